This design comes from an exercise in tuning for a short achievable clock period on the open sky130 flow, not from production work.
At most, simulation tests tie the RTL to the original design; equivalence was not proved.
Order is by start time. A run may have started before the one above it ended, and the first run may already hold edits.
Not every run is shown, and edits may drop behaviour that the tests do not exercise.
No functional check of the RTL was part of runs 2, 4 to 9, 11 to 16, 21 and 22.
Power figures rest on the tool's default switching activity, not on a simulated workload.

## run.sh

```bash
#!/bin/bash
# synth_recipe.tcl (not shown) runs the flow's synth.tcl, then flattens the netlist and writes it again
# the make line also repeats each setting of config.mk as NAME=value (left out here)
make -C /OpenROAD-flow-scripts/flow DESIGN_CONFIG=/design/flow/config.mk WORK_HOME=/design/flow/orfs CLKGATE_MAP_FILE= SYNTH_SCRIPT=/design/flow/synth_recipe.tcl finish
```

## config.mk

```make
export PLATFORM = sky130hd
export DESIGN_NAME = ajq_top
export DESIGN_NICKNAME = ajq_top
export VERILOG_FILES = /design/flow/design.v
export SDC_FILE = /design/flow/constraint.sdc
export NUM_CORES = 4
export LEC_CHECK = 0
export CAP_MARGIN = 20
export CORE_MARGIN = 2
export CORE_UTILIZATION = 40
export SLEW_MARGIN = 20
```

## constraint.sdc

```tcl
create_clock -name core_clock -period 4.0 [get_ports {clk}]
set_input_delay 0.8000 -clock core_clock [delete_from_list [all_inputs] [get_ports {clk}]]
set_output_delay 0.8000 -clock core_clock [all_outputs]
set_load 0.01 [all_outputs]
```

## design.v

```verilog
module ajq_bq #(
    parameter N  = 16,
    parameter IW = (N > 1) ? $clog2(N) : 1,
    parameter CW = $clog2(N + 1)
) (
    input  wire       clk,
    input  wire       rst,
    input  wire       a_push,
    input  wire       a_pop,
    input  wire [7:0] a_data,
    output wire       a_ok,
    output wire [7:0] a_rdata,
    input  wire       b_init,
    input  wire       b_push,
    input  wire       b_pop,
    input  wire [7:0] b_data,
    output wire       b_ok,
    output wire [7:0] b_rdata,
    output wire       empty,
    output wire       full
);
    reg [7:0]    buf_q [0:N-1];
    reg [IW-1:0] start_q, end_q;
    reg [CW-1:0] count_q;
    function [IW-1:0] inc;
        input [IW-1:0] i;
        begin
            if (i == N - 1) inc = {IW{1'b0}};
            else            inc = i + 1'b1;
        end
    endfunction
    assign empty = (count_q == 0);
    assign full  = (count_q == N);
    wire a_push_ok = a_push && (count_q != N);
    wire a_pop_ok  = a_pop  && (count_q != 0);
    assign a_ok    = a_push_ok | a_pop_ok;
    assign a_rdata = a_pop_ok ? buf_q[start_q] : 8'h00;
    wire [IW-1:0] start_a = a_pop_ok  ? inc(start_q) : start_q;
    wire [IW-1:0] end_a   = a_push_ok ? inc(end_q)   : end_q;
    wire [CW-1:0] count_a = a_push_ok ? count_q + 1'b1 :
                            a_pop_ok  ? count_q - 1'b1 : count_q;
    wire b_push_ok = b_push && (count_a != N);
    wire b_pop_ok  = b_pop  && (count_a != 0);
    assign b_ok    = b_init | b_push_ok | b_pop_ok;
    wire [7:0] b_head = (a_push_ok && (start_a == end_q)) ? a_data : buf_q[start_a];
    assign b_rdata = b_pop_ok ? b_head : 8'h00;
    always @(posedge clk) begin
        if (rst) begin
            start_q <= {IW{1'b0}};
            end_q   <= {IW{1'b0}};
            count_q <= {CW{1'b0}};
        end else if (b_init) begin
            start_q <= {IW{1'b0}};
            end_q   <= {IW{1'b0}};
            count_q <= {CW{1'b0}};
        end else begin
            start_q <= b_pop_ok  ? inc(start_a) : start_a;
            end_q   <= b_push_ok ? inc(end_a)   : end_a;
            count_q <= b_push_ok ? count_a + 1'b1 :
                       b_pop_ok  ? count_a - 1'b1 : count_a;
        end
    end
    always @(posedge clk) begin
        if (!rst && a_push_ok)
            buf_q[end_q] <= a_data;
        if (!rst && b_push_ok)
            buf_q[end_a] <= b_data;
    end
endmodule
module ajq_top #(
    parameter N_RX = 16,
    parameter N_TX = 16
) (
    input  wire        clk,
    input  wire        rst,
    input  wire        drx_req_valid,
    input  wire [39:0] drx_req,
    output wire        drx_req_ready,
    output reg         drx_rsp_valid,
    output reg  [33:0] drx_rsp,
    input  wire        dtx_req_valid,
    input  wire [39:0] dtx_req,
    output wire        dtx_req_ready,
    output reg         dtx_rsp_valid,
    output reg  [33:0] dtx_rsp,
    input  wire        m_req_valid,
    input  wire [39:0] m_req,
    output wire        m_req_ready,
    output reg         m_rsp_valid,
    output reg  [33:0] m_rsp,
    output wire        rxq_empty,
    output wire        rxq_full,
    output wire        txq_empty,
    output wire        txq_full,
    output wire        tx_irq_en,
    output wire [31:0] pkt
);
    localparam [3:0] OP_NOP      = 4'h0,
                     OP_Q_INIT   = 4'h1,
                     OP_Q_PUSH   = 4'h2,
                     OP_Q_POP    = 4'h3,
                     OP_TP_INIT  = 4'h4,
                     OP_RX_EVENT = 4'h5,
                     OP_TX_EVENT = 4'h6,
                     OP_TRY_RECV = 4'h7,
                     OP_TRY_SEND = 4'h8,
                     OP_FR_INIT  = 4'h9,
                     OP_FEED     = 4'hA,
                     OP_POLL     = 4'hB,
                     OP_ENCODE   = 4'hC;
    reg        tx_irq_en_q;
    reg  [7:0] fw_q [0:4];       
    reg  [2:0] position_q;       
    reg  [7:0] pkt_q [0:3];      
    reg        enc_busy_q;
    reg  [2:0] enc_idx_q;
    reg  [7:0] enc_b_q [0:4];
    assign drx_req_ready = 1'b1;
    assign dtx_req_ready = 1'b1;
    assign m_req_ready   = ~enc_busy_q;
    assign tx_irq_en     = tx_irq_en_q;
    assign pkt           = {pkt_q[0], pkt_q[1], pkt_q[2], pkt_q[3]};
    wire       drx_acc = drx_req_valid && !rst;
    wire [3:0] drx_op  = drx_req[39:36];
    wire       dtx_acc = dtx_req_valid && !rst;
    wire [3:0] dtx_op  = dtx_req[39:36];
    wire       m_acc   = m_req_valid && !enc_busy_q && !rst;
    wire [3:0] m_op    = m_req[39:36];
    wire       m_q     = m_req[35];
    wire [7:0] m_b     = m_req[7:0];
    wire       enc_step = enc_busy_q && !rst;    
    wire rx_event = drx_acc && (drx_op == OP_RX_EVENT);
    wire tx_event = dtx_acc && (dtx_op == OP_TX_EVENT) && tx_irq_en_q;
    wire m_is = m_acc;
    wire m_tp_init  = m_is && (m_op == OP_TP_INIT);
    wire m_q_init   = m_is && (m_op == OP_Q_INIT);
    wire m_q_push   = m_is && (m_op == OP_Q_PUSH);
    wire m_q_pop    = m_is && (m_op == OP_Q_POP);
    wire m_try_recv = m_is && (m_op == OP_TRY_RECV);
    wire m_try_send = m_is && (m_op == OP_TRY_SEND);
    wire m_fr_init  = m_is && (m_op == OP_FR_INIT);
    wire m_feed     = m_is && (m_op == OP_FEED);
    wire m_poll     = m_is && (m_op == OP_POLL);
    wire m_encode   = m_is && (m_op == OP_ENCODE);
    wire [7:0] enc_c  = m_req[31:24];
    wire [7:0] enc_p1 = m_req[23:16];
    wire [7:0] enc_p2 = m_req[15:8];
    wire [7:0] enc_p3 = m_req[7:0];
    wire [7:0] enc_ck = enc_c ^ enc_p1 ^ enc_p2 ^ enc_p3;
    wire       rxq_a_ok, rxq_b_ok, txq_a_ok, txq_b_ok;
    wire [7:0] rxq_a_rdata, rxq_b_rdata, txq_a_rdata, txq_b_rdata;
    wire rxq_b_init = m_tp_init || (m_q_init && !m_q);
    wire rxq_b_push = m_q_push && !m_q;
    wire rxq_b_pop  = (m_q_pop && !m_q) || m_try_recv || m_poll;
    wire       txq_b_init = m_tp_init || (m_q_init && m_q);
    wire       txq_b_pop  = m_q_pop && m_q;
    wire       txq_b_push = (m_q_push && m_q) || m_try_send || m_encode || enc_step;
    wire [7:0] txq_b_data = enc_step ? enc_b_q[enc_idx_q] :
                            m_encode ? enc_c : m_b;
    ajq_bq #(.N(N_RX)) u_rxq (
        .clk(clk), .rst(rst),
        .a_push(rx_event), .a_pop(1'b0), .a_data(drx_req[7:0]),
        .a_ok(rxq_a_ok), .a_rdata(rxq_a_rdata),
        .b_init(rxq_b_init), .b_push(rxq_b_push), .b_pop(rxq_b_pop), .b_data(m_b),
        .b_ok(rxq_b_ok), .b_rdata(rxq_b_rdata),
        .empty(rxq_empty), .full(rxq_full)
    );
    ajq_bq #(.N(N_TX)) u_txq (
        .clk(clk), .rst(rst),
        .a_push(1'b0), .a_pop(tx_event), .a_data(8'h00),
        .a_ok(txq_a_ok), .a_rdata(txq_a_rdata),
        .b_init(txq_b_init), .b_push(txq_b_push), .b_pop(txq_b_pop), .b_data(txq_b_data),
        .b_ok(txq_b_ok), .b_rdata(txq_b_rdata),
        .empty(txq_empty), .full(txq_full)
    );
    wire       feed_go = m_feed || (m_poll && rxq_b_ok);
    wire [7:0] feed_b  = m_feed ? m_b : rxq_b_rdata;
    wire [7:0] feed_x  = fw_q[0] ^ fw_q[1] ^ fw_q[2] ^ fw_q[3];
    wire       feed_at_ck = (position_q == 3'd4);
    wire       feed_match = feed_go && feed_at_ck && (feed_x == feed_b);
    wire [31:0] fw_word  = {fw_q[0], fw_q[1], fw_q[2], fw_q[3]};
    integer i;
    always @(posedge clk) begin
        if (rst) begin
            position_q <= 3'd0;
        end else if (m_fr_init) begin
            position_q <= 3'd0;
        end else if (feed_go) begin
            if (!feed_at_ck) begin
                fw_q[position_q] <= feed_b;
                position_q <= position_q + 3'd1;
            end else if (feed_match) begin
                fw_q[4] <= feed_b;
                for (i = 0; i < 4; i = i + 1)
                    pkt_q[i] <= fw_q[i];
                position_q <= 3'd0;
            end else begin
                fw_q[0] <= fw_q[1];
                fw_q[1] <= fw_q[2];
                fw_q[2] <= fw_q[3];
                fw_q[3] <= feed_b;
                fw_q[4] <= feed_b;
            end
        end
    end
    always @(posedge clk) begin
        if (rst) begin
            enc_busy_q <= 1'b0;
        end else if (m_encode) begin
            enc_busy_q  <= txq_b_ok;
            enc_idx_q   <= 3'd1;
            enc_b_q[0]  <= enc_c;
            enc_b_q[1]  <= enc_p1;
            enc_b_q[2]  <= enc_p2;
            enc_b_q[3]  <= enc_p3;
            enc_b_q[4]  <= enc_ck;
        end else if (enc_step) begin
            if (!txq_b_ok || enc_idx_q == 3'd4)
                enc_busy_q <= 1'b0;
            enc_idx_q <= enc_idx_q + 3'd1;
        end
    end
    always @(posedge clk) begin
        if (rst)
            tx_irq_en_q <= 1'b0;
        else if (m_tp_init)
            tx_irq_en_q <= 1'b0;
        else if ((m_try_send || m_encode || enc_step) && txq_b_ok)
            tx_irq_en_q <= 1'b1;
        else if (tx_event && !txq_a_ok)
            tx_irq_en_q <= 1'b0;
    end
    localparam [33:0] RSP_ERR = {2'b10, 32'h0};
    always @(posedge clk) begin
        if (rst) begin
            drx_rsp_valid <= 1'b0;
        end else begin
            drx_rsp_valid <= drx_acc;
            case (drx_op)
                OP_NOP:      drx_rsp <= {2'b01, 32'h0};
                OP_RX_EVENT: drx_rsp <= {1'b0, rxq_a_ok, 32'h0};
                default:     drx_rsp <= RSP_ERR;
            endcase
        end
    end
    always @(posedge clk) begin
        if (rst) begin
            dtx_rsp_valid <= 1'b0;
        end else begin
            dtx_rsp_valid <= dtx_acc;
            if (dtx_op == OP_NOP)
                dtx_rsp <= {2'b01, 32'h0};
            else if (tx_event)
                dtx_rsp <= {1'b0, txq_a_ok, 24'h0, txq_a_rdata};
            else
                dtx_rsp <= RSP_ERR;
        end
    end
    always @(posedge clk) begin
        if (rst) begin
            m_rsp_valid <= 1'b0;
        end else if (enc_step) begin
            m_rsp_valid <= !txq_b_ok || (enc_idx_q == 3'd4);
            m_rsp       <= {1'b0, txq_b_ok, 32'h0};
        end else begin
            m_rsp_valid <= m_acc && !(m_encode && txq_b_ok);
            case (m_op)
                OP_NOP, OP_TP_INIT, OP_FR_INIT, OP_Q_INIT:
                    m_rsp <= {2'b01, 32'h0};
                OP_Q_PUSH:
                    m_rsp <= {1'b0, m_q ? txq_b_ok : rxq_b_ok, 32'h0};
                OP_TRY_SEND, OP_ENCODE:
                    m_rsp <= {1'b0, txq_b_ok, 32'h0};
                OP_Q_POP:
                    m_rsp <= m_q ? {1'b0, txq_b_ok, 24'h0, txq_b_rdata}
                                 : {1'b0, rxq_b_ok, 24'h0, rxq_b_rdata};
                OP_TRY_RECV:
                    m_rsp <= {1'b0, rxq_b_ok, 24'h0, rxq_b_rdata};
                OP_FEED, OP_POLL:
                    m_rsp <= feed_match ? {2'b01, fw_word} : {2'b00, 32'h0};
                default:
                    m_rsp <= RSP_ERR;
            endcase
        end
    end
endmodule
```

==> summary.txt, run 1 <==
* Clk root buf: clkbuf_16
* Total die area at 0.0585 sq mm
* Met3 wire length at 4040 um
* Setup violators final at 0
* Via count at 15700
* Top_reg_cell synth: edfxtp_1
* HPWL Detailed at 46100 um
* Critical Path Fanout Max at 16
* Detail Route met2 WL at approximately 32000 um
* Largest stage delay on the critical path at 0.64 ns
* Num CTS Buffers at 50
* Yosys warning count at 4
* Drt wl/cell at 22.5 um
* CP Launch Type: input pin
* Peak VDD IR at 307 uV
* Worst Path Buf+Inv at 4
* Worst clock skew at 0.0212 ns
* Initial Utilization at 40.3%
* Max clock buf depth at 3
* Grt ovf at 0
* Data required, critical path at 4.33 ns
* Clock period minus worst slack at roughly 3.9 ns
* Pins Over Slew Limit at 0
* Highest routed layer: met5
* Die X at 242 um
* CP Cell Sequence: clkdlybuf4s50_1 > nand4b_1 > buf_4 > or3_4 > or2_4 > buf_4 > mux2_2 > nand3_1 > o2111ai_1 > or4_4 > nand2_4 > buf_12 > mux2_1
* Post-CTS Hold Fix Bufs at 0
* Initial antenna violation count at 4
* Total GRT Usage at a little over a fifth
* Hold_ws at 0.498 ns
* P per Cell Area at 371 mW/mm^2
* Fmax at 256 MHz
* Post-Syn Area at 0.0226 sq mm
* Synth Area per Inst at 13.2 sq um
* Area grow syn2layout at 26.5%
* EDFF count, synth at 409
* Fin crit share at 97.6%
* Final WL at 64200 um
* # H-tree levels at 2
* DRT met1 WL at 26800 um
* Placeable core area at 0.0562 sq mm
* Drt first pass iters at 6
* FILL cells at 4824
* Vias/cell at 5.51
* Final net count at 2207
* Clock transition at path regs at 0.06 ns
* CP max-delay cell: or4_4
* Synth async-reset ratio at 0%
* IO Count at 270
* Synth area leader: edfxtp_1
* Outcome: no timing/DRC/antenna violations
* Slew @ Worst Pin at 0.988 ns
* CP Class: in2reg
* Initial DRC count at between 1000 and 1500
* Drt drc at 0
* Synth top area share at 54.3%
* Sequential-to-total area share from yosys stat at 57.6%
* Die Height at 242 um
* Final GP Congestion at 0.878
* Pin count of the biggest net entering global routing at 49
* First-pass GRT wire length at about 97000 um
* Yosys reg bits at 447
* Input/output buffers at about 140
* CTS tree: built
* Leakage at between 10 and 15 nW
* Count of standard-cell rows at 87
* Setup Total Neg Slack at 0 ns
* Largest cells by area after synthesis: edfxtp_1 (54%), mux4_2 (7.2%), mux2_2 (6.5%)
* Cell count after synthesis at 1717
* Slew headroom at between 30% and 40%
* Max Cap Viol at 0
* RSZ-0062 raised after global routing: true
* Share of cells above drive strength 1 at 27.3%
* CP dominant cell by count: buf_4
* Clk latency of the worst-skew pair at ~0.60 ns
* Vias in the first global route at 15900
* Count of different cell masters after synthesis at 78
* Hold Crit Class: reg2reg
* Worst Setup End Kind: register
* Sinks on Clock Net at 447
* Final hold vios at 0
* Worst Path Arrival at 4.23 ns
* Cell family with most CP delay: simple AND/OR/NAND/NOR gates
* Remaining antenna violation count at 0
[metal layers]
layer / vias up / global-route usage (%)
met1: 7955 / 27.8
met4: 4 / 7.23
met2: 544 / 36.7
met3: 102 / 4.66
met5: - / 0
li1: 7088 / -
[kinds of logic after synthesis]
family | synth area share, %
simple gates | 10.0
fa+ha+maj | 1.66
buf+inv | 4.58
flops | 57.6
mux | 15.8
other cells | 0.0332
compound gates | 7.25
xor+xnor | 3.02
[registers in the layout, indices dropped and copies added (netlist names), 5 cells and up, named ones only]
register,flops
fw_q,32
u_txq.buf_q,128
u_rxq.count_q,5
enc_b_q,40
u_txq.count_q,5
dtx_rsp,10
pkt_q,32
u_rxq.buf_q,128
m_rsp,34
[synthesized netlist by cell type (3+ instances only)]
master and number:
a22oi_1 38, a21bo_2 3, clkbuf_1 91, buf_4 59
ha_1 30, nand4_1 7, mux2i_1 19, nand4b_1 3
a21oi_1 50, nor3b_1 7, a31oi_1 22, dfxtp_1 38
nor2_1 57, and2_1 23, a211oi_1 15, xor2_1 14
or3_1 4, mux4_2 72, mux2_2 131, nor3_1 21
o2111ai_1 3, xnor2_1 64, buf_1 11, nand2b_1 4
a41oi_1 6, o31ai_1 9, a311oi_1 18, nor2b_1 10
inv_1 36, a22o_1 4, o22ai_1 4, nand2_1 200
o21ai_0 39, nand3_1 34, mux2_1 24, and3_1 72
buf_2 9, edfxtp_1 409, a221o_1 9
[area by class of cell]
cell class / count / area (sq um) / share of cell area, %
sequential: 447 / 13000 / 45.6
multi-input combinational: 1116 / 8860 / 31.0
timing repair buffer: 400 / 3910 / 13.7
clock buffer: 55 / 1290 / 4.51
tap: 756 / 946 / 3.31
clock inverter: 36 / 415 / 1.45
inverter: 37 / 144 / 0.503
antenna: 2 / 5.00 / 0.0175
[timing repair]
action / 4_1_cts / 5_1_grt
pin swaps: 2 / 2
setup endpoints to repair: 41 / 113
setup buffers: 7 / 1
gates resized for setup: 4 / 7
[placed cells by master (no fill, tap or decap), drive strengths merged, types with 9 or more instances in the layout]
master / netlist / layout
o31ai: 9 / 9
nor3: 22 / 22
xnor2: 64 / 64
a31oi: 22 / 22
inv: 36 / 37
and2: 23 / 23
a221o: 9 / 9
clkdlybuf4s50: 0 / 143
edfxtp: 409 / 409
a22oi: 38 / 38
clkbuf: 92 / 55
a211oi: 15 / 15
bufinv: 0 / 9
mux2i: 19 / 19
a21oi: 50 / 50
nand2: 201 / 201
nor2b: 10 / 10
dfxtp: 38 / 38
ha: 30 / 30
nor2: 57 / 57
clkinv: 1 / 23
nand3: 34 / 34
a311oi: 18 / 18
mux2: 156 / 156
o21ai: 41 / 41
mux4: 72 / 72
and3: 72 / 72
conb: 2 / 58
buf: 81 / 256
xor2: 14 / 14
[power breakdown]
part / leakage, nW / total (mW) / internal (mW) / switching [mW]
clock: 0.830 / 4.82 / 2.90 / 1.91
combinational: 5.44 / 0.651 / 0.298 / 0.353
sequential: 4.10 / 5.14 / 5.12 / 0.0168
total: 10.4 / 10.6 / 8.32 / 2.28
[worst reg2reg max path, stage by stage, from the launching register on]
cell       delay (ns)
dfxtp_2          0.38
buf_12           0.21
mux4_2           0.58
a22oi_1          0.40
nand2_1          0.12
mux2_2           0.29
a22oi_1          0.14
o2111ai_1        0.20
or4_4            0.64
nand2_4          0.13
buf_12           0.16
mux2_1           0.33
[stage by stage]
step	utilization, %	instances	total power [mW]	area [sq um]	worst slack (ns)
floorplan	-	1773	5.60	22900	-0.717
global placement	47.7	2748	5.86	26800	-0.604
detailed placement	47.7	2748	5.88	26800	-0.640
CTS	50.9	2846	10.7	28600	0.0625
global route	50.9	2849	10.9	28600	-0.00395
finish	50.9	2849	10.6	28600	0.0976
[path summary, 6_finish.rpt]
path,from,endpoint,slack [ns],cells after the start
hold / removal,fw_q[0][4],pkt_q[0][4],0.50,0
setup / recovery,drx_req[36],fw_q[0][4],0.1,13
setup reg to reg,register,fw_q[0][4],0.17,11
hold reg to reg,fw_q[0][4],pkt_q[0][4],0.50,0
==> run 2: changes to the inputs <==
==> design.v (replaced) <==
module ajq_bq (
    input  wire        clk,
    input  wire [15:0] we0,
    input  wire [7:0]  wd0,
    input  wire [15:0] we1,
    input  wire [7:0]  wd1,
    input  wire [3:0]  ra0,
    output wire [7:0]  rd0,
    input  wire [3:0]  ra1,
    output wire [7:0]  rd1
);
    reg [127:0] buf_q;
    assign rd0 = buf_q[ra0*8 +: 8];
    assign rd1 = buf_q[ra1*8 +: 8];
    genvar g;
    generate
        for (g = 0; g < 16; g = g + 1) begin : ent
            always @(posedge clk) begin
                if (we0[g])      buf_q[g*8 +: 8] <= wd0;
                else if (we1[g]) buf_q[g*8 +: 8] <= wd1;
            end
        end
    endgenerate
endmodule
module ajq_top #(
    parameter N_RX = 16,
    parameter N_TX = 16
) (
    input  wire        clk,
    input  wire        rst,
    input  wire        drx_req_valid,
    input  wire [39:0] drx_req,
    output wire        drx_req_ready,
    output reg         drx_rsp_valid,
    output wire [33:0] drx_rsp,
    input  wire        dtx_req_valid,
    input  wire [39:0] dtx_req,
    output wire        dtx_req_ready,
    output reg         dtx_rsp_valid,
    output wire [33:0] dtx_rsp,
    input  wire        m_req_valid,
    input  wire [39:0] m_req,
    output wire        m_req_ready,
    output reg         m_rsp_valid,
    output reg  [33:0] m_rsp,
    output wire        rxq_empty,
    output wire        rxq_full,
    output wire        txq_empty,
    output wire        txq_full,
    output wire        tx_irq_en,
    output wire [31:0] pkt
);
    reg [15:0] rt_q;         
    reg        rxe_q;        
    reg        rxf_q;        
    reg [3:0]  rs_q;         
    reg [15:0] re_q;         
    reg [7:0]  rh_q;         
    reg [15:0] tt_q;
    reg        txe_q;
    reg        txf_q;
    reg [3:0]  ts_q;
    reg [15:0] te_q;
    reg        irq_q;
    reg [4:0]  pos_q;        
    reg [7:0]  f0_q, f1_q, f2_q, f3_q;
    reg [7:0]  fx_q;         
    reg [31:0] pkt_q;
    reg        rdy_q;        
    reg [3:0]  es_q;         
    reg [31:0] esh_q;        
    reg [1:0]  drx_rsp_q;    
    reg [1:0]  dtx_st_q;     
    reg [7:0]  dtx_d_q;
    assign drx_req_ready = 1'b1;
    assign dtx_req_ready = 1'b1;
    assign m_req_ready   = rdy_q;
    assign rxq_empty     = rxe_q;
    assign rxq_full      = rxf_q;
    assign txq_empty     = txe_q;
    assign txq_full      = txf_q;
    assign tx_irq_en     = irq_q;
    assign pkt           = pkt_q;
    assign drx_rsp       = {drx_rsp_q, 32'h0};
    assign dtx_rsp       = {dtx_st_q, 24'h0, dtx_d_q};
    wire [3:0] drx_op = drx_req[39:36];
    wire [7:0] drx_b  = drx_req[7:0];
    wire [3:0] dtx_op = dtx_req[39:36];
    wire [3:0] m_op   = m_req[39:36];
    wire       m_q    = m_req[35];
    wire [7:0] m_b    = m_req[7:0];
    wire m_acc    = m_req_valid && rdy_q && !rst;
    wire enc_step = !rdy_q && !rst;
    wire op_nop   = (m_op == 4'h0);
    wire op_qinit = (m_op == 4'h1);
    wire op_qpush = (m_op == 4'h2);
    wire op_qpop  = (m_op == 4'h3);
    wire op_tinit = (m_op == 4'h4);
    wire op_recv  = (m_op == 4'h7);
    wire op_send  = (m_op == 4'h8);
    wire op_finit = (m_op == 4'h9);
    wire op_feed  = (m_op == 4'hA);
    wire op_poll  = (m_op == 4'hB);
    wire op_enc   = (m_op == 4'hC);
    wire op_fp    = (m_op[3:1] == 3'b101);    
    wire op_bad   = (m_op == 4'h5) || (m_op == 4'h6) || (m_op[3:2] == 2'b11 && m_op[1:0] != 2'b00);
    wire rx_a      = drx_req_valid && !rst && (drx_op == 4'h5);
    wire rx_a_ok   = rx_a && !rt_q[15];
    wire rx_emp_a  = !rt_q[0] && !rx_a;               
    wire rx_full_a = rt_q[15] || (rx_a && rt_q[14]);  
    wire rx_b_init = m_acc && (op_tinit || (op_qinit && !m_q));
    wire rx_b_push = m_acc && op_qpush && !m_q;
    wire rx_b_pop  = m_acc && ((op_qpop && !m_q) || op_recv || op_poll);
    wire rx_push_ok = rx_b_push && !rx_full_a;
    wire rx_pop_ok  = rx_b_pop && !rx_emp_a;
    wire [7:0] rx_rd = rt_q[0] ? rh_q : drx_b;
    wire [7:0] rx_rd1;       
    wire [15:0] re_rot = {re_q[14:0], re_q[15]};
    wire [15:0] rx_we0 = rx_a_ok ? re_q : 16'h0;
    wire [15:0] rx_we1 = rx_push_ok ? (rx_a_ok ? re_rot : re_q) : 16'h0;
    wire [7:0]  rx_unused;
    ajq_bq u_rxq (
        .clk(clk),
        .we0(rx_we0), .wd0(drx_b),
        .we1(rx_we1), .wd1(m_b),
        .ra0(rs_q + 4'd1), .rd0(rx_rd1),
        .ra1(rs_q), .rd1(rx_unused)
    );
    always @(posedge clk) begin
        if (rst || rx_b_init) begin
            rt_q  <= 16'h0;
            rxe_q <= 1'b1;
            rxf_q <= 1'b0;
            rs_q  <= 4'd0;
            re_q  <= 16'h1;
        end else begin
            if (rx_a_ok && rx_push_ok) begin
                rt_q  <= {rt_q[13:0], 2'b11};
                rxe_q <= 1'b0;
                rxf_q <= rt_q[13];
            end else if (rx_a_ok ? !rx_pop_ok : rx_push_ok) begin
                rt_q  <= {rt_q[14:0], 1'b1};
                rxe_q <= 1'b0;
                rxf_q <= rt_q[14];
            end else if (!rx_a_ok && rx_pop_ok) begin
                rt_q  <= {1'b0, rt_q[15:1]};
                rxe_q <= !rt_q[1];
                rxf_q <= 1'b0;
            end
            if (rx_pop_ok)
                rs_q <= rs_q + 4'd1;
            if (rx_a_ok && rx_push_ok)
                re_q <= {re_q[13:0], re_q[15:14]};
            else if (rx_a_ok || rx_push_ok)
                re_q <= re_rot;
        end
    end
    always @(posedge clk) begin
        if (!rt_q[0])
            rh_q <= rx_a ? drx_b : m_b;
        else if (rx_pop_ok)
            rh_q <= rt_q[1] ? rx_rd1 : drx_b;
    end
    wire tx_a      = dtx_req_valid && !rst && (dtx_op == 4'h6) && irq_q;
    wire tx_a_ok   = tx_a && tt_q[0];
    wire tx_emp_a  = !tt_q[0] || (tx_a && !tt_q[1]);
    wire tx_full_a = tt_q[15] && !tx_a;
    wire tx_b_init = m_acc && (op_tinit || (op_qinit && m_q));
    wire tx_b_send = (m_acc && (op_send || op_enc)) || enc_step;   
    wire tx_b_push = tx_b_send || (m_acc && op_qpush && m_q);
    wire tx_b_pop  = m_acc && op_qpop && m_q;
    wire tx_push_ok = tx_b_push && !tx_full_a;
    wire tx_pop_ok  = tx_b_pop && !tx_emp_a;
    wire tx_send_ok = tx_b_send && !tx_full_a;
    wire [7:0] tx_wd = !rdy_q   ? esh_q[7:0] :
                       m_op[2]  ? m_req[31:24] : m_b;
    wire [7:0] tx_rd0, tx_rd1;
    wire [7:0] tx_rd_b = tx_a_ok ? tx_rd1 : tx_rd0;
    ajq_bq u_txq (
        .clk(clk),
        .we0(tx_push_ok ? te_q : 16'h0), .wd0(tx_wd),
        .we1(16'h0), .wd1(8'h00),
        .ra0(ts_q), .rd0(tx_rd0),
        .ra1(ts_q + 4'd1), .rd1(tx_rd1)
    );
    always @(posedge clk) begin
        if (rst || tx_b_init) begin
            tt_q  <= 16'h0;
            txe_q <= 1'b1;
            txf_q <= 1'b0;
            ts_q  <= 4'd0;
            te_q  <= 16'h1;
        end else begin
            if (tx_a_ok && tx_pop_ok) begin
                tt_q  <= {2'b00, tt_q[15:2]};
                txe_q <= !tt_q[2];
                txf_q <= 1'b0;
            end else if (tx_push_ok ? !tx_a_ok : 1'b0) begin
                tt_q  <= {tt_q[14:0], 1'b1};
                txe_q <= 1'b0;
                txf_q <= tt_q[14];
            end else if (tx_push_ok ? 1'b0 : (tx_a_ok || tx_pop_ok)) begin
                tt_q  <= {1'b0, tt_q[15:1]};
                txe_q <= !tt_q[1];
                txf_q <= 1'b0;
            end
            if (tx_a_ok && tx_pop_ok)
                ts_q <= ts_q + 4'd2;
            else if (tx_a_ok || tx_pop_ok)
                ts_q <= ts_q + 4'd1;
            if (tx_push_ok)
                te_q <= {te_q[14:0], te_q[15]};
        end
    end
    always @(posedge clk) begin
        if (rst || (m_acc && op_tinit))
            irq_q <= 1'b0;
        else if (tx_send_ok)
            irq_q <= 1'b1;
        else if (tx_a && !tt_q[0])
            irq_q <= 1'b0;
    end
    wire [7:0] feed_b  = m_op[0] ? rx_rd : m_b;
    wire       feed_go = m_acc && (op_feed || (op_poll && !rx_emp_a));
    wire       eq_m    = (m_b == fx_q);
    wire       eq_drx  = (drx_b == fx_q);
    wire       eq_head = (rh_q == fx_q);
    wire       match_u = pos_q[4] && (m_op[0] ? (rt_q[0] ? eq_head : (rx_a && eq_drx)) : eq_m);
    wire       match   = m_acc && op_fp && match_u;
    always @(posedge clk) begin
        if (rst || (m_acc && op_finit)) begin
            pos_q <= 5'b00001;
        end else if (feed_go) begin
            if (pos_q[4]) begin
                f0_q  <= f1_q;
                f1_q  <= f2_q;
                f2_q  <= f3_q;
                f3_q  <= feed_b;
                fx_q  <= fx_q ^ f0_q ^ feed_b;
                if (match_u)
                    pos_q <= 5'b00001;
            end else begin
                if (pos_q[0]) f0_q <= feed_b;
                if (pos_q[1]) f1_q <= feed_b;
                if (pos_q[2]) f2_q <= feed_b;
                if (pos_q[3]) f3_q <= feed_b;
                fx_q  <= (pos_q[0] ? 8'h00 : fx_q) ^ feed_b;
                pos_q <= {pos_q[3:0], 1'b0};
            end
        end
    end
    always @(posedge clk) begin
        if (match)
            pkt_q <= {f0_q, f1_q, f2_q, f3_q};
    end
    wire [7:0] enc_c  = m_req[31:24];
    wire [7:0] enc_p1 = m_req[23:16];
    wire [7:0] enc_p2 = m_req[15:8];
    wire [7:0] enc_p3 = m_req[7:0];
    always @(posedge clk) begin
        if (rst)
            rdy_q <= 1'b1;
        else if (!rdy_q)
            rdy_q <= tx_full_a || es_q[3];
        else
            rdy_q <= !(m_acc && op_enc && !tx_full_a);
    end
    always @(posedge clk) begin
        if (!rdy_q) begin
            es_q  <= {es_q[2:0], 1'b0};
            esh_q <= {8'h00, esh_q[31:8]};
        end else begin
            es_q  <= 4'b0001;
            esh_q <= {enc_c ^ enc_p1 ^ enc_p2 ^ enc_p3, enc_p3, enc_p2, enc_p1};
        end
    end
    always @(posedge clk) begin
        if (rst) begin
            drx_rsp_valid <= 1'b0;
            dtx_rsp_valid <= 1'b0;
            m_rsp_valid   <= 1'b0;
        end else begin
            drx_rsp_valid <= drx_req_valid;
            dtx_rsp_valid <= dtx_req_valid;
            if (!rdy_q)
                m_rsp_valid <= tx_full_a || es_q[3];
            else
                m_rsp_valid <= m_req_valid && !(op_enc && !tx_full_a);
        end
    end
    always @(posedge clk) begin
        if (drx_op == 4'h0)      drx_rsp_q <= 2'b01;
        else if (drx_op == 4'h5) drx_rsp_q <= {1'b0, !rt_q[15]};
        else                     drx_rsp_q <= 2'b10;
        if (dtx_op == 4'h0) begin
            dtx_st_q <= 2'b01;
            dtx_d_q  <= 8'h00;
        end else if (dtx_op == 4'h6 && irq_q) begin
            dtx_st_q <= {1'b0, tt_q[0]};
            dtx_d_q  <= tx_rd0;
        end else begin
            dtx_st_q <= 2'b10;
            dtx_d_q  <= 8'h00;
        end
    end
    always @(posedge clk) begin
        if (!rdy_q) begin
            m_rsp <= {1'b0, !tx_full_a, 32'h0};
        end else begin
            m_rsp[33] <= op_bad;
            m_rsp[32] <= op_nop || op_tinit || op_finit || op_qinit ||
                         (op_qpush && (m_q ? !tx_full_a : !rx_full_a)) ||
                         ((op_send || op_enc) && !tx_full_a) ||
                         (op_qpop && (m_q ? !tx_emp_a : !rx_emp_a)) ||
                         (op_recv && !rx_emp_a) ||
                         (op_fp && match_u);
            m_rsp[31:8] <= (op_fp && match_u) ? {f0_q, f1_q, f2_q} : 24'h0;
            m_rsp[7:0]  <= (op_qpop && m_q)         ? tx_rd_b :
                           (op_qpop || op_recv)     ? rx_rd :
                           (op_fp && match_u)       ? f3_q : 8'h00;
        end
    end
endmodule
--- a/config.mk
+++ b/config.mk
@@ -5,7 +5,10 @@
 export SDC_FILE = /design/flow/constraint.sdc
 export NUM_CORES = 4
 export LEC_CHECK = 0
+export ABC_CLOCK_PERIOD_IN_PS = 1500
 export CAP_MARGIN = 20
 export CORE_MARGIN = 2
 export CORE_UTILIZATION = 40
+export SETUP_SLACK_MARGIN = 2.4
 export SLEW_MARGIN = 20
+export TNS_END_PERCENT = 100
==> run 2 against run 1 <==
- flip-flop and latch count increased by 55
- power increased by 7.7%
- worst setup slack improved by 1.5 ns
- clock-buffer cell count increased by 26
- design area increased by 15%
- clock power increased by 3%
- core utilization increased by 5.9 points
- global-route usage increased by 1.0 points
- routed wire length increased by 12%
- critical path type is now reg2reg
==> summary.txt, run 2 <==
* Worst Setup End Kind: register
* Hold Crit Class: in2reg
* Top flop regs: u_rxq.buf_q (128), u_txq.buf_q (128), m_rsp (34)
* Data required, critical path at 4.46 ns
* Clk latency of the worst-skew pair at 0.61 ns
* RSZ-0062 raised after global routing: true
* Cell count after synthesis at ~1700
* Largest stage delay on the critical path at 0.51 ns
* Placed Instance Area at 0.0266 sq mm
* Input/output buffers at 144
* Post-layout util at 56.9%
* Worst clock skew at 0.0290 ns
* Placeable core area at 0.0579 sq mm
* Yosys warning count at 2
* Clk root buf: clkbuf_16
* First-pass GRT wire length at 102000 um
* Drt wl/cell at 25.0 um
* Grt ovf at 0
* CP Class: reg2reg
* R2r endpoint: m_rsp[7]
* Max Cap Viol at 0
* Synth async-reset ratio at 0%
* Synth top cells by count: edfxtp_1 (336), dfxtp_1 (166), mux2_2 (152)
* Critical Path Fanout Max at 4
* IO Count at 270
* R2R depth at 6
* Total die area at 0.0606 sq mm
* Final hold vios at 0
* Die X at 246 um
* Vias/cell at 5.65
* Setup violators final at 0
* Hold endpoint: drx_rsp_valid
* Most common cell after layout, fill and taps aside: edfxtp_1
* Peak VDD IR at 321 uV
* Leakage at approximately 12 nW
* Drt first pass iters at 7
* Clock period minus worst slack at roughly 2.5 ns
* Initial DRC count at between 1000 and 1500
* CP max-delay cell: mux4_2
* HPWL Detailed at 41600 um
* Hold path startpoint: rst
* Slew @ Worst Pin at 0.734 ns
* Hold Path Cell Cnt at 2
* Slew headroom at 51.0%
* EDFF count, synth at 336
* FILL cells at 4481
* Initial antenna violation count at 2
* Remaining antenna violation count at 0
* # H-tree levels at 2
* CP Launch Type: register
* Total Power at 11.4 mW
* Top_reg_cell synth: edfxtp_1
* Final instance area at 0.0330 sq mm
* Most frequent cells in the layout: edfxtp_1 (336), mux2_2 (150), dfxtp_1 (128)
* Count of different cell masters after synthesis at 75
* Synth area leader: edfxtp_1
* Final GP Congestion at 0.835
* CTS tree: built
* Largest cells by area after synthesis: edfxtp_1 (43%), dfxtp_1 (14%), mux4_2 (11%)
* Max clock buf depth at 3
* Final net count at 2197
* Area grow syn2layout at 40.3%
* Fmax at 408 MHz
* Setup Total Neg Slack at 0 ns
* Final WL at 71900 um
* Synth top area share at 43.0%
* Vias in the first global route at 16000
* Pin count of the biggest net entering global routing at 40
* CP Cell Sequence: ha_4 > buf_6 > mux4_2 > mux4_2 > o211ai_1 > a311oi_2
* Post-Syn Area at 0.0235 sq mm
* Fin crit share at 61.3%
* CP dominant cell by count: mux4_2
* Drt drc at 0
* Initial Utilization at 40.5%
* Die Height at 246 um
* Yosys reg bits at 502
* FF-to-FF Start: ts_q[1]
* Share of cells above drive strength 1 at 51.6%
* P per Cell Area at 347 mW/mm^2
* Pins Over Slew Limit at 0
* Total GRT Usage at a little under a quarter
* Slack of the worst reg-to-reg path at 1.55 ns
* Clock transition at path regs at 0.06 ns
* Count of standard-cell rows at between 80 and 90
* Sinks on Clock Net at approximately 500
* Sequential-to-total area share from yosys stat at between 50 and 60%
* Worst Path Arrival at 2.91 ns
* Count leader, synth: edfxtp_1
* Num CTS Buffers at 55
* Via count at 16300
* Outcome: no timing/DRC/antenna violations
* Synth Area per Inst at approximately 14 sq um
[run 2: logic make-up (layout without fill, tap and decap cells)]
kind of cell    Yosys count  count (layout)  synth area share, %
other cells               2              59               0.0320
flops                   502             502                 57.1
simple gates            315             321                 6.57
compound gates          268             270                 8.38
buf+inv                 242             577                 5.10
mux                     303             304                 19.8
xor+xnor                 72              72                 2.72
fa+ha+maj                 6               6                0.320
[run 2: per-stage QoR]
| step | instances | setup slack [ns] | hold slack (ns) |
|---|---|---|---|
| floorplan | 1766 | 1.39 | 0.390 |
| global placement | 2535 | 0.483 | 0.429 |
| detailed placement | 2535 | 0.443 | 0.425 |
| CTS | 2783 | 1.61 | 0.388 |
| global route | 2875 | 1.54 | 0.402 |
| finish | 2876 | 1.55 | 0.411 |
[run 2: power by group]
group          internal [mW]  switching [mW]
logic                  0.382           0.453
clock network           2.87            2.09
registers               5.60          0.0346
total                   8.85            2.57
[run 2: routing by layer]
| metal | global-route usage [%] | up-vias | wire [um] |
|---|---|---|---|
| li1 | - | 7172 | - |
| met1 | 30.4 | 8326 | 29800 |
| met2 | 37.4 | 604 | 35000 |
| met3 | 3.92 | 156 | 4680 |
| met4 | 8.04 | 0 | 2460 |
| met5 | 0 | - | 0 |
[run 2: worst max-delay path, delay by kind of cell, from the launching register on]
family                   cells  cell delay [ns]
adder cells (fa/ha/maj)      1             0.31
multiplexers                 2             0.99
flip-flops                   1             0.35
AO/OA/AOI/OAI                2             0.52
buffers and inverters        1             0.13
[run 2: cell type report]
class                   instances  area, sq um  area share (%)
well taps                     765          957            2.90
diodes                          1         2.50         0.00759
multi-input cells            1031        11500            34.9
clock inverters                20          205           0.623
inverters                      49          389            1.18
flip-flops and latches        502        13500            40.9
repair inverters                1         11.3          0.0342
repair buffers                426         4900            14.9
clock buffers                  81         1510            4.59
[run 2: repair_timing]
| action | 4_1_cts | 5_1_grt |
|---|---|---|
| setup endpoints to repair | 858 | 804 |
| setup buffers | 119 | 84 |
| gates cloned | 28 | 8 |
| pin swaps | 72 | 94 |
| hold buffers | 0 | 0 |
| resized for setup | 709 | 261 |
| endpoints found under the hold margin | 0 | 0 |
[run 2: worst max path at each step]
stage	from	endpoint	slack, ns	cells past startpoint
after floorplan	rst	u_rxq.buf_q[0]	1.39	5
after global placement	rst	u_rxq.buf_q[93]	0.48	8
after detailed placement	rst	u_rxq.buf_q[56]	0.44	8
after CTS	ts_q[0]	m_rsp[7]	1.61	6
after global routing	ts_q[1]	m_rsp[2]	1.54	7
final	ts_q[1]	m_rsp[7]	1.55	6
==> run 3: changes to the inputs <==
==> design.v (replaced) <==
module ajq_bq (
    input  wire        clk,
    input  wire [15:0] we0,
    input  wire [7:0]  wd0,
    input  wire [15:0] we1,
    input  wire [7:0]  wd1,
    input  wire [15:0] rs0,
    output reg  [7:0]  rd0,
    input  wire [15:0] rs1,
    output reg  [7:0]  rd1
);
    reg [127:0] buf_q;
    integer k;
    always @(*) begin
        rd0 = 8'h00;
        rd1 = 8'h00;
        for (k = 0; k < 16; k = k + 1) begin
            rd0 = rd0 | (buf_q[k*8 +: 8] & {8{rs0[k]}});
            rd1 = rd1 | (buf_q[k*8 +: 8] & {8{rs1[k]}});
        end
    end
    genvar g;
    generate
        for (g = 0; g < 16; g = g + 1) begin : ent
            always @(posedge clk) begin
                if (we0[g])      buf_q[g*8 +: 8] <= wd0;
                else if (we1[g]) buf_q[g*8 +: 8] <= wd1;
            end
        end
    endgenerate
endmodule
module ajq_top #(
    parameter N_RX = 16,
    parameter N_TX = 16
) (
    input  wire        clk,
    input  wire        rst,
    input  wire        drx_req_valid,
    input  wire [39:0] drx_req,
    output wire        drx_req_ready,
    output reg         drx_rsp_valid,
    output wire [33:0] drx_rsp,
    input  wire        dtx_req_valid,
    input  wire [39:0] dtx_req,
    output wire        dtx_req_ready,
    output reg         dtx_rsp_valid,
    output wire [33:0] dtx_rsp,
    input  wire        m_req_valid,
    input  wire [39:0] m_req,
    output wire        m_req_ready,
    output reg         m_rsp_valid,
    output reg  [33:0] m_rsp,
    output wire        rxq_empty,
    output wire        rxq_full,
    output wire        txq_empty,
    output wire        txq_full,
    output wire        tx_irq_en,
    output wire [31:0] pkt
);
    reg [14:0] rt_q;         
    reg        rnf_q;        
    reg        rxe_q;        
    reg        rxf_q;        
    reg [15:0] rs_q;         
    reg [15:0] re_q;         
    reg [7:0]  rh_q;         
    reg [14:0] tt_q;
    reg        tnf_q;
    reg        txe_q;
    reg        txf_q;
    reg [15:0] ts_q;
    reg [15:0] te_q;
    reg        irq_q;        
    reg        nirq_q;       
    reg [4:0]  pos_q;        
    reg [7:0]  f0_q, f1_q, f2_q, f3_q;
    reg [7:0]  fx_q;         
    reg [31:0] pkt_q;
    reg        rdy_q;        
    reg        busy_q;       
    reg [3:0]  es_q;         
    reg [31:0] esh_q;        
    reg [1:0]  drx_rsp_q;    
    reg [1:0]  dtx_st_q;     
    reg [7:0]  dtx_d_q;
    assign drx_req_ready = 1'b1;
    assign dtx_req_ready = 1'b1;
    assign m_req_ready   = rdy_q;
    assign rxq_empty     = rxe_q;
    assign rxq_full      = rxf_q;
    assign txq_empty     = txe_q;
    assign txq_full      = txf_q;
    assign tx_irq_en     = irq_q;
    assign pkt           = pkt_q;
    assign drx_rsp       = {drx_rsp_q, 32'h0};
    assign dtx_rsp       = {dtx_st_q, 24'h0, dtx_d_q};
    wire [3:0] drx_op = drx_req[39:36];
    wire [7:0] drx_b  = drx_req[7:0];
    wire [3:0] dtx_op = dtx_req[39:36];
    wire [3:0] m_op   = m_req[39:36];
    wire       m_q    = m_req[35];
    wire [7:0] m_b    = m_req[7:0];
    wire m_acc_d  = m_req_valid && !busy_q;
    wire m_acc    = m_acc_d && !rst;
    wire enc_step = busy_q && !rst;
    wire op_nop   = (m_op == 4'h0);
    wire op_qinit = (m_op == 4'h1);
    wire op_qpush = (m_op == 4'h2);
    wire op_qpop  = (m_op == 4'h3);
    wire op_tinit = (m_op == 4'h4);
    wire op_recv  = (m_op == 4'h7);
    wire op_send  = (m_op == 4'h8);
    wire op_finit = (m_op == 4'h9);
    wire op_feed  = (m_op == 4'hA);
    wire op_poll  = (m_op == 4'hB);
    wire op_enc   = (m_op == 4'hC);
    wire op_fp    = (m_op[3:1] == 3'b101);    
    wire op_bad   = (m_op == 4'h5) || (m_op == 4'h6) || (m_op[3:2] == 2'b11 && m_op[1:0] != 2'b00);
    wire rx_a_d    = drx_req_valid && (drx_op == 4'h5);
    wire rx_a      = rx_a_d && !rst;
    wire rx_a_ok   = rx_a && rnf_q;
    wire rx_emp_a  = !rt_q[0] && !rx_a;               
    wire rx_full_a = !rnf_q || (rx_a && rt_q[14]);    
    wire rx_b_init = m_acc && (op_tinit || (op_qinit && !m_q));
    wire rx_b_push = m_acc && op_qpush && !m_q;
    wire rx_b_pop  = m_acc && ((op_qpop && !m_q) || op_recv || op_poll);
    wire rx_push_ok = rx_b_push && !rx_full_a;
    wire rx_pop_ok  = rx_b_pop && !rx_emp_a;
    wire rx_a_ok_d    = rx_a_d && rnf_q;
    wire rx_push_ok_d = m_acc_d && op_qpush && !m_q &&
                        rnf_q && !(rx_a_d && rt_q[14]);
    wire [7:0] rx_rd = rt_q[0] ? rh_q : drx_b;
    wire [7:0]  rx_rd1;      
    wire [7:0]  rx_unused;
    wire [15:0] re_rot = {re_q[14:0], re_q[15]};
    wire [15:0] rs_rot = {rs_q[14:0], rs_q[15]};
    wire [15:0] rx_we0 = rx_a_ok_d ? re_q : 16'h0;
    wire [15:0] rx_we1 = rx_push_ok_d ? (rx_a_ok_d ? re_rot : re_q) : 16'h0;
    ajq_bq u_rxq (
        .clk(clk),
        .we0(rx_we0), .wd0(drx_b),
        .we1(rx_we1), .wd1(m_b),
        .rs0(rs_rot), .rd0(rx_rd1),
        .rs1(16'h0),  .rd1(rx_unused)
    );
    always @(posedge clk) begin
        if (rst || rx_b_init) begin
            rt_q  <= 15'h0;
            rnf_q <= 1'b1;
            rxe_q <= 1'b1;
            rxf_q <= 1'b0;
            rs_q  <= 16'h1;
            re_q  <= 16'h1;
        end else begin
            if (rx_a_ok && rx_push_ok) begin
                rt_q  <= {rt_q[12:0], 2'b11};
                rnf_q <= !rt_q[13];
                rxe_q <= 1'b0;
                rxf_q <= rt_q[13];
            end else if (rx_a_ok ? !rx_pop_ok : rx_push_ok) begin
                rt_q  <= {rt_q[13:0], 1'b1};
                rnf_q <= !rt_q[14];
                rxe_q <= 1'b0;
                rxf_q <= rt_q[14];
            end else if (!rx_a_ok && rx_pop_ok) begin
                rt_q  <= {!rnf_q, rt_q[14:1]};
                rnf_q <= 1'b1;
                rxe_q <= !rt_q[1];
                rxf_q <= 1'b0;
            end
            if (rx_pop_ok)
                rs_q <= rs_rot;
            if (rx_a_ok && rx_push_ok)
                re_q <= {re_q[13:0], re_q[15:14]};
            else if (rx_a_ok || rx_push_ok)
                re_q <= re_rot;
        end
    end
    always @(posedge clk) begin
        if (!rt_q[0])
            rh_q <= rx_a_d ? drx_b : m_b;
        else if (m_acc_d && ((op_qpop && !m_q) || op_recv || op_poll))
            rh_q <= rt_q[1] ? rx_rd1 : drx_b;
    end
    wire tx_a_d    = dtx_req_valid && (dtx_op == 4'h6) && !nirq_q;
    wire tx_a      = tx_a_d && !rst;
    wire tx_a_ok   = tx_a && tt_q[0];
    wire tx_emp_a  = !tt_q[0] || (tx_a && !tt_q[1]);
    wire tx_full_a = !tnf_q && !tx_a;
    wire tx_b_init = m_acc && (op_tinit || (op_qinit && m_q));
    wire tx_b_send = (m_acc && (op_send || op_enc)) || enc_step;   
    wire tx_b_push = tx_b_send || (m_acc && op_qpush && m_q);
    wire tx_b_pop  = m_acc && op_qpop && m_q;
    wire tx_push_ok = tx_b_push && !tx_full_a;
    wire tx_pop_ok  = tx_b_pop && !tx_emp_a;
    wire tx_send_ok = tx_b_send && !tx_full_a;
    wire tx_push_ok_d = (busy_q || (m_acc_d && (op_send || op_enc || (op_qpush && m_q)))) &&
                        (tnf_q || tx_a_d);
    wire [7:0] tx_wd = busy_q   ? esh_q[7:0] :
                       m_op[2]  ? m_req[31:24] : m_b;
    wire [7:0]  tx_rd0, tx_rd1;
    wire [15:0] ts_rot = {ts_q[14:0], ts_q[15]};
    wire [7:0]  tx_rd_b = tx_a_d ? tx_rd1 : tx_rd0;    
    ajq_bq u_txq (
        .clk(clk),
        .we0(tx_push_ok_d ? te_q : 16'h0), .wd0(tx_wd),
        .we1(16'h0), .wd1(8'h00),
        .rs0(ts_q),   .rd0(tx_rd0),
        .rs1(ts_rot), .rd1(tx_rd1)
    );
    always @(posedge clk) begin
        if (rst || tx_b_init) begin
            tt_q  <= 15'h0;
            tnf_q <= 1'b1;
            txe_q <= 1'b1;
            txf_q <= 1'b0;
            ts_q  <= 16'h1;
            te_q  <= 16'h1;
        end else begin
            if (tx_a_ok && tx_pop_ok) begin
                tt_q  <= {1'b0, !tnf_q, tt_q[14:2]};
                tnf_q <= 1'b1;
                txe_q <= !tt_q[2];
                txf_q <= 1'b0;
            end else if (tx_push_ok && !tx_a_ok) begin
                tt_q  <= {tt_q[13:0], 1'b1};
                tnf_q <= !tt_q[14];
                txe_q <= 1'b0;
                txf_q <= tt_q[14];
            end else if (!tx_push_ok && (tx_a_ok || tx_pop_ok)) begin
                tt_q  <= {!tnf_q, tt_q[14:1]};
                tnf_q <= 1'b1;
                txe_q <= !tt_q[1];
                txf_q <= 1'b0;
            end
            if (tx_a_ok && tx_pop_ok)
                ts_q <= {ts_q[13:0], ts_q[15:14]};
            else if (tx_a_ok || tx_pop_ok)
                ts_q <= ts_rot;
            if (tx_push_ok)
                te_q <= {te_q[14:0], te_q[15]};
        end
    end
    always @(posedge clk) begin
        if (rst || (m_acc && op_tinit)) begin
            irq_q  <= 1'b0;
            nirq_q <= 1'b1;
        end else if (tx_send_ok) begin
            irq_q  <= 1'b1;
            nirq_q <= 1'b0;
        end else if (tx_a && !tt_q[0]) begin
            irq_q  <= 1'b0;
            nirq_q <= 1'b1;
        end
    end
    wire [7:0] feed_b  = m_op[0] ? rx_rd : m_b;
    wire       feed_go = m_acc && (op_feed || (op_poll && !rx_emp_a));
    wire       feed_go_d = m_acc_d && (op_feed || (op_poll && (rt_q[0] || rx_a_d)));
    wire       eq_m    = (m_b == fx_q);
    wire       eq_drx  = (drx_b == fx_q);
    wire       eq_head = (rh_q == fx_q);
    wire       match_u = pos_q[4] && (m_op[0] ? (rt_q[0] ? eq_head : (rx_a_d && eq_drx)) : eq_m);
    wire       match_d = m_acc_d && op_fp && match_u;
    always @(posedge clk) begin
        if (rst || (m_acc && op_finit))
            pos_q <= 5'b00001;
        else if (feed_go)
            pos_q <= pos_q[4] ? (match_u ? 5'b00001 : 5'b10000) : {pos_q[3:0], 1'b0};
    end
    always @(posedge clk) begin
        if (feed_go_d) begin
            if (pos_q[4]) begin
                f0_q  <= f1_q;
                f1_q  <= f2_q;
                f2_q  <= f3_q;
                f3_q  <= feed_b;
                fx_q  <= fx_q ^ f0_q ^ feed_b;
            end else begin
                if (pos_q[0]) f0_q <= feed_b;
                if (pos_q[1]) f1_q <= feed_b;
                if (pos_q[2]) f2_q <= feed_b;
                if (pos_q[3]) f3_q <= feed_b;
                fx_q  <= (pos_q[0] ? 8'h00 : fx_q) ^ feed_b;
            end
        end
    end
    always @(posedge clk) begin
        if (match_d)
            pkt_q <= {f0_q, f1_q, f2_q, f3_q};
    end
    wire [7:0] enc_c  = m_req[31:24];
    wire [7:0] enc_p1 = m_req[23:16];
    wire [7:0] enc_p2 = m_req[15:8];
    wire [7:0] enc_p3 = m_req[7:0];
    wire       enc_go = m_acc && op_enc && !tx_full_a;
    wire       enc_end = tx_full_a || es_q[3];
    always @(posedge clk) begin
        if (rst) begin
            rdy_q  <= 1'b1;
            busy_q <= 1'b0;
        end else if (busy_q) begin
            rdy_q  <= enc_end;
            busy_q <= !enc_end;
        end else begin
            rdy_q  <= !enc_go;
            busy_q <= enc_go;
        end
    end
    always @(posedge clk) begin
        if (busy_q) begin
            es_q  <= {es_q[2:0], 1'b0};
            esh_q <= {8'h00, esh_q[31:8]};
        end else begin
            es_q  <= 4'b0001;
            esh_q <= {enc_c ^ enc_p1 ^ enc_p2 ^ enc_p3, enc_p3, enc_p2, enc_p1};
        end
    end
    always @(posedge clk) begin
        if (rst) begin
            drx_rsp_valid <= 1'b0;
            dtx_rsp_valid <= 1'b0;
            m_rsp_valid   <= 1'b0;
        end else begin
            drx_rsp_valid <= drx_req_valid;
            dtx_rsp_valid <= dtx_req_valid;
            if (busy_q)
                m_rsp_valid <= enc_end;
            else
                m_rsp_valid <= m_req_valid && !(op_enc && !tx_full_a);
        end
    end
    always @(posedge clk) begin
        if (drx_op == 4'h0)      drx_rsp_q <= 2'b01;
        else if (drx_op == 4'h5) drx_rsp_q <= {1'b0, rnf_q};
        else                     drx_rsp_q <= 2'b10;
        if (dtx_op == 4'h0) begin
            dtx_st_q <= 2'b01;
            dtx_d_q  <= 8'h00;
        end else if (dtx_op == 4'h6 && !nirq_q) begin
            dtx_st_q <= {1'b0, tt_q[0]};
            dtx_d_q  <= tx_rd0;
        end else begin
            dtx_st_q <= 2'b10;
            dtx_d_q  <= 8'h00;
        end
    end
    always @(posedge clk) begin
        if (busy_q) begin
            m_rsp <= {1'b0, !tx_full_a, 32'h0};
        end else begin
            m_rsp[33] <= op_bad;
            m_rsp[32] <= op_nop || op_tinit || op_finit || op_qinit ||
                         (op_qpush && (m_q ? !tx_full_a : !rx_full_a)) ||
                         ((op_send || op_enc) && !tx_full_a) ||
                         (op_qpop && (m_q ? !tx_emp_a : !rx_emp_a)) ||
                         (op_recv && !rx_emp_a) ||
                         (op_fp && match_u);
            m_rsp[31:8] <= (op_fp && match_u) ? {f0_q, f1_q, f2_q} : 24'h0;
            m_rsp[7:0]  <= (op_qpop && m_q)         ? tx_rd_b :
                           (op_qpop || op_recv)     ? rx_rd :
                           (op_fp && match_u)       ? f3_q : 8'h00;
        end
    end
endmodule
==> run 3 against run 2 <==
- still clean on timing, DRC and antenna
- power grew 9.3%
- cell count increased by 8.0%
- non-clock buffer count fell by 14
- critical endpoint is now pkt_q[4]
- highest routed layer is now met5
==> summary.txt, run 3 <==
* Highest routed layer: met5
* Count leader, synth: edfxtp_1
* DRT met1 WL at 31100 um
* Remaining antenna violation count at 0
* Pin count of the biggest net entering global routing at 62
* Vias/cell at 5.91
* Final hold vios at 0
* Critical Path Fanout Max at 8
* RSZ-0062 raised after global routing: true
* Grt ovf at 0
* Worst clock skew at 0.0410 ns
* Synth Area per Inst at 12.0 sq um
* Max clock buf depth at 3
* Hold Crit Class: in2reg
* First-pass GRT wire length at 112000 um
* Place WS at 0.424 ns
* Synth top area share at 42.5%
* Clock period minus worst slack at 2.23 ns
* Num CTS Buffers at 57
* Most common cell after layout, fill and taps aside: edfxtp_1
* Final WL at 78300 um
* Cell-internal power at 9.67 mW
* Clock transition at path regs at 0.06 ns
* Input/output buffers at 144
* Data required, critical path at 4.34 ns
* Peak VDD IR at around 350 uV
* Via count at 18400
* Total GRT Usage at 24.2%
* Share of cells above drive strength 1 at 42.2%
* Fin crit share at 55.8%
* Vias in the first global route at about 18000
* CP max-delay cell: clkdlybuf4s50_1
* Largest stage delay on the critical path at 0.49 ns
* Pins Over Slew Limit at 0
* Detail Route met2 WL at 38100 um
* Clk root buf: clkbuf_16
* FILL cells at 4661
* Synth top cells by count: edfxtp_1 (336), dfxtp_1 (194), nand2_1 (155)
* Die X at 248 um
* Slew @ Worst Pin at 0.878 ns
* Count of different cell masters after synthesis at 67
* Clk latency of the worst-skew pair at 0.64 ns
* Gate power share at 6.9%
* Total Power at about 12 mW
* CP Launch Type: input pin
* HPWL Detailed at roughly 45000 um
* # diodes at 0
* Drt drc at 0
* Met3 wire length at 6200 um
* Initial Utilization at 40.4%
* Synth area leader: edfxtp_1
* Final WS setup at 1.77 ns
* Leakage at 11.6 nW
* Hold_ws at 0.362 ns
* Slew headroom at 41.4%
* Total die area at 0.0613 sq mm
* P per Cell Area at about 380 mW/mm^2
* Cell count after synthesis at 1981
* CP Class: in2reg
* Max Cap Viol at 0
* Fmax at 448 MHz
* Slack of the worst reg-to-reg path at 1.78 ns
* Outcome: no timing/DRC/antenna violations
* Drt wl/cell at roughly 25 um
* Setup violators final at 0
* Final GP Congestion at 0.886
* IO Count at 270
* Drt first pass iters at 6
* P_sw at between 2 and 3 mW
* Initial DRC count at 1698
* Setup Total Neg Slack at 0 ns
* Worst Path Buf+Inv at 4
* Clock network fraction of total power at between 40 and 50%
* Largest cells by area after synthesis: edfxtp_1 (43%), dfxtp_1 (16%), mux2_2 (7.2%)
* Yosys warning count at 2
* Sequential-to-total area share from yosys stat at 58.9%
* Seq pwr share at 47.5%
* CTS tree: built
* CP Cell Sequence: clkdlybuf4s50_1 > xor2_1 > nor3_1 > a211oi_4 > nor3_4 > buf_6 > buf_12 > buf_16
* Placeable core area at slightly below 0.06 sq mm
* Post-Syn Area at 0.0237 sq mm
* Area grow syn2layout at 37.0%
* Worst Setup End Kind: register
* Synth async-reset ratio at 0%
* Sinks on Clock Net at 530
* Cell family with most CP delay: buffers and inverters
* Initial antenna violation count at 2
* Worst Path Arrival at 2.57 ns
* Switch share at 22.5%
* EDFF count, synth at 336
* Die Height at 248 um
* # H-tree levels at 2
* Yosys reg bits at 530
* Top_reg_cell synth: edfxtp_1
* Most frequent cells in the layout: edfxtp_1 (336), mux2_2 (144), buf_4 (127)
* Final net count at 2412
* Count of standard-cell rows at 89
* Top flop regs: u_rxq.buf_q (128), u_txq.buf_q (128), m_rsp (34)
==> run 3: cell count changes after synthesis, moves of 31 or more <==
cell | previous run | this run
nand2_1 | 98 | 155
mux4_2 | 110 | 0
nor2_1 | 84 | 115
inv_1 | 49 | 17
a22oi_1 | 20 | 102
a22o_1 | 24 | 77
nand3_1 | 9 | 41
==> run 3: final cells by class <==
class / instances / area (sq um) / area share [%]
repair buffers: 412 / 4480 / 13.8
well taps: 773 / 967 / 2.97
clock buffers: 74 / 1620 / 4.99
multi-input cells: 1269 / 10900 / 33.4
clock inverters: 32 / 415 / 1.28
flip-flops and latches: 530 / 14100 / 43.4
inverters: 17 / 67.6 / 0.208
==> run 3: cells by family after synthesis <==
logic type	after synthesis	synth area share, %
other	2	0.0316
DFF	530	58.9
and+or+nand+nor	448	8.97
buffers and inverters	245	5.14
AOI/OAI and AO/OA	485	15.1
xor gates and xnor gates	64	2.36
muxes	207	9.53
==> run 3: repair_timing <==
item	in CTS	in global routing
gates resized for setup	892	212
setup buffers	106	81
cloned	29	4
hold buffers	0	0
pin swaps	123	112
setup endpoints to repair	904	807
==> run 3: stage by stage <==
stage               instances  cell area [sq um]  utilization, %
finish                   3107              32500            55.3
global route             3107              32500            55.3
CTS                      3022              30900            52.5
detailed placement       2781              26000            44.3
global placement         2781              26000            44.3
floorplan                2037              24600               -
==> run 3: power by group through the flow <==
stage | Sequential [mW] | Combinational [mW] | Clock, mW
global placement | 6.04 | 0.611 | 0
detailed placement | 6.05 | 0.626 | 0
CTS | 5.93 | 0.777 | 5.75
global route | 5.93 | 0.916 | 5.99
floorplan | 6.03 | 0.438 | 0
finish | 5.93 | 0.866 | 5.69
==> run 3: final timing paths <==
kind / from / to / depth (start not counted)
setup / recovery: m_req[2] / pkt_q[4] / 8
hold / removal: rst / dtx_rsp_valid / 2
setup reg to reg: fx_q[1] / pkt_q[4] / 8
hold reg to reg: nirq_q / nirq_q / 1
==> run 3: routing by layer <==
metal  up-vias  GRT usage [%]
met2       911           40.1
met1      9268           32.0
met5         -              0
met3       190           3.94
li1       7986              -
met4         2           9.02
==> run 4: changes to the inputs <==
--- a/design.v
+++ b/design.v
@@ -176,11 +176,14 @@
                 re_q <= re_rot;
         end
     end
-    always @(posedge clk) begin
-        if (!rt_q[0])
-            rh_q <= rx_a_d ? drx_b : m_b;
-        else if (m_acc_d && ((op_qpop && !m_q) || op_recv || op_poll))
-            rh_q <= rt_q[1] ? rx_rd1 : drx_b;
+    wire       rh_upd = !rt_q[0] || (m_acc_d && ((op_qpop && !m_q) || op_recv || op_poll));
+    wire [7:0] rh_nv  = !rt_q[0] ? (rx_a_d ? drx_b : m_b) :
+                        (rt_q[1] ? rx_rd1 : drx_b);
+    always @(posedge clk) begin
+        if (rst)
+            rh_q <= 8'h00;
+        else if (rh_upd)
+            rh_q <= rh_nv;
     end
     wire tx_a_d    = dtx_req_valid && (dtx_op == 4'h6) && !nirq_q;
     wire tx_a      = tx_a_d && !rst;
@@ -274,17 +277,21 @@
                 f1_q  <= f2_q;
                 f2_q  <= f3_q;
                 f3_q  <= feed_b;
-                fx_q  <= fx_q ^ f0_q ^ feed_b;
             end else begin
                 if (pos_q[0]) f0_q <= feed_b;
                 if (pos_q[1]) f1_q <= feed_b;
                 if (pos_q[2]) f2_q <= feed_b;
                 if (pos_q[3]) f3_q <= feed_b;
-                fx_q  <= (pos_q[0] ? 8'h00 : fx_q) ^ feed_b;
             end
         end
     end
     always @(posedge clk) begin
+        if (rst)
+            fx_q <= 8'h00;
+        else if (feed_go_d)
+            fx_q <= (pos_q[0] ? 8'h00 : fx_q) ^ (pos_q[4] ? f0_q : 8'h00) ^ feed_b;
+    end
+    always @(posedge clk) begin
         if (match_d)
             pkt_q <= {f0_q, f1_q, f2_q, f3_q};
     end
==> flow/run.sh (new file) <==
#!/bin/bash
set -euo pipefail
export BUFFER_PORTS_ARGS="-buffer_cell sky130_fd_sc_hd__buf_4"
bash standard.sh MATCH_CELL_FOOTPRINT=0 finish > flow_make.log 2>&1
==> standard.sh (new file) <==
#!/bin/bash
# synth_recipe.tcl (not shown) runs the flow's synth.tcl, then flattens the netlist and writes it again
# the make line also repeats each setting of config.mk as NAME=value (left out here)
make -C /OpenROAD-flow-scripts/flow DESIGN_CONFIG=/design/flow/config.mk WORK_HOME=/design/flow/orfs CLKGATE_MAP_FILE= SYNTH_SCRIPT=/design/flow/synth_recipe.tcl "${@:-finish}"
removed: run.sh
==> run 4 against run 3 <==
- via count shrank 0.43%
- clock-buffer cell count grew 6
- routed wire length grew 1.5%
- synthesized cell count grew 1.1%
- core utilization shrank 1.0 points
- register-to-register slack gained 0.08 ns
- global-route usage grew 0.11 points
- critical path type unchanged
- highest routed layer is now met4
==> summary.txt, run 4 <==
* Drt wl/cell at between 20 and 30 um
* Largest cells by area after synthesis: edfxtp_1 (41%), dfxtp_1 (18%), mux2_2 (7.6%)
* Fin crit share at 54.5%
* Initial DRC count at 1775
* Via count at about 18000
* Initial antenna violation count at 4
* Critical Path Fanout Max at 16
* Final net count at 2360
* Most common cell after layout, fill and taps aside: edfxtp_1
* CP Launch Type: input pin
* Count of standard-cell rows at 89
* # H-tree levels at 2
* Fmax at 459 MHz
* Place WS at 0.599 ns
* P per Cell Area at approximately 370 mW/mm^2
* Post-layout util at 54.3%
* Setup violators final at 0
* Synth top cells by count: edfxtp_1 (320), dfxtp_1 (210), nand2_1 (185)
* IO Count at 270
* DRT met1 WL at 31400 um
* R2R depth at 8
* Cell count after synthesis at 2003
* Max Cap Viol at 0
* Synth async-reset ratio at 0%
* FF-to-FF Start: fx_q[3]
* Synth area leader: edfxtp_1
* Sequential-to-total area share from yosys stat at 58.2%
* Remaining antenna violation count at 0
* Hold Crit Class: in2reg
* Final hold vios at 0
* Sinks on Clock Net at 530
* Max clock buf depth at 3
* Initial Utilization at 40.3%
* Total die area at 0.0612 sq mm
* Num CTS Buffers at 56
* Grt ovf at 0
* FILL cells at 4772
* Pins Over Slew Limit at 0
* Drt first pass iters at 8
* Worst Setup End Kind: register
* Peak VDD IR at 433 uV
* Placed Instance Area at 0.0259 sq mm
* Final GP Congestion at 0.897
* Input/output buffers at 144
* Die X at 247 um
* Total GRT Usage at 24.4%
* Vias in the first global route at 17300
* Die Height at 247 um
* Leakage at roughly 11 nW
* CP Class: in2reg
* Final WL at 79400 um
* Post-CTS Hold Fix Bufs at 0
* Synth Area per Inst at between 10 and 15 sq um
* Setup Total Neg Slack at 0 ns
* Share of cells above drive strength 1 at between 40 and 50%
* Yosys warning count at 2
* Final WS setup at 1.82 ns
* Pin count of the biggest net entering global routing at 47
* Worst Setup SP: m_req[39]
* Count of different cell masters after synthesis at 68
* Slew headroom at 50.3%
* HPWL Detailed at 46400 um
* Synth top area share at 40.5%
* Outcome: no timing/DRC/antenna violations
* Clk root buf: clkbuf_16
* Slack of the worst reg-to-reg path at about 1.9 ns
* First-pass GRT wire length at about 110000 um
* Highest routed layer: met4
* Placeable core area at 0.0588 sq mm
* Post-Syn Area at 0.0237 sq mm
* Met3 wire length at 6210 um
* Slew @ Worst Pin at 0.745 ns
* Detail Route met2 WL at 38000 um
* R2r endpoint: pkt_q[26]
* RSZ-0062 raised after global routing: true
* EDFF count, synth at 320
* Drt drc at 0
* Area grow syn2layout at 34.6%
* Count leader, synth: edfxtp_1
* Clock period minus worst slack at 2.18 ns
* Final instance area at about 0.032 sq mm
* Data required, critical path at 4.52 ns
* Clock transition at path regs at around 0.06 ns
* Top_reg_cell synth: edfxtp_1
* Critical Path Sink: tt_q[12]
* Hold_ws at between 0.4 and 0.5 ns
* Most frequent cells in the layout: edfxtp_1 (320), mux2_2 (151), buf_6 (149)
* CTS tree: built
* Top flop regs: u_rxq.buf_q (128), u_txq.buf_q (128), m_rsp (34)
* Worst Path Arrival at 2.70 ns
* Vias/cell at 5.98
* Clk latency of the worst-skew pair at between 0.6 and 0.7 ns
* Yosys reg bits at 530
* Worst clock skew at 0.0273 ns
## run 4: cell types whose count changed after synthesis, moves of 18 or more
cell / delta
a22o_1: +20
nor2_1: -18
o21ai_0: +24
mux2i_1: -26
xnor2_1: -19
a22oi_1: -64
a221oi_1: +24
nand2_1: +30
## run 4: routing by layer
layer / track usage, % / vias to the layer above
li1: - / 7990
met1: 32.0 / 9195
met2: 40.0 / 874
met3: 3.70 / 219
met4: 10.4 / 0
met5: 0 / -
## run 4: how the worst min path moves through the flow
stage                       start             to  slack, ns  cells after the start
finish              drx_req_valid  drx_rsp_valid       0.42                      2
global route            m_req[12]      esh_q[12]       0.40                      2
CTS                   drx_req[39]   drx_rsp_q[1]       0.37                      3
detailed placement        es_q[0]        es_q[1]       0.42                      1
global placement          es_q[0]        es_q[1]       0.42                      1
floorplan                 es_q[0]        es_q[1]       0.41                      1
## run 4: timing repair
action / in CTS / in global routing
setup buffers: 103 / 42
setup endpoints to repair: 874 / 779
gates resized for setup: 412 / 212
gates cloned: 19 / 8
pin swaps: 79 / 89
## run 4: logic make-up (layout without fill, tap and decap cells)
| logic type | after synthesis | in the layout | synth area share, % |
|---|---|---|---|
| simple gates | 463 | 464 | 9.64 |
| other cells | 2 | 60 | 0.0317 |
| compound gates | 513 | 519 | 16.0 |
| mux | 189 | 189 | 8.82 |
| flops | 530 | 530 | 58.2 |
| buf+inv | 249 | 466 | 5.14 |
| xor+xnor | 57 | 57 | 2.11 |
## run 4: where the power goes
group	switching [mW]	internal (mW)
logic	0.498	0.396
registers	0.0577	5.86
clock network	2.24	2.91
## run 4: final cells by class
type | count | area, sq um | share of cell area, %
clock buffers | 80 | 1590 | 4.99
repair buffers | 338 | 3990 | 12.5
clock inverters | 26 | 215 | 0.674
inverters | 22 | 86.3 | 0.270
flip-flops and latches | 530 | 14000 | 43.8
multi-input cells | 1287 | 11100 | 34.8
well taps | 773 | 967 | 3.03
diodes | 2 | 5.00 | 0.0157
## run 4: stage by stage
| step | power (mW) | cells |
|---|---|---|
| after global routing | 12.3 | 3057 |
| after detailed placement | 6.69 | 2778 |
| after global placement | 6.67 | 2778 |
| after floorplan | 6.52 | 2059 |
| final | 12.0 | 3058 |
| after CTS | 11.9 | 3006 |
## run 4: critical path, cell delays in order
cell and delay (ns):
buf_12 0.11, buf_4 0.16, nor3b_1 0.48, nand4_1 0.26, or2_4 0.44, nand3_4 0.15
nor2_2 0.04, nor4_1 0.26
==> run 5: changes to the inputs <==
==> flow/run.sh (replaced) <==
#!/bin/bash
set -euo pipefail
export BUFFER_PORTS_ARGS="-buffer_cell sky130_fd_sc_hd__buf_8"
bash standard.sh MATCH_CELL_FOOTPRINT=0 finish > flow_make.log 2>&1
==> run 5 against run 4 <==
- still clean
- critical path depth down 2
- worst setup slack worse by 0.029 ns
- maximum frequency down 1.3%
- design area up 1.2%
- clock-buffer cell count up 5
- flip-flop and latch count unchanged
- global-route usage down 0.48 points
- sequential power about the same
- critical endpoint is now rt_q[1]
- largest power group unchanged
- highest routed layer unchanged
==> summary.txt, run 5 <==
* Outcome: no timing/DRC/antenna violations
* Final WS setup at 1.79 ns
* # diodes at 0
* DRT met1 WL at 31100 um
* Die Height at 247 um
* Final hold vios at 0
* Cell family with most CP delay: compound AO/OA/AOI/OAI gates
* Critical Path Fanout Max at 10
* Post-CTS Hold Fix Bufs at 0
* Initial antenna violation count at 2
* Synth Area per Inst at around 12 sq um
* Critical path depth in cells at 6
* Slew headroom at between 40% and 50%
* Final GP Congestion at 0.853
* EDFF count, synth at 320
* Gate power share at 7.5%
* Most common cell after layout, fill and taps aside: edfxtp_1
* Setup violators final at 0
* Clk latency of the worst-skew pair at 0.63 ns
* Vias/cell at 5.96
* Num CTS Buffers at 57
* Setup Total Neg Slack at 0 ns
* Yosys warning count at 2
* Via count at approximately 18000
* P_sw at roughly 2.7 mW
* Hold Crit Class: in2reg
* Yosys reg bits at 530
* Grt ovf at 0
* Worst Path Buf+Inv at 1
* Initial DRC count at 1735
* Count of standard-cell rows at 89
* Vias in the first global route at 17200
* Clk root buf: clkbuf_16
* Place WS at between 0.6 and 0.7 ns
* Count of different cell masters after synthesis at 68
* Peak VDD IR at 345 uV
* CP Cell Sequence: nor2b_1 > o211ai_1 > a32oi_4 > buf_12 > mux2i_1 > a31oi_1
* Post-Syn Area at 0.0237 sq mm
* Initial Utilization at between 40% and 50%
* CP max-delay cell: nor2b_1
* Worst Path Arrival at approximately 2.7 ns
* Input/output buffers at 144
* Clock period minus worst slack at roughly 2.2 ns
* Area grow syn2layout at 36.2%
* CP Launch Type: register
* Cell-internal power at 9.36 mW
* Fin crit share at 55.2%
* Total die area at ~0.06 sq mm
* Synth top area share at 40.5%
* HPWL Detailed at 46100 um
* Top_reg_cell synth: edfxtp_1
* Drt first pass iters at 5
* P per Cell Area at between 300 and 400 mW/mm^2
* Share of cells above drive strength 1 at 42.9%
* Total GRT Usage at 23.9%
* IO Count at 270
* Met3 wire length at 6420 um
* CP Class: reg2reg
* First-pass GRT wire length at between 100000 and 150000 um
* Top flop regs: u_rxq.buf_q (128), u_txq.buf_q (128), m_rsp (34)
* Pin count of the biggest net entering global routing at 60
* Max clock buf depth at 3
* Drt drc at 0
* Worst clock skew at 0.0319 ns
* Remaining antenna violation count at 0
* FILL cells at 4775
* CTS tree: built
* # H-tree levels at 2
* Synth top cells by count: edfxtp_1 (320), dfxtp_1 (210), nand2_1 (185)
* Sequential-to-total area share from yosys stat at 58.2%
* Count leader, synth: edfxtp_1
* RSZ-0062 raised after global routing: true
* Data required, critical path at 4.49 ns
* Pins Over Slew Limit at 0
* Synth async-reset ratio at 0%
* Fmax at 453 MHz
* Hold path startpoint: m_req[10]
* Largest stage delay on the critical path at 0.61 ns
* Leakage at 11.5 nW
* Seq pwr share at between 40 and 50%
* Highest routed layer: met4
* Slew @ Worst Pin at around 0.76 ns
* Cell count after synthesis at 2003
* Worst Setup SP: rnf_q
* Largest cells by area after synthesis: edfxtp_1 (41%), dfxtp_1 (18%), mux2_2 (7.6%)
* Final net count at 2351
* Switch share at between 20% and 30%
* R2R depth at 6
* Clock network fraction of total power at 43.6%
* Placeable core area at 0.0588 sq mm
* Die X at 247 um
* Drt wl/cell at 25.5 um
* Max Cap Viol at 0
* Detail Route met2 WL at 37000 um
* Most frequent cells in the layout: edfxtp_1 (320), mux2_2 (150), buf_8 (145)
* Worst Setup End Kind: register
* Sinks on Clock Net at 530
* Final WL at 77700 um
* Clock transition at path regs at 0.06 ns
* FF-to-FF Start: rnf_q
* Hold Path Cell Cnt at 2
* Synth area leader: edfxtp_1
-- run 5: stage by stage --
stage | util [%] | cell area [sq um] | instances | hold WS [ns] | total power, mW
3_3_place_gp | 45.8 | 26900 | 2771 | 0.417 | 6.73
5_1_grt | 54.9 | 32300 | 3046 | 0.372 | 12.5
3_5_place_dp | 45.8 | 26900 | 2771 | 0.422 | 6.75
4_1_cts | 52.6 | 30900 | 2985 | 0.365 | 12.1
2_1_floorplan | - | 25100 | 2059 | 0.412 | 6.52
6_report | 54.9 | 32300 | 3046 | 0.388 | 12.1
-- run 5: worst paths after layout --
kind	slack [ns]	end
max reg2reg	1.79	rt_q[1]
min	0.39	esh_q[10]
max	1.79	rt_q[1]
min reg2reg	0.44	es_q[2]
-- run 5: kinds of logic (layout without fill, tap and decap cells) --
family                 count (synthesis)  after routing  share of synthesized area [%]
buffers and inverters                249            448                           5.14
other                                  2             58                         0.0317
XOR/XNOR                              57             57                           2.11
AO/OA/AOI/OAI                        513            519                           16.0
flip-flops                           530            530                           58.2
AND/OR/NAND/NOR                      463            472                           9.64
multiplexers                         189            189                           8.82
-- run 5: worst register-to-register path, cell delays in order, from the launching register on --
cell and delay, ns:
dfxtp_2 0.40, nor2b_1 0.61, o211ai_1 0.23, a32oi_4 0.32, buf_12 0.19, mux2i_1 0.23
a31oi_1 0.11
-- run 5: timing repair --
| action | CTS | global route |
|---|---|---|
| setup endpoints to repair | 885 | 850 |
| pin swaps | 76 | 94 |
| hold endpoints to repair | 0 | 0 |
| gates cloned | 15 | 15 |
| resized for setup | 304 | 192 |
| setup buffers | 93 | 46 |
-- run 5: area by class of cell --
cell class / instances / area [sq um] / area share (%)
multi-input cells: 1295 / 11100 / 34.4
repair buffers: 320 / 4320 / 13.4
inverters: 22 / 86.3 / 0.267
well taps: 773 / 967 / 2.99
clock buffers: 85 / 1630 / 5.05
flip-flops and latches: 530 / 14000 / 43.2
clock inverters: 21 / 230 / 0.713
-- run 5: power groups by stage --
stage | registers, mW | clock network (mW) | logic, mW
6_report | 5.92 | 5.27 | 0.905
5_1_grt | 5.92 | 5.57 | 0.960
3_3_place_gp | 6.03 | 0 | 0.699
2_1_floorplan | 6.01 | 0 | 0.511
3_5_place_dp | 6.03 | 0 | 0.714
4_1_cts | 5.92 | 5.33 | 0.821
-- run 5: per-layer routing --
layer | global-route usage (%) | vias up
li1 | - | 7989
met1 | 31.9 | 9050
met2 | 39.1 | 938
met3 | 3.56 | 191
met4 | 9.32 | 0
met5 | 0 | -
==> run 6: changes to the inputs <==
==> flow/run.sh (replaced) <==
#!/bin/bash
set -euo pipefail
export BUFFER_PORTS_ARGS="-buffer_cell sky130_fd_sc_hd__buf_4"
export POST_GLOBAL_ROUTE_TCL="$PWD/flow/extra_repair.tcl"
export EXTRA_REPAIR_MARGINS="1.8 2.1 2.4"
bash standard.sh MATCH_CELL_FOOTPRINT=0 finish > flow_make.log 2>&1
==> flow/extra_repair.tcl (new file) <==
# Extra setup repair on global-route parasitics, aiming at a period well
# below the 4 ns target in steps; each pass is legalised and rerouted.
foreach m $::env(EXTRA_REPAIR_MARGINS) {
  estimate_parasitics -global_routing
  log_cmd repair_timing -setup -setup_margin $m -repair_tns 100 -verbose
  global_route -start_incremental
  detailed_placement
  global_route -end_incremental
}
estimate_parasitics -global_routing
report_worst_slack -max
write_guides $::env(RESULTS_DIR)/route.guide
--- a/config.mk
+++ b/config.mk
@@ -9,6 +9,6 @@
 export CAP_MARGIN = 20
 export CORE_MARGIN = 2
 export CORE_UTILIZATION = 40
-export SETUP_SLACK_MARGIN = 2.4
+export SETUP_SLACK_MARGIN = 2.2
 export SLEW_MARGIN = 20
 export TNS_END_PERCENT = 100
==> run 6 against run 5 <==
- still clean
- maximum frequency up 3.0%
- design area down 1.2%
- register-to-register slack better by 0.09 ns
- global-route usage down 0.31 points
- critical path type is now in2reg
==> summary.txt, run 6 <==
* Outcome: no timing/DRC/antenna violations
* Placeable core area at 0.0588 sq mm
* Initial Utilization at 40.3%
* Fin crit share at 53.6%
* Initial DRC count at between 1500 and 2000
* Most frequent cells in the layout: edfxtp_1 (320), buf_6 (169), mux2_2 (150)
* First-pass GRT wire length at 109000 um
* Yosys warning count at 2
* Slew headroom at a little under three fifths
* CP max-delay cell: or3_4
* Final WL at 77800 um
* FILL cells at 4649
* Die Height at 247 um
* Post-CTS Setup Repair Bufs at 89
* Final instance area at 0.0319 sq mm
* Busiest layer in global routing: met2
* EDFF count, synth at 320
* Clk latency of the worst-skew pair at 0.63 ns
* Clock period minus worst slack at 2.14 ns
* Sequential-to-total area share from yosys stat at 58.2%
* GRT met3 Usage at 3.72%
* Initial antenna violation count at 2
* Clock transition at path regs at 0.06 ns
* IO Count at 270
* Synth async-reset ratio at 0%
* Clk root buf: clkbuf_16
* Via count at 18400
* Count of standard-cell rows at 89
* Yosys reg bits at 530
* Leakage at between 10 and 15 nW
* CP Cell Sequence: buf_16 > or3_4 > or3_4 > nor2_4 > and3_4 > clkbuf_16 > a22o_4
* Count leader, synth: edfxtp_1
* Vias/cell at between 6 and 7
* Drt wl/cell at between 20 and 30 um
* Pin count of the biggest net entering global routing at 50
* Setup violators final at 0
* Count of different cell masters after synthesis at 68
* Critical Path Fanout Max at 8
* Most common cell after layout, fill and taps aside: edfxtp_1
* CP Class: in2reg
* CP dominant cell by count: or3_4
* Met2 Usage GRT at 38.9%
* HPWL Detailed at 45700 um
* Num CTS Buffers at 56
* Remaining antenna violation count at 0
* Synth top area share at between 40% and 50%
* Routing usage on met1 at 31.0%
* Share of cells above drive strength 1 at between 40% and 50%
* Fmax at 466 MHz
* CTS tree: built
* Final GP Congestion at 0.904
* Setup Total Neg Slack at 0 ns
* Vias in the first global route at 17400
* Cell-internal power at 9.40 mW
* Top_reg_cell synth: edfxtp_1
* Area grow syn2layout at 34.5%
* Worst Setup End Kind: register
* Drt first pass iters at 6
* Switch share at roughly 23%
* Max Cap Viol at 0
* Drt drc at 0
* Post-Syn Area at approximately 0.024 sq mm
* Data required, critical path at ~4.3 ns
* Worst Path Arrival at between 2 and 2.5 ns
* CP Launch Type: input pin
* Grt ovf at 0
* Slew @ Worst Pin at roughly 0.66 ns
* Synth top cells by count: edfxtp_1 (320), dfxtp_1 (210), nand2_1 (185)
* Top flop regs: u_rxq.buf_q (128), u_txq.buf_q (128), m_rsp (34)
* Hold Crit Class: in2reg
* Largest stage delay on the critical path at roughly 0.4 ns
* Synth Area per Inst at 11.8 sq um
* Input/output buffers at roughly 140
* Cell family with most CP delay: simple AND/OR/NAND/NOR gates
* Post-CTS Hold Fix Bufs at 0
* Placed Instance Area at approximately 0.026 sq mm
* Total GRT Usage at roughly a quarter
* Synth area leader: edfxtp_1
* Worst Path Buf+Inv at 2
* Cell count after synthesis at 2003
* Final net count at 2350
* Largest cells by area after synthesis: edfxtp_1 (41%), dfxtp_1 (18%), mux2_2 (7.6%)
* P per Cell Area at around 380 mW/mm^2
* Die X at 247 um
* Seq pwr share at around 48%
* Pins Over Slew Limit at 0
* Sinks on Clock Net at 530
* Gate power share at 7.0%
* Clock network fraction of total power at 44.6%
* P_sw at 2.81 mW
* # H-tree levels at 2
* Final hold vios at 0
* Peak VDD IR at 364 uV
* Hold_ws at ~0.38 ns
* Max clock buf depth at 3
* Total die area at 0.0612 sq mm
* Worst clock skew at 0.0197 ns
* Post_cts resized at approximately 380
-- run 6: cell types whose count changed in the layout (fill, tap and decap cells not counted), sizes merged, moves of 2 or more --
cell / delta
buf: +7
clkbuf: -6
inv: +6
and4: -3
clkinv: -3
a22o: +2
and3: -2
-- run 6: stage by stage --
step                power [mW]  setup slack (ns)  cells  utilization [%]
finish                    12.2              1.86   3045             54.3
CTS                       12.2              1.87   2979             51.1
detailed placement        6.68             0.668   2773             44.0
global placement          6.66             0.713   2773             44.0
floorplan                 6.52              1.31   2059                -
-- run 6: logic make-up (layout without fill, tap and decap cells) --
group,after synthesis,after routing,synth area share [%]
xor+xnor,57,57,2.11
buf+inv,249,452,5.14
mux,189,189,8.82
other cells,2,59,0.0317
simple gates,463,464,9.64
flops,530,530,58.2
compound gates,513,521,16.0
-- run 6: worst paths after layout --
| kind | startpoint | end | slack, ns | cells past startpoint |
|---|---|---|---|---|
| hold reg to reg | es_q[0] | es_q[1] | 0.43 | 1 |
| setup / recovery | m_req[38] | u_rxq.buf_q[66] | 1.86 | 7 |
| setup reg to reg | busy_q | txe_q | 1.88 | 7 |
| hold / removal | dtx_req[36] | dtx_st_q[0] | 0.38 | 2 |
-- run 6: layout make-up --
| cell class | count | area (sq um) | area share [%] |
|---|---|---|---|
| Inverter | 22 | 82.6 | 0.259 |
| Tap cell | 773 | 967 | 3.03 |
| Sequential cell | 530 | 14000 | 43.8 |
| Antenna cell | 1 | 2.50 | 0.00784 |
| Clock buffer | 80 | 1660 | 5.20 |
| Multi-Input combinational cell | 1289 | 11300 | 35.5 |
| Timing Repair Buffer | 326 | 3610 | 11.3 |
| Clock inverter | 24 | 279 | 0.875 |
-- run 6: power groups by stage --
stage | Clock (mW) | Sequential (mW) | Combinational (mW)
after floorplan | 0 | 6.01 | 0.510
after global placement | 0 | 6.03 | 0.636
after CTS | 5.50 | 5.91 | 0.746
final | 5.44 | 5.91 | 0.851
after detailed placement | 0 | 6.03 | 0.652
-- run 6: per-layer routing --
layer / part of all wire (%) / vias up
li1: - / 7973
met5: 0 / -
met1: 39 / 9280
met2: 48 / 963
met4: 4.9 / 0
met3: 8.0 / 220
==> run 7: changes to the inputs <==
==> flow/run.sh (replaced) <==
#!/bin/bash
set -euo pipefail
export BUFFER_PORTS_ARGS="-buffer_cell sky130_fd_sc_hd__buf_4"
bash standard.sh MATCH_CELL_FOOTPRINT=0 finish > flow_make.log 2>&1
--- a/config.mk
+++ b/config.mk
@@ -9,6 +9,6 @@
 export CAP_MARGIN = 20
 export CORE_MARGIN = 2
 export CORE_UTILIZATION = 40
-export SETUP_SLACK_MARGIN = 2.2
+export SETUP_SLACK_MARGIN = 1.9
 export SLEW_MARGIN = 20
 export TNS_END_PERCENT = 100
removed: flow/extra_repair.tcl
==> run 7 against run 6 <==
- power about the same
- still clean
- area after synthesis unchanged
- via count decreased by 4.8%
- design area decreased by 9.0%
- worst hold slack got worse by 0.011 ns
- routed wire length decreased by 6.2%
- flip-flop and latch count unchanged
==> summary.txt, run 7 <==
* Sequential-to-total area share from yosys stat at 58.2%
* Slew headroom at 46.5%
* Clock network fraction of total power at 45.6%
* Initial antenna violation count at 0
* Hold Crit Class: in2reg
* Hold path startpoint: dtx_req[39]
* Top_reg_cell synth: edfxtp_1
* Total die area at 0.0612 sq mm
* Worst Path Arrival at 2.50 ns
* Critical Path Fanout Max at 16
* Synth area leader: edfxtp_1
* Grt ovf at 0
* IO Count at 270
* Slew @ Worst Pin at between 0.7 and 0.8 ns
* Synth Area per Inst at about 12 sq um
* Post-layout util at between 40% and 50%
* Max Cap Viol at 0
* Largest cells by area after synthesis: edfxtp_1 (41%), dfxtp_1 (18%), mux2_2 (7.6%)
* Cell-internal power at 9.48 mW
* Placed Instance Area at 0.0258 sq mm
* Num CTS Buffers at 56
* Worst Setup End Kind: register
* Simple-gate share of the synthesized area at 9.64%
* FF-to-FF Start: fx_q[3]
* Max clock buf depth at 3
* Placed instance count at 2787
* CTS tree: built
* First-pass GRT wire length at around 110000 um
* Clock transition at path regs at 0.06 ns
* Total GRT Usage at 22.9%
* Pins Over Slew Limit at 0
* Remaining antenna violation count at 0
* Main combinational cell family by area after synthesis: compound AO/OA/AOI/OAI gates
* Final net count at 2262
* EDFF count, synth at 320
* Sinks on Clock Net at 530
* CP Class: in2reg
* Switch share at 22.3%
* Final instance area at 0.0290 sq mm
* Final hold vios at 0
* Seq pwr share at 48.5%
* Yosys reg bits at 530
* Count leader, synth: edfxtp_1
* RSZ-0062 raised after global routing: true
* Cell count after synthesis at approximately 2000
* Fmax at about 450 MHz
* Mux contribution to synthesized area at 8.82%
* Synth async-reset ratio at 0%
* Count of different cell masters after synthesis at 68
* Initial DRC count at 1964
* Setup violators final at 0
* Count of standard-cell rows at 89
* Area grow syn2layout at 22.5%
* Setup Total Neg Slack at 0 ns
* Gate power share at 5.9%
* Initial Utilization at 40.3%
* Post-Syn Area at approximately 0.024 sq mm
* Most frequent cells in the layout: edfxtp_1 (320), buf_4 (199), dfxtp_1 (184)
* Placeable core area at 0.0588 sq mm
* # H-tree levels at 2
* Input/output buffers at 144
* Final GP Congestion at 0.901
* Worst Setup SP: m_req[35]
* Vias in the first global route at 16400
* Clock period minus worst slack at 2.21 ns
* Die X at 247 um
* Share of cells above drive strength 1 at 31.4%
* # diodes at 0
* Via count at 17500
* Leakage at 10.4 nW
* Peak VDD IR at 355 uV
* Yosys warning count at 2
* Data required, critical path at between 4 and 5 ns
* XOR/XNOR Fraction of Synth Area at 2.11%
* Drt drc at 0
* Worst clock skew at 0.0408 ns
* Synth top cells by count: edfxtp_1 (320), dfxtp_1 (210), nand2_1 (185)
* HPWL Detailed at 46200 um
* Top flop regs: u_rxq.buf_q (128), u_txq.buf_q (128), m_rsp (34)
* Synth top area share at 40.5%
* Drt wl/cell at between 20 and 25 um
* Final Non-Filler Cells at 2958
* Post-synthesis compound-gate area fraction at 16.0%
* Final WL at 73000 um
* Pin count of the biggest net entering global routing at 61
* Drt first pass iters at 5
* Outcome: no timing/DRC/antenna violations
* Post-synthesis adder-cell area fraction at 0%
* Most common cell after layout, fill and taps aside: edfxtp_1
* P_sw at 2.72 mW
* Vias/cell at 5.93
* Die Height at 247 um
* P per Cell Area at 420 mW/mm^2
* Fin crit share at 55.3%
* CP Launch Type: input pin
* Clk root buf: clkbuf_16
* Clk latency of the worst-skew pair at 0.64 ns
## run 7: logic make-up (layout without fill, tap and decap cells)
kind of cell	count (synthesis)	in the layout
muxes	189	189
and+or+nand+nor	463	463
buffers and inverters	249	374
other	2	58
DFF	530	530
xor gates and xnor gates	57	57
AOI/OAI and AO/OA	513	514
## run 7: worst max-delay path, stage by stage
cell and delay, ns:
buf_8 0.11, or3_4 0.38, or3_4 0.36, nor2_4 0.17, a21o_4 0.34, a22o_4 0.32
## run 7: final timing paths
| kind | slack, ns | cells after the start | endpoint |
|---|---|---|---|
| setup / recovery | 1.79 | 6 | u_rxq.buf_q[3] |
| hold / removal | 0.36 | 2 | dtx_st_q[0] |
| setup reg to reg | 1.87 | 7 | pkt_q[29] |
| hold reg to reg | 0.43 | 1 | es_q[1] |
## run 7: final cells by class
type | instances | area, sq um
clock buffer | 76 | 1560
clock inverter | 30 | 432
fill | 5067 | 29800
inverter | 22 | 82.6
multi-input combinational | 1281 | 9910
sequential | 530 | 13900
tap | 773 | 967
timing repair buffer | 246 | 2230
## run 7: stage by stage
step | hold slack (ns) | total power, mW | setup slack (ns)
final | 0.364 | 12.2 | 1.79
after global routing | 0.351 | 12.5 | 1.79
after CTS | 0.335 | 12.2 | 1.85
after detailed placement | 0.417 | 6.67 | 0.660
after global placement | 0.414 | 6.65 | 0.709
after floorplan | 0.412 | 6.48 | 1.31
## run 7: layer usage
metal | GRT usage, % | part of all wire, % | vias up
met3 | 4.36 | 8.8 | 143
met1 | 31.4 | 41 | 8796
met4 | 7.33 | 3.0 | 0
li1 | - | - | 7764
met5 | 0 | 0 | -
met2 | 36.5 | 47 | 844
## run 7: power by group through the flow
stage          Sequential, mW  Clock [mW]  Combinational (mW)
2_1_floorplan            6.01           0               0.474
3_3_place_gp             6.02           0               0.626
3_5_place_dp             6.03           0               0.639
4_1_cts                  5.91        5.63               0.684
5_1_grt                  5.91        5.84               0.773
6_report                 5.91        5.56               0.720
## run 7: repair_timing
item | 4_1_cts | 5_1_grt
hold buffers | 0 | 0
resized for setup | 92 | 72
pin swaps | 22 | 30
cloned | 3 | 5
setup buffers | 46 | 11
endpoints found under the setup margin | 503 | 446
==> run 8: changes to the inputs <==
--- a/config.mk
+++ b/config.mk
@@ -5,10 +5,10 @@
 export SDC_FILE = /design/flow/constraint.sdc
 export NUM_CORES = 4
 export LEC_CHECK = 0
-export ABC_CLOCK_PERIOD_IN_PS = 1500
+export ABC_CLOCK_PERIOD_IN_PS = 700
 export CAP_MARGIN = 20
 export CORE_MARGIN = 2
 export CORE_UTILIZATION = 40
-export SETUP_SLACK_MARGIN = 1.9
+export SETUP_SLACK_MARGIN = 2.2
 export SLEW_MARGIN = 20
 export TNS_END_PERCENT = 100
==> run 8 against run 7 <==
- power down 0.21%
- first-iteration DRC count down 14%
- clock-buffer cell count up 4
- cell count up 2.3%
- critical endpoint is now rs_q[14]
==> summary.txt, run 8 <==
* Share of cells above drive strength 1 at 43.5%
* Hold Path Cell Cnt at 2
* Largest stage delay on the critical path at 0.45 ns
* Final instance area at 0.0314 sq mm
* Simple-gate share of the synthesized area at 9.64%
* Total die area at a little over 0.06 sq mm
* Vias/cell at 6.02
* Top flop regs: u_rxq.buf_q (128), u_txq.buf_q (128), m_rsp (34)
* XOR/XNOR Fraction of Synth Area at 2.11%
* Total GRT Usage at 23.6%
* Cell count after synthesis at about 2000
* # H-tree levels at 2
* Clock period minus worst slack at 2.21 ns
* Placed instance count at roughly 2800
* Vias in the first global route at 17400
* IO Count at 270
* Via count at 18200
* Count leader, synth: edfxtp_1
* Yosys warning count at 2
* Initial antenna violation count at 2
* CP max-delay cell: or3b_4
* P per Cell Area at just under 400 mW/mm^2
* R2r endpoint: u_txq.buf_q[82]
* Drt first pass iters at 5
* Die Height at 247 um
* Clk root buf: clkbuf_16
* Place WS at 0.668 ns
* Post-synthesis compound-gate area fraction at 16.0%
* Num CTS Buffers at 56
* RSZ-0062 raised after global routing: true
* Final WL at 76400 um
* Input/output buffers at 144
* Hold Crit Class: in2reg
* Slew headroom at between 30% and 40%
* Final Non-Filler Cells at ~3000
* Sequential-to-total area share from yosys stat at between 50% and 60%
* Hold endpoint: dtx_st_q[0]
* CTS tree: built
* Drt wl/cell at between 20 and 30 um
* Worst Setup End Kind: register
* Most frequent cells in the layout: edfxtp_1 (320), buf_6 (156), mux2_2 (150)
* Largest cells by area after synthesis: edfxtp_1 (41%), dfxtp_1 (18%), mux2_2 (7.6%)
* Max clock buf depth at 3
* Mux contribution to synthesized area at between 8 and 9%
* Remaining antenna violation count at 0
* Clock transition at path regs at about 0.06 ns
* CP Class: in2reg
* CP Launch Type: input pin
* Slack of the worst reg-to-reg path at 1.81 ns
* Post-layout util at 53.3%
* Area grow syn2layout at 32.2%
* Final WS setup at 1.79 ns
* Count of standard-cell rows at between 80 and 90
* Synth Area per Inst at roughly 12 sq um
* Leakage at ~11 nW
* Outcome: no timing/DRC/antenna violations
* CP dominant cell by count: buf_6
* Synth async-reset ratio at 0%
* Post-synthesis adder-cell area fraction at 0%
* Max Cap Viol at 0
* Top_reg_cell synth: edfxtp_1
* Sinks on Clock Net at 530
* Yosys reg bits at 530
* Critical Path Fanout Max at 5
* Fin crit share at 55.3%
* Peak VDD IR at about 370 uV
* Clk latency of the worst-skew pair at 0.63 ns
* Most common cell after layout, fill and taps aside: edfxtp_1
* FF-to-FF Start: tnf_q
* Die X at 247 um
* Pin count of the biggest net entering global routing at 50
* R2R depth at 4
* Slew @ Worst Pin at 0.919 ns
* Placed Instance Area at 0.0259 sq mm
* CP Cell Sequence: buf_8 > or3b_4 > buf_6 > buf_6 > nor3_4 > buf_4 > buf_6 > nor2_4 > nor2_4 > buf_6 > nand2_1 > a21oi_2
* Final net count at 2330
* Synth top cells by count: edfxtp_1 (320), dfxtp_1 (210), nand2_1 (185)
* Worst Setup SP: drx_req[37]
* Post-CTS Hold Fix Bufs at 0
* Pins Over Slew Limit at 0
* Main combinational cell family by area after synthesis: compound AO/OA/AOI/OAI gates
* HPWL Detailed at approximately 46000 um
* Post-Syn Area at 0.0237 sq mm
* FILL cells at ~4800
* Count of different cell masters after synthesis at 68
* Worst clock skew at 0.0277 ns
* Worst Path Arrival at between 2 and 3 ns
* Hold_ws at 0.379 ns
* Initial DRC count at about 1700
* Final GP Congestion at 0.904
* Synth top area share at between 40 and 50%
* Synth area leader: edfxtp_1
* Placeable core area at 0.0588 sq mm
* EDFF count, synth at 320
* Setup Total Neg Slack at 0 ns
* Hold path startpoint: dtx_req[39]
* Total Power at 12.2 mW
* First-pass GRT wire length at 109000 um
* Setup violators final at 0
* Grt ovf at 0
* Drt drc at 0
* Initial Utilization at between 40% and 50%
* Data required, critical path at roughly 4.5 ns
* Fmax at 452 MHz
* Final hold vios at 0
==> run 8: cell counts after synthesis <==
Identical to the previous run, type by type.
==> run 8: worst max-delay path, delay by kind of cell <==
kind                   cells  cell delay [ns]
and+or+nand+nor            5             0.98
buffers and inverters      6             0.77
AOI/OAI and AO/OA          1             0.19
==> run 8: worst max path at each step <==
stage	endpoint	slack, ns	cells past startpoint
final	rs_q[14]	1.79	12
after global routing	rs_q[14]	1.73	12
after CTS	u_rxq.buf_q[82]	1.87	7
after detailed placement	u_txq.buf_q[110]	0.67	6
after global placement	u_txq.buf_q[110]	0.71	6
after floorplan	pkt_q[0]	1.31	7
==> run 8: timing repair <==
item / 4_1_cts / 5_1_grt
endpoints found under the setup margin: 806 / 704
cloned: 13 / 5
pin swaps: 79 / 110
setup buffers: 89 / 40
gates resized for setup: 383 / 223
==> run 8: layout make-up <==
type	instances	area (sq um)	share of cell area, %
diodes	1	2.50	0.00798
clock buffers	80	1660	5.29
clock inverters	24	279	0.890
inverters	22	82.6	0.263
multi-input cells	1289	11100	35.3
flip-flops and latches	530	14000	44.5
well taps	773	967	3.08
repair buffers	306	3340	10.6
==> run 8: where the power goes <==
part	total (mW)	switching, mW	internal, mW
combinational	0.820	0.465	0.355
clock	5.43	2.26	3.17
sequential	5.91	0.0557	5.86
==> run 8: cell families after synthesis <==
family,after synthesis
compound gates,513
xor+xnor,57
buf+inv,249
flops,530
mux,189
other cells,2
simple gates,463
==> run 8: metal layers <==
layer  global-route usage (%)  vias up  wire length, um
li1                         -     7945                -
met1                     31.0     9152            30200
met2                     38.9      901            36800
met3                     3.72      222             5730
met4                     9.53        0             3610
met5                        0        -                0
==> run 9: changes to the inputs <==
--- a/design.v
+++ b/design.v
@@ -1,8 +1,8 @@
 module ajq_bq (
     input  wire        clk,
-    input  wire [15:0] we0,
+    input  wire [15:0] we,
+    input  wire [15:0] wsel,
     input  wire [7:0]  wd0,
-    input  wire [15:0] we1,
     input  wire [7:0]  wd1,
     input  wire [15:0] rs0,
     output reg  [7:0]  rd0,
@@ -23,8 +23,8 @@
     generate
         for (g = 0; g < 16; g = g + 1) begin : ent
             always @(posedge clk) begin
-                if (we0[g])      buf_q[g*8 +: 8] <= wd0;
-                else if (we1[g]) buf_q[g*8 +: 8] <= wd1;
+                if (we[g])
+                    buf_q[g*8 +: 8] <= wsel[g] ? wd0 : wd1;
             end
         end
     endgenerate
@@ -126,20 +126,19 @@
     wire rx_b_pop  = m_acc && ((op_qpop && !m_q) || op_recv || op_poll);
     wire rx_push_ok = rx_b_push && !rx_full_a;
     wire rx_pop_ok  = rx_b_pop && !rx_emp_a;
-    wire rx_a_ok_d    = rx_a_d && rnf_q;
-    wire rx_push_ok_d = m_acc_d && op_qpush && !m_q &&
-                        rnf_q && !(rx_a_d && rt_q[14]);
+    wire rx_b_push_d = m_acc_d && op_qpush && !m_q;
     wire [7:0] rx_rd = rt_q[0] ? rh_q : drx_b;
     wire [7:0]  rx_rd1;      
     wire [7:0]  rx_unused;
     wire [15:0] re_rot = {re_q[14:0], re_q[15]};
     wire [15:0] rs_rot = {rs_q[14:0], rs_q[15]};
-    wire [15:0] rx_we0 = rx_a_ok_d ? re_q : 16'h0;
-    wire [15:0] rx_we1 = rx_push_ok_d ? (rx_a_ok_d ? re_rot : re_q) : 16'h0;
+    wire [7:0]  rx_wd_a = rx_a_d ? drx_b : m_b;
+    wire [15:0] rx_we   = ({16{rx_a_d || rx_b_push_d}} & re_q & {16{rnf_q}}) |
+                          ({16{rx_a_d && rx_b_push_d}} & re_rot & {16{!rt_q[14]}});
     ajq_bq u_rxq (
         .clk(clk),
-        .we0(rx_we0), .wd0(drx_b),
-        .we1(rx_we1), .wd1(m_b),
+        .we(rx_we), .wsel(re_q),
+        .wd0(rx_wd_a), .wd1(m_b),
         .rs0(rs_rot), .rd0(rx_rd1),
         .rs1(16'h0),  .rd1(rx_unused)
     );
@@ -206,8 +205,8 @@
     wire [7:0]  tx_rd_b = tx_a_d ? tx_rd1 : tx_rd0;    
     ajq_bq u_txq (
         .clk(clk),
-        .we0(tx_push_ok_d ? te_q : 16'h0), .wd0(tx_wd),
-        .we1(16'h0), .wd1(8'h00),
+        .we(tx_push_ok_d ? te_q : 16'h0), .wsel(16'hffff),
+        .wd0(tx_wd), .wd1(8'h00),
         .rs0(ts_q),   .rd0(tx_rd0),
         .rs1(ts_rot), .rd1(tx_rd1)
     );
--- a/config.mk
+++ b/config.mk
@@ -5,7 +5,7 @@
 export SDC_FILE = /design/flow/constraint.sdc
 export NUM_CORES = 4
 export LEC_CHECK = 0
-export ABC_CLOCK_PERIOD_IN_PS = 700
+export ABC_CLOCK_PERIOD_IN_PS = 1500
 export CAP_MARGIN = 20
 export CORE_MARGIN = 2
 export CORE_UTILIZATION = 40
==> run 9 against run 8 <==
- still clean
- cell count up 6.1%
- clock-buffer cell count increased by 12
- synthesized cell count up 8.9%
- global-route usage rose by 1.4 points
- power increased by 2.6%
- die area down 0.50%
- worst setup slack worse by 0.017 ns
- worst hold slack got worse by 0.026 ns
- sequential share of layout area fell by 0.30 points
- critical path depth shrank 2
- routed wire length up 4.8%
- first-iteration DRC count rose by 40%
- critical endpoint is now ts_q[9]
- largest power group unchanged
==> summary.txt, run 9 <==
* Outcome: no timing/DRC/antenna violations
* Setup Total Neg Slack at 0 ns
* Input/output buffers at 144
* Top flop regs: u_rxq.buf_q (128), u_txq.buf_q (128), m_rsp (34)
* Peak VDD IR at between 300 and 400 uV
* CP max-delay cell: or3b_4
* Via count at 19100
* Drt drc at 0
* RSZ-0062 raised after global routing: true
* Total GRT Usage at 24.9%
* Mux contribution to synthesized area at 3.08%
* Most common cell after layout, fill and taps aside: edfxtp_1
* Count leader, synth: edfxtp_1
* Slew headroom at 23.3%
* Slew @ Worst Pin at 1.15 ns
* CP Class: in2reg
* Max clock buf depth at 3
* Synth area leader: edfxtp_1
* Cell count after synthesis at 2181
* Final net count at 2512
* Clock period minus worst slack at 2.23 ns
* HPWL Detailed at 47000 um
* Largest stage delay on the critical path at 0.42 ns
* Worst Setup End Kind: register
* Initial antenna violation count at 1
* Top_reg_cell synth: edfxtp_1
* Cell family with most CP delay: simple AND/OR/NAND/NOR gates
* Synth top area share at 40.7%
* Post-Syn Area at 0.0236 sq mm
* Initial Utilization at 40.2%
* # H-tree levels at 2
* Worst clock skew at 0.0366 ns
* Fin crit share at a little under three fifths
* Vias/cell at about 6
* Remaining antenna violation count at 0
* Clk latency of the worst-skew pair at around 0.64 ns
* Data required, critical path at 4.53 ns
* Clk root buf: clkbuf_16
* Yosys warning count at 2
* Simple-gate share of the synthesized area at 12.0%
* XOR/XNOR Fraction of Synth Area at 2.08%
* Post-synthesis adder-cell area fraction at 0%
* Final hold vios at 0
* CP dominant cell by count: buf_6
* Main combinational cell family by area after synthesis: compound AO/OA/AOI/OAI gates
* Post-CTS Hold Fix Bufs at 0
* IO Count at 270
* Yosys reg bits at 530
* Synth Area per Inst at approximately 11 sq um
* Final GP Congestion at slightly below 0.9
* Largest cells by area after synthesis: edfxtp_1 (41%), dfxtp_1 (18%), a21oi_1 (4.5%)
* Placeable core area at slightly below 0.06 sq mm
* Fmax at 449 MHz
* CTS tree: built
* EDFF count, synth at 320
* Synth async-reset ratio at 0%
* Total die area at 0.0609 sq mm
* Drt wl/cell at 25.0 um
* Die Height at about 250 um
* Setup violators final at 0
* Die X at 247 um
* Worst Path Buf+Inv at 5
* Vias in the first global route at 18000
* Count of different cell masters after synthesis at 73
* Pin count of the biggest net entering global routing at 54
* Sequential-to-total area share from yosys stat at 58.5%
* Drt first pass iters at 5
* Worst Path Arrival at 2.76 ns
* CP Cell Sequence: buf_12 > buf_6 > buf_6 > or3b_4 > nor3_4 > buf_6 > and3_4 > clkbuf_16 > nand2_1 > a311oi_2
* Num CTS Buffers at 58
* Initial DRC count at between 2000 and 2500
* FILL cells at 4910
* Count of standard-cell rows at 89
* Max Cap Viol at 0
* Area grow syn2layout at 33.8%
* CP Launch Type: input pin
* Share of cells above drive strength 1 at 38.6%
* Final WL at 80100 um
* Synth top cells by count: edfxtp_1 (320), nor2_1 (253), a21oi_1 (212)
* Sinks on Clock Net at 530
* Leakage at 11.4 nW
* Clock transition at path regs at 0.06 ns
* First-pass GRT wire length at 114000 um
* Hold Crit Class: in2reg
* Critical Path Fanout Max at 6
* Most frequent cells in the layout: edfxtp_1 (320), nor2_1 (240), buf_4 (161)
* Grt ovf at 0
* Post-synthesis compound-gate area fraction at 18.7%
* Hold_ws at 0.353 ns
* Pins Over Slew Limit at 0
* P per Cell Area at about 400 mW/mm^2
run 9: path summary, 6_finish.rpt:
| path | depth (start not counted) | start | slack [ns] | to |
|---|---|---|---|---|
| worst max-delay path | 10 | m_req[39] | 1.77 | ts_q[9] |
| worst min-delay path | 2 | drx_req[39] | 0.35 | drx_rsp_q[0] |
| worst max register to register | 7 | rh_q[5] | 1.79 | pkt_q[9] |
| worst min register to register | 1 | es_q[2] | 0.44 | es_q[3] |
run 9: final cells by class:
class	instances	area, sq um	area share [%]
Multi-Input combinational cell	1443	10800	34.2
Tap cell	773	967	3.06
Clock inverter	17	170	0.539
Antenna cell	1	2.50	0.00793
Timing Repair Buffer	338	3730	11.8
Clock buffer	92	1880	5.95
Sequential cell	530	14000	44.2
Inverter	16	62.6	0.198
run 9: what timing repair did:
item,in CTS,in global routing
setup buffers,102,43
endpoints found under the setup margin,832,645
pin swaps,77,105
cloned,19,8
hold endpoints to repair,0,0
resized for setup,346,184
run 9: cells by family (layout without fill, tap and decap cells):
logic type	after synthesis	after routing
other cells	2	59
mux	68	69
flops	530	530
xor+xnor	56	56
simple gates	613	621
buf+inv	274	463
compound gates	638	639
run 9: metal layers:
metal	track usage, %	vias up	wire (um)
li1	-	8430	-
met1	34.2	9440	32900
met2	38.9	1084	37000
met3	5.23	168	7620
met4	8.95	0	2530
met5	0	-	0
run 9: where the power goes:
part           internal (mW)  switching (mW)
sequential              5.87          0.0720
combinational          0.387           0.531
clock                   3.35            2.27
total                   9.61            2.88
run 9: metrics by stage:
step / instances / cell area (sq um) / utilization (%) / total power, mW / setup slack, ns
floorplan: 2237 / 24900 / - / 6.56 / 1.38
global placement: 2928 / 25700 / 43.8 / 6.73 / 0.796
detailed placement: 2928 / 25700 / 43.8 / 6.75 / 0.785
CTS: 3158 / 30300 / 51.6 / 12.5 / 1.83
global route: 3210 / 31600 / 53.8 / 12.8 / 1.76
finish: 3210 / 31600 / 53.8 / 12.5 / 1.77
run 9: worst register-to-register path, stage by stage, from the launching register on:
cell,delay [ns]
dfxtp_2,0.39
xnor2_2,0.13
nand3_1,0.10
or4_4,0.56
a31oi_4,0.26
buf_12,0.14
and2_4,0.18
buf_12,0.14
==> run 10: changes to the inputs <==
==> design.v: back to that of run 3 <==
--- a/config.mk
+++ b/config.mk
@@ -9,6 +9,6 @@
 export CAP_MARGIN = 20
 export CORE_MARGIN = 2
 export CORE_UTILIZATION = 40
-export SETUP_SLACK_MARGIN = 2.2
+export SETUP_SLACK_MARGIN = 2.4
 export SLEW_MARGIN = 20
 export TNS_END_PERCENT = 100
==> run 10 against run 9 <==
- still clean on timing, DRC and antenna
- clock skew decreased by 0.022 ns
- power down 2.8%
- maximum frequency increased by 5.2%
- combinational power fell by 8.6%
- sequential share of layout area down 0.67 points
- area after synthesis is 0.62% higher
- global-route usage down 1.2 points
- worst hold slack better by 0.015 ns
- die area grew 0.61%
- largest cell class unchanged
==> summary.txt, run 10 <==
* Input/output buffers at 144
* Hold path startpoint: dtx_req[39]
* Worst Path Buf+Inv at 4
* Total GRT Usage at 23.7%
* Count of standard-cell rows at just under 90
* Clock transition at path regs at 0.06 ns
* Initial Utilization at 40.4%
* Top flop regs: u_rxq.buf_q (128), u_txq.buf_q (128), m_rsp (34)
* Synth top cells by count: edfxtp_1 (336), dfxtp_1 (194), nand2_1 (155)
* Largest stage delay on the critical path at 0.38 ns
* Via count at 18300
* Area grow syn2layout at 36.6%
* Slew @ Worst Pin at between 0.8 and 0.9 ns
* Max Cap Viol at 0
* Synth async-reset ratio at 0%
* Leakage at 11.7 nW
* Critical Path Fanout Max at 5
* Slack of the worst reg-to-reg path at 1.88 ns
* Vias/cell at 5.97
* Clock network fraction of total power at 44.2%
* Yosys warning count at 2
* Critical Path Sink: rt_q[2]
* # H-tree levels at 2
* HPWL Detailed at 43300 um
* Top_reg_cell synth: edfxtp_1
* Slew headroom at 46.4%
* Most frequent cells in the layout: edfxtp_1 (336), buf_4 (155), mux2_2 (140)
* Die Height at ~250 um
* Hold_ws at 0.368 ns
* Outcome: no timing/DRC/antenna violations
* Drt wl/cell at 25.1 um
* Count of different cell masters after synthesis at 67
* Final WL at 77100 um
* Cell-internal power at ~9.4 mW
* Final GP Congestion at 0.884
* FILL cells at 4555
* Fmax at roughly 470 MHz
* CP dominant cell by count: buf_6
* Worst clock skew at between 0.01 and 0.015 ns
* Seq pwr share at 48.9%
* Cell family with most CP delay: simple AND/OR/NAND/NOR gates
* Data required, critical path at about 4.6 ns
* Pin count of the biggest net entering global routing at 52
* Synth area leader: edfxtp_1
* Pins Over Slew Limit at 0
* Synth top area share at 42.5%
* Synth Area per Inst at approximately 12 sq um
* Setup Total Neg Slack at 0 ns
* Initial DRC count at about 1700
* Sinks on Clock Net at 530
* Setup violators final at 0
* Drt first pass iters at 5
* CP Class: reg2reg
* Final hold vios at 0
* Count leader, synth: edfxtp_1
* Gate power share at 6.9%
* Yosys reg bits at 530
* Grt ovf at 0
* Share of cells above drive strength 1 at 45.3%
* Fin crit share at 53.0%
* Hold Crit Class: in2reg
* Placeable core area at between 0.05 and 0.06 sq mm
* Num CTS Buffers at between 50 and 60
* Most common cell after layout, fill and taps aside: edfxtp_1
* Switch share at 22.3%
* Max clock buf depth at 3
* Clock period minus worst slack at 2.12 ns
* Worst Setup End Kind: register
* Clk root buf: clkbuf_16
* Total die area at 0.0613 sq mm
* R2R depth at 9
* P per Cell Area at between 300 and 400 mW/mm^2
* Critical path depth in cells at 9
* Clk latency of the worst-skew pair at 0.62 ns
* CTS tree: built
* Initial antenna violation count at 1
* Post-Syn Area at roughly 0.024 sq mm
* RSZ-0062 raised after global routing: true
* Die X at ~250 um
* CP Launch Type: register
* Largest cells by area after synthesis: edfxtp_1 (43%), dfxtp_1 (16%), mux2_2 (7.2%)
* IO Count at between 200 and 300
* Sequential-to-total area share from yosys stat at 58.9%
* Worst Setup SP: rnf_q
* Peak VDD IR at 343 uV
* P_sw at between 2 and 3 mW
* Vias in the first global route at 17200
* Worst Path Arrival at between 2 and 3 ns
* CP max-delay cell: dfxtp_4
* # diodes at 0
* FF-to-FF Start: rnf_q
* EDFF count, synth at 336
* Remaining antenna violation count at 0
* Final net count at ~2400
* CP Cell Sequence: nor3b_4 > and2_4 > buf_6 > nand4_1 > buf_6 > buf_4 > clkbuf_16 > a211oi_1 > a31o_1
* First-pass GRT wire length at approximately 110000 um
* Cell count after synthesis at 1981
* R2r endpoint: rt_q[2]
* Drt drc at 0
run 10: cell count changes in the layout (fill, tap and decap cells not counted), moves of 34 or more:
cell | before | now
a21oi_1 | 107 | 51
a21oi_2 | 103 | 28
a22oi_1 | 44 | 93
mux2_2 | 25 | 140
nand2_1 | 129 | 95
nor2_1 | 240 | 85
run 10: cell families (layout without fill, tap and decap cells):
logic type / count (synthesis) / in the layout / synth area share (%)
multiplexers: 207 / 207 / 9.53
AO/OA/AOI/OAI: 485 / 490 / 15.1
AND/OR/NAND/NOR: 448 / 453 / 8.97
buffers and inverters: 245 / 490 / 5.14
flip-flops: 530 / 530 / 58.9
XOR/XNOR: 64 / 64 / 2.36
other: 2 / 58 / 0.0316
run 10: per-layer routing:
| metal | GRT usage (%) | vias to the layer above | routed length (um) |
|---|---|---|---|
| met1 | 31.6 | 9165 | 30800 |
| met2 | 38.4 | 1004 | 36300 |
| met3 | 4.50 | 223 | 6580 |
| met4 | 9.12 | 0 | 3340 |
| met5 | 0 | - | 0 |
| li1 | - | 7915 | - |
run 10: metrics by stage:
step	total power, mW	utilization (%)	area [sq um]	cells	setup WS [ns]
after global placement	6.61	43.1	25400	2750	0.690
after CTS	12.1	52.1	30600	3001	1.91
after global routing	12.5	55.2	32400	3065	1.79
final	12.1	55.2	32400	3065	1.88
after floorplan	6.46	-	24400	2037	1.33
after detailed placement	6.62	43.1	25400	2750	0.581
run 10: worst min path at each step:
stage                     slack, ns  cells past startpoint          end
after floorplan                0.41                      1      es_q[1]
after global placement         0.41                      1      es_q[1]
after detailed placement       0.42                      1      es_q[1]
after CTS                      0.34                      2  dtx_st_q[0]
after global routing           0.36                      2  dtx_st_q[0]
final                          0.37                      2  dtx_st_q[0]
run 10: timing repair:
item | in CTS | in global routing
gates cloned | 23 | 10
endpoints found under the setup margin | 877 | 788
hold buffers | 0 | 0
pin swaps | 111 | 123
resized for setup | 505 | 271
setup buffers | 123 | 54
run 10: cell type report:
class                   count  area (sq um)  share of cell area, %
clock inverters            21           199                  0.613
repair buffers            368          4210                   13.0
multi-input cells        1272         11100                   34.3
well taps                 773           967                   2.98
clock buffers              84          1730                   5.32
inverters                  17          70.1                  0.216
flip-flops and latches    530         14100                   43.6
run 10: worst reg2reg max path: cells and delay by family, from the launching register on:
family,cells,cell delay (ns)
and+or+nand+nor,3,0.68
buffers and inverters,4,0.59
AOI/OAI and AO/OA,2,0.42
DFF,1,0.38
run 10: power groups by stage:
stage / sequential, mW / clock [mW] / combinational [mW]
global placement: 6.04 / 0 / 0.566
CTS: 5.93 / 5.43 / 0.726
finish: 5.93 / 5.37 / 0.839
floorplan: 6.03 / 0 / 0.433
detailed placement: 6.04 / 0 / 0.579
global route: 5.93 / 5.66 / 0.890
==> run 11: changes to the inputs <==
==> design.v: back to that of run 9 <==
--- a/config.mk
+++ b/config.mk
@@ -8,7 +8,8 @@
 export ABC_CLOCK_PERIOD_IN_PS = 1500
 export CAP_MARGIN = 20
 export CORE_MARGIN = 2
-export CORE_UTILIZATION = 40
-export SETUP_SLACK_MARGIN = 2.4
+export CORE_UTILIZATION = 65
+export PLACE_DENSITY = 0.75
+export SETUP_SLACK_MARGIN = 2.2
 export SLEW_MARGIN = 20
 export TNS_END_PERCENT = 100
==> run 11 against run 10 <==
- maximum frequency is 19% lower
- register-to-register slack worse by 0.45 ns
- worst setup slack worse by 0.50 ns
- combinational power is 15% higher
- first-iteration DRC count is 140% higher
- core utilization is 32 points higher
- clock power is 8.9% lower
- routed wire length is 9.8% higher
- via count is 13% higher
- largest cell class unchanged
==> summary.txt, run 11 <==
* Initial Utilization at 66.2%
* Most common cell after layout, fill and taps aside: edfxtp_1
* Synth async-reset ratio at 0%
* Worst clock skew at 0.0211 ns
* CP Launch Type: input pin
* Met3 wire length at roughly 14000 um
* Detail Route met2 WL at 37100 um
* Synth Area per Inst at 10.8 sq um
* Slack of the worst reg-to-reg path at 1.43 ns
* HPWL Detailed at ~43000 um
* Area grow syn2layout at 31.3%
* Top flop regs: u_rxq.buf_q (128), u_txq.buf_q (128), m_rsp (34)
* Clk latency of the worst-skew pair at about 0.63 ns
* Num CTS Buffers at 52
* # H-tree levels at 2
* Worst Path Arrival at roughly 3.1 ns
* Final GP Congestion at 0.923
* Post-Syn Area at 0.0236 sq mm
* Pins Over Slew Limit at 0
* Final hold vios at 0
* Die Height at 195 um
* Hold Crit Class: in2reg
* Final WL at 84600 um
* Yosys reg bits at 530
* Peak VDD IR at 363 uV
* Top_reg_cell synth: edfxtp_1
* Remaining antenna violation count at 0
* Critical Path Fanout Max at 30
* Outcome: no timing/DRC/antenna violations
* Place WS at 0.867 ns
* Worst Setup End Kind: register
* Total GRT Usage at 40.1%
* EDFF count, synth at 320
* Highest routed layer: met5
* Placeable core area at 0.0357 sq mm
* Data required, critical path at 4.49 ns
* Setup violators final at 0
* Pin count of the biggest net entering global routing at 54
* Count of standard-cell rows at 69
* First-pass GRT wire length at 115000 um
* Drt first pass iters at 8
* Leakage at approximately 11 nW
* DRT met1 WL at 28800 um
* Sinks on Clock Net at 530
* R2R depth at 6
* Cell count after synthesis at 2181
* Grt ovf at 0
* Hold Path Cell Cnt at 2
* CP Class: in2reg
* Initial DRC count at slightly above 4000
* R2r endpoint: rt_q[14]
* Largest cells by area after synthesis: edfxtp_1 (41%), dfxtp_1 (18%), a21oi_1 (4.5%)
* Vias/cell at 7.17
* Final net count at around 2500
* Clock period minus worst slack at 2.62 ns
* FILL cells at 1569
* Input/output buffers at roughly 140
* Synth area leader: edfxtp_1
* Final WS setup at about 1.4 ns
* Sequential-to-total area share from yosys stat at 58.5%
* Via count at roughly 21000
* Slew @ Worst Pin at 1.14 ns
* CTS tree: built
* Share of cells above drive strength 1 at 39.5%
* Fin crit share at 65.6%
* Synth top area share at 40.7%
* Clock transition at path regs at 0.06 ns
* Fmax at 381 MHz
* Slew headroom at between 20% and 30%
* RSZ-0062 raised after global routing: true
* Die X at 195 um
* Clk root buf: clkbuf_16
* Yosys warning count at 2
* IO Count at 270
* FF-to-FF Start: rnf_q
* Multi-input logic area at between 0.01 and 0.015 sq mm
* Count of different cell masters after synthesis at 73
* Post-CTS Hold Fix Bufs at 0
* Max clock buf depth at 3
* Initial antenna violation count at 3
* Max Cap Viol at 0
* P per Cell Area at ~380 mW/mm^2
* Setup Total Neg Slack at 0 ns
* Synth top cells by count: edfxtp_1 (320), nor2_1 (253), a21oi_1 (212)
* Count leader, synth: edfxtp_1
* Drt drc at 0
* Hold endpoint: drx_rsp_q[0]
* Vias in the first global route at between 15000 and 20000
* Total die area at 0.0378 sq mm
* FF/Latch Area at 0.0139 sq mm
* Drt wl/cell at 29.2 um
* Most frequent cells in the layout: edfxtp_1 (320), nor2_1 (226), buf_4 (168)
* Hold path startpoint: drx_req[39]
[run 11: layer usage]
layer	vias up	global-route usage (%)
met2	2023	59.7
li1	8413	-
met1	9871	54.6
met5	-	0
met3	448	10.9
met4	2	20.0
[run 11: where the power goes]
group | switching (mW) | internal [mW]
sequential | 0.0735 | 5.87
clock | 2.18 | 2.71
combinational | 0.577 | 0.391
total | 2.83 | 8.97
[run 11: area by class of cell]
type | instances | share of cell area [%]
multi-input cells | 1447 | 35.4
diodes | 1 | 0.00807
clock inverters | 25 | 0.525
clock buffers | 73 | 4.88
flip-flops and latches | 530 | 45.0
well taps | 461 | 1.86
repair buffers | 341 | 12.1
inverters | 16 | 0.202
[run 11: logic make-up after synthesis]
family                 count (synthesis)  synth area share [%]
multiplexers                          68                  3.08
AO/OA/AOI/OAI                        638                  18.7
flip-flops                           530                  58.5
XOR/XNOR                              56                  2.08
buffers and inverters                274                  5.55
other                                  2                0.0318
AND/OR/NAND/NOR                      613                  12.0
[run 11: stage by stage]
step / hold WS, ns / total power, mW / cells / area (sq um) / utilization, %
6_report: 0.358 / 11.8 / 2894 / 31000 / 86.9
5_1_grt: 0.357 / 12.0 / 2893 / 31000 / 86.9
4_1_cts: 0.366 / 11.6 / 2847 / 29900 / 83.8
3_5_place_dp: 0.425 / 6.73 / 2613 / 25300 / 71.0
3_3_place_gp: 0.420 / 6.70 / 2613 / 25300 / 71.0
2_1_floorplan: 0.412 / 6.56 / 2237 / 24900 / -
[run 11: worst max-delay path, stage by stage]
cell and delay, ns:
buf_4 0.21, buf_12 0.25, nor2b_1 0.10, buf_4 0.24
and4_2 0.36, nor4b_4 0.48, o22ai_1 0.24, o31ai_1 0.39
[run 11: timing repair]
| item | 4_1_cts | 5_1_grt |
|---|---|---|
| resized for setup | 412 | 163 |
| setup buffers | 113 | 41 |
| cloned | 23 | 5 |
| endpoints found under the setup margin | 714 | 588 |
| pin swaps | 127 | 81 |
[run 11: worst max path at each step]
stage	startpoint	end	cells after the start
final	rst	rt_q[14]	8
after global routing	rst	rt_q[14]	8
after CTS	fx_q[5]	pkt_q[23]	6
after detailed placement	m_req[36]	tt_q[14]	7
after global placement	m_req_valid	rt_q[0]	7
after floorplan	m_req[38]	re_q[15]	10
==> run 12: changes to the inputs <==
--- a/design.v
+++ b/design.v
@@ -57,19 +57,24 @@
     output wire        tx_irq_en,
     output wire [31:0] pkt
 );
-    reg [14:0] rt_q;         
+    reg [4:0]  rc_q;         
+    reg        rnz_q;        
     reg        rnf_q;        
+    reg        rg2_q;        
+    reg        rg15_q;       
     reg        rxe_q;        
     reg        rxf_q;        
-    reg [15:0] rs_q;         
-    reg [15:0] re_q;         
+    reg [3:0]  rs_q;         
+    reg [3:0]  re_q;         
     reg [7:0]  rh_q;         
-    reg [14:0] tt_q;
+    reg [4:0]  tc_q;
+    reg        tnz_q;
     reg        tnf_q;
+    reg        tg2_q;
     reg        txe_q;
     reg        txf_q;
-    reg [15:0] ts_q;
-    reg [15:0] te_q;
+    reg [3:0]  ts_q;
+    reg [3:0]  te_q;
     reg        irq_q;        
     reg        nirq_q;       
     reg [4:0]  pos_q;        
@@ -119,65 +124,83 @@
     wire rx_a_d    = drx_req_valid && (drx_op == 4'h5);
     wire rx_a      = rx_a_d && !rst;
     wire rx_a_ok   = rx_a && rnf_q;
-    wire rx_emp_a  = !rt_q[0] && !rx_a;               
-    wire rx_full_a = !rnf_q || (rx_a && rt_q[14]);    
+    wire rx_emp_a  = !rnz_q && !rx_a;                 
+    wire rx_full_a = !rnf_q || (rx_a && rg15_q);      
     wire rx_b_init = m_acc && (op_tinit || (op_qinit && !m_q));
     wire rx_b_push = m_acc && op_qpush && !m_q;
     wire rx_b_pop  = m_acc && ((op_qpop && !m_q) || op_recv || op_poll);
     wire rx_push_ok = rx_b_push && !rx_full_a;
     wire rx_pop_ok  = rx_b_pop && !rx_emp_a;
     wire rx_b_push_d = m_acc_d && op_qpush && !m_q;
-    wire [7:0] rx_rd = rt_q[0] ? rh_q : drx_b;
+    wire [7:0] rx_rd = rnz_q ? rh_q : drx_b;
+    wire [15:0] re_oh  = 16'h1 << re_q;
+    wire [15:0] rs_oh  = 16'h1 << rs_q;
+    wire [15:0] re_rot = {re_oh[14:0], re_oh[15]};
+    wire [15:0] rs_rot = {rs_oh[14:0], rs_oh[15]};
     wire [7:0]  rx_rd1;      
     wire [7:0]  rx_unused;
-    wire [15:0] re_rot = {re_q[14:0], re_q[15]};
-    wire [15:0] rs_rot = {rs_q[14:0], rs_q[15]};
     wire [7:0]  rx_wd_a = rx_a_d ? drx_b : m_b;
-    wire [15:0] rx_we   = ({16{rx_a_d || rx_b_push_d}} & re_q & {16{rnf_q}}) |
-                          ({16{rx_a_d && rx_b_push_d}} & re_rot & {16{!rt_q[14]}});
+    wire [15:0] rx_we   = ({16{rx_a_d || rx_b_push_d}} & re_oh & {16{rnf_q}}) |
+                          ({16{rx_a_d && rx_b_push_d}} & re_rot & {16{!rg15_q && rnf_q}});
     ajq_bq u_rxq (
         .clk(clk),
-        .we(rx_we), .wsel(re_q),
+        .we(rx_we), .wsel(re_oh),
         .wd0(rx_wd_a), .wd1(m_b),
         .rs0(rs_rot), .rd0(rx_rd1),
         .rs1(16'h0),  .rd1(rx_unused)
     );
+    wire rx_up2 = rx_a_ok && rx_push_ok;
+    wire rx_up1 = rx_a_ok ? !rx_push_ok && !rx_pop_ok : rx_push_ok;
+    wire rx_dn1 = !rx_a_ok && rx_pop_ok;
+    wire [4:0] rc = rc_q;
     always @(posedge clk) begin
         if (rst || rx_b_init) begin
-            rt_q  <= 15'h0;
-            rnf_q <= 1'b1;
-            rxe_q <= 1'b1;
-            rxf_q <= 1'b0;
-            rs_q  <= 16'h1;
-            re_q  <= 16'h1;
+            rc_q   <= 5'd0;
+            rnz_q  <= 1'b0;
+            rnf_q  <= 1'b1;
+            rg2_q  <= 1'b0;
+            rg15_q <= 1'b0;
+            rxe_q  <= 1'b1;
+            rxf_q  <= 1'b0;
+            rs_q   <= 4'd0;
+            re_q   <= 4'd0;
         end else begin
-            if (rx_a_ok && rx_push_ok) begin
-                rt_q  <= {rt_q[12:0], 2'b11};
-                rnf_q <= !rt_q[13];
-                rxe_q <= 1'b0;
-                rxf_q <= rt_q[13];
-            end else if (rx_a_ok ? !rx_pop_ok : rx_push_ok) begin
-                rt_q  <= {rt_q[13:0], 1'b1};
-                rnf_q <= !rt_q[14];
-                rxe_q <= 1'b0;
-                rxf_q <= rt_q[14];
-            end else if (!rx_a_ok && rx_pop_ok) begin
-                rt_q  <= {!rnf_q, rt_q[14:1]};
-                rnf_q <= 1'b1;
-                rxe_q <= !rt_q[1];
-                rxf_q <= 1'b0;
+            if (rx_up2) begin
+                rc_q   <= rc + 5'd2;
+                rnz_q  <= 1'b1;
+                rnf_q  <= rc != 5'd14;
+                rg2_q  <= 1'b1;
+                rg15_q <= rc >= 5'd13;
+                rxe_q  <= 1'b0;
+                rxf_q  <= rc == 5'd14;
+            end else if (rx_up1) begin
+                rc_q   <= rc + 5'd1;
+                rnz_q  <= 1'b1;
+                rnf_q  <= rc != 5'd15;
+                rg2_q  <= rnz_q;
+                rg15_q <= rc >= 5'd14;
+                rxe_q  <= 1'b0;
+                rxf_q  <= rc == 5'd15;
+            end else if (rx_dn1) begin
+                rc_q   <= rc - 5'd1;
+                rnz_q  <= rc != 5'd1;
+                rnf_q  <= 1'b1;
+                rg2_q  <= rc >= 5'd3;
+                rg15_q <= !rnf_q;
+                rxe_q  <= rc == 5'd1;
+                rxf_q  <= 1'b0;
             end
             if (rx_pop_ok)
-                rs_q <= rs_rot;
-            if (rx_a_ok && rx_push_ok)
-                re_q <= {re_q[13:0], re_q[15:14]};
+                rs_q <= rs_q + 4'd1;
+            if (rx_up2)
+                re_q <= re_q + 4'd2;
             else if (rx_a_ok || rx_push_ok)
-                re_q <= re_rot;
+                re_q <= re_q + 4'd1;
         end
     end
-    wire       rh_upd = !rt_q[0] || (m_acc_d && ((op_qpop && !m_q) || op_recv || op_poll));
-    wire [7:0] rh_nv  = !rt_q[0] ? (rx_a_d ? drx_b : m_b) :
-                        (rt_q[1] ? rx_rd1 : drx_b);
+    wire       rh_upd = !rnz_q || (m_acc_d && ((op_qpop && !m_q) || op_recv || op_poll));
+    wire [7:0] rh_nv  = !rnz_q ? (rx_a_d ? drx_b : m_b) :
+                        (rg2_q ? rx_rd1 : drx_b);
     always @(posedge clk) begin
         if (rst)
             rh_q <= 8'h00;
@@ -186,8 +209,8 @@
     end
     wire tx_a_d    = dtx_req_valid && (dtx_op == 4'h6) && !nirq_q;
     wire tx_a      = tx_a_d && !rst;
-    wire tx_a_ok   = tx_a && tt_q[0];
-    wire tx_emp_a  = !tt_q[0] || (tx_a && !tt_q[1]);
+    wire tx_a_ok   = tx_a && tnz_q;
+    wire tx_emp_a  = !tnz_q || (tx_a && !tg2_q);
     wire tx_full_a = !tnf_q && !tx_a;
     wire tx_b_init = m_acc && (op_tinit || (op_qinit && m_q));
     wire tx_b_send = (m_acc && (op_send || op_enc)) || enc_step;   
@@ -200,47 +223,61 @@
                         (tnf_q || tx_a_d);
     wire [7:0] tx_wd = busy_q   ? esh_q[7:0] :
                        m_op[2]  ? m_req[31:24] : m_b;
+    wire [15:0] te_oh  = 16'h1 << te_q;
+    wire [15:0] ts_oh  = 16'h1 << ts_q;
+    wire [15:0] ts_rot = {ts_oh[14:0], ts_oh[15]};
     wire [7:0]  tx_rd0, tx_rd1;
-    wire [15:0] ts_rot = {ts_q[14:0], ts_q[15]};
     wire [7:0]  tx_rd_b = tx_a_d ? tx_rd1 : tx_rd0;    
     ajq_bq u_txq (
         .clk(clk),
-        .we(tx_push_ok_d ? te_q : 16'h0), .wsel(16'hffff),
+        .we(tx_push_ok_d ? te_oh : 16'h0), .wsel(16'hffff),
         .wd0(tx_wd), .wd1(8'h00),
-        .rs0(ts_q),   .rd0(tx_rd0),
+        .rs0(ts_oh),  .rd0(tx_rd0),
         .rs1(ts_rot), .rd1(tx_rd1)
     );
+    wire tx_dn2 = tx_a_ok && tx_pop_ok;
+    wire tx_up1 = tx_push_ok && !tx_a_ok;
+    wire tx_dn1 = !tx_push_ok && (tx_a_ok != tx_pop_ok);
+    wire [4:0] tc = tc_q;
     always @(posedge clk) begin
         if (rst || tx_b_init) begin
-            tt_q  <= 15'h0;
+            tc_q  <= 5'd0;
+            tnz_q <= 1'b0;
             tnf_q <= 1'b1;
+            tg2_q <= 1'b0;
             txe_q <= 1'b1;
             txf_q <= 1'b0;
-            ts_q  <= 16'h1;
-            te_q  <= 16'h1;
+            ts_q  <= 4'd0;
+            te_q  <= 4'd0;
         end else begin
-            if (tx_a_ok && tx_pop_ok) begin
-                tt_q  <= {1'b0, !tnf_q, tt_q[14:2]};
+            if (tx_dn2) begin
+                tc_q  <= tc - 5'd2;
+                tnz_q <= tc != 5'd2;
                 tnf_q <= 1'b1;
-                txe_q <= !tt_q[2];
+                tg2_q <= tc >= 5'd4;
+                txe_q <= tc == 5'd2;
                 txf_q <= 1'b0;
-            end else if (tx_push_ok && !tx_a_ok) begin
-                tt_q  <= {tt_q[13:0], 1'b1};
-                tnf_q <= !tt_q[14];
+            end else if (tx_up1) begin
+                tc_q  <= tc + 5'd1;
+                tnz_q <= 1'b1;
+                tnf_q <= tc != 5'd15;
+                tg2_q <= tnz_q;
                 txe_q <= 1'b0;
-                txf_q <= tt_q[14];
-            end else if (!tx_push_ok && (tx_a_ok || tx_pop_ok)) begin
-                tt_q  <= {!tnf_q, tt_q[14:1]};
+                txf_q <= tc == 5'd15;
+            end else if (tx_dn1) begin
+                tc_q  <= tc - 5'd1;
+                tnz_q <= tc != 5'd1;
                 tnf_q <= 1'b1;
-                txe_q <= !tt_q[1];
+                tg2_q <= tc >= 5'd3;
+                txe_q <= tc == 5'd1;
                 txf_q <= 1'b0;
             end
-            if (tx_a_ok && tx_pop_ok)
-                ts_q <= {ts_q[13:0], ts_q[15:14]};
+            if (tx_dn2)
+                ts_q <= ts_q + 4'd2;
             else if (tx_a_ok || tx_pop_ok)
-                ts_q <= ts_rot;
+                ts_q <= ts_q + 4'd1;
             if (tx_push_ok)
-                te_q <= {te_q[14:0], te_q[15]};
+                te_q <= te_q + 4'd1;
         end
     end
     always @(posedge clk) begin
@@ -250,18 +287,18 @@
         end else if (tx_send_ok) begin
             irq_q  <= 1'b1;
             nirq_q <= 1'b0;
-        end else if (tx_a && !tt_q[0]) begin
+        end else if (tx_a && !tnz_q) begin
             irq_q  <= 1'b0;
             nirq_q <= 1'b1;
         end
     end
     wire [7:0] feed_b  = m_op[0] ? rx_rd : m_b;
     wire       feed_go = m_acc && (op_feed || (op_poll && !rx_emp_a));
-    wire       feed_go_d = m_acc_d && (op_feed || (op_poll && (rt_q[0] || rx_a_d)));
+    wire       feed_go_d = m_acc_d && (op_feed || (op_poll && (rnz_q || rx_a_d)));
     wire       eq_m    = (m_b == fx_q);
     wire       eq_drx  = (drx_b == fx_q);
     wire       eq_head = (rh_q == fx_q);
-    wire       match_u = pos_q[4] && (m_op[0] ? (rt_q[0] ? eq_head : (rx_a_d && eq_drx)) : eq_m);
+    wire       match_u = pos_q[4] && (m_op[0] ? (rnz_q ? eq_head : (rx_a_d && eq_drx)) : eq_m);
     wire       match_d = m_acc_d && op_fp && match_u;
     always @(posedge clk) begin
         if (rst || (m_acc && op_finit))
@@ -343,7 +380,7 @@
             dtx_st_q <= 2'b01;
             dtx_d_q  <= 8'h00;
         end else if (dtx_op == 4'h6 && !nirq_q) begin
-            dtx_st_q <= {1'b0, tt_q[0]};
+            dtx_st_q <= {1'b0, tnz_q};
             dtx_d_q  <= tx_rd0;
         end else begin
             dtx_st_q <= 2'b10;
--- a/config.mk
+++ b/config.mk
@@ -8,8 +8,7 @@
 export ABC_CLOCK_PERIOD_IN_PS = 1500
 export CAP_MARGIN = 20
 export CORE_MARGIN = 2
-export CORE_UTILIZATION = 65
-export PLACE_DENSITY = 0.75
+export CORE_UTILIZATION = 40
 export SETUP_SLACK_MARGIN = 2.2
 export SLEW_MARGIN = 20
 export TNS_END_PERCENT = 100
==> run 12 against run 11 <==
- register-to-register slack better by 0.13 ns
- global-route usage is 15 points lower
- largest power group unchanged
- design area is 5.2% higher
- sequential share of layout area is 6.1 points lower
- still clean
- core utilization is 29 points lower
- clock-buffer cell count is 6 higher
- clock skew is 0.0010 ns lower
==> summary.txt, run 12 <==
* Num CTS Buffers at between 50 and 60
* HPWL Detailed at about 45000 um
* # H-tree levels at 2
* Slew @ Worst Pin at 0.791 ns
* Pin count of the biggest net entering global routing at 52
* Post-layout util at between 50 and 60%
* Most frequent cells in the layout: edfxtp_1 (320), nand2_1 (216), buf_4 (204)
* Grt ovf at 0
* Setup Total Neg Slack at 0 ns
* Data required, critical path at 4.48 ns
* Fin crit share at 61.0%
* Input/output buffers at 144
* Post-Syn Area at 0.0228 sq mm
* IO Count at 270
* Die Height at 243 um
* Outcome: no timing/DRC/antenna violations
* Drt wl/cell at about 25 um
* FF-to-FF Start: ts_q[0]
* Placed instance count at 2908
* Worst Path Arrival at between 2 and 3 ns
* Top flop regs: u_rxq.buf_q (128), u_txq.buf_q (128), m_rsp (34)
* Max clock buf depth at 3
* Vias in the first global route at 18400
* Yosys warning count at 2
* P per Cell Area at 335 mW/mm^2
* Fmax at between 400 and 500 MHz
* Area grow syn2layout at 43.1%
* Total die area at 0.0588 sq mm
* EDFF count, synth at between 300 and 400
* Final Non-Filler Cells at 3273
* Sinks on Clock Net at 467
* Slew headroom at 46.9%
* Setup violators final at 0
* Most common cell after layout, fill and taps aside: edfxtp_1
* Synth async-reset ratio at 0%
* Initial DRC count at 2118
* R2r endpoint: m_rsp[3]
* CP Cell Sequence: ha_4 > ha_4 > buf_6 > a221o_1 > a21oi_2 > a31oi_1 > nor4b_2 > a2111oi_2 > buf_4 > a311o_1
* Synth top cells by count: edfxtp_1 (320), nand2_1 (235), o21ai_0 (185)
* First-pass GRT wire length at 113000 um
* Initial Utilization at approximately 40%
* Clock period minus worst slack at 2.44 ns
* CP Class: reg2reg
* Count of standard-cell rows at 87
* Die X at 243 um
* R2R depth at 10
* Count leader, synth: edfxtp_1
* Worst Setup SP: ts_q[0]
* Drt first pass iters at 6
* CTS tree: built
* Cell family with most CP delay: compound AO/OA/AOI/OAI gates
* Critical Path Sink: m_rsp[3]
* CP Launch Type: register
* Placeable core area at 0.0564 sq mm
* Largest stage delay on the critical path at 0.39 ns
* Total GRT Usage at 25.0%
* Initial antenna violation count at 1
* Synth area leader: edfxtp_1
* Share of cells above drive strength 1 at 42.1%
* CP dominant cell by count: ha_4
* Final hold vios at 0
* Clk root buf: clkbuf_16
* Vias/cell at between 5 and 6
* Pins Over Slew Limit at 0
* Worst Path Buf+Inv at 2
* Drt drc at 0
* Critical Path Fanout Max at 6
* Worst clock skew at 0.0200 ns
* Sequential-to-total area share from yosys stat at ~55%
* Final WL at 80500 um
* Clk latency of the worst-skew pair at 0.60 ns
* Clock transition at path regs at 0.06 ns
* Hold Crit Class: in2reg
* Leakage at between 10 and 15 nW
* Synth top area share at a little over two fifths
* Max Cap Viol at 0
* CP max-delay cell: nor4b_2
* Critical path depth in cells at 10
* Count of different cell masters after synthesis at 80
* Via count at between 15000 and 20000
* Worst Setup End Kind: register
* Remaining antenna violation count at 0
* Final net count at 2651
* Slack of the worst reg-to-reg path at 1.56 ns
* Top_reg_cell synth: edfxtp_1
* Peak VDD IR at 245 uV
* RSZ-0062 raised after global routing: true
* Largest cells by area after synthesis: edfxtp_1 (42%), dfxtp_1 (13%), o21ai_0 (4.1%)
* Synth Area per Inst at between 10 and 15 sq um
* Final GP Congestion at 0.858
* Cell count after synthesis at 2131
* Hold path startpoint: drx_req[37]
* Yosys reg bits at 467
## run 12: cell types whose count changed in the layout (fill, tap and decap cells not counted), sizes merged, moves of 65 or more
cell	previous run	this run
o21ai	85	186
buf	329	441
a22o	84	17
a21oi	213	106
nand2	171	236
nor2	253	114
## run 12: area by class of cell
| class | count | area [sq um] |
|---|---|---|
| tap | 756 | 946 |
| antenna | 1 | 2.50 |
| clock buffer | 79 | 1540 |
| sequential | 467 | 12700 |
| fill | 4399 | 23800 |
| timing repair buffer | 458 | 5230 |
| inverter | 44 | 189 |
| multi-input combinational | 1455 | 11900 |
| clock inverter | 13 | 111 |
## run 12: how the worst min path moves through the flow
stage	to	depth (start not counted)
floorplan	es_q[1]	1
global placement	es_q[2]	1
detailed placement	es_q[3]	1
CTS	dtx_st_q[0]	2
global route	drx_rsp_q[0]	2
finish	drx_rsp_q[0]	2
## run 12: power breakdown
group          leakage (nW)  switching (mW)  internal (mW)
Clock                 0.809            1.99           2.72
Combinational          7.06           0.533          0.415
Sequential             4.11          0.0448           5.22
Total                  12.0            2.56           8.36
## run 12: repair_timing
action | in CTS | in global routing
endpoints found under the setup margin | 786 | 694
hold buffers | 0 | 0
endpoints found under the hold margin | 0 | 0
gates resized for setup | 481 | 331
pin swaps | 145 | 142
setup buffers | 181 | 67
cloned | 12 | 12
## run 12: cell families after synthesis
group	after synthesis	synth area share [%]
compound gates	600	17.5
simple gates	586	12.2
flops	467	55.1
buf+inv	268	5.51
mux	97	4.53
xor+xnor	62	2.39
fa+ha+maj	49	2.69
other cells	2	0.0330
## run 12: layer usage
metal | GRT usage, % | vias to the layer above | share of wire, %
li1 | - | 8547 | -
met1 | 32.7 | 9523 | 38
met2 | 40.9 | 1218 | 47
met3 | 4.38 | 296 | 9.8
met4 | 10.7 | 0 | 5.5
met5 | 0 | - | 0
## run 12: metrics by stage
step           area (sq um)  setup WS, ns  power (mW)  hold slack, ns
6_report              32600          1.56        10.9           0.356
5_1_grt               32600          1.54        11.2           0.351
4_1_cts               30700          1.64        10.8           0.361
3_5_place_dp          25100         0.642        6.02           0.429
3_3_place_gp          25100         0.693        6.00           0.421
2_1_floorplan         24100          1.32        5.84           0.412
==> run 13: changes to the inputs <==
--- a/design.v
+++ b/design.v
@@ -29,6 +29,25 @@
         end
     endgenerate
 endmodule
+module ajq_fmatch (
+    input  wire       m_valid,
+    input  wire       busy,
+    input  wire [3:0] m_op,
+    input  wire [7:0] m_b,
+    input  wire       rx_a,       
+    input  wire [7:0] drx_b,
+    input  wire [7:0] head,       
+    input  wire       rx_nz,      
+    input  wire [7:0] fx,         
+    input  wire       pos4,       
+    output wire       hit,        
+    output wire       hit_acc     
+);
+    wire op_fp = (m_op[3:1] == 3'b101);
+    wire ok = m_op[0] ? (rx_nz ? (head == fx) : (rx_a && (drx_b == fx))) : (m_b == fx);
+    assign hit     = op_fp && pos4 && ok;
+    assign hit_acc = hit && m_valid && !busy;
+endmodule
 module ajq_top #(
     parameter N_RX = 16,
     parameter N_TX = 16
@@ -57,24 +76,19 @@
     output wire        tx_irq_en,
     output wire [31:0] pkt
 );
-    reg [4:0]  rc_q;         
-    reg        rnz_q;        
+    reg [14:0] rt_q;         
     reg        rnf_q;        
-    reg        rg2_q;        
-    reg        rg15_q;       
     reg        rxe_q;        
     reg        rxf_q;        
-    reg [3:0]  rs_q;         
-    reg [3:0]  re_q;         
+    reg [15:0] rs_q;         
+    reg [15:0] re_q;         
     reg [7:0]  rh_q;         
-    reg [4:0]  tc_q;
-    reg        tnz_q;
+    reg [14:0] tt_q;
     reg        tnf_q;
-    reg        tg2_q;
     reg        txe_q;
     reg        txf_q;
-    reg [3:0]  ts_q;
-    reg [3:0]  te_q;
+    reg [15:0] ts_q;
+    reg [15:0] te_q;
     reg        irq_q;        
     reg        nirq_q;       
     reg [4:0]  pos_q;        
@@ -124,83 +138,65 @@
     wire rx_a_d    = drx_req_valid && (drx_op == 4'h5);
     wire rx_a      = rx_a_d && !rst;
     wire rx_a_ok   = rx_a && rnf_q;
-    wire rx_emp_a  = !rnz_q && !rx_a;                 
-    wire rx_full_a = !rnf_q || (rx_a && rg15_q);      
+    wire rx_emp_a  = !rt_q[0] && !rx_a;               
+    wire rx_full_a = !rnf_q || (rx_a && rt_q[14]);    
     wire rx_b_init = m_acc && (op_tinit || (op_qinit && !m_q));
     wire rx_b_push = m_acc && op_qpush && !m_q;
     wire rx_b_pop  = m_acc && ((op_qpop && !m_q) || op_recv || op_poll);
     wire rx_push_ok = rx_b_push && !rx_full_a;
     wire rx_pop_ok  = rx_b_pop && !rx_emp_a;
     wire rx_b_push_d = m_acc_d && op_qpush && !m_q;
-    wire [7:0] rx_rd = rnz_q ? rh_q : drx_b;
-    wire [15:0] re_oh  = 16'h1 << re_q;
-    wire [15:0] rs_oh  = 16'h1 << rs_q;
-    wire [15:0] re_rot = {re_oh[14:0], re_oh[15]};
-    wire [15:0] rs_rot = {rs_oh[14:0], rs_oh[15]};
+    wire [7:0] rx_rd = rt_q[0] ? rh_q : drx_b;
     wire [7:0]  rx_rd1;      
     wire [7:0]  rx_unused;
+    wire [15:0] re_rot = {re_q[14:0], re_q[15]};
+    wire [15:0] rs_rot = {rs_q[14:0], rs_q[15]};
     wire [7:0]  rx_wd_a = rx_a_d ? drx_b : m_b;
-    wire [15:0] rx_we   = ({16{rx_a_d || rx_b_push_d}} & re_oh & {16{rnf_q}}) |
-                          ({16{rx_a_d && rx_b_push_d}} & re_rot & {16{!rg15_q && rnf_q}});
+    wire [15:0] rx_we   = ({16{rx_a_d || rx_b_push_d}} & re_q & {16{rnf_q}}) |
+                          ({16{rx_a_d && rx_b_push_d}} & re_rot & {16{!rt_q[14]}});
     ajq_bq u_rxq (
         .clk(clk),
-        .we(rx_we), .wsel(re_oh),
+        .we(rx_we), .wsel(re_q),
         .wd0(rx_wd_a), .wd1(m_b),
         .rs0(rs_rot), .rd0(rx_rd1),
         .rs1(16'h0),  .rd1(rx_unused)
     );
-    wire rx_up2 = rx_a_ok && rx_push_ok;
-    wire rx_up1 = rx_a_ok ? !rx_push_ok && !rx_pop_ok : rx_push_ok;
-    wire rx_dn1 = !rx_a_ok && rx_pop_ok;
-    wire [4:0] rc = rc_q;
     always @(posedge clk) begin
         if (rst || rx_b_init) begin
-            rc_q   <= 5'd0;
-            rnz_q  <= 1'b0;
-            rnf_q  <= 1'b1;
-            rg2_q  <= 1'b0;
-            rg15_q <= 1'b0;
-            rxe_q  <= 1'b1;
-            rxf_q  <= 1'b0;
-            rs_q   <= 4'd0;
-            re_q   <= 4'd0;
+            rt_q  <= 15'h0;
+            rnf_q <= 1'b1;
+            rxe_q <= 1'b1;
+            rxf_q <= 1'b0;
+            rs_q  <= 16'h1;
+            re_q  <= 16'h1;
         end else begin
-            if (rx_up2) begin
-                rc_q   <= rc + 5'd2;
-                rnz_q  <= 1'b1;
-                rnf_q  <= rc != 5'd14;
-                rg2_q  <= 1'b1;
-                rg15_q <= rc >= 5'd13;
-                rxe_q  <= 1'b0;
-                rxf_q  <= rc == 5'd14;
-            end else if (rx_up1) begin
-                rc_q   <= rc + 5'd1;
-                rnz_q  <= 1'b1;
-                rnf_q  <= rc != 5'd15;
-                rg2_q  <= rnz_q;
-                rg15_q <= rc >= 5'd14;
-                rxe_q  <= 1'b0;
-                rxf_q  <= rc == 5'd15;
-            end else if (rx_dn1) begin
-                rc_q   <= rc - 5'd1;
-                rnz_q  <= rc != 5'd1;
-                rnf_q  <= 1'b1;
-                rg2_q  <= rc >= 5'd3;
-                rg15_q <= !rnf_q;
-                rxe_q  <= rc == 5'd1;
-                rxf_q  <= 1'b0;
+            if (rx_a_ok && rx_push_ok) begin
+                rt_q  <= {rt_q[12:0], 2'b11};
+                rnf_q <= !rt_q[13];
+                rxe_q <= 1'b0;
+                rxf_q <= rt_q[13];
+            end else if (rx_a_ok ? !rx_pop_ok : rx_push_ok) begin
+                rt_q  <= {rt_q[13:0], 1'b1};
+                rnf_q <= !rt_q[14];
+                rxe_q <= 1'b0;
+                rxf_q <= rt_q[14];
+            end else if (!rx_a_ok && rx_pop_ok) begin
+                rt_q  <= {!rnf_q, rt_q[14:1]};
+                rnf_q <= 1'b1;
+                rxe_q <= !rt_q[1];
+                rxf_q <= 1'b0;
             end
             if (rx_pop_ok)
-                rs_q <= rs_q + 4'd1;
-            if (rx_up2)
-                re_q <= re_q + 4'd2;
+                rs_q <= rs_rot;
+            if (rx_a_ok && rx_push_ok)
+                re_q <= {re_q[13:0], re_q[15:14]};
             else if (rx_a_ok || rx_push_ok)
-                re_q <= re_q + 4'd1;
+                re_q <= re_rot;
         end
     end
-    wire       rh_upd = !rnz_q || (m_acc_d && ((op_qpop && !m_q) || op_recv || op_poll));
-    wire [7:0] rh_nv  = !rnz_q ? (rx_a_d ? drx_b : m_b) :
-                        (rg2_q ? rx_rd1 : drx_b);
+    wire       rh_upd = !rt_q[0] || (m_acc_d && ((op_qpop && !m_q) || op_recv || op_poll));
+    wire [7:0] rh_nv  = !rt_q[0] ? (rx_a_d ? drx_b : m_b) :
+                        (rt_q[1] ? rx_rd1 : drx_b);
     always @(posedge clk) begin
         if (rst)
             rh_q <= 8'h00;
@@ -209,8 +205,8 @@
     end
     wire tx_a_d    = dtx_req_valid && (dtx_op == 4'h6) && !nirq_q;
     wire tx_a      = tx_a_d && !rst;
-    wire tx_a_ok   = tx_a && tnz_q;
-    wire tx_emp_a  = !tnz_q || (tx_a && !tg2_q);
+    wire tx_a_ok   = tx_a && tt_q[0];
+    wire tx_emp_a  = !tt_q[0] || (tx_a && !tt_q[1]);
     wire tx_full_a = !tnf_q && !tx_a;
     wire tx_b_init = m_acc && (op_tinit || (op_qinit && m_q));
     wire tx_b_send = (m_acc && (op_send || op_enc)) || enc_step;   
@@ -223,61 +219,47 @@
                         (tnf_q || tx_a_d);
     wire [7:0] tx_wd = busy_q   ? esh_q[7:0] :
                        m_op[2]  ? m_req[31:24] : m_b;
-    wire [15:0] te_oh  = 16'h1 << te_q;
-    wire [15:0] ts_oh  = 16'h1 << ts_q;
-    wire [15:0] ts_rot = {ts_oh[14:0], ts_oh[15]};
     wire [7:0]  tx_rd0, tx_rd1;
+    wire [15:0] ts_rot = {ts_q[14:0], ts_q[15]};
     wire [7:0]  tx_rd_b = tx_a_d ? tx_rd1 : tx_rd0;    
     ajq_bq u_txq (
         .clk(clk),
-        .we(tx_push_ok_d ? te_oh : 16'h0), .wsel(16'hffff),
+        .we(tx_push_ok_d ? te_q : 16'h0), .wsel(16'hffff),
         .wd0(tx_wd), .wd1(8'h00),
-        .rs0(ts_oh),  .rd0(tx_rd0),
+        .rs0(ts_q),   .rd0(tx_rd0),
         .rs1(ts_rot), .rd1(tx_rd1)
     );
-    wire tx_dn2 = tx_a_ok && tx_pop_ok;
-    wire tx_up1 = tx_push_ok && !tx_a_ok;
-    wire tx_dn1 = !tx_push_ok && (tx_a_ok != tx_pop_ok);
-    wire [4:0] tc = tc_q;
     always @(posedge clk) begin
         if (rst || tx_b_init) begin
-            tc_q  <= 5'd0;
-            tnz_q <= 1'b0;
+            tt_q  <= 15'h0;
             tnf_q <= 1'b1;
-            tg2_q <= 1'b0;
             txe_q <= 1'b1;
             txf_q <= 1'b0;
-            ts_q  <= 4'd0;
-            te_q  <= 4'd0;
+            ts_q  <= 16'h1;
+            te_q  <= 16'h1;
         end else begin
-            if (tx_dn2) begin
-                tc_q  <= tc - 5'd2;
-                tnz_q <= tc != 5'd2;
+            if (tx_a_ok && tx_pop_ok) begin
+                tt_q  <= {1'b0, !tnf_q, tt_q[14:2]};
                 tnf_q <= 1'b1;
-                tg2_q <= tc >= 5'd4;
-                txe_q <= tc == 5'd2;
+                txe_q <= !tt_q[2];
                 txf_q <= 1'b0;
-            end else if (tx_up1) begin
-                tc_q  <= tc + 5'd1;
-                tnz_q <= 1'b1;
-                tnf_q <= tc != 5'd15;
-                tg2_q <= tnz_q;
+            end else if (tx_push_ok && !tx_a_ok) begin
+                tt_q  <= {tt_q[13:0], 1'b1};
+                tnf_q <= !tt_q[14];
                 txe_q <= 1'b0;
-                txf_q <= tc == 5'd15;
-            end else if (tx_dn1) begin
-                tc_q  <= tc - 5'd1;
-                tnz_q <= tc != 5'd1;
+                txf_q <= tt_q[14];
+            end else if (!tx_push_ok && (tx_a_ok || tx_pop_ok)) begin
+                tt_q  <= {!tnf_q, tt_q[14:1]};
                 tnf_q <= 1'b1;
-                tg2_q <= tc >= 5'd3;
-                txe_q <= tc == 5'd1;
+                txe_q <= !tt_q[1];
                 txf_q <= 1'b0;
             end
-            if (tx_dn2)
-                ts_q <= ts_q + 4'd2;
+            if (tx_a_ok && tx_pop_ok)
+                ts_q <= {ts_q[13:0], ts_q[15:14]};
             else if (tx_a_ok || tx_pop_ok)
-                ts_q <= ts_q + 4'd1;
+                ts_q <= ts_rot;
             if (tx_push_ok)
-                te_q <= te_q + 4'd1;
+                te_q <= {te_q[14:0], te_q[15]};
         end
     end
     always @(posedge clk) begin
@@ -287,19 +269,30 @@
         end else if (tx_send_ok) begin
             irq_q  <= 1'b1;
             nirq_q <= 1'b0;
-        end else if (tx_a && !tnz_q) begin
+        end else if (tx_a && !tt_q[0]) begin
             irq_q  <= 1'b0;
             nirq_q <= 1'b1;
         end
     end
     wire [7:0] feed_b  = m_op[0] ? rx_rd : m_b;
     wire       feed_go = m_acc && (op_feed || (op_poll && !rx_emp_a));
-    wire       feed_go_d = m_acc_d && (op_feed || (op_poll && (rnz_q || rx_a_d)));
+    wire       feed_go_d = m_acc_d && (op_feed || (op_poll && (rt_q[0] || rx_a_d)));
     wire       eq_m    = (m_b == fx_q);
     wire       eq_drx  = (drx_b == fx_q);
     wire       eq_head = (rh_q == fx_q);
-    wire       match_u = pos_q[4] && (m_op[0] ? (rnz_q ? eq_head : (rx_a_d && eq_drx)) : eq_m);
-    wire       match_d = m_acc_d && op_fp && match_u;
+    wire       match_u = pos_q[4] && (m_op[0] ? (rt_q[0] ? eq_head : (rx_a_d && eq_drx)) : eq_m);
+    wire [3:0] hit, hit_acc;
+    genvar gm;
+    generate
+        for (gm = 0; gm < 4; gm = gm + 1) begin : fm
+            ajq_fmatch u_fm (
+                .m_valid(m_req_valid), .busy(busy_q), .m_op(m_op), .m_b(m_b),
+                .rx_a(rx_a_d), .drx_b(drx_b), .head(rh_q), .rx_nz(rt_q[0]),
+                .fx(fx_q), .pos4(pos_q[4]),
+                .hit(hit[gm]), .hit_acc(hit_acc[gm])
+            );
+        end
+    endgenerate
     always @(posedge clk) begin
         if (rst || (m_acc && op_finit))
             pos_q <= 5'b00001;
@@ -328,8 +321,10 @@
             fx_q <= (pos_q[0] ? 8'h00 : fx_q) ^ (pos_q[4] ? f0_q : 8'h00) ^ feed_b;
     end
     always @(posedge clk) begin
-        if (match_d)
-            pkt_q <= {f0_q, f1_q, f2_q, f3_q};
+        if (hit_acc[0]) pkt_q[31:24] <= f0_q;
+        if (hit_acc[1]) pkt_q[23:16] <= f1_q;
+        if (hit_acc[2]) pkt_q[15:8]  <= f2_q;
+        if (hit_acc[3]) pkt_q[7:0]   <= f3_q;
     end
     wire [7:0] enc_c  = m_req[31:24];
     wire [7:0] enc_p1 = m_req[23:16];
@@ -380,7 +375,7 @@
             dtx_st_q <= 2'b01;
             dtx_d_q  <= 8'h00;
         end else if (dtx_op == 4'h6 && !nirq_q) begin
-            dtx_st_q <= {1'b0, tnz_q};
+            dtx_st_q <= {1'b0, tt_q[0]};
             dtx_d_q  <= tx_rd0;
         end else begin
             dtx_st_q <= 2'b10;
@@ -398,10 +393,12 @@
                          (op_qpop && (m_q ? !tx_emp_a : !rx_emp_a)) ||
                          (op_recv && !rx_emp_a) ||
                          (op_fp && match_u);
-            m_rsp[31:8] <= (op_fp && match_u) ? {f0_q, f1_q, f2_q} : 24'h0;
+            m_rsp[31:24] <= hit[0] ? f0_q : 8'h00;
+            m_rsp[23:16] <= hit[1] ? f1_q : 8'h00;
+            m_rsp[15:8]  <= hit[2] ? f2_q : 8'h00;
             m_rsp[7:0]  <= (op_qpop && m_q)         ? tx_rd_b :
                            (op_qpop || op_recv)     ? rx_rd :
-                           (op_fp && match_u)       ? f3_q : 8'h00;
+                           hit[3]                   ? f3_q : 8'h00;
         end
     end
 endmodule
--- a/config.mk
+++ b/config.mk
@@ -11,4 +11,6 @@
 export CORE_UTILIZATION = 40
 export SETUP_SLACK_MARGIN = 2.2
 export SLEW_MARGIN = 20
+export SYNTH_HIERARCHICAL = 1
+export SYNTH_MINIMUM_KEEP_SIZE = 0
 export TNS_END_PERCENT = 100
==> run 13 against run 12 <==
- sequential share of layout area up 0.35 points
- cell count up 7.1%
- via count up 2.2%
- maximum frequency up 5.7%
- first-iteration DRC count down 14%
- global-route usage down 2.6 points
- clock-buffer cell count up 5
- core utilization down 4.6 points
- clock skew up 0.014 ns
- worst hold slack worse by 0.022 ns
- area after synthesis up 18%
==> summary.txt, run 13 <==
* Detail Route met2 WL at ~40000 um
* Most common cell after layout, fill and taps aside: edfxtp_1
* Worst Path Buf+Inv at 2
* Vias/cell at ~5.7
* Final net count at 2708
* Total GRT Usage at around 22%
* Worst Setup End Kind: register
* FF-to-FF Start: busy_q
* Clock network fraction of total power at a little over two fifths
* HPWL Detailed at 54000 um
* Clk root buf: clkbuf_16
* DRT met1 WL at between 30000 and 40000 um
* Slew @ Worst Pin at 0.966 ns
* Clock period minus worst slack at roughly 2.3 ns
* Worst Path Arrival at 2.79 ns
* Post-Syn Area at 0.0269 sq mm
* CP Cell Sequence: buf_8 > or4b_4 > or4_4 > or3_4 > buf_12 > nand2_1 > a311oi_2
* Placeable core area at 0.0669 sq mm
* Hold Path Cell Cnt at 2
* Drt first pass iters at 6
* Yosys warning count at 8
* Grt ovf at 0
* IO Count at 270
* Total die area at between 0.06 and 0.07 sq mm
* Clock transition at path regs at 0.06 ns
* Outcome: no timing/DRC/antenna violations
* Met3 wire length at 5270 um
* R2R depth at 8
* Hold endpoint: drx_rsp_q[0]
* Final WL at 82300 um
* CTS tree: built
* Pins Over Slew Limit at 0
* Seq pwr share at 46.8%
* Worst clock skew at 0.0337 ns
* First-pass GRT wire length at 120000 um
* Final instance area at 0.0356 sq mm
* Final GP Congestion at 0.884
* Die X at around 260 um
* Max Cap Viol at 0
* Drt wl/cell at 23.5 um
* Die Height at 263 um
* Vias in the first global route at 19400
* Critical Path Fanout Max at 16
* CP Launch Type: input pin
* Via count at 20000
* Place WS at 0.616 ns
* CP Class: in2reg
* Cell-internal power at 9.67 mW
* Remaining antenna violation count at 0
* Top flop regs: u_rxq.buf_q (128), u_txq.buf_q (128), m_rsp (34)
* Hold Crit Class: in2reg
* Gate power share at 11.0%
* Final hold vios at 0
* # H-tree levels at 2
* Cell family with most CP delay: simple AND/OR/NAND/NOR gates
* Fin crit share at 57.7%
* Input/output buffers at around 140
* Count of standard-cell rows at 95
* # diodes at 0
* Placed Instance Area at between 0.03 and 0.04 sq mm
* Pin count of the biggest net entering global routing at 69
* Switch share at 23.9%
* RSZ-0062 raised after global routing: true
* Synth Area per Inst at 11.5 sq um
* Fmax at 433 MHz
* Slack of the worst reg-to-reg path at 1.88 ns
* Clk latency of the worst-skew pair at ~0.64 ns
* Most frequent cells in the layout: edfxtp_1 (320), mux2_4 (258), nand2_1 (154)
* Data required, critical path at 4.48 ns
* Highest routed layer: met4
* Slew headroom at around 35%
* Initial antenna violation count at 1
* P per Cell Area at between 300 and 400 mW/mm^2
* P_sw at 3.03 mW
* Share of cells above drive strength 1 at 41.6%
* Num CTS Buffers at 57
* Leakage at 13.2 nW
* Area grow syn2layout at 32.2%
* Initial DRC count at 1826
* Setup violators final at 0
* Max clock buf depth at 3
* Cell count after synthesis at 2338
* R2r endpoint: re_q[2]
* Final WS setup at 1.69 ns
* Setup Total Neg Slack at 0 ns
* Peak VDD IR at 330 uV
* Initial Utilization at 40.2%
* Sinks on Clock Net at 530
* Largest stage delay on the critical path at 0.53 ns
* CP max-delay cell: or4b_4
* Hold path startpoint: drx_req[39]
* Drt drc at 0
==> run 13: worst max-delay path by stage <==
stage | cells after the start | startpoint | endpoint
3_5_place_dp | 7 | m_req[36] | rt_q[9]
6_report | 7 | m_req[35] | re_q[3]
5_1_grt | 7 | m_req[36] | re_q[3]
4_1_cts | 7 | m_req[36] | rt_q[9]
2_1_floorplan | 8 | m_req[36] | rt_q[10]
3_3_place_gp | 7 | m_req[36] | re_q[3]
==> run 13: timing repair <==
| item | CTS | global route |
|---|---|---|
| gates cloned | 8 | 7 |
| setup buffers | 56 | 63 |
| gates resized for setup | 360 | 198 |
| endpoints found under the setup margin | 715 | 768 |
| hold buffers | 0 | 0 |
| pin swaps | 71 | 60 |
==> run 13: per-layer routing <==
metal,vias up,GRT usage (%)
met5,-,0
met4,0,4.97
met3,123,3.32
met2,704,38.7
met1,10100,29.6
li1,9083,-
==> run 13: area by class of cell <==
class | instances | area (sq um)
fill | 5576 | 31400
multi-input combinational | 1645 | 15000
sequential | 530 | 14000
timing repair buffer | 310 | 3370
clock buffer | 84 | 1750
tap | 873 | 1090
clock inverter | 23 | 188
inverter | 39 | 173
==> run 13: power by group through the flow <==
stage	clock network [mW]	registers, mW	logic [mW]
2_1_floorplan	0	6.03	0.941
3_3_place_gp	0	6.06	1.14
3_5_place_dp	0	6.06	1.17
4_1_cts	5.44	5.94	1.26
5_1_grt	5.65	5.95	1.48
6_report	5.36	5.94	1.40
==> run 13: metrics by stage <==
step	instances	util, %	hold slack (ns)	power, mW
2_1_floorplan	2466	-	0.412	6.97
3_3_place_gp	3263	45.0	0.419	7.20
3_5_place_dp	3263	45.0	0.422	7.23
4_1_cts	3434	50.8	0.312	12.6
5_1_grt	3504	53.1	0.321	13.1
6_report	3504	53.1	0.335	12.7
==> run 14: changes to the inputs <==
==> design.v: back to that of run 9 <==
--- a/config.mk
+++ b/config.mk
@@ -8,9 +8,7 @@
 export ABC_CLOCK_PERIOD_IN_PS = 1500
 export CAP_MARGIN = 20
 export CORE_MARGIN = 2
-export CORE_UTILIZATION = 40
+export CORE_UTILIZATION = 30
 export SETUP_SLACK_MARGIN = 2.2
 export SLEW_MARGIN = 20
-export SYNTH_HIERARCHICAL = 1
-export SYNTH_MINIMUM_KEEP_SIZE = 0
 export TNS_END_PERCENT = 100
==> run 14 against run 13 <==
- still clean
- synthesized cell count shrank 6.7%
- clock-buffer cell count shrank 10
- routed wire length grew 4.3%
- maximum frequency grew 3.9%
- first-iteration DRC count grew 39%
- core utilization shrank 11 points
- power shrank 3.1%
- global-route usage shrank 2.5 points
- clock skew is essentially flat
- flip-flop and latch count is the same
- critical path type unchanged
==> summary.txt, run 14 <==
* Grt ovf at 0
* Total die area at about 0.081 sq mm
* Most frequent cells in the layout: edfxtp_1 (320), nor2_1 (228), buf_4 (172)
* R2r endpoint: pkt_q[9]
* EDFF count, synth at 320
* Synth Area per Inst at ~11 sq um
* Final Non-Filler Cells at about 3500
* CP Launch Type: input pin
* Outcome: no timing/DRC/antenna violations
* Max Cap Viol at 0
* Share of cells above drive strength 1 at 41.6%
* Die Height at 284 um
* Cell count after synthesis at 2181
* Initial antenna violation count at 2
* Post-synthesis compound-gate area fraction at 18.7%
* Vias in the first global route at 18700
* Final GP Congestion at 0.832
* Final instance area at 0.0325 sq mm
* Pin count of the biggest net entering global routing at 49
* Initial Utilization at 30.4%
* Seq pwr share at 48.3%
* Input/output buffers at 144
* Switch share at 23.5%
* Drt first pass iters at 8
* Drt wl/cell at 24.6 um
* Yosys warning count at 2
* Sequential-to-total area share from yosys stat at approximately three fifths
* IO Count at 270
* Fin crit share at between 50 and 60%
* Clk root buf: clkbuf_16
* Clk latency of the worst-skew pair at roughly 0.63 ns
* P per Cell Area at 378 mW/mm^2
* Num CTS Buffers at 54
* CTS tree: built
* Worst clock skew at 0.0338 ns
* Worst Setup End Kind: register
* # H-tree levels at 2
* # diodes at 0
* Critical Path Fanout Max at 8
* Placed Instance Area at 0.0261 sq mm
* Slew headroom at 23.1%
* Gate power share at 8.1%
* Synth top area share at 40.7%
* Hold path startpoint: drx_req[39]
* R2R depth at 6
* Hold endpoint: drx_rsp_q[0]
* Drt drc at 0
* Cell-internal power at 9.41 mW
* Synth top cells by count: edfxtp_1 (320), nor2_1 (253), a21oi_1 (212)
* P_sw at 2.89 mW
* Clock network fraction of total power at between 40% and 50%
* Post-synthesis adder-cell area fraction at 0%
* Final hold vios at 0
* Pins Over Slew Limit at 0
* Mux contribution to synthesized area at between 3 and 4%
* First-pass GRT wire length at 122000 um
* Worst Path Arrival at 2.56 ns
* XOR/XNOR Fraction of Synth Area at 2.08%
* Vias/cell at ~5.6
* Most common cell after layout, fill and taps aside: edfxtp_1
* Sinks on Clock Net at 530
* Placeable core area at 0.0777 sq mm
* Slack of the worst reg-to-reg path at between 1.5 and 2 ns
* Initial DRC count at 2533
* Post-CTS Hold Fix Bufs at 0
* Slew @ Worst Pin at ~1.2 ns
* Hold Path Cell Cnt at 2
* Total GRT Usage at 19.8%
* Peak VDD IR at 340 uV
* Hold Crit Class: in2reg
* Setup violators final at 0
* Fmax at 450 MHz
* Largest cells by area after synthesis: edfxtp_1 (41%), dfxtp_1 (18%), a21oi_1 (4.5%)
* Remaining antenna violation count at 0
* CP Class: in2reg
* RSZ-0062 raised after global routing: true
* Clock period minus worst slack at 2.22 ns
* Post-layout util at 41.8%
* Yosys reg bits at 530
* Placed instance count at 3197
* Main combinational cell family by area after synthesis: compound AO/OA/AOI/OAI gates
* HPWL Detailed at 49300 um
* FF-to-FF Start: fx_q[7]
* Synth area leader: edfxtp_1
* Top_reg_cell synth: edfxtp_1
* Top flop regs: u_rxq.buf_q (128), u_txq.buf_q (128), m_rsp (34)
* Count of different cell masters after synthesis at 73
* Setup Total Neg Slack at 0 ns
* Count of standard-cell rows at 102
* Via count at 19700
* Leakage at around 11 nW
* Synth async-reset ratio at 0%
* Max clock buf depth at 3
* Count leader, synth: edfxtp_1
* Data required, critical path at 4.33 ns
* Clock transition at path regs at 0.07 ns
* Post-Syn Area at 0.0236 sq mm
* Simple-gate share of the synthesized area at 12.0%
* Area grow syn2layout at 37.8%
* Die X at 284 um
* Final WL at around 86000 um
* Final net count at 2534
## run 14: area by class of cell
class,instances,area (sq um)
fillers,6956,45200
flip-flops and latches,530,14000
repair buffers,357,4020
well taps,1040,1300
clock inverters,28,353
inverters,16,60.1
clock buffers,74,1520
multi-input cells,1450,11300
## run 14: critical path, stage by stage
cell and delay [ns]:
buf_12 0.11, or4b_4 0.59, nor3_4 0.23, nor2_4 0.10
nor2b_4 0.19, buf_6 0.14, buf_12 0.15, a22o_4 0.24
## run 14: per-layer routing
metal	GRT usage (%)	wire, um	up-vias
li1	-	-	8457
met1	25.9	33300	9806
met2	32.7	41200	1176
met3	3.43	8050	209
met4	7.46	3290	4
met5	0	25	-
## run 14: kinds of logic after synthesis
logic type | after synthesis
xor gates and xnor gates | 56
other | 2
buffers and inverters | 274
and+or+nand+nor | 613
muxes | 68
AOI/OAI and AO/OA | 638
DFF | 530
## run 14: how the worst max path moves through the flow
stage / start / end / slack, ns / depth (start not counted)
6_report: m_req[39] / u_rxq.buf_q[7] / 1.78 / 8
5_1_grt: fx_q[7] / pkt_q[9] / 1.71 / 6
3_3_place_gp: rst / tt_q[10] / 0.67 / 7
2_1_floorplan: m_req[38] / re_q[15] / 1.38 / 10
4_1_cts: fx_q[7] / pkt_q[9] / 1.83 / 6
3_5_place_dp: m_req[36] / tt_q[4] / 0.65 / 7
## run 14: power by group through the flow
stage | sequential [mW] | clock, mW | combinational [mW]
6_report | 5.94 | 5.37 | 0.994
2_1_floorplan | 6.01 | 0 | 0.544
5_1_grt | 5.95 | 5.63 | 1.05
3_3_place_gp | 6.05 | 0 | 0.694
4_1_cts | 5.94 | 5.41 | 0.898
3_5_place_dp | 6.05 | 0 | 0.714
## run 14: timing repair
| action | CTS | global route |
|---|---|---|
| pin swaps | 114 | 123 |
| gates resized for setup | 395 | 254 |
| setup buffers | 109 | 51 |
| cloned | 33 | 3 |
| setup endpoints to repair | 847 | 625 |
## run 14: stage by stage
| stage | total power, mW | hold WS, ns | setup slack (ns) |
|---|---|---|---|
| 2_1_floorplan | 6.56 | 0.412 | 1.38 |
| 3_3_place_gp | 6.74 | 0.417 | 0.667 |
| 3_5_place_dp | 6.77 | 0.426 | 0.652 |
| 4_1_cts | 12.2 | 0.342 | 1.83 |
| 5_1_grt | 12.6 | 0.338 | 1.71 |
| 6_report | 12.3 | 0.354 | 1.78 |
==> run 15: changes to the inputs <==
--- a/config.mk
+++ b/config.mk
@@ -5,10 +5,10 @@
 export SDC_FILE = /design/flow/constraint.sdc
 export NUM_CORES = 4
 export LEC_CHECK = 0
-export ABC_CLOCK_PERIOD_IN_PS = 1500
+export ABC_CLOCK_PERIOD_IN_PS = 100
 export CAP_MARGIN = 20
 export CORE_MARGIN = 2
-export CORE_UTILIZATION = 30
+export CORE_UTILIZATION = 40
 export SETUP_SLACK_MARGIN = 2.2
 export SLEW_MARGIN = 20
 export TNS_END_PERCENT = 100
==> run 15 against run 14 <==
- still clean
- clock power is 4.7% higher
- sequential power hardly changed
- design area is 2.9% lower
- cell count is 8.2% lower
- die area is 25% lower
- global-route usage is 5.1 points higher
- area after synthesis stayed put
- clock-buffer cell count is 18 higher
- via count is 2.7% lower
- critical path depth is 2 higher
- first-iteration DRC count is 6.6% lower
- critical path type unchanged
- highest routed layer is now met4
==> summary.txt, run 15 <==
* RSZ-0062 raised after global routing: true
* Grt ovf at 0
* Vias/cell at 5.96
* Largest cells by area after synthesis: edfxtp_1 (41%), dfxtp_1 (18%), a21oi_1 (4.5%)
* Leakage at 11.4 nW
* Hold endpoint: drx_rsp_q[0]
* Final Non-Filler Cells at 3210
* Worst Path Arrival at around 2.8 ns
* XOR/XNOR Fraction of Synth Area at 2.08%
* Total GRT Usage at 24.9%
* Share of cells above drive strength 1 at 38.6%
* Clock period minus worst slack at 2.23 ns
* Post-Syn Area at 0.0236 sq mm
* Slew @ Worst Pin at 1.15 ns
* Slew headroom at 23.3%
* # H-tree levels at 2
* Max Cap Viol at 0
* P per Cell Area at 395 mW/mm^2
* Post-layout util at 53.8%
* Final instance area at ~0.032 sq mm
* Placed Instance Area at 0.0257 sq mm
* Outcome: no timing/DRC/antenna violations
* Most frequent cells in the layout: edfxtp_1 (320), nor2_1 (240), buf_4 (161)
* R2r endpoint: pkt_q[9]
* Pins Over Slew Limit at 0
* Pin count of the biggest net entering global routing at 54
* Synth top area share at 40.7%
* Total Power at 12.5 mW
* CP Launch Type: input pin
* Clock transition at path regs at approximately 0.060 ns
* Num CTS Buffers at 58
* Final WL at approximately 80000 um
* Initial antenna violation count at 1
* Yosys reg bits at 530
* Initial Utilization at 40.2%
* Hold Crit Class: in2reg
* Hold path startpoint: drx_req[39]
* Input/output buffers at roughly 140
* Clk root buf: clkbuf_16
* Final GP Congestion at 0.893
* Die X at roughly 250 um
* Critical Path Fanout Max at 6
* Vias in the first global route at 18000
* Area grow syn2layout at 33.8%
* Simple-gate share of the synthesized area at a little under an eighth
* Count of standard-cell rows at 89
* Synth Area per Inst at 10.8 sq um
* HPWL Detailed at 47000 um
* R2R depth at 7
* Synth async-reset ratio at 0%
* Sinks on Clock Net at 530
* Total die area at 0.0609 sq mm
* Slack of the worst reg-to-reg path at between 1.5 and 2 ns
* Worst Setup End Kind: register
* Worst clock skew at 0.0366 ns
* Mux contribution to synthesized area at under 10%
* Setup Total Neg Slack at 0 ns
* CTS tree: built
* Cell count after synthesis at 2181
* First-pass GRT wire length at ~110000 um
* Post-CTS Hold Fix Bufs at 0
* Initial DRC count at 2365
* Yosys warning count at 2
* Remaining antenna violation count at 0
* Sequential-to-total area share from yosys stat at 58.5%
* Top_reg_cell synth: edfxtp_1
* Top flop regs: u_rxq.buf_q (128), u_txq.buf_q (128), m_rsp (34)
* Synth area leader: edfxtp_1
* Die Height at around 250 um
* Main combinational cell family by area after synthesis: compound AO/OA/AOI/OAI gates
* EDFF count, synth at 320
* Most common cell after layout, fill and taps aside: edfxtp_1
* Placed instance count at 2928
* FF-to-FF Start: rh_q[5]
* Data required, critical path at 4.53 ns
* Post-synthesis compound-gate area fraction at 18.7%
* Clk latency of the worst-skew pair at 0.64 ns
* Drt wl/cell at 25.0 um
* Hold Path Cell Cnt at 2
* Setup violators final at 0
* Drt drc at 0
* Count of different cell masters after synthesis at 73
* CP Class: in2reg
* Max clock buf depth at 3
* Via count at about 19000
* Fmax at around 450 MHz
* Final net count at 2512
* Placeable core area at roughly 0.059 sq mm
* Post-synthesis adder-cell area fraction at 0%
* Final hold vios at 0
* Count leader, synth: edfxtp_1
* IO Count at 270
* Drt first pass iters at 5
* Peak VDD IR at between 300 and 400 uV
* Fin crit share at 55.7%
* Synth top cells by count: edfxtp_1 (320), nor2_1 (253), a21oi_1 (212)
run 15: cell counts after synthesis:
Identical to the previous run, type by type.
run 15: how the worst max path moves through the flow:
stage	from	endpoint	slack, ns
after floorplan	m_req[38]	re_q[15]	1.38
after global placement	m_req[36]	u_rxq.buf_q[17]	0.80
after detailed placement	m_req[36]	u_rxq.buf_q[17]	0.78
after CTS	fx_q[0]	pkt_q[19]	1.83
after global routing	rh_q[5]	pkt_q[9]	1.76
final	m_req[39]	ts_q[9]	1.77
run 15: area by class of cell:
| type | count | area, sq um |
|---|---|---|
| multi-input combinational | 1443 | 10800 |
| timing repair buffer | 338 | 3730 |
| sequential | 530 | 14000 |
| clock buffer | 92 | 1880 |
| tap | 773 | 967 |
| clock inverter | 17 | 170 |
| inverter | 16 | 62.6 |
| fill | 4910 | 27100 |
| antenna | 1 | 2.50 |
run 15: what timing repair did:
item                                    in CTS  in global routing
hold endpoints to repair                     0                  0
cloned                                      19                  8
setup buffers                              102                 43
endpoints found under the setup margin     832                645
pin swaps                                   77                105
gates resized for setup                    346                184
run 15: logic make-up (layout without fill, tap and decap cells):
kind of cell | Yosys count | count (layout)
AO/OA/AOI/OAI | 638 | 639
XOR/XNOR | 56 | 56
buffers and inverters | 274 | 463
flip-flops | 530 | 530
multiplexers | 68 | 69
other | 2 | 59
AND/OR/NAND/NOR | 613 | 621
run 15: through the flow:
step | hold WS (ns) | setup slack [ns]
4_1_cts | 0.330 | 1.83
3_3_place_gp | 0.418 | 0.796
6_report | 0.353 | 1.77
5_1_grt | 0.346 | 1.76
3_5_place_dp | 0.423 | 0.785
2_1_floorplan | 0.412 | 1.38
run 15: routing by layer:
metal | up-vias | share of wire [%] | wire, um | global-route usage (%)
li1 | 8430 | - | - | -
met1 | 9440 | 41 | 32900 | 34.2
met2 | 1084 | 46 | 37000 | 38.9
met3 | 168 | 9.5 | 7620 | 5.23
met4 | 0 | 3.2 | 2530 | 8.95
met5 | - | 0 | 0 | 0
run 15: critical path, stage by stage:
cell and delay [ns]:
buf_12 0.11, buf_6 0.11, buf_6 0.11, or3b_4 0.42
nor3_4 0.21, buf_6 0.15, and3_4 0.30, clkbuf_16 0.19
nand2_1 0.07, a311oi_2 0.29
run 15: power breakdown:
group          internal [mW]  switching [mW]  total, mW
combinational          0.387           0.531      0.918
sequential              5.87          0.0720       5.94
clock                   3.35            2.27       5.62
==> run 16: changes to the inputs <==
--- a/design.v
+++ b/design.v
@@ -1,8 +1,8 @@
 module ajq_bq (
     input  wire        clk,
-    input  wire [15:0] we,
-    input  wire [15:0] wsel,
+    input  wire [15:0] we0,
     input  wire [7:0]  wd0,
+    input  wire [15:0] we1,
     input  wire [7:0]  wd1,
     input  wire [15:0] rs0,
     output reg  [7:0]  rd0,
@@ -23,8 +23,8 @@
     generate
         for (g = 0; g < 16; g = g + 1) begin : ent
             always @(posedge clk) begin
-                if (we[g])
-                    buf_q[g*8 +: 8] <= wsel[g] ? wd0 : wd1;
+                if (we0[g])      buf_q[g*8 +: 8] <= wd0;
+                else if (we1[g]) buf_q[g*8 +: 8] <= wd1;
             end
         end
     endgenerate
@@ -126,19 +126,20 @@
     wire rx_b_pop  = m_acc && ((op_qpop && !m_q) || op_recv || op_poll);
     wire rx_push_ok = rx_b_push && !rx_full_a;
     wire rx_pop_ok  = rx_b_pop && !rx_emp_a;
-    wire rx_b_push_d = m_acc_d && op_qpush && !m_q;
+    wire rx_a_ok_d    = rx_a_d && rnf_q;
+    wire rx_push_ok_d = m_acc_d && op_qpush && !m_q &&
+                        rnf_q && !(rx_a_d && rt_q[14]);
     wire [7:0] rx_rd = rt_q[0] ? rh_q : drx_b;
     wire [7:0]  rx_rd1;      
     wire [7:0]  rx_unused;
     wire [15:0] re_rot = {re_q[14:0], re_q[15]};
     wire [15:0] rs_rot = {rs_q[14:0], rs_q[15]};
-    wire [7:0]  rx_wd_a = rx_a_d ? drx_b : m_b;
-    wire [15:0] rx_we   = ({16{rx_a_d || rx_b_push_d}} & re_q & {16{rnf_q}}) |
-                          ({16{rx_a_d && rx_b_push_d}} & re_rot & {16{!rt_q[14]}});
+    wire [15:0] rx_we0 = rx_a_ok_d ? re_q : 16'h0;
+    wire [15:0] rx_we1 = rx_push_ok_d ? (rx_a_ok_d ? re_rot : re_q) : 16'h0;
     ajq_bq u_rxq (
         .clk(clk),
-        .we(rx_we), .wsel(re_q),
-        .wd0(rx_wd_a), .wd1(m_b),
+        .we0(rx_we0), .wd0(drx_b),
+        .we1(rx_we1), .wd1(m_b),
         .rs0(rs_rot), .rd0(rx_rd1),
         .rs1(16'h0),  .rd1(rx_unused)
     );
@@ -205,8 +206,8 @@
     wire [7:0]  tx_rd_b = tx_a_d ? tx_rd1 : tx_rd0;    
     ajq_bq u_txq (
         .clk(clk),
-        .we(tx_push_ok_d ? te_q : 16'h0), .wsel(16'hffff),
-        .wd0(tx_wd), .wd1(8'h00),
+        .we0(tx_push_ok_d ? te_q : 16'h0), .wd0(tx_wd),
+        .we1(16'h0), .wd1(8'h00),
         .rs0(ts_q),   .rd0(tx_rd0),
         .rs1(ts_rot), .rd1(tx_rd1)
     );
@@ -291,7 +292,9 @@
             fx_q <= (pos_q[0] ? 8'h00 : fx_q) ^ (pos_q[4] ? f0_q : 8'h00) ^ feed_b;
     end
     always @(posedge clk) begin
-        if (match_d)
+        if (rst)
+            pkt_q <= 32'h0;
+        else if (match_d)
             pkt_q <= {f0_q, f1_q, f2_q, f3_q};
     end
     wire [7:0] enc_c  = m_req[31:24];
--- a/config.mk
+++ b/config.mk
@@ -5,10 +5,10 @@
 export SDC_FILE = /design/flow/constraint.sdc
 export NUM_CORES = 4
 export LEC_CHECK = 0
-export ABC_CLOCK_PERIOD_IN_PS = 100
+export ABC_CLOCK_PERIOD_IN_PS = 1500
 export CAP_MARGIN = 20
 export CORE_MARGIN = 2
 export CORE_UTILIZATION = 40
-export SETUP_SLACK_MARGIN = 2.2
+export SETUP_SLACK_MARGIN = 2.4
 export SLEW_MARGIN = 20
 export TNS_END_PERCENT = 100
==> run 16 against run 15 <==
- via count shrank 1.8%
- core utilization up 0.68 points
- worst hold slack better by 0.050 ns
- critical path type unchanged
- clock-buffer cell count fell by 5
==> summary.txt, run 16 <==
* Clk root buf: clkbuf_16
* # diodes at 0
* Die Height at around 250 um
* Via count at 18800
* Slack of the worst reg-to-reg path at between 1.5 and 2 ns
* Worst clock skew at 0.0294 ns
* Critical Path Sink: pkt_q[18]
* Final net count at 2427
* Final hold vios at 0
* Gate power share at 7.6%
* Top_reg_cell synth: edfxtp_1
* Setup Total Neg Slack at 0 ns
* Most common cell after layout, fill and taps aside: edfxtp_1
* Fmax at about 450 MHz
* Placed instance count at 2812
* Sequential-to-total area share from yosys stat at 56.8%
* P_sw at roughly 2.8 mW
* Fin crit share at 55.2%
* Slew @ Worst Pin at 0.701 ns
* Post-Syn Area at 0.0238 sq mm
* Data required, critical path at 4.47 ns
* Share of cells above drive strength 1 at 43.9%
* Worst Setup End Kind: register
* IO Count at 270
* FILL cells at 4792
* Yosys reg bits at 530
* Cell count after synthesis at 2040
* Drt wl/cell at 25.9 um
* Clock network fraction of total power at between 40% and 50%
* CTS tree: built
* Leakage at 11.5 nW
* Count of standard-cell rows at 89
* Num CTS Buffers at 57
* Worst Setup SP: drx_req[3]
* Die X at 248 um
* Setup violators final at 0
* R2R depth at 8
* Placeable core area at 0.0589 sq mm
* RSZ-0062 raised after global routing: true
* Hold Path Cell Cnt at 3
* Yosys warning count at 2
* Slew headroom at ~53%
* Input/output buffers at between 100 and 150
* Worst Path Arrival at 2.68 ns
* Max clock buf depth at 3
* P per Cell Area at around 380 mW/mm^2
* Vias/cell at 6.01
* Outcome: no timing/DRC/antenna violations
* Max Cap Viol at 0
* Final Non-Filler Cells at 3124
* Multi-input logic area at 0.0114 sq mm
* Drt drc at 0
* Cell-internal power at about 9.4 mW
* Most frequent cells in the layout: edfxtp_1 (288), buf_4 (158), buf_6 (154)
* R2r endpoint: pkt_q[18]
* Total die area at 0.0614 sq mm
* Count leader, synth: edfxtp_1
* Pins Over Slew Limit at 0
* Initial Utilization at 40.3%
* Vias in the first global route at 18000
* Final GP Congestion at 0.871
* Initial DRC count at roughly 2000
* CP Launch Type: input pin
* Grt ovf at 0
* Synth top cells by count: edfxtp_1 (288), dfxtp_1 (242), nand2_1 (170)
* Initial antenna violation count at 1
* Synth area leader: edfxtp_1
* First-pass GRT wire length at 115000 um
* Final WL at 80800 um
* Synth top area share at 36.4%
* Clk latency of the worst-skew pair at roughly 0.64 ns
* Pin count of the biggest net entering global routing at 63
* Drt first pass iters at 5
* Synth Area per Inst at 11.6 sq um
* Peak VDD IR at ~390 uV
* Count of different cell masters after synthesis at 73
* Largest cells by area after synthesis: edfxtp_1 (36%), dfxtp_1 (20%), mux2_2 (7.6%)
* Remaining antenna violation count at 0
* Total GRT Usage at 24.9%
* # H-tree levels at 2
* CP Class: in2reg
* EDFF count, synth at 288
* Seq pwr share at around half
* FF/Latch Area at 0.0137 sq mm
* Critical Path Fanout Max at 20
* Clock transition at path regs at about 0.060 ns
* Clock period minus worst slack at 2.21 ns
* HPWL Detailed at 47200 um
* Hold Crit Class: in2reg
* Top flop regs: u_rxq.buf_q (128), u_txq.buf_q (128), m_rsp (34)
* Switch share at a little under a quarter
* FF-to-FF Start: fx_q[3]
* Area grow syn2layout at 35.1%
* Sinks on Clock Net at 530
* Synth async-reset ratio at 0%
[run 16: cell types whose count changed in the layout (fill, tap and decap cells not counted), moves of 32 or more]
cell and change:
mux2_2 +127, nor2_1 -122, a21oi_2 -92, a21oi_1 -41, mux2i_1 +40, buf_6 +35
edfxtp_1 -32
[run 16: kinds of logic after synthesis]
| kind of cell | share of synthesized area [%] |
|---|---|
| and+or+nand+nor | 9.90 |
| muxes | 11.0 |
| other | 0.0316 |
| AOI/OAI and AO/OA | 15.1 |
| xor gates and xnor gates | 2.10 |
| DFF | 56.8 |
| buffers and inverters | 5.11 |
[run 16: power by group through the flow]
stage	logic, mW	clock network, mW	registers [mW]
after detailed placement	0.669	0	5.98
after global routing	0.981	5.66	5.87
after global placement	0.655	0	5.98
after floorplan	0.504	0	5.96
after CTS	0.822	5.43	5.87
final	0.927	5.39	5.87
[run 16: layout make-up]
type	instances	area share, %
clock inverter	21	0.710
inverter	20	0.234
sequential	530	42.7
clock buffer	87	5.31
tap	773	3.01
timing repair buffer	367	12.5
multi-input combinational	1326	35.6
[run 16: stage by stage]
| stage | hold slack, ns | utilization [%] | total power [mW] | cell area (sq um) | worst slack (ns) |
|---|---|---|---|---|---|
| after detailed placement | 0.420 | 43.7 | 6.65 | 25800 | 0.789 |
| after global routing | 0.396 | 54.5 | 12.5 | 32100 | 1.71 |
| final | 0.403 | 54.5 | 12.2 | 32100 | 1.79 |
| after floorplan | 0.412 | - | 6.47 | 24900 | 1.34 |
| after global placement | 0.416 | 43.7 | 6.63 | 25800 | 0.847 |
| after CTS | 0.368 | 52.4 | 12.1 | 30800 | 1.82 |
[run 16: timing repair]
item | CTS | global route
setup buffers | 124 | 48
hold endpoints to repair | 0 | 0
setup endpoints to repair | 858 | 823
gates resized for setup | 468 | 177
hold buffers | 0 | 0
gates cloned | 25 | 7
pin swaps | 73 | 104
[run 16: critical path: stages]
cell	delay, ns
buf_4	0.28
xor2_1	0.17
nor4_4	0.29
a31oi_4	0.18
nor4b_4	0.27
buf_6	0.20
clkbuf_16	0.19
mux2i_1	0.22
nor2_1	0.06
[run 16: how the worst min path moves through the flow]
stage	from	endpoint	slack, ns
floorplan	es_q[0]	es_q[1]	0.41
global placement	es_q[0]	es_q[1]	0.42
detailed placement	es_q[2]	es_q[3]	0.42
CTS	drx_req[39]	drx_rsp_q[1]	0.37
global route	m_req[23]	esh_q[7]	0.40
finish	drx_req[37]	drx_rsp_q[1]	0.40
[run 16: routing by layer]
metal | track usage (%) | part of all wire, % | vias to the layer above
met3 | 3.21 | 8.4 | 235
met1 | 33.5 | 40 | 9366
li1 | - | - | 8158
met4 | 10.7 | 4.4 | 2
met2 | 40.4 | 47 | 1013
met5 | 0 | 0.0099 | -
==> run 17: changes to the inputs <==
--- a/design.v
+++ b/design.v
@@ -176,14 +176,11 @@
                 re_q <= re_rot;
         end
     end
-    wire       rh_upd = !rt_q[0] || (m_acc_d && ((op_qpop && !m_q) || op_recv || op_poll));
-    wire [7:0] rh_nv  = !rt_q[0] ? (rx_a_d ? drx_b : m_b) :
-                        (rt_q[1] ? rx_rd1 : drx_b);
-    always @(posedge clk) begin
-        if (rst)
-            rh_q <= 8'h00;
-        else if (rh_upd)
-            rh_q <= rh_nv;
+    always @(posedge clk) begin
+        if (!rt_q[0])
+            rh_q <= rx_a_d ? drx_b : m_b;
+        else if (m_acc_d && ((op_qpop && !m_q) || op_recv || op_poll))
+            rh_q <= rt_q[1] ? rx_rd1 : drx_b;
     end
     wire tx_a_d    = dtx_req_valid && (dtx_op == 4'h6) && !nirq_q;
     wire tx_a      = tx_a_d && !rst;
@@ -277,24 +274,18 @@
                 f1_q  <= f2_q;
                 f2_q  <= f3_q;
                 f3_q  <= feed_b;
+                fx_q  <= fx_q ^ f0_q ^ feed_b;
             end else begin
                 if (pos_q[0]) f0_q <= feed_b;
                 if (pos_q[1]) f1_q <= feed_b;
                 if (pos_q[2]) f2_q <= feed_b;
                 if (pos_q[3]) f3_q <= feed_b;
+                fx_q  <= (pos_q[0] ? 8'h00 : fx_q) ^ feed_b;
             end
         end
     end
     always @(posedge clk) begin
-        if (rst)
-            fx_q <= 8'h00;
-        else if (feed_go_d)
-            fx_q <= (pos_q[0] ? 8'h00 : fx_q) ^ (pos_q[4] ? f0_q : 8'h00) ^ feed_b;
-    end
-    always @(posedge clk) begin
-        if (rst)
-            pkt_q <= 32'h0;
-        else if (match_d)
+        if (match_d)
             pkt_q <= {f0_q, f1_q, f2_q, f3_q};
     end
     wire [7:0] enc_c  = m_req[31:24];
==> flow/run.sh (replaced) <==
#!/bin/bash
set -euo pipefail
export BUFFER_PORTS_ARGS="-buffer_cell sky130_fd_sc_hd__buf_4"
export POST_GLOBAL_ROUTE_TCL="$PWD/flow/extra_repair.tcl"
export EXTRA_REPAIR_MARGINS="1.8 2.1 2.4"
bash standard.sh MATCH_CELL_FOOTPRINT=0 finish > flow_make.log 2>&1
==> flow/extra_repair.tcl (new file) <==
# Extra setup repair on global-route parasitics, aiming at a period well
# below the 4 ns target in steps; each pass is legalised and rerouted.
foreach m $::env(EXTRA_REPAIR_MARGINS) {
  estimate_parasitics -global_routing
  log_cmd repair_timing -setup -setup_margin $m -repair_tns 100 -verbose
  global_route -start_incremental
  detailed_placement
  global_route -end_incremental
}
estimate_parasitics -global_routing
report_worst_slack -max
write_guides $::env(RESULTS_DIR)/route.guide
--- a/config.mk
+++ b/config.mk
@@ -9,6 +9,6 @@
 export CAP_MARGIN = 20
 export CORE_MARGIN = 2
 export CORE_UTILIZATION = 40
-export SETUP_SLACK_MARGIN = 2.4
+export SETUP_SLACK_MARGIN = 2.2
 export SLEW_MARGIN = 20
 export TNS_END_PERCENT = 100
==> run 17 against run 16 <==
- flip-flop and latch count stayed put
- cell count is 1.6% lower
- power is 2.0% lower
- register-to-register slack worse by 0.09 ns
- sequential power is 1% higher
- global-route usage is 2.1 points lower
- worst hold slack worse by 0.031 ns
- clock-buffer cell count is 9 lower
- synthesized cell count is 2.9% lower
- first-iteration DRC count is 17% lower
==> summary.txt, run 17 <==
* Post_cts resized at 316
* CTS tree: built
* Clk latency of the worst-skew pair at 0.62 ns
* CP Class: reg2reg
* # H-tree levels at 2
* Placed instance count at 2752
* Synth async-reset ratio at 0%
* Synth top cells by count: edfxtp_1 (336), dfxtp_1 (194), nand2_1 (155)
* Initial Utilization at 40.4%
* FILL cells at 4598
* Max Cap Viol at 0
* Cell count after synthesis at 1981
* First-pass GRT wire length at 105000 um
* Cell-internal power at 9.20 mW
* Clk root buf: clkbuf_16
* Drt drc at 0
* Final GP Congestion at 0.879
* Outcome: no timing/DRC/antenna violations
* Worst Setup SP: busy_q
* Largest cells by area after synthesis: edfxtp_1 (43%), dfxtp_1 (16%), mux2_2 (7.2%)
* Slew @ Worst Pin at 0.624 ns
* Count of different cell masters after synthesis at 67
* Num CTS Buffers at 56
* Worst Path Arrival at 2.74 ns
* Hold Crit Class: in2reg
* Synth top area share at 42.5%
* Clock period minus worst slack at 2.27 ns
* Final Non-Filler Cells at approximately 3100
* Seq pwr share at about half
* Hold Path Cell Cnt at 2
* P per Cell Area at 367 mW/mm^2
* Top flop regs: u_rxq.buf_q (128), u_txq.buf_q (128), m_rsp (34)
* Leakage at 11.5 nW
* Final net count at 2379
* Fmax at between 400 and 500 MHz
* Final hold vios at 0
* P_sw at 2.75 mW
* Most common cell after layout, fill and taps aside: edfxtp_1
* Top_reg_cell synth: edfxtp_1
* Post-layout util at 55.3%
* Pins Over Slew Limit at 0
* Fin crit share at 56.8%
* IO Count at 270
* Switch share at 23.0%
* CP Launch Type: register
* Clock network fraction of total power at between 40% and 50%
* Initial antenna violation count at 0
* Post-Syn Area at 0.0237 sq mm
* Synth area leader: edfxtp_1
* Most frequent cells in the layout: edfxtp_1 (336), buf_4 (154), buf_6 (147)
* Total GRT Usage at 22.8%
* Count leader, synth: edfxtp_1
* Slew headroom at between 50% and 60%
* Yosys reg bits at 530
* Die X at 248 um
* Worst clock skew at around 0.02 ns
* Die Height at ~250 um
* Total Power at 11.9 mW
* EDFF count, synth at roughly 340
* Gate power share at ~7.0%
* Post-CTS Setup Repair Bufs at 58
* Input/output buffers at approximately 140
* Vias in the first global route at between 15000 and 20000
* Slack of the worst reg-to-reg path at between 1.5 and 2 ns
* Critical Path Fanout Max at 7
* Sequential-to-total area share from yosys stat at roughly three fifths
* Clock transition at path regs at 0.07 ns
* Hold_ws at between 0.3 and 0.4 ns
* # diodes at 0
* Via count at 18100
* Remaining antenna violation count at 0
* Post-CTS Hold Fix Bufs at 0
* R2R depth at 9
* Sinks on Clock Net at 530
* Count of standard-cell rows at 89
* R2r endpoint: tt_q[14]
* FF-to-FF Start: busy_q
* Drt first pass iters at 5
* HPWL Detailed at ~44000 um
* Pin count of the biggest net entering global routing at 33
* Data required, critical path at 4.47 ns
* Peak VDD IR at 412 uV
* Max clock buf depth at 3
* Yosys warning count at 2
* Grt ovf at 0
* Drt wl/cell at between 20 and 30 um
* Setup violators final at 0
* Setup Total Neg Slack at 0 ns
* Initial DRC count at between 1500 and 2000
* Total die area at between 0.06 and 0.07 sq mm
* Share of cells above drive strength 1 at 46.1%
* Final WL at 78100 um
* Vias/cell at 5.90
* Hold endpoint: drx_rsp_q[0]
* Worst Setup End Kind: register
* Area grow syn2layout at 37.0%
* Synth Area per Inst at 12.0 sq um
* Hold path startpoint: drx_req[37]
* Placeable core area at 0.0588 sq mm
run 17: changes by cell type after synthesis, moves of 19 or more:
cell	change
nor2_1	-23
o221ai_1	-19
edfxtp_1	+48
xnor2_1	+19
and2_1	+25
a22oi_1	+44
dfxtp_1	-48
and3_1	-22
nand3_1	+22
mux2i_1	-25
run 17: worst max-delay path by stage:
stage / slack, ns / endpoint / cells after the start
final: 1.73 / tt_q[14] / 9
after CTS: 1.93 / re_q[5] / 6
after detailed placement: 0.58 / tt_q[13] / 8
after global placement: 0.64 / tt_q[13] / 8
after floorplan: 1.33 / pkt_q[0] / 5
run 17: cell type report:
class / instances / area [sq um] / area share (%)
Clock inverter: 28 / 235 / 0.723
Tap cell: 773 / 967 / 2.97
Multi-Input combinational cell: 1274 / 11200 / 34.6
Inverter: 17 / 67.6 / 0.208
Clock buffer: 78 / 1580 / 4.84
Sequential cell: 530 / 14100 / 43.5
Timing Repair Buffer: 375 / 4300 / 13.2
run 17: cell families (layout without fill, tap and decap cells):
group           after synthesis  count (layout)  share of synthesized area, %
mux                         207             207                          9.53
flops                       530             530                          58.9
xor+xnor                     64              64                          2.36
other cells                   2              58                        0.0316
buf+inv                     245             498                          5.14
simple gates                448             453                          8.97
compound gates              485             492                          15.1
run 17: per-layer routing:
metal	track usage [%]	share of wire [%]
met5	0	0
met4	7.96	4.7
met3	3.47	7.7
met2	38.1	48
met1	30.1	40
run 17: stage by stage:
stage	setup slack, ns	area [sq um]
after floorplan	1.33	24400
after global placement	0.641	25400
after detailed placement	0.581	25400
after CTS	1.93	29000
final	1.73	32500
run 17: power by group through the flow:
stage / clock, mW / sequential (mW) / combinational [mW]
3_3_place_gp: 0 / 6.04 / 0.564
2_1_floorplan: 0 / 6.03 / 0.431
3_5_place_dp: 0 / 6.04 / 0.579
4_1_cts: 5.22 / 5.93 / 0.647
6_report: 5.18 / 5.93 / 0.839
run 17: critical path, cell delays in order (launching register included):
cell	delay (ns)
dfxtp_4	0.39
nor3b_4	0.25
nor4b_4	0.33
buf_4	0.19
o21ai_4	0.09
buf_6	0.14
buf_6	0.11
nand2_8	0.11
nor2_2	0.07
nor4_1	0.44
==> run 18: changes to the inputs <==
==> flow/run.sh (replaced) <==
#!/bin/bash
set -euo pipefail
export BUFFER_PORTS_ARGS="-buffer_cell sky130_fd_sc_hd__buf_4"
bash standard.sh MATCH_CELL_FOOTPRINT=0 finish > flow_make.log 2>&1
--- a/config.mk
+++ b/config.mk
@@ -9,6 +9,7 @@
 export CAP_MARGIN = 20
 export CORE_MARGIN = 2
 export CORE_UTILIZATION = 40
-export SETUP_SLACK_MARGIN = 2.2
+export GPL_ROUTABILITY_DRIVEN = 0
+export SETUP_SLACK_MARGIN = 3.0
 export SLEW_MARGIN = 20
 export TNS_END_PERCENT = 100
removed: flow/extra_repair.tcl
==> run 18 against run 17 <==
- core utilization rose by 3.1 points
- maximum frequency grew 2.1%
- register-to-register slack gained 0.05 ns
- design area up 5.6%
- critical path type is now in2reg
- flip-flop and latch count stayed put
- die area is the same
- highest routed layer unchanged
- non-clock buffer count grew 100
- clock skew is 0.00091 ns lower
- sequential share of layout area down 2.3 points
- cell count rose by 3.4%
- synthesized cell count stayed put
- still clean
- via count increased by 5.8%
==> summary.txt, run 18 <==
* Share of cells above drive strength 1 at 50.0%
* Drt drc at 0
* Num CTS Buffers at 56
* Synth Area per Inst at roughly 12 sq um
* Fin crit share at 55.6%
* EDFF count, synth at 336
* Setup violators final at 0
* Pins Over Slew Limit at 0
* Clock period minus worst slack at around 2.2 ns
* Placeable core area at 0.0588 sq mm
* Slack of the worst reg-to-reg path at 1.78 ns
* Count of different cell masters after synthesis at 67
* Die Height at 248 um
* Clock transition at path regs at 0.06 ns
* Slew @ Worst Pin at around 0.86 ns
* Yosys reg bits at 530
* Sequential-to-total area share from yosys stat at 58.9%
* Final WS setup at 1.77 ns
* Hold Path Cell Cnt at 2
* Most frequent cells in the layout: edfxtp_1 (336), buf_4 (198), buf_6 (172)
* Most common cell after layout, fill and taps aside: edfxtp_1
* Worst clock skew at 0.0190 ns
* Total die area at 0.0613 sq mm
* Clk latency of the worst-skew pair at 0.62 ns
* Area grow syn2layout at 44.7%
* Vias in the first global route at 17900
* P per Cell Area at 359 mW/mm^2
* Clk root buf: clkbuf_16
* RSZ-0062 raised after global routing: true
* # H-tree levels at 2
* Final WL at 83500 um
* Yosys warning count at 2
* CTS tree: built
* Synth async-reset ratio at 0%
* Final net count at approximately 2500
* Post-Syn Area at 0.0237 sq mm
* Setup Total Neg Slack at 0 ns
* Final hold vios at 0
* Top_reg_cell synth: edfxtp_1
* Input/output buffers at 144
* Synth top area share at 42.5%
* IO Count at 270
* R2r endpoint: tt_q[13]
* Hold endpoint: dtx_st_q[0]
* Synth top cells by count: edfxtp_1 (336), dfxtp_1 (194), nand2_1 (155)
* Sinks on Clock Net at 530
* Initial Utilization at around 40%
* Peak VDD IR at 383 uV
* Largest cells by area after synthesis: edfxtp_1 (43%), dfxtp_1 (16%), mux2_2 (7.2%)
* Cell count after synthesis at 1981
* Max clock buf depth at 3
* Count of standard-cell rows at 89
* Grt ovf at 0
* Place WS at 0.581 ns
* Slew headroom at 42.6%
* Worst Path Arrival at 2.72 ns
* Initial DRC count at roughly 2000
* CP Launch Type: input pin
* Hold Crit Class: in2reg
* Pin count of the biggest net entering global routing at 53
* Synth area leader: edfxtp_1
* Drt wl/cell at 26.3 um
* Fmax at roughly 450 MHz
* Drt first pass iters at 6
* CP Class: in2reg
* Vias/cell at 6.03
* Top flop regs: u_rxq.buf_q (128), u_txq.buf_q (128), m_rsp (34)
* Count leader, synth: edfxtp_1
* Die X at 248 um
* Data required, critical path at 4.50 ns
* First-pass GRT wire length at 115000 um
* HPWL Detailed at 43300 um
* Initial antenna violation count at 1
* Outcome: no timing/DRC/antenna violations
* R2R depth at 10
* Post-CTS Hold Fix Bufs at 0
* Hold path startpoint: dtx_req[39]
* Max Cap Viol at 0
* FF-to-FF Start: nirq_q
* FILL cells at ~4300
* Via count at between 15000 and 20000
* Critical Path Fanout Max at 3
* Remaining antenna violation count at 0
* Worst Setup End Kind: register
* Leakage at around 13 nW
* Total GRT Usage at 25.0%
[run 18: power by group]
group          leakage [nW]  internal, mW  switching [mW]
sequential             4.66          5.87          0.0597
combinational          6.95         0.470           0.522
clock                 0.954          3.17            2.22
total                  12.6          9.52            2.80
[run 18: per-stage QoR]
stage	total power [mW]	util (%)	std cells	cell area (sq um)	hold WS (ns)
2_1_floorplan	6.46	-	2037	24400	0.412
3_3_place_gp	6.61	43.1	2750	25400	0.414
3_5_place_dp	6.62	43.1	2750	25400	0.424
4_1_cts	12.2	54.6	3089	32100	0.344
5_1_grt	12.7	58.4	3179	34400	0.336
6_report	12.3	58.4	3179	34400	0.346
[run 18: area by class of cell]
class                           count  area [sq um]  share of cell area [%]
Sequential cell                   530         14100                    41.2
Antenna cell                        1          2.50                 0.00728
Clock inverter                     21           199                   0.579
Multi-Input combinational cell   1278         11700                    34.0
Clock buffer                       84          1730                    5.03
Timing Repair Buffer              475          5560                    16.2
Tap cell                          773           967                    2.82
Inverter                           17          67.6                   0.197
[run 18: kinds of logic (layout without fill, tap and decap cells)]
family	count (synthesis)	count (layout)	share of synthesized area, %
mux	207	207	9.53
buf+inv	245	597	5.14
compound gates	485	494	15.1
flops	530	530	58.9
other cells	2	59	0.0316
simple gates	448	455	8.97
xor+xnor	64	64	2.36
[run 18: worst max-delay path by stage]
stage	start	endpoint	slack [ns]	cells past startpoint
after detailed placement	rst	tt_q[13]	0.58	8
final	dtx_req[36]	tt_q[13]	1.77	10
after global placement	rst	tt_q[13]	0.69	8
after floorplan	m_req[5]	pkt_q[0]	1.33	5
after global routing	dtx_req[36]	tt_q[13]	1.74	10
after CTS	fx_q[7]	pkt_q[21]	1.91	6
[run 18: timing repair]
action	CTS	global route
pin swaps	145	143
gates cloned	35	10
endpoints found under the hold margin	0	0
setup buffers	199	79
endpoints found under the setup margin	912	914
resized for setup	640	327
[run 18: metal layers]
| layer | part of all wire (%) | global-route usage, % |
|---|---|---|
| met2 | 47 | 41.1 |
| met1 | 38 | 32.7 |
| met4 | 5.3 | 9.37 |
| met5 | 0 | 0 |
| met3 | 9.2 | 4.78 |
[run 18: critical path: stages]
cell and delay [ns]:
buf_8 0.10, nor4b_4 0.34, buf_4 0.19, nand3b_1 0.18, a21oi_4 0.34, nor2_1 0.08
buf_4 0.14, a22o_1 0.18, a221oi_2 0.28, nor2_1 0.08
==> run 19: changes to the inputs <==
==> flow/run.sh (replaced) <==
#!/bin/bash
set -euo pipefail
export BUFFER_PORTS_ARGS="-buffer_cell sky130_fd_sc_hd__buf_4"
export POST_RESIZE_TCL="$PWD/flow/size_inputs.tcl"
bash standard.sh MATCH_CELL_FOOTPRINT=0 finish > flow_make.log 2>&1
==> flow/size_inputs.tcl (new file) <==
# Size each input port's buffer to the number of loads it drives.
foreach port [get_ports -filter "direction == input"] {
  set pname [get_full_name $port]
  if { $pname == "clk" } { continue }
  set net [get_nets -of_objects $port]
  foreach pin [get_pins -of_objects $net -filter "direction == input"] {
    set inst [get_cells -of_objects $pin]
    set master [get_property $inst ref_name]
    if { ![string match "sky130_fd_sc_hd__buf_*" $master] } { continue }
    set out [get_pins -of_objects $inst -filter "direction == output"]
    set fo [llength [get_pins -of_objects [get_nets -of_objects $out] -filter "direction == input"]]
    if { $fo > 10 } {
      set new sky130_fd_sc_hd__buf_12
    } elseif { $fo > 4 } {
      set new sky130_fd_sc_hd__buf_8
    } else {
      continue
    }
    puts "size_inputs: [get_full_name $inst] ($pname, $fo loads) $master -> $new"
    replace_cell $inst $new
  }
}
--- a/config.mk
+++ b/config.mk
@@ -9,7 +9,6 @@
 export CAP_MARGIN = 20
 export CORE_MARGIN = 2
 export CORE_UTILIZATION = 40
-export GPL_ROUTABILITY_DRIVEN = 0
-export SETUP_SLACK_MARGIN = 3.0
+export SETUP_SLACK_MARGIN = 2.4
 export SLEW_MARGIN = 20
 export TNS_END_PERCENT = 100
==> run 19 against run 18 <==
- the flow now stops in placement repair (3_4_place_resized)
- synthesized cell count stayed put
- area after synthesis unchanged
==> summary.txt, run 19 <==
* Final GP Congestion at 0.884
* Yosys reg bits at 530
* Die X at 248 um
* Synth Area per Inst at 12.0 sq um
* Outcome: did not finish
* Yosys warning count at 2
* Die Height at 248 um
* Largest cells by area after synthesis: edfxtp_1 (43%), dfxtp_1 (16%), mux2_2 (7.2%)
* Cell count after synthesis at around 2000
* Halt Stage: placement repair (3_4_place_resized)
* EDFF count, synth at roughly 340
* Synth area leader: edfxtp_1
* Initial Utilization at between 40% and 50%
* Top_reg_cell synth: edfxtp_1
* Count leader, synth: edfxtp_1
* Count of standard-cell rows at between 80 and 90
* Synth top cells by count: edfxtp_1 (336), dfxtp_1 (194), nand2_1 (155)
* Synth async-reset ratio at 0%
* IO Count at 270
* Synth top area share at a little over two fifths
* Input/output buffers at between 100 and 150
* Sequential-to-total area share from yosys stat at 58.9%
* Tool error: [ERROR STA-0100] unsupported object type Port.
* Count of different cell masters after synthesis at 67
* Post-Syn Area at 0.0237 sq mm
[run 19: cell counts after synthesis]
Identical to the previous run, type by type.
[run 19: logic make-up after synthesis]
group,Yosys count,share of synthesized area (%)
XOR/XNOR,64,2.36
flip-flops,530,58.9
multiplexers,207,9.53
AO/OA/AOI/OAI,485,15.1
other,2,0.0316
buffers and inverters,245,5.14
AND/OR/NAND/NOR,448,8.97
[run 19: per-stage QoR]
| stage | hold slack, ns | instances | setup slack [ns] | total power [mW] |
|---|---|---|---|---|
| floorplan | 0.412 | 2037 | 1.33 | 6.46 |
| global placement | 0.414 | 2750 | 0.690 | 6.61 |
[run 19: worst min-delay path by stage]
stage                      from       to  slack, ns  cells after the start
after global placement  es_q[0]  es_q[1]       0.41                      1
after floorplan         es_q[0]  es_q[1]       0.41                      1
[run 19: power groups by stage]
stage	clock network, mW	logic [mW]	registers, mW
2_1_floorplan	0	0.433	6.03
3_3_place_gp	0	0.566	6.04
==> run 20: changes to the inputs <==
==> flow/size_inputs.tcl (replaced) <==
# Size each input port's buffer to the number of loads it drives.
set block [ord::get_db_block]
foreach bterm [$block getBTerms] {
  if { [$bterm getIoType] != "INPUT" || [$bterm getName] == "clk" } { continue }
  set net [$bterm getNet]
  if { $net == "NULL" } { continue }
  foreach iterm [$net getITerms] {
    set inst [$iterm getInst]
    set master [[$inst getMaster] getName]
    if { ![string match "sky130_fd_sc_hd__buf_*" $master] } { continue }
    set fo 0
    foreach it [$inst getITerms] {
      if { [$it isOutputSignal] } {
        set onet [$it getNet]
        if { $onet != "NULL" } { set fo [expr { [llength [$onet getITerms]] - 1 }] }
      }
    }
    if { $fo > 10 } {
      set new sky130_fd_sc_hd__buf_12
    } elseif { $fo > 4 } {
      set new sky130_fd_sc_hd__buf_8
    } else {
      continue
    }
    puts "size_inputs: [$inst getName] ([$bterm getName], $fo loads) $master -> $new"
    replace_cell [get_cells [$inst getName]] $new
  }
}
==> run 20 against run 19 <==
- now clean on timing, DRC and antenna
- synthesized cell count is the same
- area after synthesis unchanged
==> summary.txt, run 20 <==
* Initial Utilization at between 40% and 50%
* Critical Path Fanout Max at 4
* Share of cells above drive strength 1 at ~44%
* Via count at roughly 18000
* Final Non-Filler Cells at between 3000 and 4000
* CP max-delay cell: nor4b_4
* Most frequent cells in the layout: edfxtp_1 (336), buf_6 (142), mux2_2 (137)
* Final WL at 76800 um
* Leakage at approximately 12 nW
* Slew @ Worst Pin at about 0.99 ns
* Hold_ws at 0.363 ns
* Count of standard-cell rows at 89
* Post-Syn Area at 0.0237 sq mm
* Slew headroom at between 30% and 40%
* Yosys warning count at 2
* Clock period minus worst slack at between 2 and 2.5 ns
* Hold Crit Class: in2reg
* Top flop regs: u_rxq.buf_q (128), u_txq.buf_q (128), m_rsp (34)
* Final net count at 2366
* Grt ovf at 0
* Synth top cells by count: edfxtp_1 (336), dfxtp_1 (194), nand2_1 (155)
* Worst Path Buf+Inv at 2
* CTS tree: built
* Worst clock skew at 0.0367 ns
* Clock transition at path regs at 0.06 ns
* Placed Instance Area at 0.0256 sq mm
* Clk root buf: clkbuf_16
* CP Launch Type: input pin
* Synth top area share at 42.5%
* Sinks on Clock Net at 530
* Die X at 248 um
* CP Class: in2reg
* Vias in the first global route at 17400
* Final hold vios at 0
* Count leader, synth: edfxtp_1
* Initial DRC count at 1566
* Place WS at 0.663 ns
* Placeable core area at approximately 0.059 sq mm
* Placed instance count at 2750
* Yosys reg bits at 530
* Drt first pass iters at 5
* IO Count at between 200 and 300
* Vias/cell at 5.92
* # H-tree levels at 2
* Drt wl/cell at 25.1 um
* Total die area at 0.0613 sq mm
* CP Cell Sequence: buf_16 > nor4b_4 > nand3b_1 > a21oi_4 > nor2_4 > buf_6 > a22o_1 > a221oi_2 > nor2_1
* Largest cells by area after synthesis: edfxtp_1 (43%), dfxtp_1 (16%), mux2_2 (7.2%)
* Die Height at 248 um
* Cell family with most CP delay: simple AND/OR/NAND/NOR gates
* Cell count after synthesis at 1981
* Area grow syn2layout at 36.7%
* Total Power at 12.3 mW
* Final GP Congestion at 0.884
* Post-layout util at 55.2%
* Worst Path Arrival at 2.63 ns
* Outcome: no timing/DRC/antenna violations
* Sequential-to-total area share from yosys stat at 58.9%
* Worst Setup End Kind: register
* # diodes at 0
* Setup Total Neg Slack at 0 ns
* Synth Area per Inst at 12.0 sq um
* Data required, critical path at 4.49 ns
* EDFF count, synth at 336
* Pins Over Slew Limit at 0
* Final WS setup at 1.85 ns
* Synth area leader: edfxtp_1
* Fmax at 466 MHz
* Max clock buf depth at 3
* Num CTS Buffers at 57
* Input/output buffers at 144
* Count of different cell masters after synthesis at 67
* Setup violators final at 0
* Peak VDD IR at 451 uV
* Largest stage delay on the critical path at 0.45 ns
* Synth async-reset ratio at 0%
* Max Cap Viol at 0
* Initial antenna violation count at 0
* Final instance area at approximately 0.032 sq mm
* Remaining antenna violation count at 0
* P per Cell Area at 378 mW/mm^2
* RSZ-0062 raised after global routing: true
* Drt drc at 0
* HPWL Detailed at 43500 um
* Total GRT Usage at 23.8%
* Pin count of the biggest net entering global routing at 52
* Fin crit share at between 50% and 60%
* First-pass GRT wire length at between 100000 and 150000 um
* Most common cell after layout, fill and taps aside: edfxtp_1
* Top_reg_cell synth: edfxtp_1
* Clk latency of the worst-skew pair at 0.63 ns
[run 20: power by group]
group	switching, mW	total [mW]	internal [mW]	leakage, nW
registers	0.0518	5.93	5.88	4.65
logic	0.451	0.826	0.374	6.07
clock network	2.20	5.52	3.31	0.971
total	2.71	12.3	9.57	11.7
[run 20: final cells by class]
type,instances,area [sq um]
clock buffers,80,1650
clock inverters,27,325
flip-flops and latches,530,14100
multi-input cells,1274,11000
inverters,17,67.6
repair buffers,361,4320
fillers,4561,26400
well taps,773,967
[run 20: logic make-up (layout without fill, tap and decap cells)]
kind of cell / after synthesis / after routing / share of synthesized area [%]
AND/OR/NAND/NOR: 448 / 453 / 8.97
other: 2 / 58 / 0.0316
buffers and inverters: 245 / 485 / 5.14
multiplexers: 207 / 207 / 9.53
flip-flops: 530 / 530 / 58.9
AO/OA/AOI/OAI: 485 / 492 / 15.1
XOR/XNOR: 64 / 64 / 2.36
[run 20: final timing paths]
path	start	endpoint	slack, ns	cells after the start
hold reg to reg	esh_q[20]	esh_q[12]	0.44	1
hold / removal	dtx_req[36]	dtx_st_q[0]	0.36	2
setup reg to reg	fx_q[1]	pkt_q[26]	1.86	6
setup / recovery	rst	tt_q[13]	1.85	9
[run 20: timing repair]
item / CTS / global route
setup endpoints to repair: 876 / 777
gates resized for setup: 496 / 255
pin swaps: 125 / 122
hold buffers: 0 / 0
setup buffers: 113 / 61
cloned: 27 / 4
[run 20: per-layer routing]
metal / GRT usage [%] / part of all wire, % / up-vias
met1: 31.1 / 40 / 9069
met3: 4.68 / 8.4 / 202
li1: - / - / 7893
met2: 38.9 / 48 / 966
met5: 0 / 0 / -
met4: 9.32 / 3.9 / 0
==> run 21: changes to the inputs <==
==> design.v: back to that of run 9 <==
==> run 21 against run 20 <==
- power up 1.7%
- global-route usage rose by 2.3 points
- via count rose by 9.2%
- sequential power hardly changed
- largest cell class unchanged
==> summary.txt, run 21 <==
* Initial Utilization at approximately two fifths
* Placed instance count at 2932
* Drt wl/cell at between 20 and 30 um
* Final WL at 85000 um
* Outcome: no timing/DRC/antenna violations
* Max clock buf depth at 3
* Post-CTS Hold Fix Bufs at 0
* XOR/XNOR Fraction of Synth Area at 2.08%
* Simple-gate share of the synthesized area at 12.0%
* R2R depth at 9
* Fmax at about 430 MHz
* # H-tree levels at 2
* Max Cap Viol at 0
* EDFF count, synth at 320
* FF-to-FF Start: fx_q[3]
* CTS tree: built
* Setup violators final at 0
* Synth top cells by count: edfxtp_1 (320), nor2_1 (253), a21oi_1 (212)
* CP Class: in2reg
* Vias in the first global route at 18600
* RSZ-0062 raised after global routing: true
* Hold Crit Class: in2reg
* Synth async-reset ratio at 0%
* Top flop regs: u_rxq.buf_q (128), u_txq.buf_q (128), m_rsp (34)
* IO Count at between 200 and 300
* Data required, critical path at ~4.5 ns
* Slew headroom at 22.8%
* Largest cells by area after synthesis: edfxtp_1 (41%), dfxtp_1 (18%), a21oi_1 (4.5%)
* Total GRT Usage at around a quarter
* Hold endpoint: drx_rsp_q[0]
* Mux contribution to synthesized area at 3.08%
* Critical Path Fanout Max at 6
* First-pass GRT wire length at approximately 120000 um
* Drt drc at 0
* Num CTS Buffers at 56
* Initial DRC count at roughly 2400
* Sinks on Clock Net at 530
* Total die area at roughly 0.06 sq mm
* Count of standard-cell rows at 89
* Cell count after synthesis at around 2200
* Input/output buffers at about 140
* Fin crit share at 57.9%
* Pin count of the biggest net entering global routing at 54
* Final net count at between 2000 and 3000
* Remaining antenna violation count at 0
* Yosys reg bits at 530
* Worst Path Arrival at roughly 2.8 ns
* Grt ovf at 0
* Leakage at between 10 and 15 nW
* # diodes at 0
* Main combinational cell family by area after synthesis: compound AO/OA/AOI/OAI gates
* Initial antenna violation count at 2
* Top_reg_cell synth: edfxtp_1
* CP Launch Type: input pin
* Final GP Congestion at 0.891
* Worst Setup End Kind: register
* Pins Over Slew Limit at 0
* Count of different cell masters after synthesis at 73
* Post-synthesis adder-cell area fraction at 0%
* Most frequent cells in the layout: edfxtp_1 (320), nor2_1 (223), buf_4 (181)
* R2r endpoint: m_rsp[3]
* Slack of the worst reg-to-reg path at 1.76 ns
* Clk latency of the worst-skew pair at 0.64 ns
* Synth top area share at roughly 41%
* Share of cells above drive strength 1 at 43.5%
* Final hold vios at 0
* Clock period minus worst slack at 2.32 ns
* Hold path startpoint: drx_req[37]
* Die X at 247 um
* Drt first pass iters at 7
* Final Non-Filler Cells at 3276
* HPWL Detailed at roughly 47000 um
* Synth area leader: edfxtp_1
* Clk root buf: clkbuf_16
* Peak VDD IR at 328 uV
* Placeable core area at 0.0587 sq mm
* Post-Syn Area at 0.0236 sq mm
* Via count at ~20000
* Post-layout util at 56.0%
* Yosys warning count at 2
* Hold Path Cell Cnt at 2
* Sequential-to-total area share from yosys stat at 58.5%
* Worst clock skew at between 0.015 and 0.02 ns
* Area grow syn2layout at 39.3%
* Synth Area per Inst at 10.8 sq um
* Count leader, synth: edfxtp_1
* Post-synthesis compound-gate area fraction at around a fifth
* Most common cell after layout, fill and taps aside: edfxtp_1
* Slew @ Worst Pin at 1.16 ns
* P per Cell Area at roughly 380 mW/mm^2
* Setup Total Neg Slack at 0 ns
* Vias/cell at 6.04
* Clock transition at path regs at 0.07 ns
* Die Height at 247 um
[run 21: what timing repair did]
item	CTS	global route
gates cloned	29	6
setup endpoints to repair	886	770
pin swaps	138	83
setup buffers	149	55
endpoints found under the hold margin	0	0
resized for setup	463	211
[run 21: metal layers]
metal  track usage, %  wire [um]
met4             10.6       4090
met1             35.0      33500
met5                0         28
met3             5.74       8970
met2             40.9      38500
[run 21: how the worst max path moves through the flow]
| stage | start | to | slack, ns |
|---|---|---|---|
| 6_report | m_req[39] | te_q[0] | 1.68 |
| 5_1_grt | m_req[39] | tt_q[14] | 1.65 |
| 4_1_cts | fx_q[6] | pkt_q[18] | 1.83 |
| 3_5_place_dp | m_req[36] | tt_q[14] | 0.80 |
| 3_3_place_gp | m_req[36] | tt_q[14] | 0.72 |
| 2_1_floorplan | m_req[38] | re_q[15] | 1.38 |
[run 21: critical path: stages]
cell and delay, ns:
buf_12 0.11, buf_6 0.11, nor4b_4 0.37, nand3_2 0.23, a211o_4 0.42, buf_4 0.15
buf_6 0.11, buf_6 0.10, buf_6 0.12, clkbuf_16 0.16, nand2_2 0.06, nand3_1 0.06
[run 21: area by class of cell]
class                   count  area, sq um
fillers                  4566        25800
clock inverters            26          345
inverters                  16         60.1
multi-input cells        1446        11300
clock buffers              79         1610
repair buffers            406         4590
flip-flops and latches    530        14000
well taps                 773          967
[run 21: logic make-up (layout without fill, tap and decap cells)]
group                  Yosys count  after routing
flip-flops                     530            530
buffers and inverters          274            527
XOR/XNOR                        56             56
multiplexers                    68             69
AO/OA/AOI/OAI                  638            640
AND/OR/NAND/NOR                613            623
other                            2             58
[run 21: stage by stage]
stage	total power, mW	cell area, sq um	hold WS, ns	worst slack [ns]
floorplan	6.56	25000	0.412	1.38
global placement	6.74	25800	0.416	0.719
detailed placement	6.77	25900	0.418	0.796
CTS	12.4	31400	0.336	1.83
global route	12.8	32900	0.300	1.65
finish	12.5	32900	0.315	1.68
[run 21: power by group]
group,total [mW],switching (mW),internal (mW)
clock network,5.52,2.25,3.27
registers,5.94,0.0730,5.86
logic,1.03,0.582,0.449
total,12.5,2.91,9.58
==> run 22: changes to the inputs <==
--- a/design.v
+++ b/design.v
@@ -1,8 +1,8 @@
 module ajq_bq (
     input  wire        clk,
-    input  wire [15:0] we,
-    input  wire [15:0] wsel,
+    input  wire [15:0] we0,
     input  wire [7:0]  wd0,
+    input  wire [15:0] we1,
     input  wire [7:0]  wd1,
     input  wire [15:0] rs0,
     output reg  [7:0]  rd0,
@@ -23,8 +23,8 @@
     generate
         for (g = 0; g < 16; g = g + 1) begin : ent
             always @(posedge clk) begin
-                if (we[g])
-                    buf_q[g*8 +: 8] <= wsel[g] ? wd0 : wd1;
+                if (we0[g])      buf_q[g*8 +: 8] <= wd0;
+                else if (we1[g]) buf_q[g*8 +: 8] <= wd1;
             end
         end
     endgenerate
@@ -126,19 +126,20 @@
     wire rx_b_pop  = m_acc && ((op_qpop && !m_q) || op_recv || op_poll);
     wire rx_push_ok = rx_b_push && !rx_full_a;
     wire rx_pop_ok  = rx_b_pop && !rx_emp_a;
-    wire rx_b_push_d = m_acc_d && op_qpush && !m_q;
+    wire rx_a_ok_d    = rx_a_d && rnf_q;
+    wire rx_push_ok_d = m_acc_d && op_qpush && !m_q &&
+                        rnf_q && !(rx_a_d && rt_q[14]);
     wire [7:0] rx_rd = rt_q[0] ? rh_q : drx_b;
     wire [7:0]  rx_rd1;      
     wire [7:0]  rx_unused;
     wire [15:0] re_rot = {re_q[14:0], re_q[15]};
     wire [15:0] rs_rot = {rs_q[14:0], rs_q[15]};
-    wire [7:0]  rx_wd_a = rx_a_d ? drx_b : m_b;
-    wire [15:0] rx_we   = ({16{rx_a_d || rx_b_push_d}} & re_q & {16{rnf_q}}) |
-                          ({16{rx_a_d && rx_b_push_d}} & re_rot & {16{!rt_q[14]}});
+    wire [15:0] rx_we0 = rx_a_ok_d ? re_q : 16'h0;
+    wire [15:0] rx_we1 = rx_push_ok_d ? (rx_a_ok_d ? re_rot : re_q) : 16'h0;
     ajq_bq u_rxq (
         .clk(clk),
-        .we(rx_we), .wsel(re_q),
-        .wd0(rx_wd_a), .wd1(m_b),
+        .we0(rx_we0), .wd0(drx_b),
+        .we1(rx_we1), .wd1(m_b),
         .rs0(rs_rot), .rd0(rx_rd1),
         .rs1(16'h0),  .rd1(rx_unused)
     );
@@ -205,8 +206,8 @@
     wire [7:0]  tx_rd_b = tx_a_d ? tx_rd1 : tx_rd0;    
     ajq_bq u_txq (
         .clk(clk),
-        .we(tx_push_ok_d ? te_q : 16'h0), .wsel(16'hffff),
-        .wd0(tx_wd), .wd1(8'h00),
+        .we0(tx_push_ok_d ? te_q : 16'h0), .wd0(tx_wd),
+        .we1(16'h0), .wd1(8'h00),
         .rs0(ts_q),   .rd0(tx_rd0),
         .rs1(ts_rot), .rd1(tx_rd1)
     );
==> run 22 against run 21 <==
- combinational power decreased by 14%
- largest cell class unchanged
- routed wire length decreased by 8.9%
- area after synthesis increased by 0.51%
==> summary.txt, run 22 <==
* Slew headroom at 52.3%
* Die Height at 247 um
* CTS tree: built
* Yosys warning count at 2
* Initial antenna violation count at 1
* Post-CTS Hold Fix Bufs at 0
* Top_reg_cell synth: edfxtp_1
* Leakage at 11.2 nW
* Grt ovf at 0
* Hold Path Cell Cnt at 2
* CP Launch Type: input pin
* Post-Syn Area at 0.0237 sq mm
* Vias in the first global route at 17200
* FILL cells at 4793
* Initial DRC count at approximately 1700
* Hold Crit Class: in2reg
* Setup Total Neg Slack at 0 ns
* Most common cell after layout, fill and taps aside: edfxtp_1
* Cell count after synthesis at 2003
* Via count at 18100
* Num CTS Buffers at 57
* Initial Utilization at 40.3%
* Most frequent cells in the layout: edfxtp_1 (320), mux2_2 (149), nand2_1 (138)
* Remaining antenna violation count at 0
* Total GRT Usage at a little under a quarter
* Critical Path Fanout Max at 8
* Yosys reg bits at 530
* Area grow syn2layout at 33.5%
* EDFF count, synth at 320
* Final GP Congestion at 0.897
* Pin count of the biggest net entering global routing at 54
* Max clock buf depth at 3
* Drt wl/cell at ~25 um
* IO Count at 270
* Worst Path Arrival at 2.48 ns
* Final WL at 77500 um
* Worst Setup End Kind: register
* Synth Area per Inst at around 12 sq um
* Total die area at 0.0612 sq mm
* Vias/cell at 5.94
* FF/Latch Area at roughly 0.014 sq mm
* HPWL Detailed at 46500 um
* Max Cap Viol at 0
* Placeable core area at 0.0588 sq mm
* Total Power at 12.3 mW
* Synth async-reset ratio at 0%
* Synth top cells by count: edfxtp_1 (320), dfxtp_1 (210), nand2_1 (185)
* Sinks on Clock Net at 530
* Sequential-to-total area share from yosys stat at 58.2%
* Drt drc at 0
* R2R depth at 8
* Share of cells above drive strength 1 at 42.8%
* Synth area leader: edfxtp_1
* Count of standard-cell rows at 89
* Synth top area share at approximately two fifths
* Top flop regs: u_rxq.buf_q (128), u_txq.buf_q (128), m_rsp (34)
* Count leader, synth: edfxtp_1
* Data required, critical path at between 4 and 5 ns
* Clk root buf: clkbuf_16
* Pins Over Slew Limit at 0
* Peak VDD IR at approximately 330 uV
* Drt first pass iters at 6
* Clock transition at path regs at 0.07 ns
* Fin crit share at 54.3%
* Clock period minus worst slack at 2.17 ns
* Final hold vios at 0
* Slew @ Worst Pin at 0.714 ns
* Die X at about 250 um
* Outcome: no timing/DRC/antenna violations
* CP Class: in2reg
* Input/output buffers at 144
* Largest cells by area after synthesis: edfxtp_1 (41%), dfxtp_1 (18%), mux2_2 (7.6%)
* P per Cell Area at 388 mW/mm^2
* # diodes at 0
* Fmax at 460 MHz
* Final net count at approximately 2300
* Count of different cell masters after synthesis at slightly below 70
* Multi-input logic area at 0.0110 sq mm
* First-pass GRT wire length at 108000 um
* Clk latency of the worst-skew pair at 0.62 ns
* Worst clock skew at 0.0354 ns
* RSZ-0062 raised after global routing: true
* # H-tree levels at 2
* Setup violators final at 0
## run 22: cell count changes after synthesis, sizes merged, moves of 13 or more
cell | previous run | this run
a21oi | 213 | 102
a22o | 84 | 97
a311oi | 30 | 16
buf | 99 | 114
clkbuf | 159 | 113
mux2 | 26 | 160
mux2i | 42 | 29
nand2 | 170 | 185
nor2 | 253 | 99
o21ai | 85 | 65
xnor2 | 39 | 25
xor2 | 17 | 32
## run 22: logic make-up after synthesis
family | count (synthesis) | share of synthesized area, %
AO/OA/AOI/OAI | 513 | 16.0
XOR/XNOR | 57 | 2.11
buffers and inverters | 249 | 5.14
flip-flops | 530 | 58.2
multiplexers | 189 | 8.82
other | 2 | 0.0317
AND/OR/NAND/NOR | 463 | 9.64
## run 22: final timing paths
path	from	endpoint	slack (ns)
max	m_req[39]	u_rxq.buf_q[3]	1.83
min	m_req[23]	esh_q[7]	0.44
max reg2reg	busy_q	tt_q[13]	1.88
min reg2reg	nirq_q	nirq_q	0.44
## run 22: power breakdown
part	total, mW	internal (mW)	switching, mW
clock network	5.49	3.28	2.21
registers	5.91	5.86	0.0570
logic	0.889	0.406	0.483
total	12.3	9.54	2.75
## run 22: area by class of cell
| type | instances | share of cell area, % |
|---|---|---|
| sequential | 530 | 44.1 |
| inverter | 22 | 0.261 |
| timing repair buffer | 320 | 11.7 |
| clock buffer | 82 | 5.26 |
| tap | 773 | 3.05 |
| clock inverter | 24 | 0.921 |
| multi-input combinational | 1290 | 34.7 |
## run 22: metrics by stage
step / hold slack (ns) / std cells / utilization [%] / cell area (sq um) / setup slack [ns]
after floorplan: 0.412 / 2059 / - / 25100 / 1.31
after global placement: 0.415 / 2778 / 44.1 / 25900 / 0.644
after detailed placement: 0.421 / 2778 / 44.4 / 26100 / 0.719
after CTS: 0.407 / 2990 / 51.7 / 30400 / 1.84
after global routing: 0.420 / 3041 / 53.8 / 31700 / 1.78
final: 0.436 / 3041 / 53.8 / 31700 / 1.83
## run 22: what timing repair did
action,CTS,global route
endpoints found under the setup margin,874,829
cloned,11,12
setup buffers,95,39
resized for setup,378,187
pin swaps,63,73
## run 22: worst max-delay path: stages
cell and delay, ns:
buf_12 0.10, or3_4 0.39, or3_4 0.37, nor2_4 0.17, and3_4 0.25, clkbuf_16 0.17
a22o_4 0.21
## run 22: metal layers
layer	vias up	global-route usage [%]	wire, um
met5	-	0	0
met4	0	9.56	3440
met3	191	2.75	5700
met2	865	38.3	36800
met1	9039	31.8	31600
li1	7964	-	-

## port drivers added, routing unchanged
Ports are ideal in the flow. The routed layouts listed here were re-timed in OpenROAD.
Step 1: set_driving_cell puts a clkbuf_16 on clk and a buf_2 on each other input, an assumption about the parent block.
Step 2 adds t to the input delays and takes it off the output delays; t is the mean of the earliest and latest rising clock arrival at the registers after step 1. Input paths then give back, and output paths get back, about the clock's delay inside the block.
Three values: no drivers, after step 1, after step 2; two values: the first two.
run	t, ns	setup WS [ns]	worst setup path after step 2
run 1	0.647	0.098 / 0.123 / -0.524	input to register
run 2	0.655	1.548 / 1.548 / 0.964	input to register
run 3	0.684	1.766 / 1.781 / 1.122	input to register
run 4	0.681	1.821 / 1.799 / 1.118	input to register
run 5	0.679	1.792 / 1.792 / 1.123	input to register
run 6	0.684	1.856 / 1.803 / 1.118	input to register
run 7	0.675	1.788 / 1.801 / 1.126	input to register
run 8	0.683	1.789 / 1.767 / 1.084	input to register
run 9	0.678	1.772 / 1.711 / 1.032	input to register
run 10	0.672	1.881 / 1.864 / 1.192	input to register
run 11	0.673	1.376 / 1.409 / 0.736	input to register
run 12	0.649	1.560 / 1.560 / 1.015	input to register
run 13	0.683	1.692 / 1.651 / 0.967	input to register
run 14	0.678	1.778 / 1.686 / 1.008	input to register
run 15	0.678	1.772 / 1.711 / 1.032	input to register
run 16	0.684	1.791 / 1.778 / 1.094	input to register
run 17	0.677	1.727 / 1.727 / 1.067	input to register
run 18	0.680	1.774 / 1.733 / 1.053	input to register
run 20	0.681	1.853 / 1.782 / 1.101	input to register
run 21	0.688	1.684 / 1.590 / 0.903	input to register
run 22	0.665	1.826 / 1.777 / 1.112	input to register
Met with ideal ports but missed after step 2: setup timing in run 1. The setup slack of run 21, which loses most, moves by -0.094 ns with the drivers and by -0.781 ns with both steps.
